This is an optimization exercise on Yosys and OpenROAD, whose aim is small area, a short achievable clock period and few clock cycles per item, not a production implementation. RTL that was checked went through simulation tests only; none was proved equivalent to the original. The runs stand in the order in which they began. Some may have run side by side, so a run need not build on the results above it, and the first need not be the original design. Not every run is shown, and edits may drop behaviour that the tests do not exercise. No functional check of the RTL was part of runs 2 and 3. Power is estimated from default activity; no workload was simulated.

--- flow/design.v ---
module tdn2_div (
    input  wire        clk,
    input  wire        rst,
    input  wire        start,
    input  wire [15:0] meas,
    input  wire [15:0] divisor,
    output reg         busy,
    output wire [31:0] quotient
);
    reg [31:0] q;       
    reg [16:0] rem;
    reg [4:0]  cnt;
    wire [17:0] trial = {rem, q[31]};
    wire        ge    = trial >= {2'b00, divisor};
    wire [17:0] diff  = trial - {2'b00, divisor};
    assign quotient = q;
    always @(posedge clk) begin
        if (rst) begin
            busy <= 1'b0;
            q    <= 32'd0;
            rem  <= 17'd0;
            cnt  <= 5'd0;
        end else if (start) begin
            busy <= 1'b1;
            q    <= {meas, 16'd0};
            rem  <= 17'd0;
            cnt  <= 5'd0;
        end else if (busy) begin
            rem  <= ge ? diff[16:0] : trial[16:0];
            q    <= {q[30:0], ge};
            cnt  <= cnt + 5'd1;
            if (cnt == 5'd31)
                busy <= 1'b0;
        end
    end
endmodule
module tdn2_acc (
    input  wire        clk,
    input  wire        rst,           
    input  wire        cmd_valid,
    output wire        cmd_ready,
    input  wire [23:0] cmd,
    input  wire        btn,           
    output reg         rsp_valid,
    output reg  [1:0]  rsp_status,
    output reg  [15:0] rsp_data,
    output reg         rly_auto,
    output reg         rly_dir,
    output reg         drv_pwr
);
    localparam [15:0] A_SLOW_Q15     = 16'd32752;
    localparam [15:0] A_FAST_Q15     = 16'd32608;
    localparam integer GUST_N        = 3;
    localparam integer K             = GUST_N - 1;
    localparam [15:0] GUST_WINDOW    = 16'd5;
    localparam [2:0]  WATER_ALM_TIME = 3'd4;
    localparam [15:0] FOUR_HOURS     = 16'd100;
    localparam [15:0] POT_DELTA      = 16'd1000;
    localparam [15:0] THR_BIAS       = 16'd1000;
    localparam [15:0] THR_STEP       = 16'd1000;
    localparam [15:0] THR_MARGIN     = 16'd5000;
    localparam [15:0] T_RELAY_SETTLE = 16'd2;
    localparam [15:0] T_TRAVEL_UP    = 16'd6;
    localparam [15:0] T_TRAVEL_DOWN  = 16'd4;
    localparam [15:0] T_POST_SETTLE  = 16'd2;
    localparam [15:0] WDG_ACK_RELOAD = 16'd12;
    localparam        DIR_UP_LEVEL   = 1'b1;
    localparam integer GW            = (K > 1) ? $clog2(K) : 1;
    localparam [3:0] OP_NOP = 4'h0, OP_SAMPLE = 4'h1, OP_RDFILT = 4'h2, OP_TICK1S = 4'h3,
                     OP_MOVE = 4'h4, OP_STEP = 4'h5, OP_WDGACK = 4'h6, OP_RDSTAT = 4'h7;
    localparam [1:0] ST_OK = 2'd0, ST_BUSY = 2'd1, ST_ILLEGAL = 2'd2;
    localparam [2:0] SQ_IDLE = 3'd0, SQ_SETTLE1 = 3'd1, SQ_TRAVEL = 3'd2,
                     SQ_SETTLE2 = 3'd3, SQ_WAITREL = 3'd4;
    localparam [1:0] CONT_NONE = 2'd0, CONT_RAISE = 2'd1, CONT_LOWER = 2'd2;
    localparam [1:0] RES_NONE = 2'd0, RES_COMPLETED = 2'd1, RES_INTERRUPTED = 2'd2;
    localparam [1:0] P_IDLE = 2'd0, P_DIV = 2'd1, P_TICK = 2'd2;
    reg [15:0] filt [0:3];
    reg [15:0] prev [0:1];
    reg [15:0] gt   [0:K-1];
    reg [GW-1:0] gnext;
    reg [15:0] threshold, setpoint, sp_d1, sp_d2, minimum_seen;
    reg        is_down, is_auto;
    reg [15:0] auto_down_timer;
    reg [2:0]  water_alarm_count;
    reg [3:0]  alarm_flags;
    reg [2:0]  seq;
    reg [15:0] seq_cnt;
    reg        seq_dir, seq_pressed;
    reg [1:0]  seq_cont, last_result;
    reg [15:0] wdg_ack;
    reg [1:0]  pstate;
    reg        t_wp, t_bp, t_btn;    
    assign cmd_ready = (pstate == P_IDLE);
    wire accept = cmd_valid && cmd_ready;
    wire [3:0] op  = cmd[23:20];
    wire [1:0] ch  = cmd[19:18];
    wire [15:0] raw = cmd[15:0];
    wire [4:0] idx = cmd[4:0];
    reg legal;
    always @(*) begin
        case (op)
            OP_NOP:    legal = (cmd[19:0] == 20'd0);
            OP_SAMPLE: legal = (cmd[17:16] == 2'd0);
            OP_RDFILT: legal = (cmd[17:0] == 18'd0);
            OP_TICK1S: legal = (cmd[19:2] == 18'd0);
            OP_MOVE:   legal = (cmd[19:1] == 19'd0);
            OP_STEP:   legal = (cmd[19:0] == 20'd0);
            OP_WDGACK: legal = (cmd[19:0] == 20'd0);
            OP_RDSTAT: legal = (cmd[19:5] == 15'd0);
            default:   legal = 1'b0;
        endcase
    end
    wire busy = (seq != SQ_IDLE);
    function [15:0] iir;
        input [15:0] y;
        input [15:0] x;
        input [15:0] a;
        reg   [31:0] acc;
        begin
            acc = y * a + x * (16'd32768 - a);
            iir = acc[30:15];
        end
    endfunction
    wire [15:0] s_prev = prev[ch[0]];
    wire [15:0] s_x    = (ch[1] == 1'b0) ? ((raw > s_prev) ? raw - s_prev : s_prev - raw) : raw;
    wire [15:0] s_a    = (ch[1] == 1'b0) ? A_SLOW_Q15 : A_FAST_Q15;
    wire [15:0] s_new  = iir(filt[ch], s_x, s_a);
    wire        div_start = accept && legal && (op == OP_TICK1S) && !busy;
    wire        div_busy;
    wire [31:0] div_q;
    tdn2_div u_div (
        .clk      (clk),
        .rst      (rst),
        .start    (div_start),
        .meas     (filt[1]),
        .divisor  (filt[0]),
        .busy     (div_busy),
        .quotient (div_q)
    );
    reg [4:0] n_active;
    integer   ia;
    always @(*) begin
        n_active = 5'd0;
        for (ia = 0; ia < K; ia = ia + 1)
            if (gt[ia] != 16'd0) n_active = n_active + 5'd1;
    end
    wire [15:0] status_word = {1'b0, drv_pwr, rly_dir, rly_auto, last_result, seq_cont,
                               seq_pressed, seq_dir, seq, busy, is_auto, is_down};
    wire [15:0] alarm_word  = {9'd0, water_alarm_count, alarm_flags};
    wire [3:0]  gnext4      = gnext;
    wire [15:0] gust_word   = {4'd0, gnext4, 3'd0, n_active};
    reg        rd_ok;
    reg [15:0] rd_val;
    always @(*) begin
        rd_ok  = 1'b1;
        rd_val = 16'd0;
        case (idx)
            5'd0:  rd_val = status_word;
            5'd1:  rd_val = alarm_word;
            5'd2:  rd_val = threshold;
            5'd3:  rd_val = setpoint;
            5'd4:  rd_val = sp_d1;
            5'd5:  rd_val = sp_d2;
            5'd6:  rd_val = minimum_seen;
            5'd7:  rd_val = auto_down_timer;
            5'd8:  rd_val = seq_cnt;
            5'd9:  rd_val = wdg_ack;
            5'd10: rd_val = gust_word;
            5'd11: rd_val = prev[0];
            5'd12: rd_val = prev[1];
            default: begin
                if (idx[4] && idx[3:0] < K)
                    rd_val = gt[idx[3:0]];
                else
                    rd_ok = 1'b0;
            end
        endcase
    end
    reg [31:0] wd;
    reg        water_pre, water_alarm, wind_alarm, alarm;
    reg [15:0] sp, thr;
    reg [15:0] n_threshold, n_setpoint, n_sp_d1, n_sp_d2, n_minimum_seen;
    reg        n_is_down, n_is_auto;
    reg [15:0] n_auto_down_timer;
    reg [2:0]  n_wac;
    reg [15:0] n_gt [0:K-1];
    reg [GW-1:0] n_gnext;
    reg [4:0]  n_cnt;
    reg        found;
    reg [31:0] slot;
    reg [1:0]  act;
    reg        refused;
    reg        start_mv, start_dir;
    reg [1:0]  start_cont;
    reg [1:0]  n_last_result;
    reg [15:0] sp_diff;
    reg [31:0] wd_bias;
    integer    i, j;
    always @(*) begin
        n_is_down         = is_down;
        n_is_auto         = is_auto;
        n_wac             = water_alarm_count;
        n_gnext           = gnext;
        n_auto_down_timer = auto_down_timer;
        n_last_result     = last_result;
        for (i = 0; i < K; i = i + 1) n_gt[i] = gt[i];
        wd_bias           = 32'd0;
        found             = 1'b0;
        slot              = 32'd0;
        if (t_bp) begin
            n_is_auto = 1'b0;
            n_is_down = 1'b1;
            n_wac     = 3'd0;
            for (i = 0; i < K; i = i + 1) n_gt[i] = 16'd0;
            n_gnext   = {GW{1'b0}};
        end
        wd        = (filt[0] == 16'd0) ? 32'd65535 : div_q;
        water_pre = (wd < {16'd0, threshold});
        sp        = filt[3];
        thr       = threshold;
        sp_diff   = (sp > sp_d2) ? sp - sp_d2 : sp_d2 - sp;
        if (sp_diff > POT_DELTA) thr = sp;
        n_setpoint     = sp;
        n_sp_d2        = sp_d1;
        n_sp_d1        = sp;
        n_minimum_seen = minimum_seen;
        if (n_is_down) begin
            if (t_bp) begin
                wd_bias = (wd > {16'd0, THR_BIAS}) ? wd - {16'd0, THR_BIAS} : 32'd0;
                thr     = (wd_bias < {16'd0, sp}) ? wd_bias[15:0] : sp;
            end else begin
                if (thr < sp) begin
                    if (wd >= {16'd0, sp} + {16'd0, THR_MARGIN})
                        thr = ({1'b0, thr} + {1'b0, THR_STEP} < {1'b0, sp}) ? thr + THR_STEP : sp;
                end else begin
                    thr = sp;
                end
                n_minimum_seen = 16'hFFFF;
            end
        end else if (n_is_auto) begin
            if (wd < {16'd0, minimum_seen}) n_minimum_seen = wd[15:0];
            thr = {1'b0, sp[15:1]} + {1'b0, n_minimum_seen[15:1]};
        end else begin
            thr = sp;
        end
        n_threshold = thr;
        if (water_pre)
            n_wac = (n_wac + 3'd1 < WATER_ALM_TIME) ? n_wac + 3'd1 : WATER_ALM_TIME;
        else
            n_wac = 3'd0;
        water_alarm = (n_wac >= WATER_ALM_TIME);
        for (i = 0; i < K; i = i + 1)
            if (n_gt[i] != 16'd0) n_gt[i] = n_gt[i] - 16'd1;
        n_cnt = 5'd0;
        for (i = 0; i < K; i = i + 1)
            if (n_gt[i] != 16'd0) n_cnt = n_cnt + 5'd1;
        wind_alarm = 1'b0;
        if (t_wp) begin
            if (n_cnt >= K) begin
                wind_alarm = 1'b1;
            end else begin
                found = 1'b0;
                for (j = 0; j < K; j = j + 1) begin
                    slot = (n_gnext + j) % K;
                    if (!found && n_gt[slot] == 16'd0) begin
                        found        = 1'b1;
                        n_gt[slot]   = GUST_WINDOW;
                        n_gnext      = (slot + 1) % K;
                    end
                end
            end
        end
        alarm      = water_alarm || wind_alarm;
        act        = 2'd0;
        refused    = 1'b0;
        start_mv   = 1'b0;
        start_dir  = 1'b0;
        start_cont = CONT_NONE;
        if (n_is_down && alarm) begin
            act        = 2'd1;
            start_mv   = 1'b1;
            start_dir  = 1'b1;
            start_cont = CONT_RAISE;
        end else if (!n_is_down && alarm) begin
            n_auto_down_timer = FOUR_HOURS;
        end else if (!n_is_down && n_is_auto) begin
            if (n_auto_down_timer != 16'd0) n_auto_down_timer = n_auto_down_timer - 16'd1;
            if (n_auto_down_timer == 16'd0) begin
                act        = 2'd2;
                start_mv   = 1'b1;
                start_dir  = 1'b0;
                start_cont = CONT_LOWER;
            end
        end
        if (start_mv && t_btn) begin
            refused       = 1'b1;
            n_last_result = RES_INTERRUPTED;
            n_is_auto     = 1'b0;
            n_is_down     = 1'b1;
            n_wac         = 3'd0;
            for (i = 0; i < K; i = i + 1) n_gt[i] = 16'd0;
            n_gnext       = {GW{1'b0}};
        end
    end
    reg [15:0] st_cnt_dec;
    always @(*) st_cnt_dec = seq_cnt - 16'd1;
    integer r;
    task reset_state;
        begin
            for (r = 0; r < 4; r = r + 1) filt[r] <= 16'd0;
            prev[0]           <= 16'd0;
            prev[1]           <= 16'd0;
            for (r = 0; r < K; r = r + 1) gt[r] <= 16'd0;
            gnext             <= {GW{1'b0}};
            threshold         <= 16'd0;
            setpoint          <= 16'd0;
            sp_d1             <= 16'd0;
            sp_d2             <= 16'd0;
            minimum_seen      <= 16'hFFFF;
            is_down           <= 1'b1;
            is_auto           <= 1'b1;
            auto_down_timer   <= 16'd0;
            water_alarm_count <= 3'd0;
            alarm_flags       <= 4'd0;
            seq               <= SQ_IDLE;
            seq_cnt           <= 16'd0;
            seq_dir           <= 1'b0;
            seq_pressed       <= 1'b0;
            seq_cont          <= CONT_NONE;
            last_result       <= RES_NONE;
            rly_auto          <= 1'b0;
            rly_dir           <= 1'b0;
            drv_pwr           <= 1'b0;
            wdg_ack           <= WDG_ACK_RELOAD;
        end
    endtask
    task start_sequence;
        input       dir;
        input [1:0] cont;
        begin
            rly_auto    <= 1'b1;
            rly_dir     <= dir ? DIR_UP_LEVEL : ~DIR_UP_LEVEL;
            seq         <= SQ_SETTLE1;
            seq_cnt     <= T_RELAY_SETTLE;
            seq_dir     <= dir;
            seq_pressed <= 1'b0;
            seq_cont    <= cont;
            last_result <= RES_NONE;
        end
    endtask
    task finish_sequence;
        input [1:0] res;
        begin
            rly_auto    <= 1'b0;
            rly_dir     <= 1'b0;
            drv_pwr     <= 1'b0;
            last_result <= res;
            seq         <= SQ_IDLE;
            seq_cnt     <= 16'd0;
            seq_dir     <= 1'b0;
            seq_pressed <= 1'b0;
            seq_cont    <= CONT_NONE;
            if (seq_cont != CONT_NONE) begin
                if (res == RES_COMPLETED) begin
                    if (seq_cont == CONT_RAISE) begin
                        is_down         <= 1'b0;
                        auto_down_timer <= FOUR_HOURS;
                    end else begin
                        is_down <= 1'b1;
                    end
                end else begin
                    is_auto <= 1'b0;
                    is_down <= 1'b1;
                end
                water_alarm_count <= 3'd0;
                for (r = 0; r < K; r = r + 1) gt[r] <= 16'd0;
                gnext <= {GW{1'b0}};
            end
        end
    endtask
    task respond;
        input [1:0]  st;
        input [15:0] d;
        begin
            rsp_valid  <= 1'b1;
            rsp_status <= st;
            rsp_data   <= d;
        end
    endtask
    always @(posedge clk) begin
        if (rst) begin
            reset_state;
            pstate     <= P_IDLE;
            t_wp       <= 1'b0;
            t_bp       <= 1'b0;
            t_btn      <= 1'b0;
            rsp_valid  <= 1'b0;
            rsp_status <= ST_OK;
            rsp_data   <= 16'd0;
        end else begin
            rsp_valid <= 1'b0;
            case (pstate)
            P_IDLE: if (accept) begin
                if (!legal) begin
                    respond(ST_ILLEGAL, 16'd0);
                end else begin
                    case (op)
                    OP_NOP: respond(ST_OK, 16'd0);
                    OP_SAMPLE: begin
                        filt[ch] <= s_new;
                        if (ch[1] == 1'b0) prev[ch[0]] <= raw;
                        respond(ST_OK, s_new);
                    end
                    OP_RDFILT: respond(ST_OK, filt[ch]);
                    OP_TICK1S: begin
                        if (busy) begin
                            respond(ST_BUSY, 16'd0);
                        end else begin
                            t_wp   <= cmd[0];
                            t_bp   <= cmd[1];
                            t_btn  <= btn;
                            pstate <= P_DIV;
                        end
                    end
                    OP_MOVE: begin
                        if (busy) begin
                            respond(ST_BUSY, 16'd0);
                        end else begin
                            wdg_ack <= WDG_ACK_RELOAD;
                            if (btn) begin
                                last_result <= RES_INTERRUPTED;
                                respond(ST_OK, {14'd0, RES_INTERRUPTED});
                            end else begin
                                start_sequence(cmd[0], CONT_NONE);
                                respond(ST_OK, 16'd0);
                            end
                        end
                    end
                    OP_STEP: begin
                        if (!busy) begin
                            if (wdg_ack == 16'd0) begin
                                reset_state;
                                respond(ST_OK, 16'h0008);
                            end else begin
                                wdg_ack <= wdg_ack - 16'd1;
                                respond(ST_OK, 16'd0);
                            end
                        end else begin
                            wdg_ack <= WDG_ACK_RELOAD;
                            case (seq)
                            SQ_SETTLE1: begin
                                seq_cnt <= st_cnt_dec;
                                if (st_cnt_dec == 16'd0) begin
                                    drv_pwr <= 1'b1;
                                    seq     <= SQ_TRAVEL;
                                    seq_cnt <= seq_dir ? T_TRAVEL_UP : T_TRAVEL_DOWN;
                                end
                                respond(ST_OK, 16'd0);
                            end
                            SQ_TRAVEL: begin
                                if (btn) begin
                                    seq_pressed <= 1'b1;
                                    drv_pwr     <= 1'b0;
                                    seq         <= SQ_SETTLE2;
                                    seq_cnt     <= T_POST_SETTLE;
                                end else begin
                                    seq_cnt <= st_cnt_dec;
                                    if (st_cnt_dec == 16'd0) begin
                                        drv_pwr <= 1'b0;
                                        seq     <= SQ_SETTLE2;
                                        seq_cnt <= T_POST_SETTLE;
                                    end
                                end
                                respond(ST_OK, 16'd0);
                            end
                            SQ_SETTLE2: begin
                                seq_cnt <= st_cnt_dec;
                                if (st_cnt_dec == 16'd0) begin
                                    if (!seq_pressed) begin
                                        finish_sequence(RES_COMPLETED);
                                        respond(ST_OK, 16'h0005);
                                    end else if (!btn) begin
                                        finish_sequence(RES_INTERRUPTED);
                                        respond(ST_OK, 16'h0006);
                                    end else begin
                                        seq <= SQ_WAITREL;
                                        respond(ST_OK, 16'd0);
                                    end
                                end else begin
                                    respond(ST_OK, 16'd0);
                                end
                            end
                            default: begin  
                                if (!btn) begin
                                    finish_sequence(RES_INTERRUPTED);
                                    respond(ST_OK, 16'h0006);
                                end else begin
                                    respond(ST_OK, 16'd0);
                                end
                            end
                            endcase
                        end
                    end
                    OP_WDGACK: begin
                        wdg_ack <= WDG_ACK_RELOAD;
                        respond(ST_OK, 16'd0);
                    end
                    default: begin  
                        if (rd_ok) respond(ST_OK, rd_val);
                        else       respond(ST_ILLEGAL, 16'd0);
                    end
                    endcase
                end
            end
            P_DIV: if (!div_busy) pstate <= P_TICK;
            default: begin  
                pstate            <= P_IDLE;
                wdg_ack           <= WDG_ACK_RELOAD;
                is_down           <= n_is_down;
                is_auto           <= n_is_auto;
                water_alarm_count <= n_wac;
                for (r = 0; r < K; r = r + 1) gt[r] <= n_gt[r];
                gnext             <= n_gnext;
                threshold         <= n_threshold;
                setpoint          <= n_setpoint;
                sp_d1             <= n_sp_d1;
                sp_d2             <= n_sp_d2;
                minimum_seen      <= n_minimum_seen;
                auto_down_timer   <= n_auto_down_timer;
                alarm_flags       <= {t_wp, water_pre, wind_alarm, water_alarm};
                last_result       <= n_last_result;
                if (start_mv && !refused)
                    start_sequence(start_dir, start_cont);
                respond(ST_OK, {9'd0, refused, act, t_wp, water_pre, wind_alarm, water_alarm});
            end
            endcase
        end
    end
endmodule
--- flow/run.sh ---
#!/bin/bash
# synth_recipe.tcl (not shown) runs the flow's synth.tcl, then flattens the netlist and writes it again
# the make line also repeats each setting of config.mk as NAME=value (left out here)
make -C /OpenROAD-flow-scripts/flow DESIGN_CONFIG=/design/flow/config.mk WORK_HOME=/design/flow/orfs CLKGATE_MAP_FILE= SYNTH_SCRIPT=/design/flow/synth_recipe.tcl finish
--- flow/config.mk ---
export PLATFORM = sky130hd
export DESIGN_NAME = tdn2_acc
export DESIGN_NICKNAME = tdn2_acc
export VERILOG_FILES = /design/flow/design.v
export SDC_FILE = /design/flow/constraint.sdc
export NUM_CORES = 4
export LEC_CHECK = 0
export CAP_MARGIN = 20
export CORE_MARGIN = 2
export CORE_UTILIZATION = 40
export SLEW_MARGIN = 20
--- flow/constraint.sdc ---
create_clock -name core_clock -period 12.0 [get_ports {clk}]
set_input_delay 2.4000 -clock core_clock [delete_from_list [all_inputs] [get_ports {clk}]]
set_output_delay 2.4000 -clock core_clock [all_outputs]
set_load 0.01 [all_outputs]
==> results of run 1 <==
## power by group
| part | total, mW | switching (mW) | internal, mW |
|---|---|---|---|
| sequential | 1.21 | 0.0173 | 1.20 |
| combinational | 6.44 | 4.03 | 2.41 |
| clock | 1.24 | 0.543 | 0.695 |
| total | 8.89 | 4.59 | 4.30 |
## worst register-to-register path, delay by kind of cell, from the launching register on
family	cells	cell delay, ns
AOI/OAI and AO/OA	17	3.79
xor gates and xnor gates	1	0.43
adders and majority gates	8	3.09
buffers and inverters	1	0.10
DFF	1	0.51
muxes	3	0.92
and+or+nand+nor	4	0.41
## through the flow
step / util / power, mW
finish: 0.441 / 8.89
global route: 0.441 / 9.66
CTS: 0.441 / 8.90
detailed placement: 0.426 / 7.62
global placement: 0.426 / 7.57
floorplan: - / 5.30
## path summary, 6_finish.rpt
kind                                                  from                    endpoint  slack [ns]  cells past startpoint
worst min-delay path            rsp_status[1]$_SDFFE_PP0P_  rsp_status[1]$_SDFFE_PP0P_        0.46                      2
worst max register to register    prev[1][2]$_SDFFCE_PN0P_   rsp_data[15]$_SDFFE_PP0P_        2.61                     34
worst max-delay path                               cmd[18]   rsp_data[15]$_SDFFE_PP0P_        0.76                     35
worst min register to register  rsp_status[1]$_SDFFE_PP0P_  rsp_status[1]$_SDFFE_PP0P_        0.46                      2
## area by class of cell
| class | count | area [um^2] |
|---|---|---|
| fill | 8350 | 46900 |
| clock inverter | 13 | 129 |
| timing repair buffer | 128 | 1070 |
| multi-input combinational | 3106 | 24100 |
| inverter | 381 | 1430 |
| sequential | 341 | 7790 |
| clock buffer | 62 | 1160 |
| tap | 1134 | 1420 |
## routing by layer
| layer | share of wire | wire length, um | vias to the layer above |
|---|---|---|---|
| met3 | 0.083 | 10200 | 237 |
| met4 | 0.039 | 4840 | 2 |
| met1 | 0.44 | 54400 | 15049 |
| met5 | 0.000089 | 11 | - |
| met2 | 0.43 | 53400 | 1374 |
| li1 | - | - | 14405 |
## logic make-up (layout without fill, tap and decap cells)
logic type / count (synthesis) / in the layout / share of synthesized area
AO/OA/AOI/OAI: 1065 / 1065 / 0.208
XOR/XNOR: 137 / 137 / 0.0353
AND/OR/NAND/NOR: 1183 / 1183 / 0.168
flip-flops: 341 / 341 / 0.229
buffers and inverters: 601 / 584 / 0.0673
multiplexers: 163 / 163 / 0.0538
adder cells (fa/ha/maj): 550 / 550 / 0.238
other: 2 / 8 / 0.000221
## sequential cells by signal (all words and copies together), names as in the netlist, 17 cells and up
signal     count
u_div.rem     17
prev          32
filt          64
u_div.q       32
gt            32
## cells in the mapped netlist (all sizes together) (13+ instances only)
master  instances
a221oi         35
o22a           16
xor2           45
and2           36
a21oi         264
mux4           15
a222oi         13
a21o           87
a211oi         46
a22oi          75
nand3b         15
mux2i         139
o31ai          17
fa            160
nor2b          45
or2            28
or4            14
clkbuf        181
inv           380
edfxtp         96
or3            25
o21bai         14
dfxtp         245
nor2          454
nand2         203
ha            390
o21ai         224
buf            39
nand2b         46
nand4          50
o21a           27
nor4           42
nor3           94
a31oi          49
a22o           29
xnor2          92
nand3          75
and3           24
o211ai         24
a21boi         16
==> run_results.csv, run 1 <==
group,metric,value,unit
grt,grt_overflow_total,0,
clock_tree,cts_root_buf,"clkbuf_16",
final_layout,final_common_cell,"nor2_1",
yosys,seq_area_frac_synth,0.229,
final_layout,antennaDiodeCount,0,
sta,fin_crit_sh,0.936,
final_layout,area_growth,8.96,%
run_status,status,"timing/DRC/antenna clean",
sta,relSlewSlack,0.162,
yosys,synthCells,4042,
clock_tree,path_clk_slew,0.06,ns
clock_tree,h-tree-depth,2,
job,drv_cap,0,
die,num_rows,106,
clock_tree,cts.sink_count,341,
route,detail-route-antenna-nets,0,
yosys,yosys-top-cells-area,"dfxtp_1, ha_1, fa_1",
yosys,synthesis.area,0.0340,mm^2
die,num_io_pins,51,
clock_tree,numCtsBuffers,41,
pwr,irDropWorstVdd,0.717,mV
critical_path,crit_path_end_kind,"flop",
place,placed_cell_area,0.0357,mm^2
place,hpwlAfterDp,97200,um
place,dpl.cell_count,5089,
sta,drv_slew,0,
yosys,synth_edf_count,96,
grt,antenna_found_initial,2,
critical_path,path_delay_family,"compound AO/OA/AOI/OAI gates",
sta,fin_ws,0.765,ns
clock_tree,clkLatencyLatePin,0.60,ns
critical_path,cp-start-kind,"input port",
clock_tree,cts_hold_buf,0,
die,die-area,0.0874,mm^2
die,die_h,296,um
final_layout,drive_above_1_share,0.0598,
critical_path,worstPathArrival,11.70,ns
yosys,synthFlopType,"dfxtp_1",
clock_tree,post_cts_buffers,0,
place,io_buffers,50,
place,place_ws,0.104,ns
hold_path,hold_path.class,"reg2reg",
critical_path,critical-path-max-stage-delay,0.52,ns
yosys,yosys.area.top_type_share,0.144,
route,first_pass_iters,8,
grt,grt_usage,0.280,
yosys,ys_types,96,
route,avgRoutedWirePerCell,23.8,um
clock_tree,post_cts_resized,0,
final_layout,final_area,0.0371,mm^2
critical_path,cp_num_buf_inv,3,
sta,tightest_slew,1.24,ns
grt,gr-usage-met1,0.398,
place,place.gp.congestion,1.03,
grt,grt_pass1_vias,29585,
route,drc,0,
final_layout,mostFrequentLayoutCells,"nor2_1, ha_1, inv_1",
grt,gr-max-usage-layer,"met2",
sta,fin_crit,11.24,ns
yosys,async_reset_ff_frac,0,
yosys,synth_top_area_cell,"dfxtp_1",
final_layout,instances_no_fill,5165,
route,wirelength,123000,um
grt,grt_use_met3,0.0426,
grt,grt_pass1_wl,187000,um
route,viasPerCell,6.01,
grt,grt_max_degree,76,
sta,rsz0062_at_grt,"false",
die,start_util,0.405,
sta,finalClockSkew,0.0361,ns
clock_tree,cts_tree,"done",
critical_path,worstPathRequired,12.46,ns
sta,fmax,0.0890,GHz
yosys,avgSynthCellArea,8.41,um^2
sta,hold_violations,0,
yosys,yosys_warnings,6,
critical_path,crit_slowest_cell,"fa_1",
sta,setup_viol,0,
route,initialDrtViolationCount,3597,
die,die_w,296,um
pwr,p_leak,16.2,nW
yosys,synth-seq-cells,341,
grt,use_met2,0.432,
clock_tree,clock_path_buffers,3,
pwr,powerDensity,240,mW/mm^2
final_layout,fin_nets,4577,
sta,hold_slack,0.456,ns
critical_path,crit_type,"in2reg",
sta,setup_tns,0,ns
critical_path,path_max_fanout,13,
critical_path,worst_path_most_repeated_cell,"ha_1",
route,dr_total_vias,31067,
die,core,0.0840,mm^2
Testbench counts, summed over its fixed seeds: cycles 898,506, ops 776,106.
==> run 2: changes to the inputs <==
==> flow/design.v (replaced) <==
module tdn2_div #(
    parameter integer STEPS = 4             
) (
    input  wire        clk,
    input  wire        clr,                 
    input  wire        restart,             
    input  wire [15:0] meas,
    input  wire [15:0] divisor,
    output wire        done,
    output wire [16:0] quotient
);
    localparam integer NC = 16 / STEPS;
    localparam integer CW = (NC > 1) ? $clog2(NC + 1) : 1;
    reg        pend;                         
    reg [CW-1:0] cnt;                        
    reg [15:0] rem;
    reg [16:0] q;
    assign done     = !pend && (cnt == {CW{1'b0}});
    assign quotient = q;
    wire [16:0] ld_diff = {1'b0, meas} - {1'b0, divisor};
    wire        ld_ge   = !ld_diff[16];
    wire        ld_sat  = ({1'b0, meas} >= {divisor, 1'b0});
    wire        ld_zero = (divisor == 16'd0);
    reg [15:0]       r;
    reg [16:0]       trial;
    reg [17:0]       diff;
    reg [STEPS-1:0]  qb;
    integer i;
    always @(*) begin
        r = rem;
        for (i = 0; i < STEPS; i = i + 1) begin
            trial = {r, 1'b0};
            diff  = {1'b0, trial} - {2'b00, divisor};
            qb[STEPS-1-i] = !diff[17];
            r = diff[17] ? trial[15:0] : diff[15:0];
        end
    end
    always @(posedge clk) begin
        if (clr) begin
            pend <= 1'b0;
            cnt  <= {CW{1'b0}};
            q    <= 17'd65535;
        end else if (restart) begin
            pend <= 1'b1;
            cnt  <= {CW{1'b0}};
        end else if (pend) begin
            pend <= 1'b0;
            if (ld_zero) begin
                q   <= 17'd65535;
            end else if (ld_sat) begin
                q   <= 17'h1FFFF;
            end else begin
                q   <= {16'd0, ld_ge};
                rem <= ld_ge ? ld_diff[15:0] : meas;
                cnt <= NC;
            end
        end else if (cnt != {CW{1'b0}}) begin
            cnt <= cnt - 1'b1;
            rem <= r;
            q   <= {q[16-STEPS:0], qb};
        end
    end
endmodule
module tdn2_acc (
    input  wire        clk,
    input  wire        rst,           
    input  wire        cmd_valid,
    output wire        cmd_ready,
    input  wire [23:0] cmd,
    input  wire        btn,           
    output reg         rsp_valid,
    output reg  [1:0]  rsp_status,
    output reg  [15:0] rsp_data,
    output reg         rly_auto,
    output reg         rly_dir,
    output reg         drv_pwr
);
    localparam [2:0]  GUST_WINDOW    = 3'd5;
    localparam [2:0]  WATER_ALM_TIME = 3'd4;
    localparam [6:0]  FOUR_HOURS     = 7'd100;
    localparam [15:0] POT_DELTA      = 16'd1000;
    localparam [15:0] THR_BIAS       = 16'd1000;
    localparam [15:0] THR_STEP       = 16'd1000;
    localparam [15:0] THR_MARGIN     = 16'd5000;
    localparam [2:0]  T_RELAY_SETTLE = 3'd2;
    localparam [2:0]  T_TRAVEL_UP    = 3'd6;
    localparam [2:0]  T_TRAVEL_DOWN  = 3'd4;
    localparam [2:0]  T_POST_SETTLE  = 3'd2;
    localparam [3:0]  WDG_ACK_RELOAD = 4'd12;
    localparam        DIR_UP_LEVEL   = 1'b1;
    localparam [2:0] OP_NOP = 3'd0, OP_SAMPLE = 3'd1, OP_RDFILT = 3'd2, OP_TICK1S = 3'd3,
                     OP_MOVE = 3'd4, OP_STEP = 3'd5, OP_WDGACK = 3'd6, OP_RDSTAT = 3'd7;
    localparam [1:0] ST_OK = 2'd0, ST_BUSY = 2'd1, ST_ILLEGAL = 2'd2;
    localparam [2:0] SQ_IDLE = 3'd0, SQ_SETTLE1 = 3'd1, SQ_TRAVEL = 3'd2,
                     SQ_SETTLE2 = 3'd3, SQ_WAITREL = 3'd4;
    localparam [1:0] CONT_NONE = 2'd0, CONT_RAISE = 2'd1, CONT_LOWER = 2'd2;
    localparam [1:0] RES_NONE = 2'd0, RES_COMPLETED = 2'd1, RES_INTERRUPTED = 2'd2;
    reg [15:0] filt0, filt1, filt2, filt3;
    reg [15:0] prev0, prev1;
    reg [2:0]  gt0, gt1;
    reg        gnext;
    reg [15:0] threshold, setpoint, sp_d2, minimum_seen;    
    reg        is_down, is_auto;
    reg [6:0]  auto_down_timer;
    reg [2:0]  water_alarm_count;
    reg [3:0]  alarm_flags;
    reg [2:0]  seq;
    reg [2:0]  seq_cnt;
    reg        seq_dir, seq_pressed;
    reg [1:0]  seq_cont, last_result;
    reg [3:0]  wdg_ack;
    reg        rdy;           
    reg        v1;            
    reg        lg1;           
    reg [2:0]  op1;
    reg [1:0]  ch1;
    reg [15:0] raw1;
    reg        btn1;
    reg        tw;            
    assign cmd_ready = rdy;
    wire accept = cmd_valid && rdy;
    reg legal_in;
    always @(*) begin
        case (cmd[23:20])
            4'd0:    legal_in = (cmd[19:0] == 20'd0);
            4'd1:    legal_in = (cmd[17:16] == 2'd0);
            4'd2:    legal_in = (cmd[17:0] == 18'd0);
            4'd3:    legal_in = (cmd[19:2] == 18'd0);
            4'd4:    legal_in = (cmd[19:1] == 19'd0);
            4'd5:    legal_in = (cmd[19:0] == 20'd0);
            4'd6:    legal_in = (cmd[19:0] == 20'd0);
            4'd7:    legal_in = (cmd[19:5] == 15'd0);
            default: legal_in = 1'b0;
        endcase
    end
    wire busy = (seq != SQ_IDLE);
    wire x_ok = v1 && lg1;
    wire is_sample = x_ok && (op1 == OP_SAMPLE);
    wire is_tick   = x_ok && (op1 == OP_TICK1S);
    wire is_step   = x_ok && (op1 == OP_STEP);
    reg [15:0] y;
    always @(*) begin
        case (ch1)
            2'd0: y = filt0;
            2'd1: y = filt1;
            2'd2: y = filt2;
            default: y = filt3;
        endcase
    end
    wire [15:0] s_prev = ch1[0] ? prev1 : prev0;
    wire [15:0] s_ad   = (raw1 > s_prev) ? raw1 - s_prev : s_prev - raw1;
    wire [26:0] acc_s  = {y, 11'd0} - {11'd0, y} + {11'd0, s_ad};
    wire [25:0] acc_f  = {y, 10'd0} - {8'd0, y, 2'd0} - {10'd0, y} + {8'd0, raw1, 2'd0} + {10'd0, raw1};
    wire [15:0] s_new  = ch1[1] ? acc_f[25:10] : acc_s[26:11];
    wire        wdg_fire = is_step && !busy && (wdg_ack == 4'd0);
    wire        div_done;
    wire [16:0] wd;
    tdn2_div #(.STEPS(4)) u_div (
        .clk      (clk),
        .clr      (rst || wdg_fire),
        .restart  (is_sample && !ch1[1]),
        .meas     (filt1),
        .divisor  (filt0),
        .done     (div_done),
        .quotient (wd)
    );
    wire [4:0]  idx = raw1[4:0];
    wire [1:0]  n_active = {1'b0, gt0 != 3'd0} + {1'b0, gt1 != 3'd0};
    wire [15:0] status_word = {1'b0, drv_pwr, rly_dir, rly_auto, last_result, seq_cont,
                               seq_pressed, seq_dir, seq, busy, is_auto, is_down};
    wire [15:0] alarm_word  = {9'd0, water_alarm_count, alarm_flags};
    wire [15:0] gust_word   = {7'd0, gnext, 6'd0, n_active};
    reg        rd_ok;
    reg [15:0] rd_val;
    always @(*) begin
        rd_ok  = 1'b1;
        rd_val = 16'd0;
        case (idx)
            5'd0:  rd_val = status_word;
            5'd1:  rd_val = alarm_word;
            5'd2:  rd_val = threshold;
            5'd3:  rd_val = setpoint;
            5'd4:  rd_val = setpoint;
            5'd5:  rd_val = sp_d2;
            5'd6:  rd_val = minimum_seen;
            5'd7:  rd_val = {9'd0, auto_down_timer};
            5'd8:  rd_val = {13'd0, seq_cnt};
            5'd9:  rd_val = {12'd0, wdg_ack};
            5'd10: rd_val = gust_word;
            5'd11: rd_val = prev0;
            5'd12: rd_val = prev1;
            5'd16: rd_val = {13'd0, gt0};
            5'd17: rd_val = {13'd0, gt1};
            default: rd_ok = 1'b0;
        endcase
    end
    wire t_wp  = raw1[0];
    wire t_bp  = raw1[1];
    wire t_btn = btn1;
    reg        water_pre, water_alarm, wind_alarm, alarm;
    reg [15:0] sp, thr;
    reg [15:0] n_threshold, n_minimum_seen;
    reg        n_is_down, n_is_auto;
    reg [6:0]  n_auto_down_timer;
    reg [2:0]  n_wac;
    reg [2:0]  n_gt0, n_gt1;
    reg        n_gnext;
    reg [1:0]  act;
    reg        refused;
    reg        start_mv, start_dir;
    reg [1:0]  start_cont;
    reg [15:0] sp_diff;
    reg [16:0] wd_bias;
    always @(*) begin
        n_is_down         = is_down;
        n_is_auto         = is_auto;
        n_wac             = water_alarm_count;
        n_gnext           = gnext;
        n_auto_down_timer = auto_down_timer;
        n_gt0             = gt0;
        n_gt1             = gt1;
        if (t_bp) begin
            n_is_auto = 1'b0;
            n_is_down = 1'b1;
            n_wac     = 3'd0;
            n_gt0     = 3'd0;
            n_gt1     = 3'd0;
            n_gnext   = 1'b0;
        end
        water_pre = (wd < {1'b0, threshold});
        sp        = filt3;
        thr       = threshold;
        sp_diff   = (sp > sp_d2) ? sp - sp_d2 : sp_d2 - sp;
        if (sp_diff > POT_DELTA) thr = sp;
        n_minimum_seen = minimum_seen;
        wd_bias = 17'd0;
        if (n_is_down) begin
            if (t_bp) begin
                wd_bias = (wd > {1'b0, THR_BIAS}) ? wd - {1'b0, THR_BIAS} : 17'd0;
                thr     = (wd_bias < {1'b0, sp}) ? wd_bias[15:0] : sp;
            end else begin
                if (thr < sp) begin
                    if ({1'b0, wd} >= {2'b00, sp} + {2'b00, THR_MARGIN})
                        thr = ({1'b0, thr} + {1'b0, THR_STEP} < {1'b0, sp}) ? thr + THR_STEP : sp;
                end else begin
                    thr = sp;
                end
                n_minimum_seen = 16'hFFFF;
            end
        end else if (n_is_auto) begin
            if (wd < {1'b0, minimum_seen}) n_minimum_seen = wd[15:0];
            thr = {1'b0, sp[15:1]} + {1'b0, n_minimum_seen[15:1]};
        end else begin
            thr = sp;
        end
        n_threshold = thr;
        if (water_pre)
            n_wac = (n_wac + 3'd1 < WATER_ALM_TIME) ? n_wac + 3'd1 : WATER_ALM_TIME;
        else
            n_wac = 3'd0;
        water_alarm = (n_wac >= WATER_ALM_TIME);
        if (n_gt0 != 3'd0) n_gt0 = n_gt0 - 3'd1;
        if (n_gt1 != 3'd0) n_gt1 = n_gt1 - 3'd1;
        wind_alarm = 1'b0;
        if (t_wp) begin
            if (n_gt0 != 3'd0 && n_gt1 != 3'd0) begin
                wind_alarm = 1'b1;
            end else if (n_gnext == 1'b0) begin
                if (n_gt0 == 3'd0) begin n_gt0 = GUST_WINDOW; n_gnext = 1'b1; end
                else               begin n_gt1 = GUST_WINDOW; n_gnext = 1'b0; end
            end else begin
                if (n_gt1 == 3'd0) begin n_gt1 = GUST_WINDOW; n_gnext = 1'b0; end
                else               begin n_gt0 = GUST_WINDOW; n_gnext = 1'b1; end
            end
        end
        alarm      = water_alarm || wind_alarm;
        act        = 2'd0;
        refused    = 1'b0;
        start_mv   = 1'b0;
        start_dir  = 1'b0;
        start_cont = CONT_NONE;
        if (n_is_down && alarm) begin
            act        = 2'd1;
            start_mv   = 1'b1;
            start_dir  = 1'b1;
            start_cont = CONT_RAISE;
        end else if (!n_is_down && alarm) begin
            n_auto_down_timer = FOUR_HOURS;
        end else if (!n_is_down && n_is_auto) begin
            if (n_auto_down_timer != 7'd0) n_auto_down_timer = n_auto_down_timer - 7'd1;
            if (n_auto_down_timer == 7'd0) begin
                act        = 2'd2;
                start_mv   = 1'b1;
                start_dir  = 1'b0;
                start_cont = CONT_LOWER;
            end
        end
        if (start_mv && t_btn) begin
            refused   = 1'b1;
            n_is_auto = 1'b0;
            n_is_down = 1'b1;
            n_wac     = 3'd0;
            n_gt0     = 3'd0;
            n_gt1     = 3'd0;
            n_gnext   = 1'b0;
        end
    end
    wire [2:0] st_cnt_dec = seq_cnt - 3'd1;
    wire       tick_fin   = (v1 && op1 == OP_TICK1S && !(lg1 && !busy && !div_done)) ||
                            (tw && div_done);
    task reset_state;
        begin
            filt0 <= 16'd0; filt1 <= 16'd0; filt2 <= 16'd0; filt3 <= 16'd0;
            prev0             <= 16'd0;
            prev1             <= 16'd0;
            gt0               <= 3'd0;
            gt1               <= 3'd0;
            gnext             <= 1'b0;
            threshold         <= 16'd0;
            setpoint          <= 16'd0;
            sp_d2             <= 16'd0;
            minimum_seen      <= 16'hFFFF;
            is_down           <= 1'b1;
            is_auto           <= 1'b1;
            auto_down_timer   <= 7'd0;
            water_alarm_count <= 3'd0;
            alarm_flags       <= 4'd0;
            seq               <= SQ_IDLE;
            seq_cnt           <= 3'd0;
            seq_dir           <= 1'b0;
            seq_pressed       <= 1'b0;
            seq_cont          <= CONT_NONE;
            last_result       <= RES_NONE;
            rly_auto          <= 1'b0;
            rly_dir           <= 1'b0;
            drv_pwr           <= 1'b0;
            wdg_ack           <= WDG_ACK_RELOAD;
        end
    endtask
    task start_sequence;
        input       dir;
        input [1:0] cont;
        begin
            rly_auto    <= 1'b1;
            rly_dir     <= dir ? DIR_UP_LEVEL : ~DIR_UP_LEVEL;
            seq         <= SQ_SETTLE1;
            seq_cnt     <= T_RELAY_SETTLE;
            seq_dir     <= dir;
            seq_pressed <= 1'b0;
            seq_cont    <= cont;
            last_result <= RES_NONE;
        end
    endtask
    task finish_sequence;
        input [1:0] res;
        begin
            rly_auto    <= 1'b0;
            rly_dir     <= 1'b0;
            drv_pwr     <= 1'b0;
            last_result <= res;
            seq         <= SQ_IDLE;
            seq_cnt     <= 3'd0;
            seq_dir     <= 1'b0;
            seq_pressed <= 1'b0;
            seq_cont    <= CONT_NONE;
            if (seq_cont != CONT_NONE) begin
                if (res == RES_COMPLETED) begin
                    if (seq_cont == CONT_RAISE) begin
                        is_down         <= 1'b0;
                        auto_down_timer <= FOUR_HOURS;
                    end else begin
                        is_down <= 1'b1;
                    end
                end else begin
                    is_auto <= 1'b0;
                    is_down <= 1'b1;
                end
                water_alarm_count <= 3'd0;
                gt0   <= 3'd0;
                gt1   <= 3'd0;
                gnext <= 1'b0;
            end
        end
    endtask
    task respond;
        input [1:0]  st;
        input [15:0] d;
        begin
            rsp_valid  <= 1'b1;
            rsp_status <= st;
            rsp_data   <= d;
        end
    endtask
    always @(posedge clk) begin
        op1 <= cmd[22:20];
        ch1 <= cmd[19:18];
        lg1 <= legal_in;
        raw1[15:2] <= cmd[15:2];
        if (rdy) begin
            raw1[1:0] <= cmd[1:0];
            btn1      <= btn;
        end
    end
    always @(posedge clk) begin
        if (rst) begin
            reset_state;
            rdy        <= 1'b1;
            v1         <= 1'b0;
            tw         <= 1'b0;
            rsp_valid  <= 1'b0;
            rsp_status <= ST_OK;
            rsp_data   <= 16'd0;
        end else begin
            rsp_valid <= 1'b0;
            v1        <= accept;
            if (v1 && !lg1) begin
                respond(ST_ILLEGAL, 16'd0);
            end else if (x_ok || tw) begin
                if (tw || op1 == OP_TICK1S) begin
                    if (!tw && busy) begin
                        respond(ST_BUSY, 16'd0);
                    end else if (!div_done) begin
                        tw <= 1'b1;
                    end else begin
                        tw                <= 1'b0;
                        wdg_ack           <= WDG_ACK_RELOAD;
                        is_down           <= n_is_down;
                        is_auto           <= n_is_auto;
                        water_alarm_count <= n_wac;
                        gt0               <= n_gt0;
                        gt1               <= n_gt1;
                        gnext             <= n_gnext;
                        threshold         <= n_threshold;
                        setpoint          <= sp;
                        sp_d2             <= setpoint;
                        minimum_seen      <= n_minimum_seen;
                        auto_down_timer   <= n_auto_down_timer;
                        alarm_flags       <= {t_wp, water_pre, wind_alarm, water_alarm};
                        if (refused)
                            last_result <= RES_INTERRUPTED;
                        if (start_mv && !refused)
                            start_sequence(start_dir, start_cont);
                        respond(ST_OK, {9'd0, refused, act, t_wp, water_pre, wind_alarm, water_alarm});
                    end
                end else begin
                    case (op1)
                    OP_NOP: respond(ST_OK, 16'd0);
                    OP_SAMPLE: begin
                        case (ch1)
                            2'd0: filt0 <= s_new;
                            2'd1: filt1 <= s_new;
                            2'd2: filt2 <= s_new;
                            default: filt3 <= s_new;
                        endcase
                        if (ch1 == 2'd0) prev0 <= raw1;
                        if (ch1 == 2'd1) prev1 <= raw1;
                        respond(ST_OK, s_new);
                    end
                    OP_RDFILT: respond(ST_OK, y);
                    OP_MOVE: begin
                        if (busy) begin
                            respond(ST_BUSY, 16'd0);
                        end else begin
                            wdg_ack <= WDG_ACK_RELOAD;
                            if (btn1) begin
                                last_result <= RES_INTERRUPTED;
                                respond(ST_OK, {14'd0, RES_INTERRUPTED});
                            end else begin
                                start_sequence(raw1[0], CONT_NONE);
                                respond(ST_OK, 16'd0);
                            end
                        end
                    end
                    OP_STEP: begin
                        if (!busy) begin
                            if (wdg_ack == 4'd0) begin
                                reset_state;
                                respond(ST_OK, 16'h0008);
                            end else begin
                                wdg_ack <= wdg_ack - 4'd1;
                                respond(ST_OK, 16'd0);
                            end
                        end else begin
                            wdg_ack <= WDG_ACK_RELOAD;
                            case (seq)
                            SQ_SETTLE1: begin
                                seq_cnt <= st_cnt_dec;
                                if (st_cnt_dec == 3'd0) begin
                                    drv_pwr <= 1'b1;
                                    seq     <= SQ_TRAVEL;
                                    seq_cnt <= seq_dir ? T_TRAVEL_UP : T_TRAVEL_DOWN;
                                end
                                respond(ST_OK, 16'd0);
                            end
                            SQ_TRAVEL: begin
                                if (btn1) begin
                                    seq_pressed <= 1'b1;
                                    drv_pwr     <= 1'b0;
                                    seq         <= SQ_SETTLE2;
                                    seq_cnt     <= T_POST_SETTLE;
                                end else begin
                                    seq_cnt <= st_cnt_dec;
                                    if (st_cnt_dec == 3'd0) begin
                                        drv_pwr <= 1'b0;
                                        seq     <= SQ_SETTLE2;
                                        seq_cnt <= T_POST_SETTLE;
                                    end
                                end
                                respond(ST_OK, 16'd0);
                            end
                            SQ_SETTLE2: begin
                                seq_cnt <= st_cnt_dec;
                                if (st_cnt_dec == 3'd0) begin
                                    if (!seq_pressed) begin
                                        finish_sequence(RES_COMPLETED);
                                        respond(ST_OK, 16'h0005);
                                    end else if (!btn1) begin
                                        finish_sequence(RES_INTERRUPTED);
                                        respond(ST_OK, 16'h0006);
                                    end else begin
                                        seq <= SQ_WAITREL;
                                        respond(ST_OK, 16'd0);
                                    end
                                end else begin
                                    respond(ST_OK, 16'd0);
                                end
                            end
                            default: begin  
                                if (!btn1) begin
                                    finish_sequence(RES_INTERRUPTED);
                                    respond(ST_OK, 16'h0006);
                                end else begin
                                    respond(ST_OK, 16'd0);
                                end
                            end
                            endcase
                        end
                    end
                    OP_WDGACK: begin
                        wdg_ack <= WDG_ACK_RELOAD;
                        respond(ST_OK, 16'd0);
                    end
                    default: begin  
                        if (rd_ok) respond(ST_OK, rd_val);
                        else       respond(ST_ILLEGAL, 16'd0);
                    end
                    endcase
                end
            end
            if (accept && cmd[23:20] == 4'd3)
                rdy <= 1'b0;
            else if (tick_fin)
                rdy <= 1'b1;
        end
    end
endmodule
==> run_results.csv, run 2 <==
group,metric,value,unit
clock_tree,numCtsBuffers,35,
pwr,p_leak,12.6,nW
critical_path,worst_path_most_repeated_cell,"a21o_1",
hold_path,hp-start,"filt2[4]$_SDFFE_PP0P_",
clock_tree,post_cts_buffers,0,
clock_tree,clkLatencyLatePin,0.58,ns
clock_tree,cts_hold_buf,0,
pwr,p_sw,5.25,mW
route,dr_total_vias,27860,
place,io_buffers,50,
yosys,yosys.area.top_type_share,0.186,
clock_tree,cts.sink_count,284,
pwr,powerDensity,347,mW/mm^2
critical_path,r2r_end,"u_div.rem[1]$_DFFE_PP_",
hold_path,hold_depth,2,
critical_path,worstPathRequired,12.29,ns
final_layout,antennaDiodeCount,0,
yosys,yosysMostFrequentCell,"nand2_1",
sta,drv_slew,0,
route,first_pass_iters,8,
pwr,p_clk_frac,0.102,
final_layout,mostFrequentLayoutCells,"nand2_1, ha_1, a21oi_1",
die,die_h,271,um
final_layout,fin_nets,4037,
yosys,synthFlopType,"dfxtp_1",
final_layout,final_common_cell,"nand2_1",
route,viasPerCell,6.09,
pwr,switching_share,0.486,
final_layout,top_register,"u_div.q",
yosys,avgSynthCellArea,7.81,um^2
sta,fin_crit,11.04,ns
grt,grt_pass1_wl,160000,um
clock_tree,cts_root_buf,"clkbuf_16",
yosys,synth-seq-cells,284,
final_layout,nFillCells,7047,
die,num_io_pins,51,
job,drv_cap,0,
yosys,yosys-top-cells-area,"dfxtp_1, ha_1, a21oi_1",
grt,antenna_found_initial,0,
yosys,async_reset_ff_frac,0,
grt,grt_max_degree,84,
route,drc,0,
clock_tree,cts_tree,"done",
pwr,irDropWorstVdd,0.722,mV
yosys,ys_types,107,
final_layout,area_growth,9.38,%
yosys,synthCells,3642,
sta,rsz0062_at_grt,"false",
grt,grt_pass1_vias,26413,
grt,grt_overflow_total,0,
die,start_util,0.405,
sta,setup_viol,0,
yosys,synthesis.area,0.0285,mm^2
die,die_w,271,um
route,wirelength,104000,um
yosys,yosys_warnings,2,
route,detail-route-antenna-nets,0,
grt,grt_usage,0.277,
pwr,internal-power,5.55,mW
clock_tree,clock_path_buffers,3,
critical_path,crit_type,"reg2reg",
final_layout,drive_above_1_share,0.0635,
critical_path,crit_slowest_cell,"or3_2",
sta,fmax,0.0906,GHz
sta,finalClockSkew,0.0352,ns
place,hpwlAfterDp,80100,um
place,place.gp.congestion,0.980,
critical_path,critical-path-max-stage-delay,0.65,ns
sta,relSlewSlack,0.265,
clock_tree,h-tree-depth,2,
pwr,seqPwrFrac,0.128,
critical_path,cp-start-kind,"flop",
route,avgRoutedWirePerCell,22.7,um
sta,fin_crit_sh,0.920,
yosys,synth_top_area_cell,"dfxtp_1",
sta,hold_violations,0,
critical_path,path_max_fanout,28,
critical_path,r2r_slack,0.96,ns
yosys,synth_common_cells,"nand2_1, ha_1, a21oi_1",
run_status,status,"timing/DRC/antenna clean",
yosys,seq_area_frac_synth,0.206,
sta,tightest_slew,1.10,ns
critical_path,worstPathArrival,11.33,ns
die,core,0.0703,mm^2
pwr,power,10.8,mW
clock_tree,path_clk_slew,0.06,ns
sta,setup_tns,0,ns
die,die-area,0.0733,mm^2
critical_path,reg2reg_from,"filt0[1]$_SDFFE_PP0P_",
pwr,pwr-share-comb,0.770,
clock_tree,post_cts_resized,0,
critical_path,ff2ff_path_depth,41,
route,initialDrtViolationCount,2777,
hold_path,whs_endpoint,"filt2[4]$_SDFFE_PP0P_",
die,num_rows,97,
final_layout,largest_reg_flops,17,
yosys,synth_edf_count,19,
hold_path,hold_path.class,"reg2reg",
critical_path,crit_path_end_kind,"flop",
-- run 2: changes by cell type after synthesis, sizes merged, moves of 29 or more --
cell	delta
a21o	+29
a21oi	+80
edfxtp	-77
fa	-109
ha	-43
inv	-155
mux2i	-74
nand2	+203
nor2	-167
-- run 2: area by class of cell --
cell class	instances	area, um^2	area share
multi-input cells	2948	21100	0.677
flip-flops and latches	284	5880	0.189
well taps	940	1180	0.0378
clock buffers	47	1010	0.0326
repair buffers	114	982	0.0316
inverters	228	856	0.0275
clock inverters	16	158	0.00507
-- run 2: worst max-delay path by stage --
stage / from / slack, ns / cells past startpoint / to
after global placement: filt0[2]$_SDFFE_PP0P_ / 0.83 / 41 / u_div.rem[7]$_DFFE_PP_
after floorplan: filt0[1]$_SDFFE_PP0P_ / 1.97 / 46 / u_div.rem[7]$_DFFE_PP_
final: filt0[1]$_SDFFE_PP0P_ / 0.96 / 41 / u_div.rem[1]$_DFFE_PP_
after CTS: filt0[1]$_SDFFE_PP0P_ / 0.59 / 41 / u_div.rem[7]$_DFFE_PP_
after detailed placement: filt0[1]$_SDFFE_PP0P_ / 0.65 / 41 / u_div.rem[7]$_DFFE_PP_
after global routing: filt0[1]$_SDFFE_PP0P_ / 0.06 / 41 / u_div.rem[7]$_DFFE_PP_
-- run 2: cell families (layout without fill, tap and decap cells) --
group | Yosys count | in the layout | share of synthesized area
xor+xnor | 159 | 159 | 0.0489
fa+ha+maj | 399 | 399 | 0.189
buf+inv | 410 | 405 | 0.0555
simple gates | 1125 | 1125 | 0.183
mux | 116 | 116 | 0.0500
compound gates | 1149 | 1149 | 0.267
flops | 284 | 284 | 0.206
-- run 2: power by group through the flow --
stage	registers [mW]	logic, mW	clock network, mW
2_1_floorplan	1.36	6.63	0
3_3_place_gp	1.40	8.12	0
3_5_place_dp	1.40	8.22	0
4_1_cts	1.38	8.26	1.12
5_1_grt	1.39	9.35	1.15
6_report	1.38	8.31	1.10
-- run 2: worst max-delay path: cells and delay by family (launching register included) --
| family | cells | cell delay, ns |
|---|---|---|
| and+or+nand+nor | 4 | 1.64 |
| buffers and inverters | 2 | 0.56 |
| adders and majority gates | 4 | 1.27 |
| muxes | 2 | 0.75 |
| DFF | 1 | 0.50 |
| AOI/OAI and AO/OA | 29 | 6.02 |
-- run 2: per-layer routing --
layer | routed length [um] | track usage | vias to the layer above
met2 | 46000 | 0.444 | 1093
met4 | 5460 | 0.129 | 0
li1 | - | - | 13198
met3 | 6820 | 0.0413 | 247
met5 | 0 | 0 | -
met1 | 45600 | 0.367 | 13322
-- run 2: metrics by stage --
| step | setup WS, ns | utilization | cells | hold slack, ns | area (um^2) |
|---|---|---|---|---|---|
| 2_1_floorplan | 1.97 | - | 3642 | 0.433 | 28500 |
| 3_5_place_dp | 0.645 | 0.426 | 4514 | 0.445 | 29900 |
| 4_1_cts | 0.589 | 0.443 | 4577 | 0.453 | 31100 |
| 5_1_grt | 0.0556 | 0.443 | 4577 | 0.476 | 31100 |
| 6_report | 0.958 | 0.443 | 4577 | 0.453 | 31100 |
| 3_3_place_gp | 0.834 | 0.426 | 4514 | 0.440 | 29900 |
==> run 3: changes to the inputs <==
--- a/flow/design.v
+++ b/flow/design.v
@@ -147,15 +147,20 @@
             default: y = filt3;
         endcase
     end
+    wire        fast   = ch1[1];
     wire [15:0] s_prev = ch1[0] ? prev1 : prev0;
-    wire [15:0] s_ad   = (raw1 > s_prev) ? raw1 - s_prev : s_prev - raw1;
-    wire [26:0] acc_s  = {y, 11'd0} - {11'd0, y} + {11'd0, s_ad};
-    wire [25:0] acc_f  = {y, 10'd0} - {8'd0, y, 2'd0} - {10'd0, y} + {8'd0, raw1, 2'd0} + {10'd0, raw1};
-    wire [15:0] s_new  = ch1[1] ? acc_f[25:10] : acc_s[26:11];
+    wire [15:0] a_op   = fast ? y : s_prev;
+    wire [16:0] pa     = {1'b0, raw1} - {1'b0, a_op};
+    wire        neg    = !fast && pa[16];
+    wire [19:0] b_op   = fast ? {pa[16], pa, 2'b00} : (neg ? {4'd0, y} : ~{4'd0, y});
+    wire [19:0] pb     = {{3{pa[16]}}, pa} + b_op + {19'd0, !fast && !neg};
+    wire [9:0]  c_h    = fast ? pb[19:10] : (neg ? {{4{~pb[16]}}, ~pb[16:11]} : {{4{pb[16]}}, pb[16:11]});
+    wire        c_in   = neg && (pb[10:0] == 11'd0);
+    wire [15:0] s_new  = y + {{6{c_h[9]}}, c_h} + {15'd0, c_in};
     wire        wdg_fire = is_step && !busy && (wdg_ack == 4'd0);
     wire        div_done;
     wire [16:0] wd;
-    tdn2_div #(.STEPS(4)) u_div (
+    tdn2_div #(.STEPS(2)) u_div (
         .clk      (clk),
         .clr      (rst || wdg_fire),
         .restart  (is_sample && !ch1[1]),
@@ -194,11 +199,60 @@
             default: rd_ok = 1'b0;
         endcase
     end
+    localparam [2:0] U_SS2 = 3'd0, U_ST = 3'd1, U_WT = 3'd2, U_WS = 3'd3, U_WM = 3'd4, U_VAL = 3'd5;
     wire t_wp  = raw1[0];
     wire t_bp  = raw1[1];
     wire t_btn = btn1;
+    wire [15:0] sp = filt3;
+    reg  [4:0]  fv;                       
+    reg         f_big, f_tlts, f_tp, f_wp, f_ge5k, f_lt1k, f_ltm;
+    wire        tick_here = (is_tick && !busy) || tw;
+    wire        tick_app  = tick_here && div_done && (&fv);
+    wire        c_bp   = t_bp;                        
+    wire        c_down = is_down && !t_bp;            
+    wire        c_auto = !is_down && is_auto && !t_bp;  
+    reg  [2:0]  u;
+    always @(*) begin
+        if (tick_app)                     u = U_VAL;
+        else if (!fv[0])                  u = U_SS2;
+        else if (!fv[1])                  u = U_ST;
+        else if (!fv[2])                  u = U_WT;
+        else if (!fv[3])                  u = U_WS;
+        else                              u = U_WM;
+    end
+    wire        u_ok = (u == U_SS2) || (u == U_ST) || div_done;    
+    wire [15:0] m_sel = f_ltm ? wd[15:0] : minimum_seen;
+    reg  [16:0] alu_a, alu_b;
+    reg         alu_sub;
+    always @(*) begin
+        alu_sub = 1'b1;
+        alu_a   = {1'b0, sp};
+        alu_b   = {1'b0, sp_d2};
+        case (u)
+            U_SS2: ;
+            U_ST:  alu_b = {1'b0, threshold};
+            U_WT:  begin alu_a = wd; alu_b = {1'b0, threshold}; end
+            U_WS:  begin alu_a = wd; alu_b = {1'b0, sp}; end
+            U_WM:  begin alu_a = wd; alu_b = {1'b0, minimum_seen}; end
+            default: begin
+                if (c_bp) begin
+                    alu_a = wd; alu_b = {1'b0, THR_BIAS};
+                end else if (c_down) begin
+                    alu_sub = 1'b0; alu_a = {1'b0, THR_STEP}; alu_b = {1'b0, threshold};
+                end else begin
+                    alu_sub = 1'b0; alu_a = {1'b0, sp[15:1], 1'b0}; alu_b = {1'b0, m_sel[15:1], 1'b0};
+                end
+            end
+        endcase
+    end
+    wire [17:0] alu_r = {1'b0, alu_a} + (alu_sub ? ~{1'b0, alu_b} : {1'b0, alu_b}) + {17'd0, alu_sub};
+    wire        r_neg = alu_r[17];
+    wire        r_pos = !r_neg && (alu_r[16:0] != 17'd0);
+    wire        r_gt1000  = !r_neg && (alu_r[16:0] > 17'd1000);
+    wire        r_ltm1000 = r_neg && (alu_r[16:0] < 17'h1FC18);       
+    wire        r_ge5000  = !r_neg && (alu_r[16:0] >= {1'b0, THR_MARGIN});
+    wire        r_lt1000  = r_neg || (alu_r[16:0] < 17'd1000);
     reg        water_pre, water_alarm, wind_alarm, alarm;
-    reg [15:0] sp, thr;
     reg [15:0] n_threshold, n_minimum_seen;
     reg        n_is_down, n_is_auto;
     reg [6:0]  n_auto_down_timer;
@@ -209,8 +263,6 @@
     reg        refused;
     reg        start_mv, start_dir;
     reg [1:0]  start_cont;
-    reg [15:0] sp_diff;
-    reg [16:0] wd_bias;
     always @(*) begin
         n_is_down         = is_down;
         n_is_auto         = is_auto;
@@ -227,33 +279,24 @@
             n_gt1     = 3'd0;
             n_gnext   = 1'b0;
         end
-        water_pre = (wd < {1'b0, threshold});
-        sp        = filt3;
-        thr       = threshold;
-        sp_diff   = (sp > sp_d2) ? sp - sp_d2 : sp_d2 - sp;
-        if (sp_diff > POT_DELTA) thr = sp;
+        water_pre      = f_wp;
         n_minimum_seen = minimum_seen;
-        wd_bias = 17'd0;
-        if (n_is_down) begin
-            if (t_bp) begin
-                wd_bias = (wd > {1'b0, THR_BIAS}) ? wd - {1'b0, THR_BIAS} : 17'd0;
-                thr     = (wd_bias < {1'b0, sp}) ? wd_bias[15:0] : sp;
-            end else begin
-                if (thr < sp) begin
-                    if ({1'b0, wd} >= {2'b00, sp} + {2'b00, THR_MARGIN})
-                        thr = ({1'b0, thr} + {1'b0, THR_STEP} < {1'b0, sp}) ? thr + THR_STEP : sp;
-                end else begin
-                    thr = sp;
-                end
-                n_minimum_seen = 16'hFFFF;
-            end
-        end else if (n_is_auto) begin
-            if (wd < {1'b0, minimum_seen}) n_minimum_seen = wd[15:0];
-            thr = {1'b0, sp[15:1]} + {1'b0, n_minimum_seen[15:1]};
+        if (c_bp) begin
+            if (wd <= {1'b0, THR_BIAS})  n_threshold = 16'd0;
+            else if (f_lt1k)             n_threshold = alu_r[15:0];
+            else                         n_threshold = sp;
+        end else if (c_down) begin
+            n_minimum_seen = 16'hFFFF;
+            if (f_big || !f_tlts)        n_threshold = sp;
+            else if (!f_ge5k)            n_threshold = threshold;
+            else if (f_tp)               n_threshold = alu_r[15:0];
+            else                         n_threshold = sp;
+        end else if (c_auto) begin
+            n_minimum_seen = m_sel;
+            n_threshold    = alu_r[16:1];
         end else begin
-            thr = sp;
+            n_threshold    = sp;
         end
-        n_threshold = thr;
         if (water_pre)
             n_wac = (n_wac + 3'd1 < WATER_ALM_TIME) ? n_wac + 3'd1 : WATER_ALM_TIME;
         else
@@ -306,8 +349,8 @@
         end
     end
     wire [2:0] st_cnt_dec = seq_cnt - 3'd1;
-    wire       tick_fin   = (v1 && op1 == OP_TICK1S && !(lg1 && !busy && !div_done)) ||
-                            (tw && div_done);
+    wire       tick_fin   = (v1 && op1 == OP_TICK1S && !(lg1 && !busy && !tick_app)) ||
+                            (tw && tick_app);
     task reset_state;
         begin
             filt0 <= 16'd0; filt1 <= 16'd0; filt2 <= 16'd0; filt3 <= 16'd0;
@@ -391,6 +434,27 @@
             rsp_data   <= d;
         end
     endtask
+    wire inv_s  = is_sample && (ch1 == 2'd3);      
+    wire inv_wd = is_sample && !ch1[1];            
+    always @(posedge clk) begin
+        if (rst || wdg_fire) begin
+            fv <= 5'd0;
+        end else begin
+            if (!tick_app && u_ok) begin
+                fv[u] <= 1'b1;
+                case (u)
+                    U_SS2: f_big <= r_gt1000 || r_ltm1000;
+                    U_ST:  begin f_tlts <= r_pos; f_tp <= r_gt1000; end
+                    U_WT:  f_wp <= r_neg;
+                    U_WS:  begin f_ge5k <= r_ge5000; f_lt1k <= r_lt1000; end
+                    default: f_ltm <= r_neg;
+                endcase
+            end
+            if (inv_s)    begin fv[U_SS2] <= 1'b0; fv[U_ST] <= 1'b0; fv[U_WS] <= 1'b0; end
+            if (inv_wd)   begin fv[U_WT] <= 1'b0; fv[U_WS] <= 1'b0; fv[U_WM] <= 1'b0; end
+            if (tick_app) begin fv[U_SS2] <= 1'b0; fv[U_ST] <= 1'b0; fv[U_WT] <= 1'b0; fv[U_WM] <= 1'b0; end
+        end
+    end
     always @(posedge clk) begin
         op1 <= cmd[22:20];
         ch1 <= cmd[19:18];
@@ -419,7 +483,7 @@
                 if (tw || op1 == OP_TICK1S) begin
                     if (!tw && busy) begin
                         respond(ST_BUSY, 16'd0);
-                    end else if (!div_done) begin
+                    end else if (!tick_app) begin
                         tw <= 1'b1;
                     end else begin
                         tw                <= 1'b0;
==> run_results.csv, run 3 <==
group,metric,value,unit
run_status,status,"timing/DRC/antenna clean",
sta,relSlewSlack,0.220,
yosys,yosys-top-cells-area,"dfxtp_1, ha_1, a21oi_1",
final_layout,drive_above_1_share,0.0520,
pwr,p_sw,2.35,mW
route,initialDrtViolationCount,3017,
sta,setup_viol,0,
sta,fin_crit,10.58,ns
yosys,yosys.area.top_type_share,0.239,
die,num_io_pins,51,
final_layout,largest_reg_flops,17,
yosys,yosys_warnings,2,
route,viasPerCell,6.28,
die,die-area,0.0586,mm^2
yosys,synthCells,2992,
critical_path,critical-path-max-stage-delay,0.91,ns
sta,hold_slack,0.458,ns
clock_tree,cts_hold_buf,0,
clock_tree,h-tree-depth,2,
route,drc,0,
sta,tightest_slew,1.17,ns
pwr,switching_share,0.449,
yosys,synth_common_cells,"nand2_1, a21oi_1, nor2_1",
die,start_util,0.404,
sta,fin_crit_sh,0.881,
critical_path,crit_slowest_cell,"dfxtp_2",
yosys,synth-seq-cells,297,
final_layout,final_common_cell,"nand2_1",
final_layout,final_area,0.0249,mm^2
final_layout,antennaDiodeCount,0,
clock_tree,cts_root_buf,"clkbuf_16",
critical_path,cp-startpoint,"ch1[0]$_DFF_P_",
clock_tree,post_cts_resized,0,
final_layout,area_growth,9.83,%
yosys,synth_edf_count,26,
pwr,pwr-share-comb,0.551,
pwr,power,5.23,mW
clock_tree,cts.sink_count,297,
sta,setup_tns,0,ns
critical_path,crit_end,"filt2[15]$_SDFFE_PP0P_",
grt,grt_max_degree,86,
die,die_h,242,um
clock_tree,post_cts_buffers,0,
critical_path,r2r_end,"filt2[15]$_SDFFE_PP0P_",
critical_path,cp-start-kind,"flop",
sta,fmax,0.0945,GHz
hold_path,hold_path.class,"reg2reg",
sta,finalClockSkew,0.0366,ns
die,die_w,242,um
yosys,yosysMostFrequentCell,"nand2_1",
critical_path,crit_type,"reg2reg",
place,placed_cell_area,0.0238,mm^2
pwr,p_clk_frac,0.210,
sta,hold_violations,0,
grt,grt_usage,0.282,
critical_path,path_max_fanout,38,
yosys,ys_types,88,
place,place.gp.congestion,0.975,
die,num_rows,87,
final_layout,top_register,"u_div.q",
grt,antenna_found_initial,0,
pwr,powerDensity,210,mW/mm^2
sta,rsz0062_at_grt,"false",
sta,fin_ws,1.42,ns
clock_tree,path_clk_slew,0.06,ns
place,hpwlAfterDp,65100,um
critical_path,worst_path_most_repeated_cell,"a21oi_1",
critical_path,reg2reg_from,"ch1[0]$_DFF_P_",
critical_path,worstPathArrival,11.04,ns
final_layout,mostFrequentLayoutCells,"nand2_1, a21oi_1, nor2_1",
clock_tree,numCtsBuffers,35,
yosys,avgSynthCellArea,7.58,um^2
yosys,async_reset_ff_frac,0,
clock_tree,cts_tree,"done",
grt,grt_overflow_total,0,
yosys,synthesis.area,0.0227,mm^2
pwr,seqPwrFrac,0.240,
grt,grt_pass1_vias,21766,
route,avgRoutedWirePerCell,23.1,um
grt,grt_pass1_wl,130000,um
clock_tree,clkLatencyLatePin,0.58,ns
route,wirelength,86000,um
route,first_pass_iters,10,
job,drv_cap,0,
place,io_buffers,50,
clock_tree,clock_path_buffers,3,
yosys,synthFlopType,"dfxtp_1",
critical_path,ff2ff_path_depth,38,
pwr,irDropWorstVdd,0.120,mV
pwr,p_leak,9.31,nW
yosys,synth_top_area_cell,"dfxtp_1",
yosys,seq_area_frac_synth,0.274,
route,dr_total_vias,23372,
critical_path,crit_path_end_kind,"flop",
place,place_ws,1.55,ns
final_layout,fin_nets,3124,
route,detail-route-antenna-nets,0,
sta,drv_slew,0,
critical_path,worstPathRequired,12.46,ns
critical_path,r2r_slack,1.42,ns
die,core,0.0562,mm^2
pwr,internal-power,2.88,mW
run 3: cell count changes in the layout (fill, tap and decap cells not counted), sizes merged, moves of 21 or more:
cell,delta
nand2,-49
ha,-197
buf,-25
fa,-43
o211ai,-25
mux2i,+21
a21oi,-31
o21a,-24
inv,-130
a21o,-55
o21ai,+24
a22oi,+29
nand3,-23
run 3: worst min path at each step:
stage / slack, ns / depth (start not counted) / start / endpoint
finish: 0.46 / 2 / filt2[5]$_SDFFE_PP0P_ / filt2[5]$_SDFFE_PP0P_
global route: 0.48 / 2 / filt2[8]$_SDFFE_PP0P_ / filt2[8]$_SDFFE_PP0P_
CTS: 0.45 / 2 / filt2[11]$_SDFFE_PP0P_ / filt2[11]$_SDFFE_PP0P_
detailed placement: 0.45 / 2 / filt2[11]$_SDFFE_PP0P_ / filt2[11]$_SDFFE_PP0P_
global placement: 0.44 / 2 / filt2[3]$_SDFFE_PP0P_ / filt2[3]$_SDFFE_PP0P_
floorplan: 0.43 / 2 / filt2[13]$_SDFFE_PP0P_ / filt2[13]$_SDFFE_PP0P_
run 3: cell families (layout without fill, tap and decap cells):
kind of cell,after synthesis,in the layout,synth area share
AO/OA/AOI/OAI,1021,1021,0.290
XOR/XNOR,130,130,0.0508
adder cells (fa/ha/maj),159,159,0.0903
buffers and inverters,276,247,0.0461
flip-flops,297,297,0.274
multiplexers,103,103,0.0466
AND/OR/NAND/NOR,1006,1006,0.203
run 3: layout make-up:
cell class                 count  area (um^2)
tap                          756          946
clock inverter                14          149
inverter                      96          360
sequential                   297         6210
clock buffer                  48          987
timing repair buffer          89          795
multi-input combinational   2419        15400
fill                        5700        31300
run 3: metrics by stage:
stage                util  instances
finish              0.443       3719
global route        0.443       3719
CTS                 0.443       3719
detailed placement  0.423       3657
global placement    0.423       3657
floorplan               -       2992
run 3: routing by layer:
metal	vias up	routed length [um]	GRT usage
li1	10849	-	-
met1	11088	36300	0.378
met2	1196	37400	0.444
met3	239	7770	0.0442
met4	0	4470	0.131
met5	-	0	0
run 3: critical path: cells and delay by family, from the launching register on:
kind                       cells  cell delay (ns)
AOI/OAI and AO/OA             22             4.86
adders and majority gates      5             1.81
buffers and inverters          4             0.95
and+or+nand+nor                4             0.94
DFF                            1             0.91
xor gates and xnor gates       2             0.51
muxes                          1             0.44
run 3: power groups by stage:
stage / clock network [mW] / registers [mW] / logic (mW)
floorplan: 0 / 1.21 / 2.14
global placement: 0 / 1.27 / 2.75
detailed placement: 0 / 1.27 / 2.80
CTS: 1.10 / 1.25 / 2.82
global route: 1.14 / 1.26 / 3.16
finish: 1.10 / 1.25 / 2.88
==> run 4: changes to the inputs <==
--- a/flow/design.v
+++ b/flow/design.v
@@ -1,40 +1,71 @@
 module tdn2_div #(
-    parameter integer STEPS = 4             
+    parameter integer STEPS = 2             
 ) (
     input  wire        clk,
     input  wire        clr,                 
     input  wire        restart,             
     input  wire [15:0] meas,
     input  wire [15:0] divisor,
+    input  wire [15:0] k_t,
+    input  wire [15:0] k_m,
     output wire        done,
-    output wire [16:0] quotient
+    output wire [16:0] quotient,
+    output wire        fin,
+    output reg         lt_t,
+    output reg         lt_m
 );
-    localparam integer NC = 16 / STEPS;
-    localparam integer CW = (NC > 1) ? $clog2(NC + 1) : 1;
-    reg        pend;                         
-    reg [CW-1:0] cnt;                        
-    reg [15:0] rem;
-    reg [16:0] q;
+    localparam integer NL = (STEPS < 2) ? 2 : STEPS;     
+    localparam integer NC = (16 + NL) / STEPS;           
+    localparam integer CW = $clog2(NC + 1);
+    reg              pend;                  
+    reg [CW-1:0]     cnt;                   
+    reg [15:0]       rem;
+    reg [16:0]       q;
+    reg              ct_lt, ct_gt, cm_lt, cm_gt;    
     assign done     = !pend && (cnt == {CW{1'b0}});
     assign quotient = q;
-    wire [16:0] ld_diff = {1'b0, meas} - {1'b0, divisor};
-    wire        ld_ge   = !ld_diff[16];
-    wire        ld_sat  = ({1'b0, meas} >= {divisor, 1'b0});
-    wire        ld_zero = (divisor == 16'd0);
-    reg [15:0]       r;
-    reg [16:0]       trial;
-    reg [17:0]       diff;
-    reg [STEPS-1:0]  qb;
-    integer i;
+    wire [CW-1:0] cyc = pend ? {CW{1'b0}} : (NC[CW-1:0] - cnt);    
+    reg [15:0]      r;
+    reg [16:0]      trial;
+    reg [17:0]      diff;
+    reg [STEPS-1:0] qb;
+    reg             sat;
+    reg             tl, tg, ml, mg, kt, km;
+    integer i, k, pos;
     always @(*) begin
-        r = rem;
+        r   = pend ? (meas >> NL) : rem;
+        sat = 1'b0;
+        tl  = !pend && ct_lt;
+        tg  = !pend && ct_gt;
+        ml  = !pend && cm_lt;
+        mg  = !pend && cm_gt;
         for (i = 0; i < STEPS; i = i + 1) begin
             trial = {r, 1'b0};
+            if (STEPS == 1) begin
+                if (cyc == 0) trial[0] = meas[1];
+                if (cyc == 1) trial[0] = meas[0];
+            end else if (pend) begin
+                trial[0] = meas[NL-1-i];
+            end
             diff  = {1'b0, trial} - {2'b00, divisor};
             qb[STEPS-1-i] = !diff[17];
+            if (!diff[17] && ((STEPS == 1) ? (cyc == 0) : (pend && i < NL - 1)))
+                sat = 1'b1;
             r = diff[17] ? trial[15:0] : diff[15:0];
+            pos = 16 + NL - 1 - (cyc * STEPS + i);
+            if (pos <= 16) begin
+                kt = (pos == 16) ? 1'b0 : k_t[pos[3:0]];
+                km = (pos == 16) ? 1'b0 : k_m[pos[3:0]];
+                if (!tl && !tg) begin tl = !qb[STEPS-1-i] && kt; tg = qb[STEPS-1-i] && !kt; end
+                if (!ml && !mg) begin ml = !qb[STEPS-1-i] && km; mg = qb[STEPS-1-i] && !km; end
+            end
         end
+        lt_t = tl && !(pend && (divisor == 16'd0 || sat));
+        lt_m = ml && !(pend && (divisor == 16'd0 || sat));
     end
+    wire active = pend || (cnt != {CW{1'b0}});
+    assign fin  = !clr && !restart && active &&
+                  (pend ? (divisor == 16'd0 || sat || NC == 1) : (cnt == 1));
     always @(posedge clk) begin
         if (clr) begin
             pend <= 1'b0;
@@ -43,21 +74,19 @@
         end else if (restart) begin
             pend <= 1'b1;
             cnt  <= {CW{1'b0}};
-        end else if (pend) begin
+        end else if (pend || cnt != {CW{1'b0}}) begin
             pend <= 1'b0;
-            if (ld_zero) begin
+            rem  <= r;
+            q    <= {q[16-STEPS:0], qb};
+            ct_lt <= tl; ct_gt <= tg; cm_lt <= ml; cm_gt <= mg;
+            cnt  <= pend ? NC[CW-1:0] - 1'b1 : cnt - 1'b1;
+            if (pend && divisor == 16'd0) begin
                 q   <= 17'd65535;
-            end else if (ld_sat) begin
+                cnt <= {CW{1'b0}};
+            end else if (sat) begin
                 q   <= 17'h1FFFF;
-            end else begin
-                q   <= {16'd0, ld_ge};
-                rem <= ld_ge ? ld_diff[15:0] : meas;
-                cnt <= NC;
-            end
-        end else if (cnt != {CW{1'b0}}) begin
-            cnt <= cnt - 1'b1;
-            rem <= r;
-            q   <= {q[16-STEPS:0], qb};
+                cnt <= {CW{1'b0}};
+            end
         end
     end
 endmodule
@@ -114,9 +143,10 @@
     reg        lg1;           
     reg [2:0]  op1;
     reg [1:0]  ch1;
-    reg [15:0] raw1;
+    reg [19:0] x1;            
     reg        btn1;
     reg        tw;            
+    reg        t_wp, t_bp, t_btn;
     assign cmd_ready = rdy;
     wire accept = cmd_valid && rdy;
     reg legal_in;
@@ -136,7 +166,6 @@
     wire busy = (seq != SQ_IDLE);
     wire x_ok = v1 && lg1;
     wire is_sample = x_ok && (op1 == OP_SAMPLE);
-    wire is_tick   = x_ok && (op1 == OP_TICK1S);
     wire is_step   = x_ok && (op1 == OP_STEP);
     reg [15:0] y;
     always @(*) begin
@@ -147,18 +176,16 @@
             default: y = filt3;
         endcase
     end
-    wire        fast   = ch1[1];
-    wire [15:0] s_prev = ch1[0] ? prev1 : prev0;
-    wire [15:0] a_op   = fast ? y : s_prev;
-    wire [16:0] pa     = {1'b0, raw1} - {1'b0, a_op};
-    wire        neg    = !fast && pa[16];
-    wire [19:0] b_op   = fast ? {pa[16], pa, 2'b00} : (neg ? {4'd0, y} : ~{4'd0, y});
-    wire [19:0] pb     = {{3{pa[16]}}, pa} + b_op + {19'd0, !fast && !neg};
-    wire [9:0]  c_h    = fast ? pb[19:10] : (neg ? {{4{~pb[16]}}, ~pb[16:11]} : {{4{pb[16]}}, pb[16:11]});
-    wire        c_in   = neg && (pb[10:0] == 11'd0);
-    wire [15:0] s_new  = y + {{6{c_h[9]}}, c_h} + {15'd0, c_in};
+    wire        fast  = ch1[1];
+    wire        p_neg = x1[16];
+    wire [26:0] o2    = fast ? ~{8'd0, y, 3'd0} : ~{11'd0, y};
+    wire [26:0] o3    = fast ? ~{10'd0, y, 1'b0} : 27'd0;
+    wire [26:0] o4    = fast ? {7'd0, x1} : {11'd0, x1[15:0] ^ {16{p_neg}}};
+    wire [26:0] o5    = fast ? 27'd2 : {25'd0, p_neg, !p_neg};
+    wire [26:0] s_acc = {y, 11'd0} + o2 + o3 + o4 + o5;
+    wire [15:0] s_new = s_acc[26:11];
     wire        wdg_fire = is_step && !busy && (wdg_ack == 4'd0);
-    wire        div_done;
+    wire        div_done, div_fin, div_lt_t, div_lt_m;
     wire [16:0] wd;
     tdn2_div #(.STEPS(2)) u_div (
         .clk      (clk),
@@ -166,10 +193,15 @@
         .restart  (is_sample && !ch1[1]),
         .meas     (filt1),
         .divisor  (filt0),
+        .k_t      (threshold),
+        .k_m      (minimum_seen),
         .done     (div_done),
-        .quotient (wd)
+        .quotient (wd),
+        .fin      (div_fin),
+        .lt_t     (div_lt_t),
+        .lt_m     (div_lt_m)
     );
-    wire [4:0]  idx = raw1[4:0];
+    wire [4:0]  idx = x1[4:0];
     wire [1:0]  n_active = {1'b0, gt0 != 3'd0} + {1'b0, gt1 != 3'd0};
     wire [15:0] status_word = {1'b0, drv_pwr, rly_dir, rly_auto, last_result, seq_cont,
                                seq_pressed, seq_dir, seq, busy, is_auto, is_down};
@@ -200,14 +232,12 @@
         endcase
     end
     localparam [2:0] U_SS2 = 3'd0, U_ST = 3'd1, U_WT = 3'd2, U_WS = 3'd3, U_WM = 3'd4, U_VAL = 3'd5;
-    wire t_wp  = raw1[0];
-    wire t_bp  = raw1[1];
-    wire t_btn = btn1;
     wire [15:0] sp = filt3;
     reg  [4:0]  fv;                       
-    reg         f_big, f_tlts, f_tp, f_wp, f_ge5k, f_lt1k, f_ltm;
-    wire        tick_here = (is_tick && !busy) || tw;
-    wire        tick_app  = tick_here && div_done && (&fv);
+    reg         f_big, f_tlts, f_tp, f_wp, f_lt1k, f_ltm;
+    wire        tick_busy = tw && busy;
+    wire        tick_app  = tw && !busy && fv[U_SS2] && fv[U_ST] && fv[U_WT] && fv[U_WM] &&
+                            (fv[U_WS] || !t_bp);
     wire        c_bp   = t_bp;                        
     wire        c_down = is_down && !t_bp;            
     wire        c_auto = !is_down && is_auto && !t_bp;  
@@ -221,6 +251,7 @@
         else                              u = U_WM;
     end
     wire        u_ok = (u == U_SS2) || (u == U_ST) || div_done;    
+    wire [15:0] thr_step = threshold + THR_STEP;
     wire [15:0] m_sel = f_ltm ? wd[15:0] : minimum_seen;
     reg  [16:0] alu_a, alu_b;
     reg         alu_sub;
@@ -238,14 +269,15 @@
                 if (c_bp) begin
                     alu_a = wd; alu_b = {1'b0, THR_BIAS};
                 end else if (c_down) begin
-                    alu_sub = 1'b0; alu_a = {1'b0, THR_STEP}; alu_b = {1'b0, threshold};
+                    alu_a = wd; alu_b = {1'b0, sp};
                 end else begin
                     alu_sub = 1'b0; alu_a = {1'b0, sp[15:1], 1'b0}; alu_b = {1'b0, m_sel[15:1], 1'b0};
                 end
             end
         endcase
     end
-    wire [17:0] alu_r = {1'b0, alu_a} + (alu_sub ? ~{1'b0, alu_b} : {1'b0, alu_b}) + {17'd0, alu_sub};
+    wire [18:0] alu_x = {1'b0, alu_a, 1'b1} + {(alu_sub ? ~{1'b0, alu_b} : {1'b0, alu_b}), alu_sub};
+    wire [17:0] alu_r = alu_x[18:1];
     wire        r_neg = alu_r[17];
     wire        r_pos = !r_neg && (alu_r[16:0] != 17'd0);
     wire        r_gt1000  = !r_neg && (alu_r[16:0] > 17'd1000);
@@ -288,8 +320,8 @@
         end else if (c_down) begin
             n_minimum_seen = 16'hFFFF;
             if (f_big || !f_tlts)        n_threshold = sp;
-            else if (!f_ge5k)            n_threshold = threshold;
-            else if (f_tp)               n_threshold = alu_r[15:0];
+            else if (!r_ge5000)          n_threshold = threshold;
+            else if (f_tp)               n_threshold = thr_step;
             else                         n_threshold = sp;
         end else if (c_auto) begin
             n_minimum_seen = m_sel;
@@ -349,8 +381,6 @@
         end
     end
     wire [2:0] st_cnt_dec = seq_cnt - 3'd1;
-    wire       tick_fin   = (v1 && op1 == OP_TICK1S && !(lg1 && !busy && !tick_app)) ||
-                            (tw && tick_app);
     task reset_state;
         begin
             filt0 <= 16'd0; filt1 <= 16'd0; filt2 <= 16'd0; filt3 <= 16'd0;
@@ -446,23 +476,39 @@
                     U_SS2: f_big <= r_gt1000 || r_ltm1000;
                     U_ST:  begin f_tlts <= r_pos; f_tp <= r_gt1000; end
                     U_WT:  f_wp <= r_neg;
-                    U_WS:  begin f_ge5k <= r_ge5000; f_lt1k <= r_lt1000; end
+                    U_WS:  f_lt1k <= r_lt1000;
                     default: f_ltm <= r_neg;
                 endcase
             end
+            if (div_fin) begin
+                fv[U_WT] <= 1'b1; f_wp  <= div_lt_t;
+                fv[U_WM] <= 1'b1; f_ltm <= div_lt_m;
+            end
             if (inv_s)    begin fv[U_SS2] <= 1'b0; fv[U_ST] <= 1'b0; fv[U_WS] <= 1'b0; end
             if (inv_wd)   begin fv[U_WT] <= 1'b0; fv[U_WS] <= 1'b0; fv[U_WM] <= 1'b0; end
             if (tick_app) begin fv[U_SS2] <= 1'b0; fv[U_ST] <= 1'b0; fv[U_WT] <= 1'b0; fv[U_WM] <= 1'b0; end
         end
     end
+    wire [3:0]  op_in   = cmd[23:20];
+    wire [15:0] raw_in  = cmd[15:0];
+    wire        tick_in = accept && legal_in && (op_in == 4'd3);
+    wire        samp_in = accept && legal_in && (op_in == 4'd1);
+    wire [15:0] prev_in = wdg_fire ? 16'd0 : (cmd[18] ? prev1 : prev0);
+    wire [16:0] p_in    = {1'b0, raw_in} - {1'b0, prev_in};
+    wire [19:0] r10_in  = {1'b0, raw_in, 3'd0} + {3'd0, raw_in, 1'b0};
     always @(posedge clk) begin
-        op1 <= cmd[22:20];
-        ch1 <= cmd[19:18];
-        lg1 <= legal_in;
-        raw1[15:2] <= cmd[15:2];
-        if (rdy) begin
-            raw1[1:0] <= cmd[1:0];
-            btn1      <= btn;
+        op1  <= op_in[2:0];
+        ch1  <= cmd[19:18];
+        lg1  <= legal_in;
+        btn1 <= btn;
+        if (op_in == 4'd1)
+            x1 <= cmd[19] ? r10_in : {3'd0, p_in};
+        else
+            x1 <= {4'd0, raw_in};
+        if (tick_in) begin
+            t_wp  <= cmd[0];
+            t_bp  <= cmd[1];
+            t_btn <= btn;
         end
     end
     always @(posedge clk) begin
@@ -476,16 +522,11 @@
             rsp_data   <= 16'd0;
         end else begin
             rsp_valid <= 1'b0;
-            v1        <= accept;
-            if (v1 && !lg1) begin
-                respond(ST_ILLEGAL, 16'd0);
-            end else if (x_ok || tw) begin
-                if (tw || op1 == OP_TICK1S) begin
-                    if (!tw && busy) begin
-                        respond(ST_BUSY, 16'd0);
-                    end else if (!tick_app) begin
-                        tw <= 1'b1;
-                    end else begin
+            v1        <= accept && !tick_in;
+            if (tick_busy) begin
+                tw <= 1'b0;
+                respond(ST_BUSY, 16'd0);
+            end else if (tick_app) begin
                         tw                <= 1'b0;
                         wdg_ack           <= WDG_ACK_RELOAD;
                         is_down           <= n_is_down;
@@ -505,8 +546,10 @@
                         if (start_mv && !refused)
                             start_sequence(start_dir, start_cont);
                         respond(ST_OK, {9'd0, refused, act, t_wp, water_pre, wind_alarm, water_alarm});
-                    end
-                end else begin
+            end else if (v1 && !lg1) begin
+                respond(ST_ILLEGAL, 16'd0);
+            end else if (v1) begin
+                begin
                     case (op1)
                     OP_NOP: respond(ST_OK, 16'd0);
                     OP_SAMPLE: begin
@@ -516,8 +559,6 @@
                             2'd2: filt2 <= s_new;
                             default: filt3 <= s_new;
                         endcase
-                        if (ch1 == 2'd0) prev0 <= raw1;
-                        if (ch1 == 2'd1) prev1 <= raw1;
                         respond(ST_OK, s_new);
                     end
                     OP_RDFILT: respond(ST_OK, y);
@@ -530,7 +571,7 @@
                                 last_result <= RES_INTERRUPTED;
                                 respond(ST_OK, {14'd0, RES_INTERRUPTED});
                             end else begin
-                                start_sequence(raw1[0], CONT_NONE);
+                                start_sequence(x1[0], CONT_NONE);
                                 respond(ST_OK, 16'd0);
                             end
                         end
@@ -611,10 +652,16 @@
                     endcase
                 end
             end
-            if (accept && cmd[23:20] == 4'd3)
+            if (tick_in) begin
+                tw  <= 1'b1;
                 rdy <= 1'b0;
-            else if (tick_fin)
+            end else if (tick_busy || tick_app) begin
                 rdy <= 1'b1;
+            end
+            if (samp_in && !cmd[19]) begin
+                if (cmd[18]) prev1 <= raw_in;
+                else         prev0 <= raw_in;
+            end
         end
     end
 endmodule
--- a/flow/config.mk
+++ b/flow/config.mk
@@ -7,5 +7,7 @@
 export LEC_CHECK = 0
 export CAP_MARGIN = 20
 export CORE_MARGIN = 2
-export CORE_UTILIZATION = 40
+export CORE_UTILIZATION = 55
+export SETUP_SLACK_MARGIN = 5
 export SLEW_MARGIN = 20
+export TNS_END_PERCENT = 100
==> run_results.csv, run 4 <==
group,metric,value,unit
pwr,powerDensity,188,mW/mm^2
final_layout,reg.largest.list,"x1 x20, u_div.q x17",
yosys,yosysMostFrequentCell,"nand2_1",
route,viasPerCell,6.75,
clock_tree,cts_tree,"done",
die,die_w,213,um
yosys,synthFlopType,"dfxtp_1",
critical_path,crit_path_end_kind,"flop",
job,drv_cap,0,
critical_path,critical-path-max-stage-delay,0.60,ns
critical_path,crit_slowest_cell,"or4_4",
sta,fin_crit,6.59,ns
final_layout,largest_reg_flops,20,
yosys,synth_common_cells,"nand2_1, nor2_1, dfxtp_1",
sta,hold_violations,0,
die,num_io_pins,51,
critical_path,worst_path_most_repeated_cell,"a21oi_1",
route,initialDrtViolationCount,3203,
grt,grt_pass1_vias,22443,
sta,tightest_slew,1.14,ns
sta,fmax,0.152,GHz
pwr,irDropWorstVdd,0.220,mV
place,io_buffers,50,
yosys,ys_types,85,
yosys,synth_edf_count,29,
final_layout,instances_no_fill,3580,
grt,grt_usage,0.392,
final_layout,area_growth,9.09,%
grt,grt_max_degree,64,
sta,rsz0062_at_grt,"true",
route,dr_total_vias,24156,
place,hpwlAfterDp,65500,um
grt,grt_overflow_total,0,
place,dpl.cell_count,3506,
route,drc,0,
grt,grt_pass1_wl,135000,um
route,first_pass_iters,8,
place,placed_cell_area,0.0248,mm^2
die,core,0.0431,mm^2
sta,drv_slew,0,
die,num_rows,76,
route,wirelength,89300,um
clock_tree,clock_path_buffers,3,
yosys,synthesis.area,0.0240,mm^2
die,die_h,213,um
final_layout,final_common_cell,"nand2_1",
critical_path,cp-start-kind,"flop",
sta,fin_crit_sh,0.549,
critical_path,worstPathRequired,12.47,ns
route,avgRoutedWirePerCell,25.0,um
clock_tree,clkLatencyLatePin,0.57,ns
clock_tree,cts.sink_count,307,
yosys,yosys-top-cells-area,"dfxtp_1, ha_1, nand2_1",
yosys,avgSynthCellArea,7.94,um^2
sta,fin_ws,5.41,ns
yosys,synth_top_area_cell,"dfxtp_1",
yosys,synth-seq-cells,307,
clock_tree,numCtsBuffers,37,
yosys,yosys.area.top_type_share,0.232,
clock_tree,cts_root_buf,"clkbuf_16",
die,start_util,0.556,
critical_path,cp_num_buf_inv,4,
critical_path,path_max_fanout,57,
final_layout,mostFrequentLayoutCells,"nand2_1, nor2_1, dfxtp_1",
pwr,p_leak,10.1,nW
sta,relSlewSlack,0.232,
place,place.gp.congestion,1.04,
final_layout,fin_nets,3188,
final_layout,top_register,"x1",
yosys,synthCells,3019,
critical_path,worstPathArrival,7.06,ns
sta,setup_tns,0,ns
yosys,async_reset_ff_frac,0,
yosys,seq_area_frac_synth,0.269,
sta,setup_viol,0,
route,detail-route-antenna-nets,0,
final_layout,drive_above_1_share,0.0805,
critical_path,crit_type,"reg2reg",
die,die-area,0.0452,mm^2
clock_tree,path_clk_slew,0.06,ns
place,place_ws,4.16,ns
pwr,power,4.92,mW
final_layout,final_area,0.0261,mm^2
run_status,status,"timing/DRC/antenna clean",
yosys,yosys_warnings,2,
sta,finalClockSkew,0.0181,ns
clock_tree,h-tree-depth,2,
hold_path,hold_path.class,"reg2reg",
critical_path,path_delay_family,"compound AO/OA/AOI/OAI gates",
grt,antenna_found_initial,3,
[run 4: changes by cell type in the layout (fill, tap and decap cells not counted), moves of 14 or more]
cell and change:
a21oi_1 -119, inv_1 +61, mux2_2 +44, nand2_1 -40, o21ai_0 -39, nor3_1 +32, a21o_1 -28, fa_1 +24
mux4_2 +24, a22oi_1 +23, a222oi_1 -18, nor2_1 +15, o21bai_1 -14
[run 4: report_power, final]
group | internal [mW] | switching, mW
logic | 0.985 | 1.55
registers | 1.16 | 0.0596
clock network | 0.675 | 0.487
[run 4: final cells by class]
| class | count | area [um^2] |
|---|---|---|
| Antenna cell | 1 | 2.50 |
| Clock buffer | 51 | 1070 |
| Clock inverter | 17 | 159 |
| Fill cell | 3911 | 16900 |
| Inverter | 160 | 604 |
| Multi-Input combinational cell | 2371 | 16300 |
| Sequential cell | 307 | 6440 |
| Tap cell | 585 | 732 |
| Timing Repair Buffer | 88 | 802 |
[run 4: logic make-up after synthesis]
group                      synth area share
adders and majority gates             0.112
AOI/OAI and AO/OA                     0.236
muxes                                0.0850
xor gates and xnor gates             0.0435
and+or+nand+nor                       0.201
buffers and inverters                0.0547
DFF                                   0.269
[run 4: routing by layer]
metal	track usage	vias up	share of wire
met2	0.603	1481	0.43
met3	0.0738	283	0.11
met1	0.529	11501	0.41
met4	0.189	4	0.056
li1	-	10887	-
met5	0	-	0.00027
[run 4: final timing paths]
path | startpoint | to | slack (ns) | cells after the start
worst max-delay path | t_bp$_DFFE_PP_ | threshold[8]$_SDFFE_PP0P_ | 5.41 | 26
worst min-delay path | filt2[13]$_SDFFE_PP0P_ | filt2[13]$_SDFFE_PP0P_ | 0.46 | 2
worst max register to register | t_bp$_DFFE_PP_ | threshold[8]$_SDFFE_PP0P_ | 5.41 | 26
worst min register to register | filt2[13]$_SDFFE_PP0P_ | filt2[13]$_SDFFE_PP0P_ | 0.46 | 2
[run 4: timing repair]
item	in CTS	in global routing
setup endpoints to repair	42	43
hold buffers	0	0
setup buffers	3	1
pin swaps	2	1
gates resized for setup	4	14
cloned	1	0
[run 4: through the flow]
| stage | util | hold slack [ns] |
|---|---|---|
| final | 0.607 | 0.462 |
| after global routing | 0.607 | 0.484 |
| after CTS | 0.605 | 0.459 |
| after detailed placement | 0.575 | 0.452 |
| after global placement | 0.575 | 0.438 |
| after floorplan | - | 0.429 |
[run 4: worst register-to-register path, cell delays in order, from the launching register on]
cell and delay, ns:
edfxtp_1 0.35, clkbuf_8 0.35, nand2b_1 0.17, nand4_1 0.11, buf_4 0.34, nand3_1 0.12
a21oi_1 0.30, inv_1 0.08, ha_1 0.25, nor2_1 0.24, nand2_1 0.14, a21o_1 0.42
nor3_1 0.26, a31oi_1 0.10, xnor2_1 0.26, ha_1 0.36, a21oi_1 0.18, o21bai_1 0.08
a21oi_1 0.27, o32ai_1 0.14, a311oi_2 0.34, a21oi_1 0.15, xor2_1 0.20, or4_4 0.60
o31ai_4 0.23, buf_12 0.20, mux2i_1 0.24
Testbench counts for the RTL of run 4, summed over its fixed seeds: cycles 799,672, ops 776,106.
==> run 5: changes to the inputs <==
==> flow/flow/run.sh (new file) <==
#!/bin/bash
# The standard layout (standard.sh: ORFS from synthesis to the final
# layout), with the timing repair after placement, CTS and global routing
# aiming at 4.5 ns instead of the 12 ns clock period, so that the layout
# gets as fast as the logic allows. Everything else is the standard flow.
set -euo pipefail
bash standard.sh SETUP_SLACK_MARGIN=7.5 finish > standard.log 2>&1
==> flow/standard.sh (new file) <==
#!/bin/bash
# synth_recipe.tcl (not shown) runs the flow's synth.tcl, then flattens the netlist and writes it again
# the make line also repeats each setting of config.mk as NAME=value (left out here)
make -C /OpenROAD-flow-scripts/flow DESIGN_CONFIG=/design/flow/config.mk WORK_HOME=/design/flow/orfs CLKGATE_MAP_FILE= SYNTH_SCRIPT=/design/flow/synth_recipe.tcl "${@:-finish}"
removed: flow/run.sh
==> run_results.csv, run 5 <==
group,metric,value,unit
critical_path,path_cells,"buf_16, mux2i_1, a21boi_2, fa_1, inv_1, ha_1, ha_1, a222oi_1, o211ai_1, buf_4, a41oi_4, buf_6, o21ai_4, a21oi_4, o211ai_1, buf_4, xor2_2, buf_6, a22oi_2, nor2_1",
final_layout,nFillCells,3311,
critical_path,crit_type,"reg2reg",
route,avgRoutedWirePerCell,26.8,um
run_status,status,"timing/DRC/antenna clean",
critical_path,r2r_slack,6.56,ns
yosys,yosysMostFrequentCell,"nand2_1",
yosys,synthCells,3019,
yosys,yosys_warnings,2,
yosys,synth-seq-cells,307,
die,num_rows,76,
sta,finalClockSkew,0.0304,ns
critical_path,cp-start-kind,"flop",
hold_path,hp-start,"alarm_flags[1]$_SDFFE_PP0P_",
yosys,synth_top_area_cell,"dfxtp_1",
sta,hold_slack,0.457,ns
clock_tree,clkLatencyLatePin,0.57,ns
yosys,synth_common_cells,"nand2_1, nor2_1, dfxtp_1",
critical_path,worstPathArrival,5.86,ns
sta,relSlewSlack,0.241,
route,initialDrtViolationCount,3726,
critical_path,crit_slowest_cell,"mux2i_1",
route,detail-route-antenna-nets,0,
die,die_h,213,um
sta,fin_crit,5.44,ns
grt,grt_overflow_total,0,
grt,antenna_found_initial,4,
grt,grt_use_met3,0.0863,
final_layout,final_common_cell,"nand2_1",
hold_path,whs_endpoint,"alarm_flags[1]$_SDFFE_PP0P_",
die,start_util,0.556,
die,core,0.0431,mm^2
yosys,avgSynthCellArea,7.94,um^2
clock_tree,clock_path_buffers,3,
clock_tree,cts_tree,"done",
final_layout,area_growth,26.5,%
yosys,async_reset_ff_frac,0,
grt,use_met2,0.661,
die,die_w,213,um
route,dr_total_vias,25939,
final_layout,final_area,0.0303,mm^2
critical_path,reg2reg_from,"ch1[0]$_DFF_P_",
critical_path,ff2ff_path_depth,20,
final_layout,drive_above_1_share,0.245,
critical_path,critical-path-max-stage-delay,0.70,ns
route,wirelength,101000,um
grt,gr-usage-met1,0.537,
grt,grt_pass1_wl,144000,um
place,hpwlAfterDp,67700,um
route,viasPerCell,6.87,
sta,fin_crit_sh,0.454,
clock_tree,path_clk_slew,0.06,ns
pwr,powerDensity,205,mW/mm^2
clock_tree,cts_root_buf,"clkbuf_16",
sta,fmax,0.184,GHz
clock_tree,h-tree-depth,2,
sta,hold_violations,0,
route,first_pass_iters,8,
critical_path,crit_path_end_kind,"flop",
sta,rsz0062_at_grt,"true",
yosys,synthesis.area,0.0240,mm^2
place,place.gp.congestion,0.987,
route,drc,0,
grt,grt_max_degree,84,
final_layout,layout.area.seq,0.00648,mm^2
final_layout,top_register,"x1",
final_layout,mostFrequentLayoutCells,"nand2_1, nor2_1, dfxtp_1",
sta,tightest_slew,1.14,ns
pwr,irDropWorstVdd,0.287,mV
sta,setup_viol,0,
final_layout,multi_input_area,0.0185,mm^2
place,io_buffers,50,
yosys,synth_edf_count,29,
die,num_io_pins,51,
sta,drv_slew,0,
yosys,yosys.area.top_type_share,0.232,
yosys,synthFlopType,"dfxtp_1",
yosys,yosys-top-cells-area,"dfxtp_1, ha_1, nand2_1",
hold_path,hold_path.class,"reg2reg",
hold_path,hold_depth,2,
sta,setup_tns,0,ns
final_layout,final_core_util,0.704,
grt,grt_pass1_vias,24167,
grt,grt_usage,0.419,
critical_path,r2r_end,"filt1[13]$_SDFFE_PP0P_",
critical_path,worstPathRequired,12.41,ns
grt,gr-max-usage-layer,"met2",
die,die-area,0.0452,mm^2
final_layout,fin_nets,3378,
place,placed_cell_area,0.0251,mm^2
clock_tree,numCtsBuffers,38,
pwr,p_leak,11.7,nW
final_layout,reg.largest.list,"x1 x20, u_div.q x17",
critical_path,path_max_fanout,18,
yosys,ys_types,85,
clock_tree,cts.sink_count,307,
job,drv_cap,0,
yosys,seq_area_frac_synth,0.269,
final_layout,largest_reg_flops,20,
run 5: worst max-delay path by stage:
stage | startpoint | endpoint | slack (ns) | cells past startpoint
final | ch1[0]$_DFF_P_ | filt1[13]$_SDFFE_PP0P_ | 6.56 | 20
after global routing | ch1[0]$_DFF_P_ | filt2[13]$_SDFFE_PP0P_ | 6.14 | 18
after CTS | seq[0]$_SDFFE_PP0P_ | threshold[6]$_SDFFE_PP0P_ | 6.78 | 23
after detailed placement | seq[2]$_SDFFE_PP0P_ | threshold[6]$_SDFFE_PP0P_ | 5.27 | 21
after global placement | seq[2]$_SDFFE_PP0P_ | threshold[5]$_SDFFE_PP0P_ | 5.38 | 21
after floorplan | fv[1]$_SDFFE_PP0P_ | threshold[10]$_SDFFE_PP0P_ | 6.31 | 28
run 5: worst max-delay path: cells and delay by family (launching register included):
kind	cells	cell delay, ns
muxes	1	0.70
DFF	1	0.59
xor gates and xnor gates	1	0.14
buffers and inverters	6	1.06
and+or+nand+nor	1	0.07
AOI/OAI and AO/OA	8	1.64
adders and majority gates	3	1.05
run 5: cell type report:
class / count / area share
diodes: 3 / 0.000248
clock buffers: 51 / 0.0371
clock inverters: 19 / 0.00681
inverters: 160 / 0.0202
multi-input cells: 2373 / 0.611
flip-flops and latches: 307 / 0.214
well taps: 585 / 0.0241
repair buffers: 275 / 0.0866
run 5: through the flow:
stage          total power [mW]  cells  setup WS, ns
3_3_place_gp               3.70   3501          5.38
6_report                   6.23   3773          6.56
4_1_cts                    5.63   3727          6.78
5_1_grt                    6.49   3770          6.14
3_5_place_dp               3.75   3503          5.27
2_1_floorplan              3.23   3019          6.31
run 5: cells by family after synthesis:
logic type                 count (synthesis)  synth area share
and+or+nand+nor                         1039             0.201
AOI/OAI and AO/OA                        851             0.236
buffers and inverters                    342            0.0547
DFF                                      307             0.269
adders and majority gates                195             0.112
muxes                                    166            0.0850
xor gates and xnor gates                 119            0.0435
run 5: what timing repair did:
action | in CTS | in global routing
cloned | 6 | 0
hold buffers | 0 | 0
endpoints found under the setup margin | 142 | 155
setup buffers | 148 | 43
gates resized for setup | 324 | 215
pin swaps | 122 | 115
run 5: where the power goes:
part / internal, mW / switching, mW / total (mW)
clock: 0.730 / 0.498 / 1.23
combinational: 1.74 / 2.03 / 3.77
sequential: 1.16 / 0.0679 / 1.22
run 5: routing by layer:
layer / wire (um) / share of wire
met3: 11300 / 0.11
met5: 0 / 0
met2: 43800 / 0.43
met1: 38800 / 0.38
met4: 7230 / 0.071
==> run 6: changes to the inputs <==
--- a/flow/design.v
+++ b/flow/design.v
@@ -6,13 +6,8 @@
     input  wire        restart,             
     input  wire [15:0] meas,
     input  wire [15:0] divisor,
-    input  wire [15:0] k_t,
-    input  wire [15:0] k_m,
     output wire        done,
-    output wire [16:0] quotient,
-    output wire        fin,
-    output reg         lt_t,
-    output reg         lt_m
+    output wire [16:0] quotient
 );
     localparam integer NL = (STEPS < 2) ? 2 : STEPS;     
     localparam integer NC = (16 + NL) / STEPS;           
@@ -21,8 +16,8 @@
     reg [CW-1:0]     cnt;                   
     reg [15:0]       rem;
     reg [16:0]       q;
-    reg              ct_lt, ct_gt, cm_lt, cm_gt;    
-    assign done     = !pend && (cnt == {CW{1'b0}});
+    reg              done_r;                
+    assign done     = done_r;
     assign quotient = q;
     wire [CW-1:0] cyc = pend ? {CW{1'b0}} : (NC[CW-1:0] - cnt);    
     reg [15:0]      r;
@@ -30,16 +25,12 @@
     reg [17:0]      diff;
     reg [STEPS-1:0] qb;
     reg             sat;
-    reg             tl, tg, ml, mg, kt, km;
-    integer i, k, pos;
+    integer i, k;
     always @(*) begin
         r   = pend ? (meas >> NL) : rem;
         sat = 1'b0;
-        tl  = !pend && ct_lt;
-        tg  = !pend && ct_gt;
-        ml  = !pend && cm_lt;
-        mg  = !pend && cm_gt;
         for (i = 0; i < STEPS; i = i + 1) begin
+            k     = i;                                         
             trial = {r, 1'b0};
             if (STEPS == 1) begin
                 if (cyc == 0) trial[0] = meas[1];
@@ -52,40 +43,32 @@
             if (!diff[17] && ((STEPS == 1) ? (cyc == 0) : (pend && i < NL - 1)))
                 sat = 1'b1;
             r = diff[17] ? trial[15:0] : diff[15:0];
-            pos = 16 + NL - 1 - (cyc * STEPS + i);
-            if (pos <= 16) begin
-                kt = (pos == 16) ? 1'b0 : k_t[pos[3:0]];
-                km = (pos == 16) ? 1'b0 : k_m[pos[3:0]];
-                if (!tl && !tg) begin tl = !qb[STEPS-1-i] && kt; tg = qb[STEPS-1-i] && !kt; end
-                if (!ml && !mg) begin ml = !qb[STEPS-1-i] && km; mg = qb[STEPS-1-i] && !km; end
-            end
         end
-        lt_t = tl && !(pend && (divisor == 16'd0 || sat));
-        lt_m = ml && !(pend && (divisor == 16'd0 || sat));
     end
-    wire active = pend || (cnt != {CW{1'b0}});
-    assign fin  = !clr && !restart && active &&
-                  (pend ? (divisor == 16'd0 || sat || NC == 1) : (cnt == 1));
     always @(posedge clk) begin
         if (clr) begin
+            done_r <= 1'b1;
             pend <= 1'b0;
             cnt  <= {CW{1'b0}};
             q    <= 17'd65535;
         end else if (restart) begin
+            done_r <= 1'b0;
             pend <= 1'b1;
             cnt  <= {CW{1'b0}};
         end else if (pend || cnt != {CW{1'b0}}) begin
             pend <= 1'b0;
+            done_r <= !pend && (cnt == 1);
             rem  <= r;
             q    <= {q[16-STEPS:0], qb};
-            ct_lt <= tl; ct_gt <= tg; cm_lt <= ml; cm_gt <= mg;
             cnt  <= pend ? NC[CW-1:0] - 1'b1 : cnt - 1'b1;
             if (pend && divisor == 16'd0) begin
-                q   <= 17'd65535;
-                cnt <= {CW{1'b0}};
+                q      <= 17'd65535;
+                cnt    <= {CW{1'b0}};
+                done_r <= 1'b1;
             end else if (sat) begin
-                q   <= 17'h1FFFF;
-                cnt <= {CW{1'b0}};
+                q      <= 17'h1FFFF;
+                cnt    <= {CW{1'b0}};
+                done_r <= 1'b1;
             end
         end
     end
@@ -185,7 +168,7 @@
     wire [26:0] s_acc = {y, 11'd0} + o2 + o3 + o4 + o5;
     wire [15:0] s_new = s_acc[26:11];
     wire        wdg_fire = is_step && !busy && (wdg_ack == 4'd0);
-    wire        div_done, div_fin, div_lt_t, div_lt_m;
+    wire        div_done;
     wire [16:0] wd;
     tdn2_div #(.STEPS(2)) u_div (
         .clk      (clk),
@@ -193,13 +176,8 @@
         .restart  (is_sample && !ch1[1]),
         .meas     (filt1),
         .divisor  (filt0),
-        .k_t      (threshold),
-        .k_m      (minimum_seen),
         .done     (div_done),
-        .quotient (wd),
-        .fin      (div_fin),
-        .lt_t     (div_lt_t),
-        .lt_m     (div_lt_m)
+        .quotient (wd)
     );
     wire [4:0]  idx = x1[4:0];
     wire [1:0]  n_active = {1'b0, gt0 != 3'd0} + {1'b0, gt1 != 3'd0};
@@ -234,21 +212,30 @@
     localparam [2:0] U_SS2 = 3'd0, U_ST = 3'd1, U_WT = 3'd2, U_WS = 3'd3, U_WM = 3'd4, U_VAL = 3'd5;
     wire [15:0] sp = filt3;
     reg  [4:0]  fv;                       
+    reg  [4:0]  fv_n;
     reg         f_big, f_tlts, f_tp, f_wp, f_lt1k, f_ltm;
     wire        tick_busy = tw && busy;
-    wire        tick_app  = tw && !busy && fv[U_SS2] && fv[U_ST] && fv[U_WT] && fv[U_WM] &&
-                            (fv[U_WS] || !t_bp);
+    function flags_ready;
+        input [4:0] v;
+        input       bp, down, auto;
+        begin
+            flags_ready = v[U_WT] && (bp ? v[U_WS] :
+                                      down ? (v[U_SS2] && v[U_ST]) :
+                                      auto ? v[U_WM] : 1'b1);
+        end
+    endfunction
+    reg         tick_app;                 
     wire        c_bp   = t_bp;                        
     wire        c_down = is_down && !t_bp;            
     wire        c_auto = !is_down && is_auto && !t_bp;  
     reg  [2:0]  u;
     always @(*) begin
         if (tick_app)                     u = U_VAL;
-        else if (!fv[0])                  u = U_SS2;
-        else if (!fv[1])                  u = U_ST;
-        else if (!fv[2])                  u = U_WT;
-        else if (!fv[3])                  u = U_WS;
-        else                              u = U_WM;
+        else if (div_done && !fv[U_WT])   u = U_WT;
+        else if (div_done && !fv[U_WM])   u = U_WM;
+        else if (!fv[U_SS2])              u = U_SS2;
+        else if (!fv[U_ST])               u = U_ST;
+        else                              u = U_WS;
     end
     wire        u_ok = (u == U_SS2) || (u == U_ST) || div_done;    
     wire [15:0] thr_step = threshold + THR_STEP;
@@ -466,29 +453,33 @@
     endtask
     wire inv_s  = is_sample && (ch1 == 2'd3);      
     wire inv_wd = is_sample && !ch1[1];            
+    always @(*) begin
+        fv_n = fv;
+        if (!tick_app && u_ok) fv_n[u] = 1'b1;
+        if (inv_s)    begin fv_n[U_SS2] = 1'b0; fv_n[U_ST] = 1'b0; fv_n[U_WS] = 1'b0; end
+        if (inv_wd)   begin fv_n[U_WT] = 1'b0; fv_n[U_WS] = 1'b0; fv_n[U_WM] = 1'b0; end
+        if (tick_app) begin fv_n[U_SS2] = 1'b0; fv_n[U_ST] = 1'b0; fv_n[U_WT] = 1'b0; fv_n[U_WM] = 1'b0; end
+        if (wdg_fire) fv_n = 5'd0;
+    end
     always @(posedge clk) begin
-        if (rst || wdg_fire) begin
-            fv <= 5'd0;
-        end else begin
-            if (!tick_app && u_ok) begin
-                fv[u] <= 1'b1;
-                case (u)
-                    U_SS2: f_big <= r_gt1000 || r_ltm1000;
-                    U_ST:  begin f_tlts <= r_pos; f_tp <= r_gt1000; end
-                    U_WT:  f_wp <= r_neg;
-                    U_WS:  f_lt1k <= r_lt1000;
-                    default: f_ltm <= r_neg;
-                endcase
-            end
-            if (div_fin) begin
-                fv[U_WT] <= 1'b1; f_wp  <= div_lt_t;
-                fv[U_WM] <= 1'b1; f_ltm <= div_lt_m;
-            end
-            if (inv_s)    begin fv[U_SS2] <= 1'b0; fv[U_ST] <= 1'b0; fv[U_WS] <= 1'b0; end
-            if (inv_wd)   begin fv[U_WT] <= 1'b0; fv[U_WS] <= 1'b0; fv[U_WM] <= 1'b0; end
-            if (tick_app) begin fv[U_SS2] <= 1'b0; fv[U_ST] <= 1'b0; fv[U_WT] <= 1'b0; fv[U_WM] <= 1'b0; end
+        if (rst) fv <= 5'd0;
+        else     fv <= fv_n;
+        if (!tick_app && u_ok) begin
+            case (u)
+                U_SS2: f_big <= r_gt1000 || r_ltm1000;
+                U_ST:  begin f_tlts <= r_pos; f_tp <= r_gt1000; end
+                U_WT:  f_wp <= r_neg;
+                U_WM:  f_ltm <= r_neg;
+                default: f_lt1k <= r_lt1000;
+            endcase
         end
     end
+    wire tick_pend_n = tick_in || (tw && !tick_busy && !tick_app);
+    wire t_bp_n      = tick_in ? cmd[1] : t_bp;
+    wire ready_n     = flags_ready(fv_n, t_bp_n, is_down, is_auto);
+    wire idle_n      = !busy && !(x_ok && op1 == OP_MOVE) && !tick_app;
+    wire app_n       = tick_pend_n && ready_n && idle_n;    
+    wire rdy_n       = !tick_pend_n || app_n;
     wire [3:0]  op_in   = cmd[23:20];
     wire [15:0] raw_in  = cmd[15:0];
     wire        tick_in = accept && legal_in && (op_in == 4'd3);
@@ -515,6 +506,7 @@
         if (rst) begin
             reset_state;
             rdy        <= 1'b1;
+            tick_app   <= 1'b0;
             v1         <= 1'b0;
             tw         <= 1'b0;
             rsp_valid  <= 1'b0;
@@ -652,12 +644,10 @@
                     endcase
                 end
             end
-            if (tick_in) begin
-                tw  <= 1'b1;
-                rdy <= 1'b0;
-            end else if (tick_busy || tick_app) begin
-                rdy <= 1'b1;
-            end
+            rdy      <= rdy_n;
+            tick_app <= app_n;
+            if (tick_in)
+                tw <= 1'b1;
             if (samp_in && !cmd[19]) begin
                 if (cmd[18]) prev1 <= raw_in;
                 else         prev0 <= raw_in;
==> run_results.csv, run 6 <==
group,metric,value,unit
route,dr_total_vias,24196,
route,detail-route-antenna-nets,0,
clock_tree,cts.sink_count,305,
sta,fin_crit,5.21,ns
final_layout,largest_reg_flops,20,
pwr,power,7.40,mW
yosys,yosysMostFrequentCell,"nor2_1",
critical_path,crit_type,"reg2reg",
hold_path,whs_endpoint,"filt2[0]$_SDFFE_PP0P_",
yosys,synthCells,2944,
yosys,seq_area_frac_synth,0.271,
grt,grt_pass1_vias,22400,
yosys,yosys-top-cells-area,"dfxtp_1, ha_1, nor2_1",
run_status,status,"timing/DRC/antenna clean",
critical_path,path_delay_family,"compound AO/OA/AOI/OAI gates",
clock_tree,cts_tree,"done",
die,die_h,210,um
route,initialDrtViolationCount,3147,
place,hpwlAfterDp,63200,um
pwr,irDropWorstVdd,0.443,mV
final_layout,fin_nets,3255,
yosys,ys_types,87,
yosys,async_reset_ff_frac,0,
grt,grt_pass1_wl,134000,um
critical_path,worstPathRequired,12.48,ns
final_layout,top_register,"x1",
sta,hold_slack,0.458,ns
sta,rsz0062_at_grt,"true",
yosys,avgSynthCellArea,7.94,um^2
final_layout,final_common_cell,"nor2_1",
sta,fmax,0.192,GHz
critical_path,cp-start-kind,"flop",
yosys,yosys_warnings,2,
job,drv_cap,0,
final_layout,drive_above_1_share,0.219,
final_layout,final_core_util,0.689,
die,start_util,0.558,
critical_path,reg2reg_from,"u_div.done_r$_SDFFE_PP1P_",
sta,fin_crit_sh,0.435,
grt,grt_overflow_total,0,
place,place.gp.congestion,0.993,
route,avgRoutedWirePerCell,25.5,um
yosys,yosys.area.top_type_share,0.241,
sta,finalClockSkew,0.0321,ns
place,io_buffers,50,
critical_path,r2r_slack,6.79,ns
yosys,synth_edf_count,24,
yosys,synthFlopType,"dfxtp_1",
sta,relSlewSlack,0.137,
critical_path,r2r_end,"threshold[5]$_SDFFE_PP0P_",
sta,drv_slew,0,
critical_path,path_cells,"or2b_4, nand3_4, a21oi_4, inv_2, ha_4, nor2_4, nor2_4, buf_4, a222oi_1, a31oi_1, xnor2_1, ha_2, and2_4, a22o_4, a2111oi_4, o21a_1, a311oi_1, or4_4, o21a_4, o21ai_4, clkbuf_16, mux2i_1",
clock_tree,path_clk_slew,0.06,ns
hold_path,hold_path.class,"reg2reg",
pwr,powerDensity,256,mW/mm^2
final_layout,reg.largest.list,"x1 x20, u_div.q x17",
route,viasPerCell,6.72,
sta,setup_viol,0,
grt,grt_usage,0.394,
yosys,synth_common_cells,"nor2_1, dfxtp_1, nand2_1",
final_layout,mostFrequentLayoutCells,"nor2_1, dfxtp_1, nand2_1",
sta,fin_ws,6.79,ns
die,num_rows,75,
yosys,synth-seq-cells,305,
die,core,0.0419,mm^2
sta,setup_tns,0,ns
clock_tree,clkLatencyLatePin,0.57,ns
yosys,synthesis.area,0.0234,mm^2
grt,grt_max_degree,89,
critical_path,crit_slowest_cell,"or4_4",
route,wirelength,91800,um
critical_path,worstPathArrival,5.69,ns
critical_path,cp_num_buf_inv,3,
place,place_ws,5.20,ns
hold_path,hp-start,"filt2[0]$_SDFFE_PP0P_",
critical_path,critical-path-max-stage-delay,0.57,ns
critical_path,worst_path_most_repeated_cell,"nor2_4",
clock_tree,cts_root_buf,"clkbuf_16",
die,die-area,0.0442,mm^2
final_layout,area_growth,23.7,%
sta,tightest_slew,1.29,ns
route,drc,0,
yosys,synth_top_area_cell,"dfxtp_1",
grt,antenna_found_initial,2,
pwr,p_leak,11.2,nW
route,first_pass_iters,8,
die,num_io_pins,51,
clock_tree,clock_path_buffers,3,
die,die_w,210,um
sta,hold_violations,0,
clock_tree,h-tree-depth,2,
hold_path,hold_depth,2,
critical_path,ff2ff_path_depth,22,
clock_tree,numCtsBuffers,36,
critical_path,crit_path_end_kind,"flop",
critical_path,path_max_fanout,8,
run 6: cell count changes in the layout (fill, tap and decap cells not counted), moves of 19 or more:
cell / before / now
nor3_1: 80 / 57
nand2_1: 294 / 257
o21ai_0: 134 / 110
a21oi_1: 154 / 173
nand2b_1: 32 / 68
buf_4: 161 / 136
run 6: worst min-delay path: cells and delay by family, from the launching register on:
family / cells / cell delay [ns]
simple gates: 1 / 0.05
compound gates: 1 / 0.05
flops: 1 / 0.31
run 6: worst max path at each step:
stage,start,end,slack (ns),cells past startpoint
6_report,u_div.done_r$_SDFFE_PP1P_,threshold[5]$_SDFFE_PP0P_,6.79,22
5_1_grt,u_div.done_r$_SDFFE_PP1P_,threshold[14]$_SDFFE_PP0P_,6.61,24
4_1_cts,u_div.done_r$_SDFFE_PP1P_,threshold[10]$_SDFFE_PP0P_,6.94,24
3_5_place_dp,tick_app$_SDFF_PP0_,threshold[9]$_SDFFE_PP0P_,5.20,21
3_3_place_gp,tick_app$_SDFF_PP0_,threshold[12]$_SDFFE_PP0P_,5.42,20
2_1_floorplan,u_div.pend$_SDFFE_PP0P_,u_div.rem[10]$_DFFE_PP_,6.91,25
run 6: power by group:
part / internal (mW) / leakage [nW] / switching [mW]
Sequential: 1.16 / 2.51 / 0.0732
Clock: 0.617 / 0.570 / 0.484
Combinational: 2.24 / 8.08 / 2.83
Total: 4.01 / 11.2 / 3.38
run 6: what timing repair did:
| item | CTS | global route |
|---|---|---|
| hold endpoints to repair | 0 | 0 |
| setup endpoints to repair | 161 | 160 |
| setup buffers | 90 | 54 |
| pin swaps | 84 | 136 |
| gates cloned | 8 | 4 |
| hold buffers | 0 | 0 |
| gates resized for setup | 281 | 248 |
run 6: layout make-up:
cell class / instances / area (um^2)
Antenna cell: 1 / 2.50
Clock buffer: 43 / 988
Clock inverter: 20 / 166
Fill cell: 3331 / 13000
Inverter: 145 / 562
Multi-Input combinational cell: 2316 / 17900
Sequential cell: 305 / 6380
Tap cell: 539 / 674
Timing Repair Buffer: 232 / 2250
run 6: cell families (layout without fill, tap and decap cells):
kind of cell | after synthesis | after routing | synth area share
buffers and inverters | 327 | 440 | 0.0533
xor gates and xnor gates | 127 | 127 | 0.0476
other | 0 | 1 | 0
muxes | 144 | 144 | 0.0729
adders and majority gates | 191 | 191 | 0.112
DFF | 305 | 305 | 0.271
AOI/OAI and AO/OA | 834 | 836 | 0.237
and+or+nand+nor | 1016 | 1018 | 0.205
run 6: through the flow:
stage	instance area [um^2]	std cells
global route	28900	3600
detailed placement	24300	3380
CTS	27400	3541
global placement	24300	3380
floorplan	23800	2944
finish	28900	3601
run 6: metal layers:
| layer | GRT usage | up-vias | wire [um] |
|---|---|---|---|
| li1 | - | 10869 | - |
| met1 | 0.522 | 11570 | 36500 |
| met2 | 0.610 | 1393 | 40300 |
| met3 | 0.0721 | 364 | 9020 |
| met4 | 0.212 | 0 | 6000 |
| met5 | 0 | - | 0 |
Testbench counts for the RTL of run 6, summed over its fixed seeds: cycles 801,960, ops 776,106.
==> run 7: changes to the inputs <==
--- a/flow/design.v
+++ b/flow/design.v
@@ -7,6 +7,7 @@
     input  wire [15:0] meas,
     input  wire [15:0] divisor,
     output wire        done,
+    output reg         done_n,              
     output wire [16:0] quotient
 );
     localparam integer NL = (STEPS < 2) ? 2 : STEPS;     
@@ -45,30 +46,35 @@
             r = diff[17] ? trial[15:0] : diff[15:0];
         end
     end
+    always @(*) begin
+        done_n = done_r;
+        if (clr)
+            done_n = 1'b1;
+        else if (restart)
+            done_n = 1'b0;
+        else if (pend || cnt != {CW{1'b0}})
+            done_n = (!pend && cnt == 1) || (pend && (divisor == 16'd0 || sat));
+    end
     always @(posedge clk) begin
+        done_r <= done_n;
         if (clr) begin
-            done_r <= 1'b1;
             pend <= 1'b0;
             cnt  <= {CW{1'b0}};
             q    <= 17'd65535;
         end else if (restart) begin
-            done_r <= 1'b0;
             pend <= 1'b1;
             cnt  <= {CW{1'b0}};
         end else if (pend || cnt != {CW{1'b0}}) begin
             pend <= 1'b0;
-            done_r <= !pend && (cnt == 1);
             rem  <= r;
             q    <= {q[16-STEPS:0], qb};
             cnt  <= pend ? NC[CW-1:0] - 1'b1 : cnt - 1'b1;
             if (pend && divisor == 16'd0) begin
                 q      <= 17'd65535;
                 cnt    <= {CW{1'b0}};
-                done_r <= 1'b1;
             end else if (sat) begin
                 q      <= 17'h1FFFF;
                 cnt    <= {CW{1'b0}};
-                done_r <= 1'b1;
             end
         end
     end
@@ -177,6 +183,7 @@
         .meas     (filt1),
         .divisor  (filt0),
         .done     (div_done),
+        .done_n   (div_done_n),
         .quotient (wd)
     );
     wire [4:0]  idx = x1[4:0];
@@ -212,7 +219,6 @@
     localparam [2:0] U_SS2 = 3'd0, U_ST = 3'd1, U_WT = 3'd2, U_WS = 3'd3, U_WM = 3'd4, U_VAL = 3'd5;
     wire [15:0] sp = filt3;
     reg  [4:0]  fv;                       
-    reg  [4:0]  fv_n;
     reg         f_big, f_tlts, f_tp, f_wp, f_lt1k, f_ltm;
     wire        tick_busy = tw && busy;
     function flags_ready;
@@ -228,14 +234,17 @@
     wire        c_bp   = t_bp;                        
     wire        c_down = is_down && !t_bp;            
     wire        c_auto = !is_down && is_auto && !t_bp;  
-    reg  [2:0]  u;
+    reg  [2:0]  u, u_n;
+    wire        div_done_n;
+    reg  [4:0]  fv_n;
+    wire        app_n;
     always @(*) begin
-        if (tick_app)                     u = U_VAL;
-        else if (div_done && !fv[U_WT])   u = U_WT;
-        else if (div_done && !fv[U_WM])   u = U_WM;
-        else if (!fv[U_SS2])              u = U_SS2;
-        else if (!fv[U_ST])               u = U_ST;
-        else                              u = U_WS;
+        if (app_n)                          u_n = U_VAL;
+        else if (div_done_n && !fv_n[U_WT]) u_n = U_WT;
+        else if (div_done_n && !fv_n[U_WM]) u_n = U_WM;
+        else if (!fv_n[U_SS2])              u_n = U_SS2;
+        else if (!fv_n[U_ST])               u_n = U_ST;
+        else                                u_n = U_WS;
     end
     wire        u_ok = (u == U_SS2) || (u == U_ST) || div_done;    
     wire [15:0] thr_step = threshold + THR_STEP;
@@ -462,8 +471,13 @@
         if (wdg_fire) fv_n = 5'd0;
     end
     always @(posedge clk) begin
-        if (rst) fv <= 5'd0;
-        else     fv <= fv_n;
+        if (rst) begin
+            fv <= 5'd0;
+            u  <= U_SS2;
+        end else begin
+            fv <= fv_n;
+            u  <= u_n;
+        end
         if (!tick_app && u_ok) begin
             case (u)
                 U_SS2: f_big <= r_gt1000 || r_ltm1000;
@@ -478,13 +492,14 @@
     wire t_bp_n      = tick_in ? cmd[1] : t_bp;
     wire ready_n     = flags_ready(fv_n, t_bp_n, is_down, is_auto);
     wire idle_n      = !busy && !(x_ok && op1 == OP_MOVE) && !tick_app;
-    wire app_n       = tick_pend_n && ready_n && idle_n;    
+    assign app_n     = tick_pend_n && ready_n && idle_n;    
     wire rdy_n       = !tick_pend_n || app_n;
     wire [3:0]  op_in   = cmd[23:20];
     wire [15:0] raw_in  = cmd[15:0];
     wire        tick_in = accept && legal_in && (op_in == 4'd3);
     wire        samp_in = accept && legal_in && (op_in == 4'd1);
-    wire [15:0] prev_in = wdg_fire ? 16'd0 : (cmd[18] ? prev1 : prev0);
+    wire        slow_in = (op_in == 4'd1) && !cmd[19] && !wdg_fire;
+    wire [15:0] prev_in = slow_in ? (cmd[18] ? prev1 : prev0) : 16'd0;
     wire [16:0] p_in    = {1'b0, raw_in} - {1'b0, prev_in};
     wire [19:0] r10_in  = {1'b0, raw_in, 3'd0} + {3'd0, raw_in, 1'b0};
     always @(posedge clk) begin
@@ -492,10 +507,7 @@
         ch1  <= cmd[19:18];
         lg1  <= legal_in;
         btn1 <= btn;
-        if (op_in == 4'd1)
-            x1 <= cmd[19] ? r10_in : {3'd0, p_in};
-        else
-            x1 <= {4'd0, raw_in};
+        x1 <= cmd[19] ? r10_in : {3'd0, p_in};
         if (tick_in) begin
             t_wp  <= cmd[0];
             t_bp  <= cmd[1];
==> flow/flow/run.sh (replaced) <==
#!/bin/bash
# The standard layout (standard.sh: ORFS from synthesis to the final
# layout), with the timing repair after placement, CTS and global routing
# aiming at 3.5 ns instead of the 12 ns clock period, so that the layout
# gets as fast as the logic allows. Everything else is the standard flow.
set -euo pipefail
bash standard.sh SETUP_SLACK_MARGIN=8.5 finish > standard.log 2>&1
--- a/flow/config.mk
+++ b/flow/config.mk
@@ -8,6 +8,5 @@
 export CAP_MARGIN = 20
 export CORE_MARGIN = 2
 export CORE_UTILIZATION = 55
-export SETUP_SLACK_MARGIN = 5
 export SLEW_MARGIN = 20
 export TNS_END_PERCENT = 100
==> run_results.csv, run 7 <==
group,metric,value,unit
run_status,status,"timing/DRC/antenna clean",
sta,finalClockSkew,0.0341,ns
sta,relSlewSlack,0.0349,
clock_tree,h-tree-depth,2,
sta,setup_viol,0,
grt,grt_pass1_vias,24092,
route,initialDrtViolationCount,3793,
pwr,irDropWorstVdd,0.248,mV
route,viasPerCell,6.97,
final_layout,drive_above_1_share,0.313,
route,first_pass_iters,9,
clock_tree,cts_tree,"done",
route,dr_total_vias,26243,
final_layout,final_area,0.0317,mm^2
die,die_w,211,um
sta,fin_crit,5.08,ns
grt,gr-usage-met1,0.552,
grt,grt_max_degree,60,
yosys,synth_edf_count,24,
critical_path,crit_path_end_kind,"flop",
grt,gr-max-usage-layer,"met2",
critical_path,worstPathArrival,5.39,ns
yosys,avgSynthCellArea,7.98,um^2
grt,grt_pass1_wl,143000,um
final_layout,nFillCells,2921,
route,avgRoutedWirePerCell,26.7,um
route,drc,0,
grt,grt_usage,0.415,
place,place.gp.congestion,0.983,
clock_tree,cts.sink_count,308,
grt,use_met2,0.637,
die,die_h,211,um
sta,fmax,0.197,GHz
sta,hold_violations,0,
pwr,p_leak,11.9,nW
critical_path,cp-start-kind,"flop",
sta,drv_slew,0,
yosys,seq_area_frac_synth,0.272,
critical_path,path_max_fanout,8,
final_layout,final_core_util,0.752,
sta,fin_crit_sh,0.423,
final_layout,mostFrequentLayoutCells,"nand2_1, dfxtp_1, nor2_1",
final_layout,fin_nets,3417,
clock_tree,path_clk_slew,0.06,ns
die,die-area,0.0446,mm^2
yosys,synthFlopType,"dfxtp_1",
grt,antenna_found_initial,1,
sta,hold_slack,0.458,ns
clock_tree,numCtsBuffers,38,
final_layout,largest_reg_flops,20,
die,start_util,0.560,
yosys,yosysMostFrequentCell,"nand2_1",
pwr,powerDensity,252,mW/mm^2
yosys,async_reset_ff_frac,0,
yosys,yosys-top-cells-area,"dfxtp_1, ha_1, nand2_1",
yosys,ys_types,95,
yosys,synthesis.area,0.0236,mm^2
clock_tree,cts_root_buf,"clkbuf_16",
grt,grt_use_met3,0.0911,
final_layout,instances_no_fill,3764,
grt,grt_overflow_total,0,
route,detail-route-antenna-nets,0,
yosys,yosys.area.top_type_share,0.241,
yosys,yosys_warnings,2,
pwr,power,7.98,mW
hold_path,hold_path.class,"reg2reg",
place,place_ws,5.39,ns
yosys,synth_common_cells,"nand2_1, dfxtp_1, nor2_1",
sta,fin_ws,6.92,ns
sta,setup_tns,0,ns
clock_tree,cts_hold_buf,0,
clock_tree,clock_path_buffers,3,
die,num_io_pins,51,
place,hpwlAfterDp,65100,um
clock_tree,clkLatencyLatePin,0.59,ns
critical_path,crit_type,"reg2reg",
final_layout,top_register,"x1",
die,core,0.0421,mm^2
yosys,synth-seq-cells,308,
final_layout,reg.largest.list,"x1 x20, u_div.q x17",
place,dpl.cell_count,3404,
route,wirelength,101000,um
sta,tightest_slew,1.44,ns
sta,rsz0062_at_grt,"true",
yosys,synthCells,2956,
place,io_buffers,50,
yosys,synth_top_area_cell,"dfxtp_1",
place,placed_cell_area,0.0251,mm^2
final_layout,area_growth,34.3,%
critical_path,worstPathRequired,12.31,ns
job,drv_cap,0,
die,num_rows,75,
run 7: repair_timing:
| item | in CTS | in global routing |
|---|---|---|
| setup buffers | 190 | 92 |
| pin swaps | 184 | 170 |
| setup endpoints to repair | 262 | 219 |
| cloned | 8 | 2 |
| endpoints found under the hold margin | 0 | 0 |
| resized for setup | 642 | 257 |
run 7: area by class of cell:
type | instances | area (um^2) | area share
Inverter | 153 | 613 | 0.0194
Multi-Input combinational cell | 2319 | 19200 | 0.605
Tap cell | 539 | 674 | 0.0213
Timing Repair Buffer | 377 | 3560 | 0.112
Antenna cell | 1 | 2.50 | 0.0000790
Clock buffer | 57 | 1120 | 0.0355
Clock inverter | 10 | 81.3 | 0.00257
Sequential cell | 308 | 6470 | 0.204
run 7: kinds of logic (layout without fill, tap and decap cells):
group	after synthesis	in the layout	synth area share
AOI/OAI and AO/OA	875	875	0.251
xor gates and xnor gates	112	112	0.0416
adders and majority gates	192	192	0.112
buffers and inverters	332	597	0.0539
DFF	308	308	0.272
muxes	137	137	0.0698
other	0	1	0
and+or+nand+nor	1000	1003	0.200
run 7: where the power goes:
group	internal [mW]	switching [mW]	leakage, nW
Clock	0.653	0.498	0.585
Combinational	2.67	2.91	8.82
Sequential	1.17	0.0805	2.54
run 7: per-layer routing:
metal,vias up,part of all wire
met5,-,0.0010
met4,2,0.063
met3,443,0.12
met2,1777,0.44
met1,12663,0.38
li1,11358,-
run 7: path summary, 6_finish.rpt:
| path | startpoint | endpoint | slack (ns) | cells past startpoint |
|---|---|---|---|---|
| worst max-delay path | u_div.pend$_SDFFE_PP0P_ | u_div.rem[3]$_DFFE_PP_ | 6.92 | 23 |
| worst min-delay path | filt2[1]$_SDFFE_PP0P_ | filt2[1]$_SDFFE_PP0P_ | 0.46 | 2 |
| worst max register to register | u_div.pend$_SDFFE_PP0P_ | u_div.rem[3]$_DFFE_PP_ | 6.92 | 23 |
| worst min register to register | filt2[1]$_SDFFE_PP0P_ | filt2[1]$_SDFFE_PP0P_ | 0.46 | 2 |
run 7: worst max-delay path, stage by stage (launching register included):
cell and delay, ns:
dfxtp_4 0.41, mux2_4 0.33, ha_4 0.22, nor2b_4 0.13, o21ai_2 0.16, a21boi_2 0.11, o2111ai_4 0.22, o21ai_2 0.10
o211ai_1 0.32, and3b_4 0.32, mux2_4 0.33, inv_2 0.07, ha_4 0.18, nor2b_4 0.11, o21a_1 0.20, o21ai_2 0.19
a21oi_2 0.11, a21oi_2 0.21, o21ai_2 0.10, a41o_1 0.25, a22oi_2 0.14, buf_4 0.15, buf_12 0.13, mux2_4 0.31
Testbench counts for the RTL of run 7, summed over its fixed seeds: cycles 801,960, ops 776,106.
==> run 8: changes to the inputs <==
--- a/flow/design.v
+++ b/flow/design.v
@@ -133,6 +133,7 @@
     reg [2:0]  op1;
     reg [1:0]  ch1;
     reg [19:0] x1;            
+    reg [4:0]  idx1;          
     reg        btn1;
     reg        tw;            
     reg        t_wp, t_bp, t_btn;
@@ -186,7 +187,7 @@
         .done_n   (div_done_n),
         .quotient (wd)
     );
-    wire [4:0]  idx = x1[4:0];
+    wire [4:0]  idx = idx1;
     wire [1:0]  n_active = {1'b0, gt0 != 3'd0} + {1'b0, gt1 != 3'd0};
     wire [15:0] status_word = {1'b0, drv_pwr, rly_dir, rly_auto, last_result, seq_cont,
                                seq_pressed, seq_dir, seq, busy, is_auto, is_down};
@@ -498,8 +499,7 @@
     wire [15:0] raw_in  = cmd[15:0];
     wire        tick_in = accept && legal_in && (op_in == 4'd3);
     wire        samp_in = accept && legal_in && (op_in == 4'd1);
-    wire        slow_in = (op_in == 4'd1) && !cmd[19] && !wdg_fire;
-    wire [15:0] prev_in = slow_in ? (cmd[18] ? prev1 : prev0) : 16'd0;
+    wire [15:0] prev_in = wdg_fire ? 16'd0 : (cmd[18] ? prev1 : prev0);
     wire [16:0] p_in    = {1'b0, raw_in} - {1'b0, prev_in};
     wire [19:0] r10_in  = {1'b0, raw_in, 3'd0} + {3'd0, raw_in, 1'b0};
     always @(posedge clk) begin
@@ -507,7 +507,8 @@
         ch1  <= cmd[19:18];
         lg1  <= legal_in;
         btn1 <= btn;
-        x1 <= cmd[19] ? r10_in : {3'd0, p_in};
+        x1   <= cmd[19] ? r10_in : {3'd0, p_in};
+        idx1 <= cmd[4:0];
         if (tick_in) begin
             t_wp  <= cmd[0];
             t_bp  <= cmd[1];
@@ -575,7 +576,7 @@
                                 last_result <= RES_INTERRUPTED;
                                 respond(ST_OK, {14'd0, RES_INTERRUPTED});
                             end else begin
-                                start_sequence(x1[0], CONT_NONE);
+                                start_sequence(idx1[0], CONT_NONE);
                                 respond(ST_OK, 16'd0);
                             end
                         end
==> flow/flow/run.sh (replaced) <==
#!/bin/bash
# The standard layout (standard.sh: ORFS from synthesis to the final
# layout), with the timing repair after placement, CTS and global routing
# aiming at 5.5 ns instead of the 12 ns clock period, so that the layout
# gets as fast as the logic allows. Everything else is the standard flow.
set -euo pipefail
bash standard.sh SETUP_SLACK_MARGIN=6.5 finish > standard.log 2>&1
==> run_results.csv, run 8 <==
group,metric,value,unit
clock_tree,numCtsBuffers,37,
critical_path,worstPathArrival,5.69,ns
final_layout,final_common_cell,"nor2_1",
die,die-area,0.0440,mm^2
critical_path,r2r_slack,6.62,ns
final_layout,final_area,0.0260,mm^2
place,place_ws,5.23,ns
yosys,yosys-top-cells-area,"dfxtp_1, ha_1, nor2_1",
hold_path,hold_depth,2,
yosys,synthesis.area,0.0233,mm^2
critical_path,timing.critical_path.depth,25,
critical_path,ff2ff_path_depth,25,
yosys,synth-seq-cells,313,
final_layout,reg.largest.list,"x1 x20, u_div.q x17",
job,drv_cap,0,
yosys,synthCells,2892,
route,drc,0,
critical_path,crit_slowest_cell,"dfxtp_4",
sta,fin_crit_sh,0.449,
clock_tree,cts_root_buf,"clkbuf_16",
grt,grt_pass1_wl,128000,um
yosys,synth_top_area_cell,"dfxtp_1",
grt,grt_pass1_vias,21659,
yosys,yosys.area.top_type_share,0.248,
run_status,status,"timing/DRC/antenna clean",
sta,hold_violations,0,
route,first_pass_iters,9,
grt,grt_max_degree,74,
yosys,synthFlopType,"dfxtp_1",
sta,fin_crit,5.38,ns
final_layout,drive_above_1_share,0.106,
grt,antenna_found_initial,0,
clock_tree,cts_hold_buf,0,
yosys,synth_edf_count,24,
clock_tree,cts_tree,"done",
clock_tree,cts.sink_count,313,
pwr,p_sw,2.78,mW
route,initialDrtViolationCount,2865,
die,die_h,210,um
pwr,internal-power,3.48,mW
clock_tree,path_clk_slew,0.06,ns
yosys,ys_types,89,
sta,drv_slew,0,
critical_path,cp-start-kind,"flop",
sta,fmax,0.186,GHz
pwr,seqPwrFrac,0.202,
pwr,irDropWorstVdd,0.190,mV
yosys,async_reset_ff_frac,0,
sta,rsz0062_at_grt,"true",
final_layout,fin_nets,3111,
yosys,seq_area_frac_synth,0.279,
clock_tree,clkLatencyLatePin,0.57,ns
yosys,yosysMostFrequentCell,"nor2_1",
sta,setup_viol,0,
final_layout,area_growth,11.7,%
sta,setup_tns,0,ns
sta,fin_ws,6.62,ns
pwr,p_clk_frac,0.185,
die,die_w,210,um
critical_path,crit_type,"reg2reg",
yosys,yosys_warnings,2,
die,start_util,0.557,
pwr,p_leak,10.1,nW
route,detail-route-antenna-nets,0,
final_layout,largest_reg_flops,20,
route,viasPerCell,6.65,
final_layout,mostFrequentLayoutCells,"nor2_1, dfxtp_1, nand2_1",
die,num_rows,75,
yosys,avgSynthCellArea,8.06,um^2
place,io_buffers,50,
route,avgRoutedWirePerCell,24.6,um
pwr,switching_share,0.444,
place,hpwlAfterDp,62700,um
hold_path,hold_path.class,"reg2reg",
critical_path,path_delay_family,"compound AO/OA/AOI/OAI gates",
grt,grt_overflow_total,0,
critical_path,crit_path_end_kind,"flop",
route,dr_total_vias,22996,
sta,relSlewSlack,0.257,
critical_path,worstPathRequired,12.31,ns
sta,tightest_slew,1.11,ns
critical_path,critical-path-max-stage-delay,0.35,ns
sta,finalClockSkew,0.0248,ns
final_layout,top_register,"x1",
pwr,pwr-share-comb,0.613,
clock_tree,clock_path_buffers,3,
critical_path,cp_num_buf_inv,3,
route,wirelength,84900,um
critical_path,worst_path_most_repeated_cell,"o21ai_2",
die,num_io_pins,51,
clock_tree,h-tree-depth,2,
final_layout,instances_no_fill,3456,
critical_path,path_max_fanout,8,
yosys,synth_common_cells,"nor2_1, dfxtp_1, nand2_1",
place,dpl.cell_count,3351,
pwr,power,6.27,mW
place,placed_cell_area,0.0242,mm^2
grt,grt_usage,0.378,
place,place.gp.congestion,1.03,
pwr,powerDensity,241,mW/mm^2
die,core,0.0419,mm^2
-- run 8: stage by stage --
| stage | util | hold WS, ns |
|---|---|---|
| 3_5_place_dp | 0.577 | 0.441 |
| 4_1_cts | 0.612 | 0.448 |
| 6_report | 0.622 | 0.450 |
| 2_1_floorplan | - | 0.427 |
| 3_3_place_gp | 0.577 | 0.435 |
| 5_1_grt | 0.622 | 0.461 |
-- run 8: final cells by class --
type,instances,area [um^2]
Sequential cell,313,6520
Clock inverter,9,77.6
Antenna cell,1,2.50
Fill cell,3717,15800
Multi-Input combinational cell,2249,15800
Tap cell,539,674
Clock buffer,55,1150
Inverter,161,606
Timing Repair Buffer,129,1170
-- run 8: logic make-up (layout without fill, tap and decap cells) --
kind of cell | Yosys count | in the layout | synth area share
mux | 155 | 155 | 0.0789
other cells | 0 | 1 | 0
fa+ha+maj | 192 | 192 | 0.113
simple gates | 970 | 970 | 0.194
compound gates | 817 | 818 | 0.237
flops | 313 | 313 | 0.279
buf+inv | 331 | 354 | 0.0546
xor+xnor | 114 | 114 | 0.0429
-- run 8: worst paths after layout --
kind | from | end
worst max-delay path | u_div.pend$_SDFFE_PP0P_ | u_div.rem[2]$_DFFE_PP_
worst min-delay path | filt2[13]$_SDFFE_PP0P_ | filt2[13]$_SDFFE_PP0P_
worst max register to register | u_div.pend$_SDFFE_PP0P_ | u_div.rem[2]$_DFFE_PP_
worst min register to register | filt2[13]$_SDFFE_PP0P_ | filt2[13]$_SDFFE_PP0P_
-- run 8: repair_timing --
item,4_1_cts,5_1_grt
pin swaps,6,18
gates resized for setup,32,45
endpoints found under the hold margin,0,0
endpoints found under the setup margin,97,70
setup buffers,12,25
gates cloned,0,3
-- run 8: tightest hold or removal path: stages (launching register included) --
cell     delay (ns)
dfxtp_1        0.31
nand3_1        0.06
nand2_1        0.04
-- run 8: layer usage --
metal | share of wire | global-route usage | vias up
li1 | - | - | 10522
met1 | 0.41 | 0.506 | 11002
met2 | 0.44 | 0.590 | 1215
met3 | 0.098 | 0.0660 | 257
met4 | 0.054 | 0.185 | 0
met5 | 0 | 0 | -
-- run 8: power by group through the flow --
stage / Combinational, mW / Clock (mW) / Sequential (mW)
after floorplan: 2.70 / 0 / 1.24
after global placement: 3.35 / 0 / 1.28
after global routing: 4.20 / 1.20 / 1.27
after CTS: 3.55 / 1.16 / 1.26
final: 3.84 / 1.16 / 1.26
after detailed placement: 3.40 / 0 / 1.28
Testbench counts for the RTL of run 8, summed over its fixed seeds: cycles 801,960, ops 776,106.
==> run 9: changes to the inputs <==
--- a/flow/design.v
+++ b/flow/design.v
@@ -489,12 +489,11 @@
             endcase
         end
     end
-    wire tick_pend_n = tick_in || (tw && !tick_busy && !tick_app);
-    wire t_bp_n      = tick_in ? cmd[1] : t_bp;
-    wire ready_n     = flags_ready(fv_n, t_bp_n, is_down, is_auto);
-    wire idle_n      = !busy && !(x_ok && op1 == OP_MOVE) && !tick_app;
-    assign app_n     = tick_pend_n && ready_n && idle_n;    
-    wire rdy_n       = !tick_pend_n || app_n;
+    wire tick_stays  = tw && !tick_busy && !tick_app;
+    wire ready_n     = flags_ready(fv_n, t_bp, is_down, is_auto);
+    wire idle_n      = !busy && !(x_ok && op1 == OP_MOVE);
+    assign app_n     = tick_stays && ready_n && idle_n;
+    wire rdy_n       = !tick_in && (!tick_stays || app_n);
     wire [3:0]  op_in   = cmd[23:20];
     wire [15:0] raw_in  = cmd[15:0];
     wire        tick_in = accept && legal_in && (op_in == 4'd3);
==> flow/flow/run.sh (replaced) <==
#!/bin/bash
# The standard layout (standard.sh: ORFS from synthesis to the final
# layout), with the timing repair after placement, CTS and global routing
# aiming at 5.25 ns instead of the 12 ns clock period, so that the layout
# gets as fast as the logic allows. Everything else is the standard flow.
set -euo pipefail
bash standard.sh SETUP_SLACK_MARGIN=6.75 finish > standard.log 2>&1
==> run_results.csv, run 9 <==
group,metric,value,unit
clock_tree,cts_tree,"done",
final_layout,instances_no_fill,3486,
clock_tree,cts.sink_count,313,
yosys,synthesis.area,0.0235,mm^2
die,num_rows,75,
run_status,status,"timing/DRC/antenna clean",
grt,antenna_found_initial,0,
yosys,yosys_warnings,2,
critical_path,worstPathRequired,12.31,ns
grt,grt_max_degree,76,
yosys,avgSynthCellArea,8.06,um^2
yosys,yosysMostFrequentCell,"dfxtp_1",
pwr,p_leak,10.2,nW
place,place.gp.congestion,1.01,
sta,fin_crit,5.11,ns
hold_path,hold_path.class,"reg2reg",
die,die_h,211,um
yosys,seq_area_frac_synth,0.278,
clock_tree,clkLatencyLatePin,0.57,ns
final_layout,layout.area.seq,0.00653,mm^2
die,core,0.0420,mm^2
grt,grt_pass1_vias,21942,
route,drc,0,
pwr,irDropWorstVdd,0.156,mV
die,die_w,211,um
grt,grt_pass1_wl,132000,um
route,viasPerCell,6.84,
route,first_pass_iters,8,
grt,use_met2,0.587,
sta,finalClockSkew,0.0164,ns
sta,tightest_slew,1.13,ns
route,dr_total_vias,23861,
final_layout,largest_reg_flops,20,
sta,drv_slew,0,
place,dpl.cell_count,3367,
clock_tree,cts_hold_buf,0,
clock_tree,clock_path_buffers,3,
yosys,synthCells,2910,
yosys,ys_types,98,
critical_path,crit_type,"reg2reg",
critical_path,ff2ff_path_depth,22,
sta,fmax,0.196,GHz
sta,setup_tns,0,ns
critical_path,path_max_fanout,7,
route,initialDrtViolationCount,2996,
clock_tree,path_clk_slew,0.07,ns
die,die-area,0.0443,mm^2
place,hpwlAfterDp,65300,um
die,num_io_pins,51,
clock_tree,cts_root_buf,"clkbuf_16",
yosys,yosys-top-cells-area,"dfxtp_1, ha_1, nand2_1",
route,avgRoutedWirePerCell,25.5,um
final_layout,final_common_cell,"dfxtp_1",
grt,grt_usage,0.387,
yosys,async_reset_ff_frac,0,
grt,grt_overflow_total,0,
final_layout,top_register,"x1",
route,wirelength,88800,um
critical_path,crit_path_end_kind,"flop",
place,place_ws,5.72,ns
place,io_buffers,50,
yosys,synth_edf_count,25,
grt,gr-max-usage-layer,"met2",
final_layout,nFillCells,3685,
final_layout,area_growth,13.1,%
job,drv_cap,0,
route,detail-route-antenna-nets,0,
yosys,yosys.area.top_type_share,0.246,
sta,setup_viol,0,
yosys,synthFlopType,"dfxtp_1",
sta,hold_violations,0,
sta,relSlewSlack,0.240,
final_layout,mostFrequentLayoutCells,"dfxtp_1, nand2_1, nor2_1",
critical_path,cp-start-kind,"flop",
hold_path,hold_depth,2,
final_layout,reg.largest.list,"x1 x20, u_div.q x17",
die,start_util,0.558,
final_layout,fin_nets,3141,
final_layout,final_core_util,0.631,
sta,rsz0062_at_grt,"true",
yosys,synth_common_cells,"dfxtp_1, nand2_1, nor2_1",
grt,grt_use_met3,0.0735,
clock_tree,numCtsBuffers,36,
critical_path,worstPathArrival,5.43,ns
sta,fin_ws,6.89,ns
sta,fin_crit_sh,0.426,
yosys,synth-seq-cells,313,
grt,gr-usage-met1,0.539,
yosys,synth_top_area_cell,"dfxtp_1",
final_layout,multi_input_area,0.0163,mm^2
final_layout,drive_above_1_share,0.116,
pwr,powerDensity,227,mW/mm^2
pwr,power,6.02,mW
clock_tree,h-tree-depth,2,
run 9: cell types whose count changed in the layout (fill, tap and decap cells not counted), sizes merged, moves of 11 or more:
| cell | previous run | this run |
|---|---|---|
| nor2 | 304 | 270 |
| a21oi | 156 | 175 |
| xnor2 | 78 | 67 |
| a22oi | 114 | 127 |
| o22ai | 23 | 38 |
| mux2 | 60 | 43 |
run 9: final cells by class:
type | instances | area share
flip-flops and latches | 313 | 0.246
clock inverters | 11 | 0.00358
multi-input cells | 2267 | 0.613
clock buffers | 52 | 0.0408
repair buffers | 136 | 0.0469
diodes | 1 | 0.0000943
inverters | 167 | 0.0238
well taps | 539 | 0.0254
run 9: critical path, cell delays in order, from the launching register on:
cell,delay [ns]
dfxtp_4,0.42
buf_4,0.14
mux2_2,0.34
ha_2,0.18
a21oi_2,0.19
o21ai_4,0.10
or3_4,0.34
o221ai_4,0.23
o2111ai_4,0.18
nand2_4,0.15
buf_4,0.12
buf_4,0.10
a21oi_1,0.04
nor2_1,0.18
ha_1,0.30
or2_2,0.32
a21oi_4,0.18
a211oi_2,0.08
o311ai_2,0.38
o22ai_2,0.13
o21ai_2,0.16
and2_4,0.23
mux2_2,0.35
run 9: logic make-up after synthesis:
| logic type | count (synthesis) | share of synthesized area |
|---|---|---|
| buffers and inverters | 332 | 0.0543 |
| adders and majority gates | 192 | 0.113 |
| xor gates and xnor gates | 109 | 0.0407 |
| AOI/OAI and AO/OA | 878 | 0.254 |
| and+or+nand+nor | 947 | 0.191 |
| muxes | 139 | 0.0701 |
| DFF | 313 | 0.278 |
run 9: stage by stage:
step,cell area [um^2],hold slack (ns)
after floorplan,23600,0.433
final,26500,0.464
after global routing,26500,0.474
after global placement,24300,0.440
after detailed placement,24300,0.457
after CTS,25800,0.462
run 9: path summary, 6_finish.rpt:
check | start | to | slack [ns]
setup / recovery | u_div.pend$_SDFFE_PP0P_ | u_div.rem[5]$_DFFE_PP_ | 6.89
hold / removal | filt2[1]$_SDFFE_PP0P_ | filt2[1]$_SDFFE_PP0P_ | 0.46
setup reg to reg | u_div.pend$_SDFFE_PP0P_ | u_div.rem[5]$_DFFE_PP_ | 6.89
hold reg to reg | filt2[1]$_SDFFE_PP0P_ | filt2[1]$_SDFFE_PP0P_ | 0.46
run 9: power breakdown:
group,leakage (nW),switching [mW],internal (mW)
registers,2.57,0.0643,1.18
clock network,0.589,0.480,0.650
logic,7.08,2.20,1.45
run 9: per-layer routing:
layer  up-vias  wire, um
met5         -         0
met2      1480     38500
li1      10724         -
met3       262      9920
met4         0      4290
met1     11395     36100
run 9: repair_timing:
| item | CTS | global route |
|---|---|---|
| cloned | 1 | 3 |
| setup buffers | 16 | 35 |
| pin swaps | 5 | 17 |
| gates resized for setup | 35 | 82 |
| endpoints found under the setup margin | 97 | 107 |
Testbench counts for the RTL of run 9, summed over its fixed seeds: cycles 801,960, ops 776,106.
==> run 10: changes to the inputs <==
==> flow/flow/run.sh (replaced) <==
#!/bin/bash
# The standard layout (standard.sh: ORFS from synthesis to the final
# layout), with the timing repair after placement, CTS and global routing
# aiming at 5 ns instead of the 12 ns clock period, so that the layout
# gets as fast as the logic allows. Everything else is the standard flow.
set -euo pipefail
bash standard.sh SETUP_SLACK_MARGIN=7 finish > standard.log 2>&1
==> run_results.csv, run 10 <==
group,metric,value,unit
clock_tree,cts_hold_buf,0,
critical_path,crit_type,"reg2reg",
critical_path,worstPathRequired,12.32,ns
pwr,powerDensity,239,mW/mm^2
grt,grt_pass1_vias,22203,
place,hpwlAfterDp,65400,um
route,wirelength,91200,um
final_layout,mostFrequentLayoutCells,"dfxtp_1, nand2_1, nor2_1",
sta,tightest_slew,1.20,ns
route,avgRoutedWirePerCell,25.9,um
die,num_rows,75,
grt,grt_overflow_total,0,
yosys,async_reset_ff_frac,0,
clock_tree,path_clk_slew,0.06,ns
die,die-area,0.0443,mm^2
sta,fin_crit_sh,0.422,
final_layout,final_core_util,0.649,
sta,setup_viol,0,
clock_tree,clkLatencyLatePin,0.57,ns
yosys,seq_area_frac_synth,0.278,
place,place.gp.congestion,0.995,
hold_path,hold_path.class,"reg2reg",
final_layout,drive_above_1_share,0.141,
yosys,synth_top_area_cell,"dfxtp_1",
pwr,irDropWorstVdd,0.171,mV
clock_tree,cts_tree,"done",
grt,grt_pass1_wl,135000,um
clock_tree,h-tree-depth,2,
die,num_io_pins,51,
critical_path,worstPathArrival,5.38,ns
final_layout,reg.largest.list,"x1 x20, u_div.q x17",
sta,fmax,0.198,GHz
grt,antenna_found_initial,1,
sta,setup_tns,0,ns
clock_tree,numCtsBuffers,38,
final_layout,nFillCells,3610,
yosys,avgSynthCellArea,8.06,um^2
yosys,synth_edf_count,25,
die,die_h,211,um
clock_tree,cts.sink_count,313,
pwr,p_leak,10.6,nW
yosys,synth-seq-cells,313,
sta,fin_crit,5.06,ns
yosys,yosys-top-cells-area,"dfxtp_1, ha_1, nand2_1",
run_status,status,"timing/DRC/antenna clean",
yosys,ys_types,98,
sta,drv_slew,0,
final_layout,fin_nets,3173,
yosys,synthFlopType,"dfxtp_1",
yosys,synthCells,2910,
yosys,synth_common_cells,"dfxtp_1, nand2_1, nor2_1",
clock_tree,cts_root_buf,"clkbuf_16",
pwr,power,6.51,mW
place,io_buffers,50,
grt,grt_max_degree,77,
yosys,yosys_warnings,2,
critical_path,path_max_fanout,7,
final_layout,largest_reg_flops,20,
route,first_pass_iters,12,
sta,relSlewSlack,0.199,
final_layout,layout.area.seq,0.00654,mm^2
final_layout,area_growth,16.3,%
final_layout,top_register,"x1",
final_layout,final_common_cell,"dfxtp_1",
sta,rsz0062_at_grt,"true",
sta,finalClockSkew,0.0204,ns
die,start_util,0.558,
route,dr_total_vias,24114,
die,die_w,211,um
yosys,yosysMostFrequentCell,"dfxtp_1",
grt,grt_usage,0.398,
die,core,0.0420,mm^2
place,place_ws,5.72,ns
sta,hold_violations,0,
critical_path,crit_path_end_kind,"flop",
sta,fin_ws,6.94,ns
route,detail-route-antenna-nets,0,
sta,hold_slack,0.464,ns
clock_tree,clock_path_buffers,3,
job,drv_cap,0,
critical_path,cp-start-kind,"flop",
route,viasPerCell,6.85,
route,drc,0,
final_layout,multi_input_area,0.0166,mm^2
yosys,yosys.area.top_type_share,0.246,
yosys,synthesis.area,0.0235,mm^2
final_layout,antennaDiodeCount,0,
route,initialDrtViolationCount,3707,
run 10: final cells by class:
type | instances | share of cell area
clock buffers | 49 | 0.0398
repair buffers | 166 | 0.0561
flip-flops and latches | 313 | 0.240
clock inverters | 18 | 0.00674
well taps | 539 | 0.0247
multi-input cells | 2267 | 0.609
inverters | 167 | 0.0234
run 10: metal layers:
metal	track usage	up-vias	part of all wire
met5	0	-	0.00013
met4	0.196	2	0.054
met3	0.0760	317	0.12
met2	0.601	1526	0.43
met1	0.545	11472	0.39
li1	-	10797	-
run 10: what timing repair did:
action,in CTS,in global routing
gates resized for setup,74,114
pin swaps,24,39
setup buffers,45,41
endpoints found under the setup margin,125,111
cloned,2,2
run 10: worst max-delay path, stage by stage, from the launching register on:
cell       delay (ns)
dfxtp_4          0.36
buf_12           0.13
mux2_2           0.35
ha_1             0.36
nand2_1          0.12
o21ai_4          0.19
or3_1            0.15
o221ai_2         0.10
o2111ai_2        0.29
nand2_4          0.14
buf_6            0.17
a31oi_4          0.15
inv_1            0.06
ha_1             0.27
nor2b_4          0.13
o31a_1           0.27
o21ai_2          0.23
a211oi_4         0.11
o311ai_4         0.26
o22ai_2          0.12
o21ai_2          0.23
and2_4           0.29
mux2_4           0.32
run 10: stage by stage:
step,instances,area (um^2)
after floorplan,2910,23700
after global routing,3519,27300
after CTS,3476,26400
after global placement,3362,24400
after detailed placement,3362,24400
final,3519,27300
run 10: worst paths after layout:
check / start / endpoint / slack [ns] / cells past startpoint
setup reg to reg: u_div.pend$_SDFFE_PP0P_ / u_div.rem[9]$_DFFE_PP_ / 6.94 / 22
hold / removal: filt2[0]$_SDFFE_PP0P_ / filt2[0]$_SDFFE_PP0P_ / 0.46 / 2
setup / recovery: u_div.pend$_SDFFE_PP0P_ / u_div.rem[9]$_DFFE_PP_ / 6.94 / 22
hold reg to reg: filt2[0]$_SDFFE_PP0P_ / filt2[0]$_SDFFE_PP0P_ / 0.46 / 2
run 10: logic make-up (layout without fill, tap and decap cells):
logic type / Yosys count / in the layout / share of synthesized area
DFF: 313 / 313 / 0.278
muxes: 139 / 139 / 0.0701
and+or+nand+nor: 947 / 948 / 0.191
adders and majority gates: 192 / 192 / 0.113
AOI/OAI and AO/OA: 878 / 879 / 0.254
buffers and inverters: 332 / 400 / 0.0543
xor gates and xnor gates: 109 / 109 / 0.0407
run 10: report_power, final:
| part | internal [mW] | leakage [nW] | switching, mW |
|---|---|---|---|
| sequential | 1.18 | 2.57 | 0.0659 |
| clock | 0.706 | 0.632 | 0.491 |
| combinational | 1.69 | 7.39 | 2.37 |
| total | 3.58 | 10.6 | 2.93 |
==> run 11: changes to the inputs <==
--- a/flow/design.v
+++ b/flow/design.v
@@ -18,30 +18,23 @@
     reg [15:0]       rem;
     reg [16:0]       q;
     reg              done_r;                
+    reg              first;                 
     assign done     = done_r;
     assign quotient = q;
-    wire [CW-1:0] cyc = pend ? {CW{1'b0}} : (NC[CW-1:0] - cnt);    
     reg [15:0]      r;
     reg [16:0]      trial;
     reg [17:0]      diff;
     reg [STEPS-1:0] qb;
     reg             sat;
-    integer i, k;
+    integer i;
     always @(*) begin
-        r   = pend ? (meas >> NL) : rem;
+        r   = rem;
         sat = 1'b0;
         for (i = 0; i < STEPS; i = i + 1) begin
-            k     = i;                                         
-            trial = {r, 1'b0};
-            if (STEPS == 1) begin
-                if (cyc == 0) trial[0] = meas[1];
-                if (cyc == 1) trial[0] = meas[0];
-            end else if (pend) begin
-                trial[0] = meas[NL-1-i];
-            end
+            trial = {r, first && meas[NL - 1 - i]};
             diff  = {1'b0, trial} - {2'b00, divisor};
             qb[STEPS-1-i] = !diff[17];
-            if (!diff[17] && ((STEPS == 1) ? (cyc == 0) : (pend && i < NL - 1)))
+            if (!diff[17] && first && i < NL - 1)
                 sat = 1'b1;
             r = diff[17] ? trial[15:0] : diff[15:0];
         end
@@ -52,11 +45,14 @@
             done_n = 1'b1;
         else if (restart)
             done_n = 1'b0;
-        else if (pend || cnt != {CW{1'b0}})
-            done_n = (!pend && cnt == 1) || (pend && (divisor == 16'd0 || sat));
+        else if (pend)
+            done_n = (divisor == 16'd0);
+        else if (cnt != {CW{1'b0}})
+            done_n = (cnt == 1) || sat;
     end
     always @(posedge clk) begin
         done_r <= done_n;
+        first  <= pend && !clr && !restart;
         if (clr) begin
             pend <= 1'b0;
             cnt  <= {CW{1'b0}};
@@ -64,17 +60,20 @@
         end else if (restart) begin
             pend <= 1'b1;
             cnt  <= {CW{1'b0}};
-        end else if (pend || cnt != {CW{1'b0}}) begin
+        end else if (pend) begin
             pend <= 1'b0;
+            rem  <= meas >> NL;
+            if (divisor == 16'd0)
+                q   <= 17'd65535;
+            else
+                cnt <= NC[CW-1:0];
+        end else if (cnt != {CW{1'b0}}) begin
             rem  <= r;
             q    <= {q[16-STEPS:0], qb};
-            cnt  <= pend ? NC[CW-1:0] - 1'b1 : cnt - 1'b1;
-            if (pend && divisor == 16'd0) begin
-                q      <= 17'd65535;
-                cnt    <= {CW{1'b0}};
-            end else if (sat) begin
-                q      <= 17'h1FFFF;
-                cnt    <= {CW{1'b0}};
+            cnt  <= cnt - 1'b1;
+            if (sat) begin
+                q   <= 17'h1FFFF;
+                cnt <= {CW{1'b0}};
             end
         end
     end
@@ -136,7 +135,7 @@
     reg [4:0]  idx1;          
     reg        btn1;
     reg        tw;            
-    reg        t_wp, t_bp, t_btn;
+    reg        t_lg, t_wp, t_bp, t_btn;
     assign cmd_ready = rdy;
     wire accept = cmd_valid && rdy;
     reg legal_in;
@@ -221,7 +220,8 @@
     wire [15:0] sp = filt3;
     reg  [4:0]  fv;                       
     reg         f_big, f_tlts, f_tp, f_wp, f_lt1k, f_ltm;
-    wire        tick_busy = tw && busy;
+    wire        tick_ill  = tw && !t_lg;           
+    wire        tick_busy = tw && t_lg && busy;
     function flags_ready;
         input [4:0] v;
         input       bp, down, auto;
@@ -489,17 +489,18 @@
             endcase
         end
     end
-    wire tick_stays  = tw && !tick_busy && !tick_app;
+    wire tick_stays  = tw && t_lg && !tick_busy && !tick_app;
     wire ready_n     = flags_ready(fv_n, t_bp, is_down, is_auto);
     wire idle_n      = !busy && !(x_ok && op1 == OP_MOVE);
     assign app_n     = tick_stays && ready_n && idle_n;
     wire rdy_n       = !tick_in && (!tick_stays || app_n);
     wire [3:0]  op_in   = cmd[23:20];
     wire [15:0] raw_in  = cmd[15:0];
-    wire        tick_in = accept && legal_in && (op_in == 4'd3);
+    wire        tick_in = accept && (op_in == 4'd3);            
     wire        samp_in = accept && legal_in && (op_in == 4'd1);
-    wire [15:0] prev_in = wdg_fire ? 16'd0 : (cmd[18] ? prev1 : prev0);
-    wire [16:0] p_in    = {1'b0, raw_in} - {1'b0, prev_in};
+    wire [16:0] p0_in   = {1'b0, raw_in} - {1'b0, wdg_fire ? 16'd0 : prev0};
+    wire [16:0] p1_in   = {1'b0, raw_in} - {1'b0, wdg_fire ? 16'd0 : prev1};
+    wire [16:0] p_in    = cmd[18] ? p1_in : p0_in;
     wire [19:0] r10_in  = {1'b0, raw_in, 3'd0} + {3'd0, raw_in, 1'b0};
     always @(posedge clk) begin
         op1  <= op_in[2:0];
@@ -508,7 +509,8 @@
         btn1 <= btn;
         x1   <= cmd[19] ? r10_in : {3'd0, p_in};
         idx1 <= cmd[4:0];
-        if (tick_in) begin
+        if (rdy) begin                                   
+            t_lg  <= legal_in;
             t_wp  <= cmd[0];
             t_bp  <= cmd[1];
             t_btn <= btn;
@@ -527,7 +529,10 @@
         end else begin
             rsp_valid <= 1'b0;
             v1        <= accept && !tick_in;
-            if (tick_busy) begin
+            if (tick_ill) begin
+                tw <= 1'b0;
+                respond(ST_ILLEGAL, 16'd0);
+            end else if (tick_busy) begin
                 tw <= 1'b0;
                 respond(ST_BUSY, 16'd0);
             end else if (tick_app) begin
==> flow/flow/run.sh (replaced) <==
#!/bin/bash
# The standard layout (standard.sh: ORFS from synthesis to the final
# layout), with the timing repair after placement, CTS and global routing
# aiming at 5.25 ns instead of the 12 ns clock period, so that the layout
# gets as fast as the logic allows. Everything else is the standard flow.
set -euo pipefail
bash standard.sh SETUP_SLACK_MARGIN=6.75 finish > standard.log 2>&1
==> run_results.csv, run 11 <==
group,metric,value,unit
grt,grt_pass1_vias,22136,
critical_path,crit_type,"reg2reg",
final_layout,largest_reg_flops,20,
final_layout,fin_nets,3153,
final_layout,top_register,"x1",
route,wirelength,88200,um
clock_tree,cts.sink_count,315,
sta,drv_slew,0,
hold_path,hold_depth,2,
yosys,seq_area_frac_synth,0.280,
yosys,yosysMostFrequentCell,"nor2_1",
sta,fin_crit_sh,0.429,
sta,fmax,0.194,GHz
die,die_h,211,um
critical_path,r2r_slack,6.85,ns
pwr,power,6.34,mW
grt,grt_overflow_total,0,
final_layout,antennaDiodeCount,0,
yosys,avgSynthCellArea,8.02,um^2
clock_tree,clock_path_buffers,3,
yosys,synthFlopType,"dfxtp_1",
final_layout,final_common_cell,"nor2_1",
sta,setup_tns,0,ns
grt,grt_pass1_wl,133000,um
yosys,async_reset_ff_frac,0,
final_layout,nFillCells,3737,
critical_path,path_max_fanout,18,
yosys,synth_common_cells,"nor2_1, dfxtp_1, nand2_1",
critical_path,worstPathRequired,12.49,ns
yosys,yosys_warnings,2,
yosys,synth-seq-cells,315,
sta,hold_violations,0,
grt,antenna_found_initial,1,
route,detail-route-antenna-nets,0,
sta,setup_viol,0,
final_layout,mostFrequentLayoutCells,"nor2_1, dfxtp_1, nand2_1",
pwr,irDropWorstVdd,0.202,mV
pwr,powerDensity,238,mW/mm^2
pwr,p_leak,10.0,nW
die,start_util,0.558,
sta,hold_slack,0.473,ns
clock_tree,numCtsBuffers,38,
critical_path,worstPathArrival,5.64,ns
yosys,synth_edf_count,26,
clock_tree,path_clk_slew,0.06,ns
die,die_w,211,um
grt,grt_usage,0.388,
run_status,status,"timing/DRC/antenna clean",
sta,fin_crit,5.15,ns
route,drc,0,
critical_path,crit_path_end_kind,"flop",
clock_tree,cts_tree,"done",
yosys,synth_top_area_cell,"dfxtp_1",
yosys,yosys.area.top_type_share,0.247,
sta,rsz0062_at_grt,"true",
yosys,synthCells,2927,
yosys,synthesis.area,0.0235,mm^2
critical_path,ff2ff_path_depth,19,
yosys,yosys-top-cells-area,"dfxtp_1, ha_1, nor2_1",
place,hpwlAfterDp,64500,um
clock_tree,cts_root_buf,"clkbuf_16",
die,die-area,0.0443,mm^2
die,core,0.0420,mm^2
die,num_io_pins,51,
route,initialDrtViolationCount,3133,
place,place.gp.congestion,1.04,
place,placed_cell_area,0.0243,mm^2
sta,fin_ws,6.85,ns
route,dr_total_vias,23900,
job,drv_cap,0,
final_layout,final_area,0.0266,mm^2
final_layout,area_growth,13.4,%
place,place_ws,5.63,ns
die,num_rows,75,
sta,finalClockSkew,0.0112,ns
critical_path,cp-start-kind,"flop",
route,avgRoutedWirePerCell,25.2,um
clock_tree,h-tree-depth,2,
place,io_buffers,50,
route,first_pass_iters,14,
hold_path,hold_path.class,"reg2reg",
final_layout,drive_above_1_share,0.113,
sta,relSlewSlack,0.229,
route,viasPerCell,6.83,
yosys,ys_types,86,
clock_tree,clkLatencyLatePin,0.57,ns
final_layout,reg.largest.list,"x1 x20, u_div.q x17",
sta,tightest_slew,1.15,ns
grt,grt_max_degree,87,
[run 11: changes by cell type after synthesis, sizes merged, moves of 18 or more]
| cell | before | now |
|---|---|---|
| nand3b | 4 | 33 |
| nor2 | 269 | 314 |
| nand2b | 32 | 50 |
| o21ai | 197 | 163 |
| mux2i | 80 | 56 |
| inv | 164 | 146 |
[run 11: worst max-delay path, cell delays in order (launching register included)]
cell and delay [ns]:
dfxtp_4 0.40, buf_12 0.18, buf_4 0.13, mux4_2 0.57, inv_1 0.18, nand2_1 0.11, fa_1 0.51, inv_1 0.04
ha_1 0.27, ha_1 0.28, and4b_1 0.19, a221o_1 0.32, a21oi_1 0.31, nor3_4 0.08, o21ba_2 0.24, o21ai_2 0.20
a21oi_4 0.11, o21ai_4 0.22, or4b_2 0.60, a21oi_1 0.15
[run 11: power by group]
| part | leakage, nW | internal [mW] | switching, mW | total [mW] |
|---|---|---|---|---|
| registers | 2.60 | 1.20 | 0.0821 | 1.28 |
| logic | 6.82 | 1.63 | 2.26 | 3.90 |
| clock network | 0.624 | 0.682 | 0.487 | 1.17 |
| total | 10.0 | 3.51 | 2.83 | 6.34 |
[run 11: metal layers]
layer,up-vias,share of wire,GRT usage
met5,-,0.000091,0
met4,2,0.057,0.198
met3,302,0.11,0.0846
met2,1474,0.42,0.575
met1,11343,0.41,0.533
li1,10779,-,-
[run 11: path summary, 6_finish.rpt]
path                          from                     to
min          filt2[9]$_SDFFE_PP0P_  filt2[9]$_SDFFE_PP0P_
max reg2reg         ch1[0]$_DFF_P_  filt2[9]$_SDFFE_PP0P_
max                 ch1[0]$_DFF_P_  filt2[9]$_SDFFE_PP0P_
min reg2reg  filt2[9]$_SDFFE_PP0P_  filt2[9]$_SDFFE_PP0P_
[run 11: final cells by class]
type,instances,area [um^2],share of cell area
inverter,151,572,0.0215
clock buffer,56,1180,0.0445
sequential,315,6580,0.248
clock inverter,10,58.8,0.00221
timing repair inverter,1,7.51,0.000282
tap,539,674,0.0254
multi-input combinational,2285,16300,0.611
timing repair buffer,140,1260,0.0473
[run 11: per-stage QoR]
step / std cells / utilization
6_report: 3497 / 0.633
3_3_place_gp: 3375 / 0.578
4_1_cts: 3467 / 0.618
2_1_floorplan: 2927 / -
5_1_grt: 3497 / 0.633
3_5_place_dp: 3375 / 0.578
[run 11: cell families (layout without fill, tap and decap cells)]
group | after synthesis | after routing | share of synthesized area
flip-flops | 315 | 315 | 0.280
multiplexers | 101 | 101 | 0.0532
buffers and inverters | 328 | 358 | 0.0531
AO/OA/AOI/OAI | 856 | 857 | 0.250
AND/OR/NAND/NOR | 1013 | 1013 | 0.205
XOR/XNOR | 120 | 120 | 0.0448
adder cells (fa/ha/maj) | 194 | 194 | 0.114
[run 11: repair_timing]
| action | 4_1_cts | 5_1_grt |
|---|---|---|
| pin swaps | 14 | 24 |
| gates cloned | 4 | 1 |
| resized for setup | 63 | 87 |
| hold buffers | 0 | 0 |
| setup buffers | 22 | 29 |
| setup endpoints to repair | 127 | 94 |
Testbench counts for the RTL of run 11, summed over its fixed seeds: cycles 805,560, ops 776,106.
==> run 12: changes to the inputs <==
--- a/flow/design.v
+++ b/flow/design.v
@@ -156,15 +156,9 @@
     wire x_ok = v1 && lg1;
     wire is_sample = x_ok && (op1 == OP_SAMPLE);
     wire is_step   = x_ok && (op1 == OP_STEP);
-    reg [15:0] y;
-    always @(*) begin
-        case (ch1)
-            2'd0: y = filt0;
-            2'd1: y = filt1;
-            2'd2: y = filt2;
-            default: y = filt3;
-        endcase
-    end
+    reg  [3:0] ch1h;          
+    wire [15:0] y = ({16{ch1h[0]}} & filt0) | ({16{ch1h[1]}} & filt1) |
+                    ({16{ch1h[2]}} & filt2) | ({16{ch1h[3]}} & filt3);
     wire        fast  = ch1[1];
     wire        p_neg = x1[16];
     wire [26:0] o2    = fast ? ~{8'd0, y, 3'd0} : ~{11'd0, y};
@@ -250,29 +244,48 @@
     wire        u_ok = (u == U_SS2) || (u == U_ST) || div_done;    
     wire [15:0] thr_step = threshold + THR_STEP;
     wire [15:0] m_sel = f_ltm ? wd[15:0] : minimum_seen;
-    reg  [16:0] alu_a, alu_b;
-    reg         alu_sub;
+    reg         a_wd, a_half, b_t, b_s, b_m, b_k, b_mh, b_s2, alu_sub;
+    reg         n_a_wd, n_a_half, n_b_t, n_b_s, n_b_m, n_b_k, n_b_mh, n_sub;
     always @(*) begin
-        alu_sub = 1'b1;
-        alu_a   = {1'b0, sp};
-        alu_b   = {1'b0, sp_d2};
-        case (u)
-            U_SS2: ;
-            U_ST:  alu_b = {1'b0, threshold};
-            U_WT:  begin alu_a = wd; alu_b = {1'b0, threshold}; end
-            U_WS:  begin alu_a = wd; alu_b = {1'b0, sp}; end
-            U_WM:  begin alu_a = wd; alu_b = {1'b0, minimum_seen}; end
-            default: begin
-                if (c_bp) begin
-                    alu_a = wd; alu_b = {1'b0, THR_BIAS};
-                end else if (c_down) begin
-                    alu_a = wd; alu_b = {1'b0, sp};
+        n_a_wd = 1'b0; n_a_half = 1'b0; n_b_t = 1'b0; n_b_s = 1'b0;
+        n_b_m  = 1'b0; n_b_k    = 1'b0; n_b_mh = 1'b0; n_sub = 1'b1;
+        case (u_n)
+            U_SS2: ;                                              
+            U_ST:  n_b_t = 1'b1;                                  
+            U_WT:  begin n_a_wd = 1'b1; n_b_t = 1'b1; end         
+            U_WS:  begin n_a_wd = 1'b1; n_b_s = 1'b1; end         
+            U_WM:  begin n_a_wd = 1'b1; n_b_m = 1'b1; end         
+            default: begin                                        
+                if (t_bp) begin
+                    n_a_wd = 1'b1; n_b_k = 1'b1;                  
+                end else if (is_down) begin
+                    n_a_wd = 1'b1; n_b_s = 1'b1;                  
                 end else begin
-                    alu_sub = 1'b0; alu_a = {1'b0, sp[15:1], 1'b0}; alu_b = {1'b0, m_sel[15:1], 1'b0};
+                    n_sub = 1'b0; n_a_half = 1'b1; n_b_mh = 1'b1;  
                 end
             end
         endcase
     end
+    always @(posedge clk) begin
+        if (rst) begin                                    
+            a_wd <= 1'b0; a_half <= 1'b0; b_t <= 1'b0; b_s <= 1'b0; b_m <= 1'b0;
+            b_k  <= 1'b0; b_mh   <= 1'b0; b_s2 <= 1'b1; alu_sub <= 1'b1;
+        end else begin
+            a_wd    <= n_a_wd;
+            a_half  <= n_a_half;
+            b_t     <= n_b_t;
+            b_s     <= n_b_s;
+            b_m     <= n_b_m;
+            b_k     <= n_b_k;
+            b_mh    <= n_b_mh;
+            b_s2    <= !(n_b_t || n_b_s || n_b_m || n_b_k || n_b_mh);
+            alu_sub <= n_sub;
+        end
+    end
+    wire [16:0] alu_a = a_wd ? wd : {1'b0, sp[15:1], sp[0] && !a_half};
+    wire [16:0] alu_b = ({17{b_t}}  & {1'b0, threshold})        | ({17{b_s}}  & {1'b0, sp})  |
+                        ({17{b_m}}  & {1'b0, minimum_seen})     | ({17{b_k}}  & {1'b0, THR_BIAS}) |
+                        ({17{b_mh}} & {1'b0, m_sel[15:1], 1'b0}) | ({17{b_s2}} & {1'b0, sp_d2});
     wire [18:0] alu_x = {1'b0, alu_a, 1'b1} + {(alu_sub ? ~{1'b0, alu_b} : {1'b0, alu_b}), alu_sub};
     wire [17:0] alu_r = alu_x[18:1];
     wire        r_neg = alu_r[17];
@@ -505,6 +518,7 @@
     always @(posedge clk) begin
         op1  <= op_in[2:0];
         ch1  <= cmd[19:18];
+        ch1h <= 4'd1 << cmd[19:18];
         lg1  <= legal_in;
         btn1 <= btn;
         x1   <= cmd[19] ? r10_in : {3'd0, p_in};
==> run_results.csv, run 12 <==
group,metric,value,unit
final_layout,area_growth,11.1,%
sta,fmax,0.199,GHz
run_status,status,"timing/DRC/antenna clean",
yosys,synth_edf_count,26,
pwr,powerDensity,206,mW/mm^2
yosys,yosys.area.top_type_share,0.256,
critical_path,path_max_fanout,16,
yosys,synthFlopType,"dfxtp_1",
critical_path,cp-start-kind,"flop",
place,place.gp.congestion,1.03,
yosys,avgSynthCellArea,8.02,um^2
yosys,yosys_warnings,2,
pwr,p_leak,10.2,nW
final_layout,nFillCells,3801,
die,die-area,0.0445,mm^2
route,dr_total_vias,23307,
place,io_buffers,50,
route,viasPerCell,6.69,
final_layout,fin_nets,3139,
sta,fin_ws,6.98,ns
die,start_util,0.559,
clock_tree,cts_tree,"done",
die,die_w,211,um
yosys,seq_area_frac_synth,0.289,
grt,grt_pass1_wl,129000,um
final_layout,reg.largest.list,"x1 x20, u_div.q x17",
place,placed_cell_area,0.0244,mm^2
sta,fin_crit_sh,0.418,
sta,setup_tns,0,ns
sta,drv_slew,0,
clock_tree,clkLatencyLatePin,0.56,ns
clock_tree,clock_path_buffers,3,
route,initialDrtViolationCount,2613,
critical_path,critical-path-max-stage-delay,0.48,ns
yosys,synth-seq-cells,327,
critical_path,crit_type,"reg2reg",
clock_tree,h-tree-depth,2,
final_layout,largest_reg_flops,20,
final_layout,final_core_util,0.621,
critical_path,crit_path_end_kind,"flop",
route,avgRoutedWirePerCell,24.3,um
yosys,yosys-top-cells-area,"dfxtp_1, ha_1, nor2_1",
route,first_pass_iters,7,
sta,finalClockSkew,0.0158,ns
yosys,yosysMostFrequentCell,"dfxtp_1",
die,core,0.0421,mm^2
final_layout,final_common_cell,"dfxtp_1",
final_layout,top_register,"x1",
yosys,synth_top_area_cell,"dfxtp_1",
job,drv_cap,0,
sta,hold_violations,0,
yosys,ys_types,91,
critical_path,worstPathArrival,5.44,ns
pwr,irDropWorstVdd,0.211,mV
critical_path,worstPathRequired,12.42,ns
final_layout,layout.area.seq,0.00681,mm^2
place,hpwlAfterDp,63600,um
final_layout,antennaDiodeCount,0,
sta,setup_viol,0,
critical_path,path_delay_family,"compound AO/OA/AOI/OAI gates",
grt,grt_usage,0.376,
yosys,synthesis.area,0.0235,mm^2
grt,grt_overflow_total,0,
sta,tightest_slew,1.12,ns
critical_path,cp_num_buf_inv,2,
die,die_h,211,um
place,place_ws,5.42,ns
final_layout,multi_input_area,0.0158,mm^2
hold_path,hold_path.class,"reg2reg",
grt,grt_pass1_vias,21536,
grt,antenna_found_initial,2,
sta,rsz0062_at_grt,"false",
route,detail-route-antenna-nets,0,
clock_tree,cts_root_buf,"clkbuf_16",
grt,grt_max_degree,89,
final_layout,mostFrequentLayoutCells,"dfxtp_1, nor2_1, nand2_1",
critical_path,path_cells,"a22o_1, a221oi_2, ha_1, inv_1, fa_1, inv_1, fa_1, ha_1, a21o_1, a221oi_1, nor2b_1, o21bai_2, a221o_1, a21oi_1, xnor2_1, a221oi_2, nor3_1",
final_layout,drive_above_1_share,0.0947,
clock_tree,cts.sink_count,327,
yosys,synth_common_cells,"dfxtp_1, nor2_1, nand2_1",
die,num_io_pins,51,
sta,relSlewSlack,0.252,
clock_tree,path_clk_slew,0.06,ns
sta,fin_crit,5.02,ns
route,wirelength,84800,um
route,drc,0,
final_layout,final_area,0.0262,mm^2
clock_tree,numCtsBuffers,39,
yosys,async_reset_ff_frac,0,
critical_path,crit_slowest_cell,"fa_1",
die,num_rows,75,
sta,hold_slack,0.458,ns
yosys,synthCells,2933,
[run 12: routing by layer]
| metal | global-route usage | vias to the layer above | wire [um] |
|---|---|---|---|
| met5 | 0 | - | 0 |
| met4 | 0.208 | 0 | 5130 |
| met3 | 0.0618 | 229 | 8120 |
| met2 | 0.563 | 1258 | 36200 |
| met1 | 0.515 | 11103 | 35400 |
| li1 | - | 10717 | - |
[run 12: path summary, 6_finish.rpt]
path	cells past startpoint	slack (ns)	end	startpoint
max	17	6.98	rsp_data[12]$_SDFFE_PP0P_	ch1h[0]$_SDFF_PP0_
min	2	0.46	filt2[8]$_SDFFE_PP0P_	filt2[8]$_SDFFE_PP0P_
max reg2reg	17	6.98	rsp_data[12]$_SDFFE_PP0P_	ch1h[0]$_SDFF_PP0_
min reg2reg	2	0.46	filt2[8]$_SDFFE_PP0P_	filt2[8]$_SDFFE_PP0P_
[run 12: worst reg2reg max path, delay by kind of cell (launching register included)]
kind	cells	cell delay, ns
fa+ha+maj	4	1.58
compound gates	8	2.45
buf+inv	2	0.11
simple gates	2	0.18
flops	1	0.42
xor+xnor	1	0.16
[run 12: power breakdown]
group	total [mW]	switching, mW	internal, mW
Clock	1.17	0.494	0.678
Combinational	2.89	1.69	1.20
Sequential	1.32	0.0860	1.24
[run 12: timing repair]
item | 4_1_cts | 5_1_grt
resized for setup | 35 | 45
setup endpoints to repair | 65 | 71
hold buffers | 0 | 0
setup buffers | 13 | 4
cloned | 2 | 0
pin swaps | 9 | 11
[run 12: kinds of logic after synthesis]
logic type	count (synthesis)	synth area share
AND/OR/NAND/NOR	991	0.201
AO/OA/AOI/OAI	869	0.251
buffers and inverters	329	0.0539
flip-flops	327	0.289
adder cells (fa/ha/maj)	191	0.111
XOR/XNOR	114	0.0427
multiplexers	112	0.0510
[run 12: stage by stage]
stage | cells | power, mW
finish | 3486 | 5.39
detailed placement | 3399 | 3.95
global placement | 3399 | 3.89
global route | 3486 | 5.71
CTS | 3482 | 5.25
floorplan | 2933 | 3.32
[run 12: final cells by class]
class                      instances  area share
clock buffer                      55      0.0432
clock inverter                    13     0.00373
inverter                         155      0.0223
multi-input combinational       2278       0.604
sequential                       327       0.261
tap                              539      0.0258
timing repair buffer             119      0.0409
Testbench counts for the RTL of run 12, summed over its fixed seeds: cycles 805,560, ops 776,106.
==> run 13: changes to the inputs <==
==> flow/flow/run.sh (replaced) <==
#!/bin/bash
# The standard layout (standard.sh: ORFS from synthesis to the final
# layout), with the timing repair after placement, CTS and global routing
# aiming at 5 ns instead of the 12 ns clock period, so that the layout
# gets as fast as the logic allows. Everything else is the standard flow.
set -euo pipefail
bash standard.sh SETUP_SLACK_MARGIN=7 finish > standard.log 2>&1
==> run_results.csv, run 13 <==
group,metric,value,unit
die,num_io_pins,51,
sta,relSlewSlack,0.259,
yosys,seq_area_frac_synth,0.289,
yosys,synth-seq-cells,327,
sta,fin_crit,4.89,ns
place,placed_cell_area,0.0244,mm^2
final_layout,fin_nets,3156,
grt,antenna_found_initial,1,
clock_tree,cts_root_buf,"clkbuf_16",
route,detail-route-antenna-nets,0,
sta,tightest_slew,1.11,ns
place,dpl.cell_count,3396,
yosys,synthesis.area,0.0235,mm^2
pwr,powerDensity,206,mW/mm^2
final_layout,drive_above_1_share,0.114,
sta,hold_violations,0,
clock_tree,numCtsBuffers,38,
yosys,ys_types,91,
route,avgRoutedWirePerCell,24.4,um
yosys,synthFlopType,"dfxtp_1",
sta,fmax,0.205,GHz
yosys,yosys_warnings,2,
route,wirelength,85400,um
pwr,p_leak,10.4,nW
route,initialDrtViolationCount,2762,
die,num_rows,75,
clock_tree,cts_tree,"done",
yosys,synth_top_area_cell,"dfxtp_1",
critical_path,crit_path_end_kind,"flop",
yosys,yosys-top-cells-area,"dfxtp_1, ha_1, nor2_1",
yosys,avgSynthCellArea,8.02,um^2
place,place.gp.congestion,1.02,
final_layout,reg.largest.list,"x1 x20, u_div.q x17",
die,die-area,0.0445,mm^2
final_layout,antennaDiodeCount,0,
critical_path,worstPathArrival,5.25,ns
final_layout,largest_reg_flops,20,
critical_path,cp-startpoint,"filt0[9]$_SDFFE_PP0P_",
critical_path,reg2reg_from,"filt0[9]$_SDFFE_PP0P_",
final_layout,top_register,"x1",
critical_path,path_max_fanout,13,
final_layout,instances_no_fill,3506,
job,drv_cap,0,
route,drc,0,
sta,hold_slack,0.457,ns
grt,grt_pass1_wl,129000,um
clock_tree,clkLatencyLatePin,0.58,ns
grt,grt_max_degree,103,
final_layout,mostFrequentLayoutCells,"dfxtp_1, nor2_1, nand2_1",
route,first_pass_iters,8,
run_status,status,"timing/DRC/antenna clean",
clock_tree,cts.sink_count,327,
hold_path,hp-start,"filt2[8]$_SDFFE_PP0P_",
critical_path,cp-start-kind,"flop",
grt,grt_usage,0.376,
final_layout,area_growth,13.1,%
sta,setup_tns,0,ns
sta,finalClockSkew,0.0371,ns
route,dr_total_vias,23426,
sta,fin_crit_sh,0.407,
yosys,yosysMostFrequentCell,"dfxtp_1",
grt,grt_overflow_total,0,
die,die_h,211,um
route,viasPerCell,6.68,
die,core,0.0421,mm^2
die,die_w,211,um
hold_path,hold_path.class,"reg2reg",
pwr,irDropWorstVdd,0.152,mV
final_layout,nFillCells,3656,
yosys,synthCells,2933,
critical_path,worstPathRequired,12.36,ns
sta,drv_slew,0,
sta,rsz0062_at_grt,"false",
place,io_buffers,50,
yosys,synth_common_cells,"dfxtp_1, nor2_1, nand2_1",
clock_tree,h-tree-depth,2,
sta,setup_viol,0,
place,hpwlAfterDp,63800,um
yosys,synth_edf_count,26,
die,start_util,0.559,
final_layout,final_common_cell,"dfxtp_1",
clock_tree,path_clk_slew,0.06,ns
grt,grt_pass1_vias,21877,
clock_tree,clock_path_buffers,3,
critical_path,crit_type,"reg2reg",
yosys,async_reset_ff_frac,0,
final_layout,final_area,0.0266,mm^2
yosys,yosys.area.top_type_share,0.256,
final_layout,final_core_util,0.632,
run 13: per-layer routing:
| layer | global-route usage | up-vias | wire length (um) |
|---|---|---|---|
| li1 | - | 10747 | - |
| met1 | 0.514 | 11211 | 35900 |
| met2 | 0.579 | 1227 | 37000 |
| met3 | 0.0614 | 237 | 7820 |
| met4 | 0.180 | 4 | 4640 |
| met5 | 0 | - | 22 |
run 13: kinds of logic after synthesis:
kind of cell / Yosys count / synth area share
compound gates: 869 / 0.251
xor+xnor: 114 / 0.0427
fa+ha+maj: 191 / 0.111
buf+inv: 329 / 0.0539
flops: 327 / 0.289
mux: 112 / 0.0510
simple gates: 991 / 0.201
run 13: cell type report:
cell class	instances	area (um^2)	area share
Timing Repair Buffer	138	1240	0.0467
Tap cell	539	674	0.0253
Clock buffer	54	1110	0.0418
Inverter	155	591	0.0222
Sequential cell	327	6830	0.257
Multi-Input combinational cell	2277	16000	0.601
Clock inverter	16	160	0.00602
run 13: worst paths after layout:
path / to / slack (ns) / cells past startpoint
setup / recovery: u_div.rem[12]$_DFFE_PP_ / 7.11 / 20
hold / removal: filt2[8]$_SDFFE_PP0P_ / 0.46 / 2
setup reg to reg: u_div.rem[12]$_DFFE_PP_ / 7.11 / 20
hold reg to reg: filt2[8]$_SDFFE_PP0P_ / 0.46 / 2
run 13: power by group:
group / internal, mW / leakage (nW) / total, mW / switching (mW)
clock network: 0.696 / 0.632 / 1.20 / 0.506
registers: 1.24 / 2.70 / 1.33 / 0.0936
logic: 1.26 / 7.03 / 2.95 / 1.69
run 13: stage by stage:
stage	setup WS [ns]	total power [mW]
2_1_floorplan	6.99	3.33
3_3_place_gp	5.86	3.90
3_5_place_dp	5.75	3.95
4_1_cts	7.01	5.27
5_1_grt	6.91	5.79
6_report	7.11	5.48
run 13: critical path, cell delays in order (launching register included):
cell and delay (ns):
dfxtp_1 0.36, inv_1 0.09, ha_1 0.22, a21o_1 0.20, a21o_1 0.18, a21o_1 0.19
a211o_1 0.32, o221ai_4 0.20, nand2_4 0.11, buf_4 0.20, mux2_2 0.31, ha_2 0.38
nand3_1 0.10, a211oi_2 0.30, nor3_2 0.09, o41ai_2 0.41, a31o_2 0.25, a221oi_4 0.08
buf_6 0.16, buf_12 0.14, o311ai_0 0.35
run 13: timing repair:
item,CTS,global route
pin swaps,9,21
gates resized for setup,61,71
endpoints found under the setup margin,102,87
hold buffers,0,0
setup buffers,11,28
gates cloned,1,0
==> run 14: changes to the inputs <==
==> flow/flow/run.sh (replaced) <==
#!/bin/bash
# The standard layout (standard.sh: ORFS from synthesis to the final
# layout), with the timing repair after placement, CTS and global routing
# aiming at 4.75 ns instead of the 12 ns clock period, so that the layout
# gets as fast as the logic allows. Everything else is the standard flow.
set -euo pipefail
bash standard.sh SETUP_SLACK_MARGIN=7.25 finish > standard.log 2>&1
==> run_results.csv, run 14 <==
group,metric,value,unit
yosys,synth_compound_area_frac,0.251,
critical_path,path_max_fanout,7,
die,core,0.0421,mm^2
final_layout,drive_above_1_share,0.163,
sta,fmax,0.203,GHz
final_layout,top_register,"x1",
sta,fin_crit_sh,0.411,
pwr,irDropWorstVdd,0.173,mV
sta,tightest_slew,0.990,ns
yosys,post_synth_mux_area_share,0.0510,
die,die_w,211,um
critical_path,cp-start-kind,"flop",
pwr,internal-power,3.39,mW
clock_tree,cts_hold_buf,0,
route,first_pass_iters,8,
clock_tree,cts_root_buf,"clkbuf_16",
grt,grt_usage,0.379,
final_layout,fin_nets,3211,
yosys,synthFlopType,"dfxtp_1",
grt,grt_max_degree,93,
place,hpwlAfterDp,63600,um
pwr,powerDensity,212,mW/mm^2
sta,hold_slack,0.460,ns
sta,rsz0062_at_grt,"true",
route,wirelength,88500,um
yosys,avgSynthCellArea,8.02,um^2
pwr,pwr-share-comb,0.564,
sta,fin_crit,4.93,ns
critical_path,worstPathRequired,12.30,ns
yosys,synthesis.area,0.0235,mm^2
final_layout,antennaDiodeCount,0,
critical_path,crit_type,"reg2reg",
place,place.gp.congestion,1.03,
grt,grt_pass1_wl,131000,um
sta,setup_tns,0,ns
yosys,seq_area_frac_synth,0.289,
yosys,ys_types,91,
yosys,yosys_warnings,2,
final_layout,mostFrequentLayoutCells,"dfxtp_1, nor2_1, nand2_1",
pwr,seqPwrFrac,0.230,
yosys,synth-seq-cells,327,
clock_tree,clock_path_buffers,3,
sta,hold_violations,0,
grt,grt_pass1_vias,22089,
yosys,async_reset_ff_frac,0,
clock_tree,clkLatencyLatePin,0.58,ns
final_layout,reg.largest.list,"x1 x20, u_div.q x17",
die,start_util,0.559,
clock_tree,numCtsBuffers,39,
clock_tree,cts.sink_count,327,
yosys,synth_simple_gate_area_frac,0.201,
sta,drv_slew,0,
die,die_h,211,um
pwr,p_clk_frac,0.206,
yosys,yosys-top-cells-area,"dfxtp_1, ha_1, nor2_1",
route,avgRoutedWirePerCell,24.8,um
final_layout,final_common_cell,"dfxtp_1",
route,drc,0,
route,dr_total_vias,24011,
die,num_io_pins,51,
sta,finalClockSkew,0.0343,ns
clock_tree,cts_tree,"done",
yosys,synth_common_cells,"dfxtp_1, nor2_1, nand2_1",
die,die-area,0.0445,mm^2
pwr,p_leak,10.8,nW
grt,grt_overflow_total,0,
yosys,synth_xor_area_frac,0.0427,
job,drv_cap,0,
pwr,switching_share,0.422,
sta,setup_viol,0,
yosys,synth_adder_area_share,0.111,
yosys,yosys.area.top_type_share,0.256,
pwr,p_sw,2.48,mW
clock_tree,h-tree-depth,2,
die,num_rows,75,
final_layout,area_growth,17.5,%
yosys,synth_top_area_cell,"dfxtp_1",
yosys,synth_edf_count,26,
critical_path,crit_path_end_kind,"flop",
critical_path,worstPathArrival,5.23,ns
hold_path,hold_path.class,"reg2reg",
yosys,yosysMostFrequentCell,"dfxtp_1",
grt,antenna_found_initial,1,
yosys,synthCells,2933,
route,viasPerCell,6.74,
place,io_buffers,50,
route,detail-route-antenna-nets,0,
sta,relSlewSlack,0.336,
yosys,synth_comb_area_leader,"compound AO/OA/AOI/OAI gates",
final_layout,largest_reg_flops,20,
run_status,status,"timing/DRC/antenna clean",
route,initialDrtViolationCount,2712,
clock_tree,path_clk_slew,0.07,ns
==> run 14: worst max-delay path: stages (launching register included) <==
cell       delay, ns
edfxtp_1        0.45
ha_4            0.24
a21o_1          0.16
a21o_1          0.15
a21o_1          0.17
a211o_1         0.34
o221ai_4        0.22
nand2_4         0.12
mux2_4          0.35
inv_2           0.07
ha_4            0.19
nor2b_4         0.11
o21a_1          0.21
o21ai_4         0.19
a211oi_4        0.11
nor3_4          0.25
o41ai_4         0.10
a31o_2          0.29
a221oi_4        0.35
buf_4           0.18
buf_6           0.11
clkbuf_16       0.14
o311ai_0        0.12
==> run 14: path summary, 6_finish.rpt <==
check / start / depth (start not counted) / slack [ns] / endpoint
worst max-delay path: u_div.rem[9]$_DFFE_PP_ / 22 / 7.07 / u_div.rem[9]$_DFFE_PP_
worst min-delay path: filt2[0]$_SDFFE_PP0P_ / 2 / 0.46 / filt2[0]$_SDFFE_PP0P_
worst max register to register: u_div.rem[9]$_DFFE_PP_ / 22 / 7.07 / u_div.rem[9]$_DFFE_PP_
worst min register to register: filt2[0]$_SDFFE_PP0P_ / 2 / 0.46 / filt2[0]$_SDFFE_PP0P_
==> run 14: logic make-up after synthesis <==
| family | Yosys count |
|---|---|
| multiplexers | 112 |
| buffers and inverters | 329 |
| AND/OR/NAND/NOR | 991 |
| XOR/XNOR | 114 |
| adder cells (fa/ha/maj) | 191 |
| flip-flops | 327 |
| AO/OA/AOI/OAI | 869 |
==> run 14: layer usage <==
| layer | vias to the layer above | track usage | part of all wire |
|---|---|---|---|
| met4 | 2 | 0.197 | 0.059 |
| met3 | 265 | 0.0610 | 0.097 |
| met2 | 1385 | 0.592 | 0.44 |
| li1 | 10845 | - | - |
| met1 | 11514 | 0.506 | 0.40 |
| met5 | - | 0 | 0.00015 |
==> run 14: power by group through the flow <==
stage          Sequential [mW]  Combinational [mW]  Clock (mW)
2_1_floorplan             1.29                2.06           0
3_5_place_dp              1.37                2.60           0
5_1_grt                   1.35                3.56        1.25
3_3_place_gp              1.37                2.53           0
4_1_cts                   1.35                2.89        1.21
6_report                  1.35                3.31        1.21
==> run 14: stage by stage <==
step	setup slack, ns	std cells	power [mW]	instance area [um^2]	util
3_3_place_gp	5.95	3383	3.90	24400	0.579
4_1_cts	7.18	3504	5.44	26600	0.631
3_5_place_dp	5.94	3384	3.98	24400	0.579
6_report	7.07	3561	5.87	27700	0.656
5_1_grt	6.89	3561	6.17	27700	0.656
2_1_floorplan	7.01	2933	3.36	23700	-
==> run 14: layout make-up <==
| cell class | instances | area, um^2 |
|---|---|---|
| clock buffer | 51 | 1090 |
| clock inverter | 20 | 184 |
| fill | 3595 | 14500 |
| inverter | 155 | 591 |
| multi-input combinational | 2277 | 16500 |
| sequential | 327 | 6860 |
| tap | 539 | 674 |
| timing repair buffer | 192 | 1730 |
==> run 14: repair_timing <==
action                                  4_1_cts  5_1_grt
gates resized for setup                     125      155
pin swaps                                    32       73
cloned                                        2        1
endpoints found under the setup margin      129      131
setup buffers                                47       54
==> run 15: changes to the inputs <==
==> flow/flow/run.sh (replaced) <==
#!/bin/bash
# The standard layout (standard.sh: ORFS from synthesis to the final
# layout), with the timing repair after placement, CTS and global routing
# aiming at 5 ns instead of the 12 ns clock period, and sizing not held to the
# cells footprints, so that the layout
# gets as fast as the logic allows. Everything else is the standard flow.
set -euo pipefail
bash standard.sh SETUP_SLACK_MARGIN=7 MATCH_CELL_FOOTPRINT=0 finish > standard.log 2>&1
==> run_results.csv, run 15 <==
group,metric,value,unit
run_status,status,"timing/DRC/antenna clean",
grt,grt_overflow_total,0,
yosys,synth_adder_area_share,0.111,
final_layout,instances_no_fill,3499,
route,first_pass_iters,6,
sta,fin_crit_sh,0.411,
route,wirelength,85300,um
pwr,switching_share,0.411,
clock_tree,clock_path_buffers,3,
pwr,internal-power,3.27,mW
yosys,synthFlopType,"dfxtp_1",
critical_path,worstPathArrival,5.37,ns
route,avgRoutedWirePerCell,24.4,um
grt,grt_use_met3,0.0610,
final_layout,fin_nets,3152,
grt,use_met2,0.580,
place,placed_cell_area,0.0244,mm^2
hold_path,hold_depth,2,
sta,rsz0062_at_grt,"true",
sta,fmax,0.203,GHz
critical_path,r2r_slack,7.07,ns
yosys,yosys_warnings,2,
final_layout,antennaDiodeCount,0,
pwr,powerDensity,208,mW/mm^2
final_layout,final_common_cell,"dfxtp_1",
yosys,synth_common_cells,"dfxtp_1, nor2_1, nand2_1",
critical_path,path_cells,"a22o_1, a221oi_1, buf_4, mux2i_1, fa_1, inv_1, fa_1, ha_1, and3_1, a221oi_1, nor2b_1, o21bai_1, a31oi_1, o21ai_1, xor2_2, buf_4, a221oi_2, nor3_1",
critical_path,crit_end,"rsp_data[13]$_SDFFE_PP0P_",
clock_tree,path_clk_slew,0.06,ns
critical_path,r2r_end,"rsp_data[13]$_SDFFE_PP0P_",
die,num_io_pins,51,
clock_tree,cts.sink_count,327,
route,detail-route-antenna-nets,0,
critical_path,crit_path_end_kind,"flop",
sta,hold_slack,0.460,ns
critical_path,cp-start-kind,"flop",
die,die-area,0.0445,mm^2
grt,grt_pass1_wl,129000,um
hold_path,hold_path.class,"reg2reg",
grt,grt_usage,0.374,
sta,setup_viol,0,
place,place.gp.congestion,1.03,
job,drv_cap,0,
grt,gr-usage-met1,0.502,
die,die_h,211,um
pwr,p_clk_frac,0.228,
critical_path,critical-path-max-stage-delay,0.54,ns
yosys,seq_area_frac_synth,0.289,
yosys,synth_xor_area_frac,0.0427,
final_layout,mostFrequentLayoutCells,"dfxtp_1, nor2_1, nand2_1",
sta,drv_slew,0,
critical_path,worstPathRequired,12.45,ns
place,place_ws,5.99,ns
final_layout,layout.area.seq,0.00682,mm^2
yosys,yosys.area.top_type_share,0.256,
yosys,ys_types,91,
clock_tree,cts_tree,"done",
clock_tree,clkLatencyLatePin,0.57,ns
sta,hold_violations,0,
die,die_w,211,um
sta,tightest_slew,1.16,ns
critical_path,reg2reg_from,"ch1h[0]$_SDFF_PP0_",
yosys,async_reset_ff_frac,0,
yosys,synth-seq-cells,327,
pwr,power,5.56,mW
route,viasPerCell,6.67,
yosys,synthCells,2933,
pwr,pwr-share-comb,0.533,
clock_tree,cts_root_buf,"clkbuf_16",
pwr,seqPwrFrac,0.239,
pwr,p_sw,2.29,mW
yosys,synth_compound_area_frac,0.251,
pwr,irDropWorstVdd,0.141,mV
yosys,synthesis.area,0.0235,mm^2
critical_path,crit_slowest_cell,"fa_1",
final_layout,nFillCells,3672,
grt,gr-max-usage-layer,"met2",
sta,fin_crit,4.93,ns
yosys,synth_comb_area_leader,"compound AO/OA/AOI/OAI gates",
final_layout,reg.largest.list,"x1 x20, u_div.q x17",
final_layout,largest_reg_flops,20,
sta,finalClockSkew,0.0248,ns
final_layout,multi_input_area,0.0160,mm^2
sta,setup_tns,0,ns
clock_tree,numCtsBuffers,39,
place,io_buffers,50,
yosys,synth_simple_gate_area_frac,0.201,
yosys,synth_edf_count,26,
final_layout,area_growth,13.4,%
die,num_rows,75,
sta,fin_ws,7.07,ns
final_layout,final_area,0.0267,mm^2
pwr,p_leak,10.4,nW
place,dpl.cell_count,3397,
yosys,yosys-top-cells-area,"dfxtp_1, ha_1, nor2_1",
route,drc,0,
die,start_util,0.559,
yosys,yosysMostFrequentCell,"dfxtp_1",
final_layout,top_register,"x1",
critical_path,path_max_fanout,16,
critical_path,ff2ff_path_depth,18,
yosys,post_synth_mux_area_share,0.0510,
sta,relSlewSlack,0.224,
place,hpwlAfterDp,64100,um
yosys,synth_top_area_cell,"dfxtp_1",
yosys,avgSynthCellArea,8.02,um^2
critical_path,cp-startpoint,"ch1h[0]$_SDFF_PP0_",
route,initialDrtViolationCount,2841,
die,core,0.0421,mm^2
clock_tree,h-tree-depth,2,
route,dr_total_vias,23343,
grt,antenna_found_initial,1,
grt,grt_max_degree,91,
final_layout,final_core_util,0.633,
critical_path,crit_type,"reg2reg",
grt,grt_pass1_vias,21605,
final_layout,drive_above_1_share,0.113,
[run 15: cell counts after synthesis]
No cell type changed its count.
[run 15: kinds of logic after synthesis]
family                     count (synthesis)
muxes                                    112
DFF                                      327
and+or+nand+nor                          991
AOI/OAI and AO/OA                        869
adders and majority gates                191
xor gates and xnor gates                 114
buffers and inverters                    329
[run 15: critical path: cells and delay by family, from the launching register on]
kind | cells | cell delay, ns
adders and majority gates | 3 | 1.37
DFF | 1 | 0.41
AOI/OAI and AO/OA | 7 | 1.86
and+or+nand+nor | 3 | 0.38
xor gates and xnor gates | 1 | 0.19
buffers and inverters | 3 | 0.47
muxes | 1 | 0.11
[run 15: layer usage]
| metal | part of all wire | up-vias |
|---|---|---|
| li1 | - | 10713 |
| met1 | 0.41 | 11137 |
| met2 | 0.44 | 1246 |
| met3 | 0.091 | 247 |
| met4 | 0.058 | 0 |
| met5 | 0 | - |
[run 15: cell type report]
type,instances,area share
multi-input cells,2277,0.600
clock buffers,56,0.0451
flip-flops and latches,327,0.256
repair inverters,1,0.000281
repair buffers,132,0.0463
clock inverters,12,0.00563
inverters,155,0.0219
well taps,539,0.0253
[run 15: power by group through the flow]
stage               logic, mW  registers (mW)  clock network [mW]
global placement         2.55            1.34                   0
floorplan                2.03            1.29                   0
detailed placement       2.60            1.34                   0
global route             3.22            1.33                1.31
CTS                      2.76            1.32                1.27
finish                   2.96            1.33                1.27
[run 15: what timing repair did]
| action | in CTS | in global routing |
|---|---|---|
| resized for setup | 55 | 66 |
| pin swaps | 9 | 23 |
| gates cloned | 4 | 1 |
| endpoints found under the setup margin | 93 | 75 |
| setup buffers | 9 | 20 |
| hold buffers | 0 | 0 |
| hold endpoints to repair | 0 | 0 |
[run 15: worst min-delay path by stage]
stage                                 end                   from
floorplan           filt2[7]$_SDFFE_PP0P_  filt2[7]$_SDFFE_PP0P_
global placement    filt2[7]$_SDFFE_PP0P_  filt2[7]$_SDFFE_PP0P_
detailed placement  filt2[3]$_SDFFE_PP0P_  filt2[3]$_SDFFE_PP0P_
CTS                 filt2[8]$_SDFFE_PP0P_  filt2[8]$_SDFFE_PP0P_
global route        filt2[8]$_SDFFE_PP0P_  filt2[8]$_SDFFE_PP0P_
finish              filt2[5]$_SDFFE_PP0P_  filt2[5]$_SDFFE_PP0P_
==> run 16: changes to the inputs <==
==> flow/flow/run.sh (replaced) <==
#!/bin/bash
# The standard layout (standard.sh: ORFS from synthesis to the final
# layout), with two changes to how the layout is made:
# - the timing repair after placement, CTS and global routing aims at 5 ns
#   instead of the 12 ns clock period, so that the layout gets as fast as
#   the logic allows;
# - every input and output port still gets a buffer, but a buf_2 rather than
#   the delay buffer buffer_ports picks by default (smaller and faster).
# Everything else is the standard flow.
set -euo pipefail
bash standard.sh SETUP_SLACK_MARGIN=7 "BUFFER_PORTS_ARGS=-buffer_cell sky130_fd_sc_hd__buf_2" finish > standard.log 2>&1
==> run_results.csv, run 16 <==
group,metric,value,unit
run_status,status,"timing/DRC/antenna clean",
final_layout,largest_reg_flops,20,
grt,grt_overflow_total,0,
grt,grt_pass1_wl,129000,um
die,start_util,0.559,
sta,rsz0062_at_grt,"true",
route,first_pass_iters,7,
sta,fin_crit_sh,0.413,
grt,grt_usage,0.373,
hold_path,hold_depth,2,
die,num_io_pins,51,
final_layout,top_register,"x1",
critical_path,reg2reg_from,"u_div.rem[0]$_DFFE_PP_",
critical_path,crit_type,"reg2reg",
final_layout,reg.largest.list,"x1 x20, u_div.q x17",
hold_path,hp-start,"filt2[13]$_SDFFE_PP0P_",
sta,drv_slew,0,
route,avgRoutedWirePerCell,24.3,um
final_layout,mostFrequentLayoutCells,"dfxtp_1, nor2_1, nand2_1",
die,num_rows,75,
sta,fin_crit,4.96,ns
place,place.gp.congestion,1.02,
place,io_buffers,50,
clock_tree,cts_tree,"done",
sta,fin_ws,7.04,ns
yosys,synth_common_cells,"dfxtp_1, nor2_1, nand2_1",
grt,use_met2,0.576,
clock_tree,cts.sink_count,327,
clock_tree,h-tree-depth,2,
route,drc,0,
route,initialDrtViolationCount,2954,
critical_path,ff2ff_path_depth,21,
die,die_w,211,um
place,hpwlAfterDp,63200,um
route,dr_total_vias,23388,
clock_tree,cts_root_buf,"clkbuf_16",
clock_tree,path_clk_slew,0.06,ns
place,place_ws,5.78,ns
final_layout,final_common_cell,"dfxtp_1",
yosys,avgSynthCellArea,8.02,um^2
route,detail-route-antenna-nets,0,
yosys,synthesis.area,0.0235,mm^2
critical_path,r2r_end,"u_div.rem[3]$_DFFE_PP_",
final_layout,antennaDiodeCount,0,
yosys,yosys.area.top_type_share,0.256,
sta,setup_viol,0,
grt,gr-max-usage-layer,"met2",
hold_path,hold_path.class,"reg2reg",
grt,grt_pass1_vias,21672,
die,die-area,0.0445,mm^2
final_layout,drive_above_1_share,0.135,
grt,antenna_found_initial,0,
route,viasPerCell,6.70,
critical_path,worstPathRequired,12.30,ns
yosys,synthFlopType,"dfxtp_1",
critical_path,worstPathArrival,5.26,ns
final_layout,area_growth,12.6,%
yosys,async_reset_ff_frac,0,
sta,hold_slack,0.467,ns
grt,grt_max_degree,131,
yosys,synthCells,2933,
yosys,synth-seq-cells,327,
yosys,yosys_warnings,2,
sta,finalClockSkew,0.0494,ns
clock_tree,clkLatencyLatePin,0.58,ns
critical_path,path_max_fanout,6,
yosys,yosys-top-cells-area,"dfxtp_1, ha_1, nor2_1",
sta,fmax,0.202,GHz
yosys,synth_top_area_cell,"dfxtp_1",
pwr,p_leak,10.4,nW
job,drv_cap,0,
sta,relSlewSlack,0.233,
grt,gr-usage-met1,0.512,
yosys,seq_area_frac_synth,0.289,
yosys,ys_types,91,
final_layout,fin_nets,3139,
pwr,irDropWorstVdd,0.148,mV
clock_tree,clock_path_buffers,3,
grt,grt_use_met3,0.0605,
sta,hold_violations,0,
yosys,synth_edf_count,26,
route,wirelength,84900,um
pwr,power,5.68,mW
critical_path,crit_path_end_kind,"flop",
pwr,powerDensity,214,mW/mm^2
yosys,yosysMostFrequentCell,"dfxtp_1",
die,core,0.0421,mm^2
hold_path,whs_endpoint,"filt2[13]$_SDFFE_PP0P_",
clock_tree,numCtsBuffers,39,
critical_path,r2r_slack,7.04,ns
critical_path,cp-start-kind,"flop",
sta,setup_tns,0,ns
die,die_h,211,um
sta,tightest_slew,1.15,ns
==> run 16: logic make-up (layout without fill, tap and decap cells) <==
family	count (synthesis)	count (layout)	synth area share
buffers and inverters	329	347	0.0539
adders and majority gates	191	191	0.111
AOI/OAI and AO/OA	869	869	0.251
and+or+nand+nor	991	991	0.201
DFF	327	327	0.289
muxes	112	112	0.0510
xor gates and xnor gates	114	114	0.0427
==> run 16: through the flow <==
stage / std cells / instance area (um^2) / util
3_3_place_gp: 3379 / 24100 / 0.571
2_1_floorplan: 2933 / 23600 / -
6_report: 3490 / 26500 / 0.629
5_1_grt: 3490 / 26500 / 0.629
4_1_cts: 3466 / 25800 / 0.613
3_5_place_dp: 3379 / 24100 / 0.571
==> run 16: worst max-delay path by stage <==
| stage | start | to | slack (ns) | depth (start not counted) |
|---|---|---|---|---|
| after detailed placement | u_div.first$_DFF_P_ | u_div.rem[3]$_DFFE_PP_ | 5.78 | 23 |
| after global routing | u_div.rem[0]$_DFFE_PP_ | u_div.rem[3]$_DFFE_PP_ | 6.91 | 21 |
| after CTS | filt0[9]$_SDFFE_PP0P_ | u_div.rem[3]$_DFFE_PP_ | 6.99 | 20 |
| after global placement | filt0[1]$_SDFFE_PP0P_ | u_div.rem[1]$_DFFE_PP_ | 6.05 | 23 |
| after floorplan | cmd[18] | x1[16]$_DFF_P_ | 6.99 | 16 |
| final | u_div.rem[0]$_DFFE_PP_ | u_div.rem[3]$_DFFE_PP_ | 7.04 | 21 |
==> run 16: cell type report <==
type | instances | area (um^2)
Clock buffer | 51 | 1150
Clock inverter | 21 | 216
Fill cell | 3714 | 15600
Inverter | 155 | 593
Multi-Input combinational cell | 2277 | 16200
Sequential cell | 327 | 6840
Tap cell | 539 | 674
Timing Repair Buffer | 120 | 857
==> run 16: critical path, stage by stage (launching register included) <==
cell and delay, ns:
edfxtp_1 0.44, ha_1 0.30, nor2b_2 0.14, o21ai_2 0.07, a21boi_2 0.20, o21ai_2 0.10
a21oi_2 0.24, o221ai_4 0.16, nand2_4 0.12, buf_6 0.15, mux2_2 0.38, ha_4 0.30
o21a_1 0.18, o21ai_2 0.10, a211oi_2 0.26, nor3_2 0.10, o41ai_2 0.46, a31o_2 0.26
a221oi_4 0.10, buf_6 0.17, clkbuf_16 0.15, a311o_1 0.30
==> run 16: metal layers <==
| layer | share of wire | wire (um) |
|---|---|---|
| met1 | 0.41 | 35200 |
| met2 | 0.44 | 37200 |
| met3 | 0.095 | 8070 |
| met4 | 0.052 | 4380 |
| met5 | 0 | 0 |
==> run 16: power breakdown <==
part	internal [mW]	total, mW	switching (mW)
registers	1.24	1.35	0.113
clock network	0.750	1.26	0.515
logic	1.33	3.06	1.74
==> run 16: timing repair <==
action | in CTS | in global routing
cloned | 1 | 1
setup buffers | 14 | 23
hold buffers | 0 | 0
pin swaps | 7 | 32
setup endpoints to repair | 94 | 80
gates resized for setup | 55 | 103
==> run 17: changes to the inputs <==
==> flow/flow/run.sh (replaced) <==
#!/bin/bash
# The standard layout (standard.sh: ORFS from synthesis to the final
# layout), with two changes to how the layout is made:
# - the timing repair after placement, CTS and global routing aims at 5.25 ns
#   instead of the 12 ns clock period, so that the layout gets as fast as
#   the logic allows;
# - every input and output port still gets a buffer, but a buf_2 rather than
#   the delay buffer buffer_ports picks by default (smaller and faster).
# Everything else is the standard flow.
set -euo pipefail
bash standard.sh SETUP_SLACK_MARGIN=6.75 "BUFFER_PORTS_ARGS=-buffer_cell sky130_fd_sc_hd__buf_2" finish > standard.log 2>&1
==> run_results.csv, run 17 <==
group,metric,value,unit
run_status,status,"timing/DRC/antenna clean",
final_layout,reg.largest.list,"x1 x20, u_div.q x17",
place,place.gp.congestion,1.02,
yosys,yosys.area.top_type_share,0.256,
yosys,ys_types,91,
final_layout,antennaDiodeCount,0,
sta,hold_violations,0,
critical_path,cp-startpoint,"u_div.rem[9]$_DFFE_PP_",
clock_tree,cts_root_buf,"clkbuf_16",
route,detail-route-antenna-nets,0,
sta,fin_crit,5.10,ns
final_layout,drive_above_1_share,0.116,
yosys,yosys-top-cells-area,"dfxtp_1, ha_1, nor2_1",
yosys,synthCells,2933,
place,io_buffers,50,
clock_tree,cts.sink_count,327,
critical_path,path_max_fanout,7,
route,dr_total_vias,23420,
critical_path,worstPathRequired,12.36,ns
yosys,async_reset_ff_frac,0,
sta,finalClockSkew,0.0329,ns
place,hpwlAfterDp,63700,um
grt,grt_usage,0.375,
route,wirelength,85700,um
place,placed_cell_area,0.0241,mm^2
final_layout,top_register,"x1",
grt,antenna_found_initial,1,
sta,tightest_slew,1.10,ns
sta,setup_tns,0,ns
final_layout,final_common_cell,"dfxtp_1",
job,drv_cap,0,
final_layout,final_area,0.0262,mm^2
hold_path,hold_path.class,"reg2reg",
hold_path,hp-start,"filt2[0]$_SDFFE_PP0P_",
sta,setup_viol,0,
final_layout,fin_nets,3139,
sta,fmax,0.196,GHz
die,die_w,211,um
yosys,synth_common_cells,"dfxtp_1, nor2_1, nand2_1",
critical_path,crit_path_end_kind,"flop",
final_layout,final_core_util,0.621,
critical_path,reg2reg_from,"u_div.rem[9]$_DFFE_PP_",
pwr,p_leak,10.3,nW
pwr,powerDensity,213,mW/mm^2
critical_path,critical-path-max-stage-delay,0.43,ns
grt,grt_pass1_vias,21604,
yosys,synth-seq-cells,327,
final_layout,area_growth,11.3,%
critical_path,cp_num_buf_inv,4,
route,initialDrtViolationCount,2947,
route,avgRoutedWirePerCell,24.6,um
critical_path,path_delay_family,"compound AO/OA/AOI/OAI gates",
sta,hold_slack,0.466,ns
yosys,synth_top_area_cell,"dfxtp_1",
critical_path,path_cells,"ha_4, a21o_1, a21o_1, a21o_1, a211o_1, o221ai_2, nand2_2, buf_12, buf_12, mux2_2, ha_1, o21a_1, o21ai_2, a211oi_2, nor3_2, o41ai_2, a31o_2, a221oi_4, buf_12, buf_4, o311ai_0",
critical_path,worstPathArrival,5.46,ns
sta,fin_crit_sh,0.425,
clock_tree,numCtsBuffers,39,
die,num_rows,75,
route,viasPerCell,6.71,
clock_tree,h-tree-depth,2,
sta,rsz0062_at_grt,"true",
route,drc,0,
critical_path,cp-start-kind,"flop",
grt,grt_max_degree,121,
final_layout,largest_reg_flops,20,
yosys,yosys_warnings,2,
grt,grt_overflow_total,0,
yosys,avgSynthCellArea,8.02,um^2
yosys,synthFlopType,"dfxtp_1",
pwr,irDropWorstVdd,0.139,mV
grt,grt_pass1_wl,129000,um
yosys,seq_area_frac_synth,0.289,
route,first_pass_iters,7,
die,die-area,0.0445,mm^2
critical_path,crit_slowest_cell,"edfxtp_1",
yosys,synth_edf_count,26,
clock_tree,path_clk_slew,0.06,ns
die,num_io_pins,51,
die,core,0.0421,mm^2
yosys,yosysMostFrequentCell,"dfxtp_1",
yosys,synthesis.area,0.0235,mm^2
die,die_h,211,um
die,start_util,0.559,
critical_path,crit_type,"reg2reg",
clock_tree,cts_tree,"done",
sta,drv_slew,0,
final_layout,mostFrequentLayoutCells,"dfxtp_1, nor2_1, nand2_1",
clock_tree,clock_path_buffers,3,
clock_tree,clkLatencyLatePin,0.58,ns
sta,relSlewSlack,0.264,
[run 17: kinds of logic after synthesis]
group | synth area share
xor+xnor | 0.0427
simple gates | 0.201
flops | 0.289
compound gates | 0.251
fa+ha+maj | 0.111
mux | 0.0510
buf+inv | 0.0539
[run 17: layer usage]
layer,part of all wire,routed length (um),GRT usage
met1,0.41,35200,0.510
met4,0.059,5040,0.197
met2,0.44,37300,0.573
met3,0.095,8110,0.0617
met5,0,0,0
[run 17: final timing paths]
path | endpoint | slack, ns | cells past startpoint
min reg2reg | filt2[0]$_SDFFE_PP0P_ | 0.47 | 2
max reg2reg | u_div.rem[9]$_DFFE_PP_ | 6.90 | 21
max | u_div.rem[9]$_DFFE_PP_ | 6.90 | 21
min | filt2[0]$_SDFFE_PP0P_ | 0.47 | 2
[run 17: worst register-to-register path, stage by stage, from the launching register on]
cell and delay [ns]:
edfxtp_1 0.43, ha_4 0.28, a21o_1 0.20, a21o_1 0.16
a21o_1 0.17, a211o_1 0.30, o221ai_2 0.22, nand2_2 0.12
buf_12 0.16, buf_12 0.12, mux2_2 0.28, ha_1 0.33
o21a_1 0.18, o21ai_2 0.10, a211oi_2 0.31, nor3_2 0.11
o41ai_2 0.31, a31o_2 0.30, a221oi_4 0.10, buf_12 0.20
buf_4 0.15, o311ai_0 0.35
[run 17: final cells by class]
class	instances	area (um^2)
Multi-Input combinational cell	2278	15900
Inverter	155	584
Clock buffer	57	1170
Sequential cell	327	6820
Clock inverter	14	173
Tap cell	539	674
Fill cell	3754	16000
Timing Repair Buffer	119	883
[run 17: power by group]
group	internal (mW)	switching (mW)
clock network	0.746	0.508
logic	1.27	1.72
registers	1.24	0.106
total	3.25	2.33
[run 17: repair_timing]
action | in CTS | in global routing
hold buffers | 0 | 0
gates resized for setup | 35 | 49
hold endpoints to repair | 0 | 0
pin swaps | 5 | 18
gates cloned | 1 | 2
setup buffers | 7 | 23
endpoints found under the setup margin | 77 | 48
[run 17: stage by stage]
stage / total power [mW] / worst slack (ns) / cells
2_1_floorplan: 3.32 / 6.74 / 2933
3_3_place_gp: 3.87 / 5.47 / 3384
3_5_place_dp: 3.93 / 5.25 / 3385
4_1_cts: 5.33 / 6.76 / 3464
5_1_grt: 5.87 / 6.70 / 3489
6_report: 5.59 / 6.90 / 3489
==> run 18: changes to the inputs <==
==> flow/flow/run.sh (replaced) <==
#!/bin/bash
# The standard layout (standard.sh: ORFS from synthesis to the final
# layout), with the timing repair after placement, CTS and global routing
# aiming at 5 ns instead of the 12 ns clock period, so that the layout
# gets as fast as the logic allows. Everything else is the standard flow.
set -euo pipefail
bash standard.sh SETUP_SLACK_MARGIN=7 finish > standard.log 2>&1
--- a/flow/config.mk
+++ b/flow/config.mk
@@ -9,4 +9,3 @@
 export CORE_MARGIN = 2
 export CORE_UTILIZATION = 55
 export SLEW_MARGIN = 20
-export TNS_END_PERCENT = 100
==> run_results.csv, run 18 <==
group,metric,value,unit
yosys,synth-seq-cells,327,
grt,grt_max_degree,103,
die,die-area,0.0445,mm^2
yosys,avgSynthCellArea,8.02,um^2
yosys,async_reset_ff_frac,0,
clock_tree,clock_path_buffers,3,
clock_tree,cts_hold_buf,0,
final_layout,largest_reg_flops,20,
pwr,irDropWorstVdd,0.152,mV
place,placed_cell_area,0.0244,mm^2
die,num_rows,75,
critical_path,critical-path-max-stage-delay,0.41,ns
yosys,synth_top_area_cell,"dfxtp_1",
clock_tree,cts.sink_count,327,
sta,fmax,0.205,GHz
pwr,powerDensity,206,mW/mm^2
sta,rsz0062_at_grt,"false",
sta,fin_crit_sh,0.407,
final_layout,mostFrequentLayoutCells,"dfxtp_1, nor2_1, nand2_1",
grt,grt_pass1_vias,21877,
clock_tree,numCtsBuffers,38,
sta,fin_crit,4.89,ns
route,detail-route-antenna-nets,0,
sta,drv_slew,0,
grt,antenna_found_initial,1,
yosys,yosysMostFrequentCell,"dfxtp_1",
final_layout,final_core_util,0.632,
yosys,synthFlopType,"dfxtp_1",
critical_path,cp-start-kind,"flop",
final_layout,final_common_cell,"dfxtp_1",
critical_path,cp-startpoint,"filt0[9]$_SDFFE_PP0P_",
route,viasPerCell,6.68,
yosys,synth_common_cells,"dfxtp_1, nor2_1, nand2_1",
clock_tree,cts_root_buf,"clkbuf_16",
route,initialDrtViolationCount,2762,
sta,hold_violations,0,
place,io_buffers,50,
final_layout,antennaDiodeCount,0,
yosys,yosys-top-cells-area,"dfxtp_1, ha_1, nor2_1",
route,avgRoutedWirePerCell,24.4,um
yosys,ys_types,91,
critical_path,path_max_fanout,13,
route,dr_total_vias,23426,
pwr,p_leak,10.4,nW
yosys,synthesis.area,0.0235,mm^2
die,die_w,211,um
critical_path,worst_path_most_repeated_cell,"a21o_1",
critical_path,path_delay_family,"compound AO/OA/AOI/OAI gates",
place,place_ws,5.75,ns
critical_path,reg2reg_from,"filt0[9]$_SDFFE_PP0P_",
critical_path,path_cells,"inv_1, ha_1, a21o_1, a21o_1, a21o_1, a211o_1, o221ai_4, nand2_4, buf_4, mux2_2, ha_2, nand3_1, a211oi_2, nor3_2, o41ai_2, a31o_2, a221oi_4, buf_6, buf_12, o311ai_0",
run_status,status,"timing/DRC/antenna clean",
critical_path,crit_slowest_cell,"o41ai_2",
sta,setup_viol,0,
job,drv_cap,0,
place,place.gp.congestion,1.02,
yosys,yosys_warnings,2,
critical_path,crit_path_end_kind,"flop",
final_layout,top_register,"x1",
clock_tree,h-tree-depth,2,
sta,setup_tns,0,ns
final_layout,area_growth,13.1,%
clock_tree,path_clk_slew,0.06,ns
final_layout,final_area,0.0266,mm^2
yosys,synthCells,2933,
yosys,yosys.area.top_type_share,0.256,
yosys,synth_edf_count,26,
final_layout,drive_above_1_share,0.114,
final_layout,fin_nets,3156,
hold_path,hp-start,"filt2[8]$_SDFFE_PP0P_",
grt,grt_usage,0.376,
die,die_h,211,um
critical_path,cp_num_buf_inv,4,
sta,tightest_slew,1.11,ns
clock_tree,clkLatencyLatePin,0.58,ns
yosys,seq_area_frac_synth,0.289,
hold_path,hold_path.class,"reg2reg",
die,start_util,0.559,
critical_path,crit_type,"reg2reg",
route,first_pass_iters,8,
sta,relSlewSlack,0.259,
die,num_io_pins,51,
die,core,0.0421,mm^2
pwr,power,5.48,mW
grt,grt_overflow_total,0,
sta,fin_ws,7.11,ns
route,wirelength,85400,um
grt,grt_pass1_wl,129000,um
place,hpwlAfterDp,63800,um
critical_path,worstPathRequired,12.36,ns
clock_tree,cts_tree,"done",
critical_path,worstPathArrival,5.25,ns
sta,finalClockSkew,0.0371,ns
route,drc,0,
final_layout,reg.largest.list,"x1 x20, u_div.q x17",
run 18: what timing repair did:
item | CTS | global route
pin swaps | 9 | 21
setup buffers | 11 | 28
endpoints found under the hold margin | 0 | 0
setup endpoints to repair | 102 | 87
cloned | 1 | 0
gates resized for setup | 61 | 71
run 18: metrics by stage:
step                instances  hold WS, ns
floorplan                2933        0.432
global placement         3396        0.438
detailed placement       3396        0.446
CTS                      3478        0.454
global route             3506        0.486
finish                   3506        0.457
run 18: layout make-up:
| class | count | area (um^2) |
|---|---|---|
| tap | 539 | 674 |
| clock inverter | 16 | 160 |
| clock buffer | 54 | 1110 |
| sequential | 327 | 6830 |
| inverter | 155 | 591 |
| timing repair buffer | 138 | 1240 |
| fill | 3656 | 15500 |
| multi-input combinational | 2277 | 16000 |
run 18: path summary, 6_finish.rpt:
| path | cells after the start | to | slack [ns] |
|---|---|---|---|
| max reg2reg | 20 | u_div.rem[12]$_DFFE_PP_ | 7.11 |
| min | 2 | filt2[8]$_SDFFE_PP0P_ | 0.46 |
| min reg2reg | 2 | filt2[8]$_SDFFE_PP0P_ | 0.46 |
| max | 20 | u_div.rem[12]$_DFFE_PP_ | 7.11 |
run 18: tightest hold or removal path: stages (launching register included):
cell	delay, ns
dfxtp_1	0.31
nand2_1	0.05
a21oi_1	0.05
run 18: power by group:
part           total, mW  switching [mW]  internal, mW
Combinational       2.95            1.69          1.26
Clock               1.20           0.506         0.696
Sequential          1.33          0.0936          1.24
run 18: kinds of logic after synthesis:
group                    synth area share
AO/OA/AOI/OAI                       0.251
adder cells (fa/ha/maj)             0.111
buffers and inverters              0.0539
multiplexers                       0.0510
flip-flops                          0.289
XOR/XNOR                           0.0427
AND/OR/NAND/NOR                     0.201
run 18: per-layer routing:
metal  vias to the layer above  routed length, um  global-route usage  part of all wire
met2                      1227              37000               0.579              0.43
met5                         -                 22                   0           0.00026
met3                       237               7820              0.0614             0.092
met4                         4               4640               0.180             0.054
met1                     11211              35900               0.514              0.42
li1                      10747                  -                   -                 -
==> run 19: changes to the inputs <==
==> flow/flow/run.sh (replaced) <==
#!/bin/bash
# The standard layout (standard.sh: ORFS from synthesis to the final
# layout), with two changes to how the layout is made:
# - the timing repair after placement, CTS and global routing aims at 5 ns
#   instead of the 12 ns clock period, so that the layout gets as fast as
#   the logic allows;
# - every input and output port still gets a buffer, but a buf_2 rather than
#   the delay buffer buffer_ports picks by default (smaller and faster).
# Everything else is the standard flow.
set -euo pipefail
bash standard.sh SETUP_SLACK_MARGIN=7 "BUFFER_PORTS_ARGS=-buffer_cell sky130_fd_sc_hd__buf_2" finish > standard.log 2>&1
==> run_results.csv, run 19 <==
group,metric,value,unit
hold_path,hold_path.class,"reg2reg",
sta,finalClockSkew,0.0494,ns
yosys,yosys-top-cells-area,"dfxtp_1, ha_1, nor2_1",
sta,tightest_slew,1.15,ns
yosys,synthCells,2933,
critical_path,cp-start-kind,"flop",
die,start_util,0.559,
yosys,synth-seq-cells,327,
clock_tree,clock_path_buffers,3,
final_layout,largest_reg_flops,20,
yosys,yosysMostFrequentCell,"dfxtp_1",
die,die-area,0.0445,mm^2
yosys,yosys.area.top_type_share,0.256,
final_layout,top_register,"x1",
clock_tree,cts.sink_count,327,
die,num_rows,75,
pwr,powerDensity,214,mW/mm^2
sta,fmax,0.202,GHz
final_layout,reg.largest.list,"x1 x20, u_div.q x17",
route,avgRoutedWirePerCell,24.3,um
place,io_buffers,50,
die,die_h,211,um
yosys,synthFlopType,"dfxtp_1",
critical_path,crit_slowest_cell,"o41ai_2",
sta,setup_tns,0,ns
yosys,yosys_warnings,2,
yosys,avgSynthCellArea,8.02,um^2
final_layout,antennaDiodeCount,0,
sta,fin_crit,4.96,ns
job,drv_cap,0,
yosys,synth_top_area_cell,"dfxtp_1",
critical_path,crit_type,"reg2reg",
route,drc,0,
final_layout,mostFrequentLayoutCells,"dfxtp_1, nor2_1, nand2_1",
pwr,internal-power,3.32,mW
critical_path,worstPathArrival,5.26,ns
critical_path,path_max_fanout,6,
grt,grt_pass1_vias,21672,
grt,grt_usage,0.373,
yosys,synth_common_cells,"dfxtp_1, nor2_1, nand2_1",
route,dr_total_vias,23388,
clock_tree,path_clk_slew,0.06,ns
final_layout,area_growth,12.6,%
sta,hold_violations,0,
critical_path,path_cells,"ha_1, nor2b_2, o21ai_2, a21boi_2, o21ai_2, a21oi_2, o221ai_4, nand2_4, buf_6, mux2_2, ha_4, o21a_1, o21ai_2, a211oi_2, nor3_2, o41ai_2, a31o_2, a221oi_4, buf_6, clkbuf_16, a311o_1",
final_layout,nFillCells,3714,
grt,antenna_found_initial,0,
sta,setup_viol,0,
pwr,p_leak,10.4,nW
grt,grt_max_degree,131,
clock_tree,h-tree-depth,2,
die,core,0.0421,mm^2
yosys,synthesis.area,0.0235,mm^2
grt,grt_overflow_total,0,
run_status,status,"timing/DRC/antenna clean",
critical_path,crit_path_end_kind,"flop",
critical_path,worst_path_most_repeated_cell,"o21ai_2",
critical_path,critical-path-max-stage-delay,0.46,ns
place,hpwlAfterDp,63200,um
die,die_w,211,um
place,place.gp.congestion,1.02,
route,viasPerCell,6.70,
grt,grt_pass1_wl,129000,um
sta,rsz0062_at_grt,"true",
yosys,seq_area_frac_synth,0.289,
pwr,irDropWorstVdd,0.148,mV
clock_tree,cts_hold_buf,0,
final_layout,final_common_cell,"dfxtp_1",
clock_tree,clkLatencyLatePin,0.58,ns
sta,drv_slew,0,
clock_tree,cts_root_buf,"clkbuf_16",
pwr,power,5.68,mW
yosys,ys_types,91,
critical_path,worstPathRequired,12.30,ns
route,first_pass_iters,7,
pwr,p_clk_frac,0.223,
pwr,pwr-share-comb,0.539,
yosys,synth_edf_count,26,
final_layout,fin_nets,3139,
yosys,async_reset_ff_frac,0,
pwr,switching_share,0.416,
sta,relSlewSlack,0.233,
pwr,seqPwrFrac,0.238,
clock_tree,numCtsBuffers,39,
route,detail-route-antenna-nets,0,
route,initialDrtViolationCount,2954,
route,wirelength,84900,um
final_layout,drive_above_1_share,0.135,
sta,fin_crit_sh,0.413,
clock_tree,cts_tree,"done",
die,num_io_pins,51,
pwr,p_sw,2.36,mW
run 19: cell counts after synthesis:
No cell type changed its count.
run 19: critical path: cells and delay by family, from the launching register on:
| family | cells | cell delay [ns] |
|---|---|---|
| AOI/OAI and AO/OA | 12 | 2.43 |
| muxes | 1 | 0.38 |
| DFF | 1 | 0.44 |
| adders and majority gates | 2 | 0.60 |
| buffers and inverters | 3 | 0.47 |
| and+or+nand+nor | 3 | 0.36 |
run 19: what timing repair did:
item / CTS / global route
gates cloned: 1 / 1
setup buffers: 14 / 23
resized for setup: 55 / 103
setup endpoints to repair: 94 / 80
pin swaps: 7 / 32
run 19: final timing paths:
path	start	end	cells after the start	slack (ns)
worst max-delay path	u_div.rem[0]$_DFFE_PP_	u_div.rem[3]$_DFFE_PP_	21	7.04
worst min-delay path	filt2[13]$_SDFFE_PP0P_	filt2[13]$_SDFFE_PP0P_	2	0.47
worst max register to register	u_div.rem[0]$_DFFE_PP_	u_div.rem[3]$_DFFE_PP_	21	7.04
worst min register to register	filt2[13]$_SDFFE_PP0P_	filt2[13]$_SDFFE_PP0P_	2	0.47
run 19: cell type report:
type / instances / area [um^2] / area share
repair buffers: 120 / 857 / 0.0323
inverters: 155 / 593 / 0.0224
multi-input cells: 2277 / 16200 / 0.610
clock buffers: 51 / 1150 / 0.0436
clock inverters: 21 / 216 / 0.00817
flip-flops and latches: 327 / 6840 / 0.258
well taps: 539 / 674 / 0.0254
run 19: through the flow:
| stage | util | hold WS, ns | instances | worst slack, ns | instance area [um^2] |
|---|---|---|---|---|---|
| after floorplan | - | 0.432 | 2933 | 6.99 | 23600 |
| after global placement | 0.571 | 0.438 | 3379 | 6.05 | 24100 |
| after detailed placement | 0.571 | 0.449 | 3379 | 5.78 | 24100 |
| after CTS | 0.613 | 0.466 | 3466 | 6.99 | 25800 |
| after global routing | 0.629 | 0.490 | 3490 | 6.91 | 26500 |
| final | 0.629 | 0.467 | 3490 | 7.04 | 26500 |
run 19: cells by family after synthesis:
family	after synthesis	synth area share
AO/OA/AOI/OAI	869	0.251
XOR/XNOR	114	0.0427
adder cells (fa/ha/maj)	191	0.111
buffers and inverters	329	0.0539
flip-flops	327	0.289
multiplexers	112	0.0510
AND/OR/NAND/NOR	991	0.201
run 19: per-layer routing:
layer  vias to the layer above  part of all wire  wire length [um]  track usage
met4                         0             0.052              4380        0.171
met5                         -                 0                 0            0
met2                      1242              0.44             37200        0.576
met1                     11207              0.41             35200        0.512
met3                       225             0.095              8070       0.0605
li1                      10714                 -                 -            -
run 19: power groups by stage:
stage               Clock (mW)  Combinational, mW  Sequential [mW]
floorplan                    0               2.04             1.29
global placement             0               2.54             1.36
detailed placement           0               2.60             1.37
CTS                       1.27               2.77             1.34
global route              1.32               3.31             1.36
finish                    1.26               3.06             1.35

afterwards: timing with drivers on the ports:
The results above use ideal ports. As a check the final layouts listed here were re-extracted and re-timed, cells and wires unchanged. Step 1 assumes that a clkbuf_16 drives the clock port and a buf_2 every other input. Step 2 times the ports against the registers' clock, not the clock port: input delays grow and output delays shrink by t, the midpoint of the rising clock arrivals with the driver on. a / b / c = no drivers / after step 1 / after step 2; a / b = the first two.
| run | shift t [ns] | setup WS [ns] | worst setup path after step 2 | slew at the worst register clock pin (ns) |
|---|---|---|---|---|
| run 1 | 0.645 | 0.765 / 0.766 / 0.121 | input to register | 0.07 / 0.07 |
| run 2 | 0.627 | 0.958 / 0.958 / 0.958 | register to register | 0.06 / 0.06 |
| run 3 | 0.622 | 1.423 / 1.423 / 1.423 | register to register | 0.08 / 0.08 |
| run 4 | 0.615 | 5.411 / 5.411 / 5.411 | register to register | 0.06 / 0.06 |
| run 5 | 0.613 | 6.556 / 6.556 / 6.556 | register to register | 0.07 / 0.07 |
| run 6 | 0.619 | 6.786 / 6.786 / 6.786 | register to register | 0.07 / 0.07 |
| run 7 | 0.629 | 6.921 / 6.921 / 6.648 | input to register | 0.07 / 0.07 |
| run 8 | 0.621 | 6.615 / 6.615 / 6.183 | input to register | 0.07 / 0.07 |
| run 9 | 0.617 | 6.887 / 6.887 / 6.400 | input to register | 0.07 / 0.07 |
| run 10 | 0.617 | 6.937 / 6.937 / 6.543 | input to register | 0.06 / 0.06 |
| run 11 | 0.623 | 6.847 / 6.847 / 6.390 | input to register | 0.06 / 0.06 |
| run 12 | 0.611 | 6.980 / 6.980 / 6.414 | input to register | 0.06 / 0.06 |
| run 13 | 0.615 | 7.111 / 7.111 / 6.594 | input to register | 0.07 / 0.07 |
| run 14 | 0.623 | 7.072 / 7.072 / 6.684 | input to register | 0.07 / 0.07 |
| run 15 | 0.619 | 7.072 / 7.072 / 6.581 | input to register | 0.06 / 0.06 |
| run 16 | 0.615 | 7.039 / 7.039 / 6.605 | input to register | 0.07 / 0.07 |
| run 17 | 0.622 | 6.900 / 6.900 / 6.373 | input to register | 0.06 / 0.06 |
| run 18 | 0.615 | 7.111 / 7.111 / 6.594 | input to register | 0.07 / 0.07 |
| run 19 | 0.615 | 7.039 / 7.039 / 6.605 | input to register | 0.07 / 0.07 |
After both steps every run listed still meets setup and hold. For run 1, which loses most, drivers alone change the setup slack by +0.001 ns; drivers and shift together by -0.644 ns.
